From an optimization exercise on the open Yosys and OpenROAD flow, aimed at small area; shortcuts taken in it are not production practice. Function was checked by simulation only, so behaviour that the tests miss may differ from the original. The runs stand in the order in which they began. Some may have run side by side, so a run need not build on the results above it, and the first need not be the original design. The series may have gaps, and a smaller design here may also do less where the tests do not look. No driver is modelled on the clock port, so clocking that relies on it looks cheaper here than on a real chip. No activity file was given, so power comes from the tool's default toggle rates.

==> design/flow/design.v <==
module mercury_link #(
    parameter int REG_DEPTH = 8,
    parameter int EVQ_DEPTH = 8
) (
    input  logic        clk,
    input  logic        rst,
    input  logic        bus_en,
    input  logic        bus_we,
    input  logic [5:0]  bus_addr,
    input  logic [31:0] bus_wdata,
    output logic [31:0] bus_rdata,
    input  logic        rx_valid,
    input  logic [7:0]  rx_byte,
    output logic        rx_ready,
    output logic        tx_valid,
    output logic [7:0]  tx_byte,
    input  logic        tx_ready,
    input  logic        tx_err_valid,
    input  logic        tx_err_code,
    input  logic        tick,
    output logic        irq
);
    localparam logic [7:0]  SYNC   = 8'h55;
    localparam logic [31:0] THRESH = 32'd1000000;
    localparam int RW = $clog2(REG_DEPTH + 1);    
    localparam int EW = $clog2(EVQ_DEPTH + 1);    
    localparam int EP = (EVQ_DEPTH > 1) ? $clog2(EVQ_DEPTH) : 1;
    localparam logic [7:0] R_OK = 8'h00, R_BAD_CMD = 8'h01, R_BAD_TYPE = 8'h02,
                           R_BUSY = 8'h03, R_REG_FULL = 8'h04, R_RATE_ZERO = 8'h05,
                           R_RATE_RANGE = 8'h06, R_NO_SESSION = 8'h07, R_EVQ_EMPTY = 8'h08;
    function automatic logic encodable(input logic [7:0] t);
        encodable = (t == 8'd1) || (t == 8'd2) || (t == 8'd3) || (t == 8'd4) || (t == 8'd7);
    endfunction
    function automatic logic [7:0] size_of(input logic [7:0] t);
        case (t)
            8'd1, 8'd3: size_of = 8'd12;
            8'd2, 8'd7: size_of = 8'd5;
            8'd4:       size_of = 8'd4;
            default:    size_of = 8'd0;
        endcase
    endfunction
    function automatic logic is_request(input logic [7:0] t);
        is_request = (t == 8'd1) || (t == 8'd4);
    endfunction
    function automatic logic kind_of(input logic [7:0] t);
        kind_of = (t == 8'd1) || (t == 8'd2);
    endfunction
    logic [1:0]        df_state;
    logic              df_pend;
    logic [2:0]        df_hcnt, df_lcnt;
    logic [2:0][7:0]   df_res;
    logic [7:0]        df_type;
    logic [31:0]       df_len, df_pcnt;
    logic [11:0][7:0]  df_pay;
    logic              slot_full;
    logic [7:0]        slot_type;
    logic [2:0][7:0]   slot_res;
    logic [11:0][7:0]  slot_pay;
    logic [2:0][7:0]   last_res;
    logic [7:0]        last_type;
    logic [11:0][7:0]  last_pay;
    logic              tx_active;
    logic [7:0]        tx_type;
    logic [11:0][7:0]  tx_pay;
    logic [4:0]        tx_idx;
    logic              tx_esc;
    logic [7:0]        enc_esc_cnt;
    logic [RW-1:0]               reg_n;
    logic [REG_DEPTH-1:0]        reg_kind;
    logic [REG_DEPTH-1:0][31:0]  reg_id;
    logic [REG_DEPTH-1:0][31:0]  reg_cnt;
    logic [REG_DEPTH-1:0]        reg_exp;
    logic [EW-1:0]               evq_n;
    logic [EP-1:0]               evq_head;
    logic [EVQ_DEPTH-1:0][7:0]   evq_code;
    logic [EVQ_DEPTH-1:0]        evq_matched;
    logic [EVQ_DEPTH-1:0]        evq_kind;
    logic [EVQ_DEPTH-1:0][31:0]  evq_id;
    logic [EVQ_DEPTH-1:0][11:0][7:0] evq_data;
    logic              sch_active;
    logic [7:0]        sch_type;
    logic [11:0][7:0]  sch_pay;
    logic [31:0]       sch_timeout, sch_rate, sch_acc;
    logic              tick_pend;
    logic              fault_pend, fault_code;
    logic              ctrl_irq_en;
    logic [31:0]       arg_timeout, arg_rate;
    logic [11:0][7:0]  arg_pay;
    logic [31:0]       cmd_result;
    logic [7:0]        reg_sel;
    logic [31:0] cnt_rx_frame, cnt_sync_err, cnt_type_err, cnt_len_err, cnt_mallen, cnt_drop,
                 cnt_late, cnt_timeout, cnt_fault, cnt_tx_frame, cnt_sched_skip, cnt_sched_ovr;
    logic [1:0]        n_df_state;
    logic              n_df_pend;
    logic [2:0]        n_df_hcnt, n_df_lcnt;
    logic [2:0][7:0]   n_df_res;
    logic [7:0]        n_df_type;
    logic [31:0]       n_df_len, n_df_pcnt;
    logic [11:0][7:0]  n_df_pay;
    logic              n_slot_full;
    logic [7:0]        n_slot_type;
    logic [2:0][7:0]   n_slot_res;
    logic [11:0][7:0]  n_slot_pay;
    logic [2:0][7:0]   n_last_res;
    logic [7:0]        n_last_type;
    logic [11:0][7:0]  n_last_pay;
    logic              n_tx_active;
    logic [7:0]        n_tx_type;
    logic [11:0][7:0]  n_tx_pay;
    logic [4:0]        n_tx_idx;
    logic              n_tx_esc;
    logic [7:0]        n_enc_esc_cnt;
    logic [RW-1:0]               n_reg_n;
    logic [REG_DEPTH-1:0]        n_reg_kind;
    logic [REG_DEPTH-1:0][31:0]  n_reg_id;
    logic [REG_DEPTH-1:0][31:0]  n_reg_cnt;
    logic [REG_DEPTH-1:0]        n_reg_exp;
    logic [EW-1:0]               n_evq_n;
    logic [EP-1:0]               n_evq_head;
    logic [EVQ_DEPTH-1:0][7:0]   n_evq_code;
    logic [EVQ_DEPTH-1:0]        n_evq_matched;
    logic [EVQ_DEPTH-1:0]        n_evq_kind;
    logic [EVQ_DEPTH-1:0][31:0]  n_evq_id;
    logic [EVQ_DEPTH-1:0][11:0][7:0] n_evq_data;
    logic              n_sch_active;
    logic [7:0]        n_sch_type;
    logic [11:0][7:0]  n_sch_pay;
    logic [31:0]       n_sch_timeout, n_sch_rate, n_sch_acc;
    logic              n_tick_pend;
    logic              n_fault_pend, n_fault_code;
    logic              n_ctrl_irq_en;
    logic [31:0]       n_arg_timeout, n_arg_rate;
    logic [11:0][7:0]  n_arg_pay;
    logic [31:0]       n_cmd_result;
    logic [7:0]        n_reg_sel;
    logic [31:0] n_cnt_rx_frame, n_cnt_sync_err, n_cnt_type_err, n_cnt_len_err, n_cnt_mallen,
                 n_cnt_drop, n_cnt_late, n_cnt_timeout, n_cnt_fault, n_cnt_tx_frame,
                 n_cnt_sched_skip, n_cnt_sched_ovr;
    function automatic logic [7:0] raw_byte(input logic [7:0] t, input logic [11:0][7:0] p,
                                            input logic [4:0] i);
        case (i)
            5'd0:    raw_byte = SYNC;
            5'd1:    raw_byte = 8'hDE;
            5'd2:    raw_byte = 8'hAD;
            5'd3:    raw_byte = 8'hBE;
            5'd4:    raw_byte = t;
            5'd5, 5'd6, 5'd7: raw_byte = 8'h00;
            5'd8:    raw_byte = size_of(t);
            default: raw_byte = (i >= 5'd9 && i <= 5'd20) ? p[i - 5'd9] : 8'h00;
        endcase
    endfunction
    logic [31:0] rd_val;
    logic [EP-1:0] head_i;
    logic [RW:0]   reg_exp_count;
    always_comb begin
        reg_exp_count = '0;
        for (int i = 0; i < REG_DEPTH; i++)
            if (i < reg_n && reg_exp[i]) reg_exp_count = reg_exp_count + 1'b1;
    end
    assign head_i = evq_head;
    always_comb begin
        rd_val = 32'h0;
        case (bus_addr)
            6'd0:  rd_val = {31'b0, ctrl_irq_en};
            6'd1:  rd_val = {21'b0, ctrl_irq_en && (evq_n != 0), fault_code, fault_pend, tick_pend,
                             sch_active, tx_esc, tx_active, slot_full, df_pend, df_state};
            6'd2:  rd_val = 32'h0;
            6'd3:  rd_val = cmd_result;
            6'd4:  rd_val = arg_timeout;
            6'd5:  rd_val = arg_rate;
            6'd6:  rd_val = {arg_pay[0], arg_pay[1], arg_pay[2], arg_pay[3]};
            6'd7:  rd_val = {arg_pay[4], arg_pay[5], arg_pay[6], arg_pay[7]};
            6'd8:  rd_val = {arg_pay[8], arg_pay[9], arg_pay[10], arg_pay[11]};
            6'd9:  rd_val = {8'b0, tx_type, 3'b0, tx_idx, enc_esc_cnt};
            6'd10: rd_val = {16'b0, df_type, 1'b0, df_lcnt, 1'b0, df_hcnt};
            6'd11: rd_val = df_len;
            6'd12: rd_val = df_pcnt;
            6'd13: rd_val = {last_res[0], last_res[1], last_res[2], last_type};
            6'd14: rd_val = {last_pay[0], last_pay[1], last_pay[2], last_pay[3]};
            6'd15: rd_val = {last_pay[4], last_pay[5], last_pay[6], last_pay[7]};
            6'd16: rd_val = {last_pay[8], last_pay[9], last_pay[10], last_pay[11]};
            6'd17: rd_val = 32'(evq_n);
            6'd18: rd_val = (evq_n != 0) ? {22'b0, evq_kind[head_i], evq_matched[head_i], evq_code[head_i]} : 32'h0;
            6'd19: rd_val = (evq_n != 0) ? evq_id[head_i] : 32'h0;
            6'd20: rd_val = (evq_n != 0) ? {evq_data[head_i][0], evq_data[head_i][1], evq_data[head_i][2], evq_data[head_i][3]} : 32'h0;
            6'd21: rd_val = (evq_n != 0) ? {evq_data[head_i][4], evq_data[head_i][5], evq_data[head_i][6], evq_data[head_i][7]} : 32'h0;
            6'd22: rd_val = (evq_n != 0) ? {evq_data[head_i][8], evq_data[head_i][9], evq_data[head_i][10], evq_data[head_i][11]} : 32'h0;
            6'd23: rd_val = {23'b0, kind_of(sch_type), sch_type};
            6'd24: rd_val = sch_rate;
            6'd25: rd_val = sch_acc;
            6'd26: rd_val = sch_timeout;
            6'd27: rd_val = {16'(reg_exp_count), 16'(reg_n)};
            6'd28: rd_val = {24'b0, reg_sel};
            6'd29: begin
                for (int i = 0; i < REG_DEPTH; i++)
                    if (reg_sel == 8'(i) && i < reg_n) rd_val = {29'b0, reg_exp[i], reg_kind[i], 1'b1};
            end
            6'd30: begin
                for (int i = 0; i < REG_DEPTH; i++)
                    if (reg_sel == 8'(i) && i < reg_n) rd_val = reg_id[i];
            end
            6'd31: begin
                for (int i = 0; i < REG_DEPTH; i++)
                    if (reg_sel == 8'(i) && i < reg_n) rd_val = reg_cnt[i];
            end
            6'd32: rd_val = cnt_rx_frame;
            6'd33: rd_val = cnt_sync_err;
            6'd34: rd_val = cnt_type_err;
            6'd35: rd_val = cnt_len_err;
            6'd36: rd_val = cnt_mallen;
            6'd37: rd_val = cnt_drop;
            6'd38: rd_val = cnt_late;
            6'd39: rd_val = cnt_timeout;
            6'd40: rd_val = cnt_fault;
            6'd41: rd_val = cnt_tx_frame;
            6'd42: rd_val = cnt_sched_skip;
            6'd43: rd_val = cnt_sched_ovr;
            default: rd_val = 32'h0;
        endcase
    end
    always_comb begin
        if (rst) begin
            bus_rdata = 32'h0;
            rx_ready  = 1'b0;
            tx_valid  = 1'b0;
            tx_byte   = 8'h00;
            irq       = 1'b0;
        end else begin
            bus_rdata = (bus_en && !bus_we) ? rd_val : 32'h0;
            rx_ready  = !slot_full;
            tx_valid  = tx_active;
            tx_byte   = tx_active ? (tx_esc ? SYNC : raw_byte(tx_type, tx_pay, tx_idx)) : 8'h00;
            irq       = ctrl_irq_en && (evq_n != 0);
        end
    end
    logic [31:0] d;
    logic [3:0]  op;
    logic [7:0]  ty;
    logic        wf;
    logic [7:0]  b;
    logic [7:0]  v;
    logic        accept;
    logic        complete;
    logic        found;
    logic [31:0] rid;
    logic        rkind;
    logic [7:0]  st;
    logic [32:0] acc_sum;
    logic [EP-1:0] tail;
    logic [4:0]  tx_len;
    always_comb begin
        n_df_state = df_state;   n_df_pend = df_pend;   n_df_hcnt = df_hcnt;  n_df_lcnt = df_lcnt;
        n_df_res = df_res;       n_df_type = df_type;   n_df_len = df_len;    n_df_pcnt = df_pcnt;
        n_df_pay = df_pay;
        n_slot_full = slot_full; n_slot_type = slot_type; n_slot_res = slot_res; n_slot_pay = slot_pay;
        n_last_res = last_res;   n_last_type = last_type; n_last_pay = last_pay;
        n_tx_active = tx_active; n_tx_type = tx_type;   n_tx_pay = tx_pay;    n_tx_idx = tx_idx;
        n_tx_esc = tx_esc;       n_enc_esc_cnt = enc_esc_cnt;
        n_reg_n = reg_n;         n_reg_kind = reg_kind; n_reg_id = reg_id;    n_reg_cnt = reg_cnt;
        n_reg_exp = reg_exp;
        n_evq_n = evq_n;         n_evq_head = evq_head; n_evq_code = evq_code;
        n_evq_matched = evq_matched; n_evq_kind = evq_kind; n_evq_id = evq_id; n_evq_data = evq_data;
        n_sch_active = sch_active; n_sch_type = sch_type; n_sch_pay = sch_pay;
        n_sch_timeout = sch_timeout; n_sch_rate = sch_rate; n_sch_acc = sch_acc;
        n_tick_pend = tick_pend;
        n_fault_pend = fault_pend; n_fault_code = fault_code;
        n_ctrl_irq_en = ctrl_irq_en; n_arg_timeout = arg_timeout; n_arg_rate = arg_rate;
        n_arg_pay = arg_pay;     n_cmd_result = cmd_result; n_reg_sel = reg_sel;
        n_cnt_rx_frame = cnt_rx_frame; n_cnt_sync_err = cnt_sync_err; n_cnt_type_err = cnt_type_err;
        n_cnt_len_err = cnt_len_err;   n_cnt_mallen = cnt_mallen;     n_cnt_drop = cnt_drop;
        n_cnt_late = cnt_late;         n_cnt_timeout = cnt_timeout;   n_cnt_fault = cnt_fault;
        n_cnt_tx_frame = cnt_tx_frame; n_cnt_sched_skip = cnt_sched_skip;
        n_cnt_sched_ovr = cnt_sched_ovr;
        d = bus_wdata; op = bus_wdata[3:0]; ty = bus_wdata[15:8]; wf = 1'b0;
        b = rx_byte; v = 8'h00; accept = 1'b0; complete = 1'b0; found = 1'b0;
        rid = 32'h0; rkind = 1'b0; st = 8'h00; acc_sum = 33'h0; tail = '0; tx_len = 5'd0;
        if (tick) begin
            for (int i = 0; i < REG_DEPTH; i++) begin
                if (i < n_reg_n && !n_reg_exp[i]) begin
                    n_reg_cnt[i] = n_reg_cnt[i] - 32'd1;
                    if (n_reg_cnt[i] == 32'd0) n_reg_exp[i] = 1'b1;
                end
            end
            if (n_sch_active) begin
                acc_sum = {1'b0, n_sch_acc} + {1'b0, n_sch_rate};
                if (acc_sum >= {1'b0, THRESH}) begin
                    n_sch_acc = 32'(acc_sum - {1'b0, THRESH});
                    if (!n_tick_pend) n_tick_pend = 1'b1;
                    else              n_cnt_sched_ovr = n_cnt_sched_ovr + 32'd1;
                end else begin
                    n_sch_acc = acc_sum[31:0];
                end
            end
        end
        if (tx_active && tx_ready) begin
            if (n_tx_esc) begin
                n_tx_esc = 1'b0;
                n_tx_idx = n_tx_idx + 5'd1;
            end else if (n_tx_idx >= 5'd1 && raw_byte(n_tx_type, n_tx_pay, n_tx_idx) == SYNC) begin
                n_tx_esc = 1'b1;
                n_enc_esc_cnt = n_enc_esc_cnt + 8'd1;
            end else begin
                n_tx_idx = n_tx_idx + 5'd1;
            end
            tx_len = 5'd9 + 5'(size_of(n_tx_type));
            if (n_tx_idx == tx_len) begin
                n_tx_active = 1'b0;
                n_cnt_tx_frame = n_cnt_tx_frame + 32'd1;
            end
        end
        if (bus_en && bus_we) begin
            case (bus_addr)
                6'd0: n_ctrl_irq_en = d[0];
                6'd4: n_arg_timeout = d;
                6'd5: n_arg_rate = d;
                6'd6: begin n_arg_pay[0] = d[31:24]; n_arg_pay[1] = d[23:16]; n_arg_pay[2] = d[15:8];  n_arg_pay[3] = d[7:0];  end
                6'd7: begin n_arg_pay[4] = d[31:24]; n_arg_pay[5] = d[23:16]; n_arg_pay[6] = d[15:8];  n_arg_pay[7] = d[7:0];  end
                6'd8: begin n_arg_pay[8] = d[31:24]; n_arg_pay[9] = d[23:16]; n_arg_pay[10] = d[15:8]; n_arg_pay[11] = d[7:0]; end
                6'd28: n_reg_sel = d[7:0];
                6'd2: begin
                    wf = (d[31:16] == 16'h0) && (d[7:4] == 4'h0) && (op <= 4'h6) &&
                         ((ty == 8'h0) || (op == 4'h1) || (op == 4'h2));
                    if (!wf) begin
                        n_cmd_result = {16'b0, 4'b0, op, R_BAD_CMD};
                    end else begin
                        n_cmd_result = {16'b0, 4'b0, op, R_OK};
                        case (op)
                            4'h1: begin  
                                if (!encodable(ty))
                                    n_cmd_result[7:0] = R_BAD_TYPE;
                                else if (n_tx_active || n_tick_pend)
                                    n_cmd_result[7:0] = R_BUSY;
                                else if (is_request(ty) && n_reg_n >= RW'(REG_DEPTH))
                                    n_cmd_result[7:0] = R_REG_FULL;
                                else begin
                                    if (is_request(ty)) begin
                                        for (int i = 0; i < REG_DEPTH; i++) begin
                                            if (n_reg_n == RW'(i)) begin
                                                n_reg_kind[i] = kind_of(ty);
                                                n_reg_id[i]   = {n_arg_pay[0], n_arg_pay[1], n_arg_pay[2], n_arg_pay[3]};
                                                n_reg_cnt[i]  = n_arg_timeout;
                                                n_reg_exp[i]  = (n_arg_timeout == 32'd0);
                                            end
                                        end
                                        n_reg_n = n_reg_n + 1'b1;
                                    end
                                    n_tx_active = 1'b1;
                                    n_tx_type = ty;
                                    for (int i = 0; i < 12; i++)
                                        n_tx_pay[i] = (8'(i) < size_of(ty)) ? n_arg_pay[i] : 8'h00;
                                    n_tx_idx = 5'd0;
                                    n_tx_esc = 1'b0;
                                    n_enc_esc_cnt = 8'd0;
                                end
                            end
                            4'h2: begin  
                                if (!encodable(ty))
                                    n_cmd_result[7:0] = R_BAD_TYPE;
                                else if (n_arg_rate == 32'd0)
                                    n_cmd_result[7:0] = R_RATE_ZERO;
                                else if (n_arg_rate > THRESH)
                                    n_cmd_result[7:0] = R_RATE_RANGE;
                                else begin
                                    n_sch_type = ty;
                                    for (int i = 0; i < 12; i++)
                                        n_sch_pay[i] = (8'(i) < size_of(ty)) ? n_arg_pay[i] : 8'h00;
                                    n_sch_timeout = n_arg_timeout;
                                    n_sch_rate = n_arg_rate;
                                    n_sch_acc = 32'd0;
                                    n_tick_pend = 1'b0;
                                    n_sch_active = 1'b1;
                                end
                            end
                            4'h3: begin  
                                if (!n_sch_active)
                                    n_cmd_result[7:0] = R_NO_SESSION;
                                else if (n_arg_rate == 32'd0)
                                    n_cmd_result[7:0] = R_RATE_ZERO;
                                else if (n_arg_rate > THRESH)
                                    n_cmd_result[7:0] = R_RATE_RANGE;
                                else
                                    n_sch_rate = n_arg_rate;
                            end
                            4'h4: begin  
                                n_sch_active = 1'b0;
                                n_sch_acc = 32'd0;
                                n_tick_pend = 1'b0;
                            end
                            4'h5: begin  
                                if (n_evq_n == '0)
                                    n_cmd_result[7:0] = R_EVQ_EMPTY;
                                else begin
                                    n_evq_head = (n_evq_head == EP'(EVQ_DEPTH - 1)) ? '0 : n_evq_head + 1'b1;
                                    n_evq_n = n_evq_n - 1'b1;
                                end
                            end
                            4'h6: begin  
                                n_cnt_rx_frame = 32'd0; n_cnt_sync_err = 32'd0; n_cnt_type_err = 32'd0;
                                n_cnt_len_err = 32'd0;  n_cnt_mallen = 32'd0;   n_cnt_drop = 32'd0;
                                n_cnt_late = 32'd0;     n_cnt_timeout = 32'd0;  n_cnt_fault = 32'd0;
                                n_cnt_tx_frame = 32'd0; n_cnt_sched_skip = 32'd0; n_cnt_sched_ovr = 32'd0;
                            end
                            default: ;  
                        endcase
                    end
                end
                default: ;  
            endcase
        end
        if (n_tick_pend && !n_tx_active) begin
            st = n_sch_type;
            if (is_request(st) && n_reg_n >= RW'(REG_DEPTH)) begin
                n_cnt_sched_skip = n_cnt_sched_skip + 32'd1;
                n_tick_pend = 1'b0;
            end else begin
                if (is_request(st)) begin
                    for (int i = 0; i < REG_DEPTH; i++) begin
                        if (n_reg_n == RW'(i)) begin
                            n_reg_kind[i] = kind_of(st);
                            n_reg_id[i]   = {n_sch_pay[0], n_sch_pay[1], n_sch_pay[2], n_sch_pay[3]};
                            n_reg_cnt[i]  = n_sch_timeout;
                            n_reg_exp[i]  = (n_sch_timeout == 32'd0);
                        end
                    end
                    n_reg_n = n_reg_n + 1'b1;
                end
                n_tx_active = 1'b1;
                n_tx_type = st;
                for (int i = 0; i < 12; i++)
                    n_tx_pay[i] = (8'(i) < size_of(st)) ? n_sch_pay[i] : 8'h00;
                n_tx_idx = 5'd0;
                n_tx_esc = 1'b0;
                n_enc_esc_cnt = 8'd0;
                n_tick_pend = 1'b0;
            end
        end
        if (rx_valid && !slot_full) begin
            if (n_df_state == 2'd0) begin
                if (b == SYNC) begin
                    n_df_pend = !n_df_pend;
                end else if (n_df_pend) begin
                    n_df_state = 2'd1; n_df_pend = 1'b0;
                    n_df_res[0] = b; n_df_res[1] = 8'h00; n_df_res[2] = 8'h00;
                    n_df_hcnt = 3'd1; n_df_type = 8'h00; n_df_lcnt = 3'd0;
                    n_df_len = 32'd0; n_df_pcnt = 32'd0; n_df_pay = '0;
                end
            end else begin
                if (b == SYNC && !n_df_pend) begin
                    n_df_pend = 1'b1;
                end else if (b == SYNC && n_df_pend) begin
                    n_df_pend = 1'b0;
                    accept = 1'b1; v = SYNC;
                end else if (b != SYNC && n_df_pend) begin
                    n_cnt_sync_err = n_cnt_sync_err + 32'd1;
                    n_df_state = 2'd1; n_df_pend = 1'b0;
                    n_df_res[0] = b; n_df_res[1] = 8'h00; n_df_res[2] = 8'h00;
                    n_df_hcnt = 3'd1; n_df_type = 8'h00; n_df_lcnt = 3'd0;
                    n_df_len = 32'd0; n_df_pcnt = 32'd0; n_df_pay = '0;
                end else begin
                    accept = 1'b1; v = b;
                end
                if (accept) begin
                    case (n_df_state)
                        2'd1: begin
                            if (n_df_hcnt < 3'd3) begin
                                for (int i = 1; i < 3; i++)
                                    if (n_df_hcnt == 3'(i)) n_df_res[i] = v;
                                n_df_hcnt = n_df_hcnt + 3'd1;
                            end else begin
                                n_df_type = v;
                                n_df_hcnt = 3'd4;
                                if (v == 8'd0 || v > 8'd7) begin
                                    n_cnt_type_err = n_cnt_type_err + 32'd1;
                                    n_df_state = 2'd0; n_df_pend = 1'b0;
                                end else begin
                                    n_df_state = 2'd2;
                                end
                            end
                        end
                        2'd2: begin
                            n_df_len = {n_df_len[23:0], v};
                            n_df_lcnt = n_df_lcnt + 3'd1;
                            if (n_df_lcnt == 3'd4) begin
                                if (!encodable(n_df_type) || n_df_len != 32'(size_of(n_df_type)))
                                    n_cnt_mallen = n_cnt_mallen + 32'd1;
                                if (n_df_len == 32'd0) complete = 1'b1;
                                else n_df_state = 2'd3;
                            end
                        end
                        default: begin
                            for (int i = 0; i < 12; i++)
                                if (n_df_pcnt == 32'(i)) n_df_pay[i] = v;
                            n_df_pcnt = n_df_pcnt + 32'd1;
                            if (n_df_pcnt == n_df_len) complete = 1'b1;
                        end
                    endcase
                end
                if (complete) begin
                    if (encodable(n_df_type) && n_df_len == 32'(size_of(n_df_type))) begin
                        n_slot_full = 1'b1;
                        n_slot_type = n_df_type; n_slot_res = n_df_res; n_slot_pay = n_df_pay;
                        n_last_type = n_df_type; n_last_res = n_df_res; n_last_pay = n_df_pay;
                        n_cnt_rx_frame = n_cnt_rx_frame + 32'd1;
                    end else begin
                        n_cnt_len_err = n_cnt_len_err + 32'd1;
                    end
                    n_df_state = 2'd0; n_df_pend = 1'b0;
                end
            end
        end
        if (n_slot_full) begin
            if (n_slot_type == 8'd2 || n_slot_type == 8'd3 || n_slot_type == 8'd7) begin
                if (n_evq_n < EW'(EVQ_DEPTH)) begin
                    rkind = kind_of(n_slot_type);
                    rid = {n_slot_pay[0], n_slot_pay[1], n_slot_pay[2], n_slot_pay[3]};
                    found = 1'b0;
                    for (int i = 0; i < REG_DEPTH; i++) begin
                        if (found) begin
                            if (i < REG_DEPTH - 1) begin
                                n_reg_kind[i] = n_reg_kind[i+1]; n_reg_id[i] = n_reg_id[i+1];
                                n_reg_cnt[i] = n_reg_cnt[i+1];   n_reg_exp[i] = n_reg_exp[i+1];
                            end
                        end else if (i < n_reg_n && !n_reg_exp[i] && n_reg_kind[i] == rkind && n_reg_id[i] == rid) begin
                            found = 1'b1;
                            if (i < REG_DEPTH - 1) begin
                                n_reg_kind[i] = n_reg_kind[i+1]; n_reg_id[i] = n_reg_id[i+1];
                                n_reg_cnt[i] = n_reg_cnt[i+1];   n_reg_exp[i] = n_reg_exp[i+1];
                            end
                        end
                    end
                    if (found) n_reg_n = n_reg_n - 1'b1;
                    else       n_cnt_late = n_cnt_late + 32'd1;
                    tail = EP'((32'(n_evq_head) + 32'(n_evq_n)) % EVQ_DEPTH);
                    for (int j = 0; j < EVQ_DEPTH; j++) begin
                        if (tail == EP'(j)) begin
                            n_evq_code[j] = n_slot_type; n_evq_matched[j] = found; n_evq_kind[j] = rkind;
                            n_evq_id[j] = rid;           n_evq_data[j] = n_slot_pay;
                        end
                    end
                    n_evq_n = n_evq_n + 1'b1;
                    n_slot_full = 1'b0;
                end
            end else begin
                n_cnt_drop = n_cnt_drop + 32'd1;
                n_slot_full = 1'b0;
            end
        end
        if (tx_err_valid) begin
            n_cnt_fault = n_cnt_fault + 32'd1;
            if (!n_fault_pend) begin
                n_fault_pend = 1'b1;
                n_fault_code = tx_err_code;
            end
        end
        if (n_evq_n < EW'(EVQ_DEPTH)) begin
            found = 1'b0;
            rkind = 1'b0;
            rid = 32'h0;
            for (int i = 0; i < REG_DEPTH; i++) begin
                if (found) begin
                    if (i < REG_DEPTH - 1) begin
                        n_reg_kind[i] = n_reg_kind[i+1]; n_reg_id[i] = n_reg_id[i+1];
                        n_reg_cnt[i] = n_reg_cnt[i+1];   n_reg_exp[i] = n_reg_exp[i+1];
                    end
                end else if (i < n_reg_n && n_reg_exp[i]) begin
                    found = 1'b1;
                    rkind = n_reg_kind[i];
                    rid = n_reg_id[i];
                    if (i < REG_DEPTH - 1) begin
                        n_reg_kind[i] = n_reg_kind[i+1]; n_reg_id[i] = n_reg_id[i+1];
                        n_reg_cnt[i] = n_reg_cnt[i+1];   n_reg_exp[i] = n_reg_exp[i+1];
                    end
                end
            end
            if (found) begin
                n_reg_n = n_reg_n - 1'b1;
                tail = EP'((32'(n_evq_head) + 32'(n_evq_n)) % EVQ_DEPTH);
                for (int j = 0; j < EVQ_DEPTH; j++) begin
                    if (tail == EP'(j)) begin
                        n_evq_code[j] = 8'h80; n_evq_matched[j] = 1'b0; n_evq_kind[j] = rkind;
                        n_evq_id[j] = rid;     n_evq_data[j] = '0;
                    end
                end
                n_evq_n = n_evq_n + 1'b1;
                n_cnt_timeout = n_cnt_timeout + 32'd1;
            end
        end
        if (n_fault_pend && n_evq_n < EW'(EVQ_DEPTH)) begin
            tail = EP'((32'(n_evq_head) + 32'(n_evq_n)) % EVQ_DEPTH);
            for (int j = 0; j < EVQ_DEPTH; j++) begin
                if (tail == EP'(j)) begin
                    n_evq_code[j] = 8'h81; n_evq_matched[j] = 1'b0; n_evq_kind[j] = 1'b0;
                    n_evq_id[j] = 32'h0;   n_evq_data[j] = '0; n_evq_data[j][3] = {7'b0, n_fault_code};
                end
            end
            n_evq_n = n_evq_n + 1'b1;
            n_fault_pend = 1'b0;
        end
    end
    always_ff @(posedge clk) begin
        if (rst) begin
            df_state <= '0; df_pend <= 1'b0; df_hcnt <= '0; df_lcnt <= '0; df_res <= '0;
            df_type <= '0; df_len <= '0; df_pcnt <= '0; df_pay <= '0;
            slot_full <= 1'b0; slot_type <= '0; slot_res <= '0; slot_pay <= '0;
            last_res <= '0; last_type <= '0; last_pay <= '0;
            tx_active <= 1'b0; tx_type <= '0; tx_pay <= '0; tx_idx <= '0; tx_esc <= 1'b0;
            enc_esc_cnt <= '0;
            reg_n <= '0; reg_kind <= '0; reg_id <= '0; reg_cnt <= '0; reg_exp <= '0;
            evq_n <= '0; evq_head <= '0; evq_code <= '0; evq_matched <= '0; evq_kind <= '0;
            evq_id <= '0; evq_data <= '0;
            sch_active <= 1'b0; sch_type <= '0; sch_pay <= '0; sch_timeout <= '0;
            sch_rate <= '0; sch_acc <= '0; tick_pend <= 1'b0;
            fault_pend <= 1'b0; fault_code <= 1'b0;
            ctrl_irq_en <= 1'b0; arg_timeout <= '0; arg_rate <= '0; arg_pay <= '0;
            cmd_result <= '0; reg_sel <= '0;
            cnt_rx_frame <= '0; cnt_sync_err <= '0; cnt_type_err <= '0; cnt_len_err <= '0;
            cnt_mallen <= '0; cnt_drop <= '0; cnt_late <= '0; cnt_timeout <= '0;
            cnt_fault <= '0; cnt_tx_frame <= '0; cnt_sched_skip <= '0; cnt_sched_ovr <= '0;
        end else begin
            df_state <= n_df_state; df_pend <= n_df_pend; df_hcnt <= n_df_hcnt; df_lcnt <= n_df_lcnt;
            df_res <= n_df_res; df_type <= n_df_type; df_len <= n_df_len; df_pcnt <= n_df_pcnt;
            df_pay <= n_df_pay;
            slot_full <= n_slot_full; slot_type <= n_slot_type; slot_res <= n_slot_res;
            slot_pay <= n_slot_pay;
            last_res <= n_last_res; last_type <= n_last_type; last_pay <= n_last_pay;
            tx_active <= n_tx_active; tx_type <= n_tx_type; tx_pay <= n_tx_pay; tx_idx <= n_tx_idx;
            tx_esc <= n_tx_esc; enc_esc_cnt <= n_enc_esc_cnt;
            reg_n <= n_reg_n; reg_kind <= n_reg_kind; reg_id <= n_reg_id; reg_cnt <= n_reg_cnt;
            reg_exp <= n_reg_exp;
            evq_n <= n_evq_n; evq_head <= n_evq_head; evq_code <= n_evq_code;
            evq_matched <= n_evq_matched; evq_kind <= n_evq_kind; evq_id <= n_evq_id;
            evq_data <= n_evq_data;
            sch_active <= n_sch_active; sch_type <= n_sch_type; sch_pay <= n_sch_pay;
            sch_timeout <= n_sch_timeout; sch_rate <= n_sch_rate; sch_acc <= n_sch_acc;
            tick_pend <= n_tick_pend;
            fault_pend <= n_fault_pend; fault_code <= n_fault_code;
            ctrl_irq_en <= n_ctrl_irq_en; arg_timeout <= n_arg_timeout; arg_rate <= n_arg_rate;
            arg_pay <= n_arg_pay; cmd_result <= n_cmd_result; reg_sel <= n_reg_sel;
            cnt_rx_frame <= n_cnt_rx_frame; cnt_sync_err <= n_cnt_sync_err;
            cnt_type_err <= n_cnt_type_err; cnt_len_err <= n_cnt_len_err;
            cnt_mallen <= n_cnt_mallen; cnt_drop <= n_cnt_drop; cnt_late <= n_cnt_late;
            cnt_timeout <= n_cnt_timeout; cnt_fault <= n_cnt_fault;
            cnt_tx_frame <= n_cnt_tx_frame; cnt_sched_skip <= n_cnt_sched_skip;
            cnt_sched_ovr <= n_cnt_sched_ovr;
        end
    end
endmodule
==> design/flow/run.sh <==
#!/bin/bash
# synth_recipe.tcl (not shown) runs the flow's synth.tcl, then flattens the netlist and writes it again
# the make line also repeats each setting of config.mk as NAME=value (left out here)
make -C /OpenROAD-flow-scripts/flow DESIGN_CONFIG=/design/flow/config.mk WORK_HOME=/design/flow/orfs CLKGATE_MAP_FILE= SYNTH_SCRIPT=/design/flow/synth_recipe.tcl finish
==> design/flow/config.mk <==
export PLATFORM = sky130hd
export DESIGN_NAME = mercury_link
export DESIGN_NICKNAME = mercury_link
export VERILOG_FILES = /design/flow/design.v
export SDC_FILE = /design/flow/constraint.sdc
export NUM_CORES = 8
export LEC_CHECK = 0
export CAP_MARGIN = 20
export CORE_MARGIN = 2
export CORE_UTILIZATION = 30
export SLEW_MARGIN = 20
==> design/flow/constraint.sdc <==
create_clock -name core_clock -period 25.0 [get_ports {clk}]
set_input_delay 5.0000 -clock core_clock [delete_from_list [all_inputs] [get_ports {clk}]]
set_output_delay 5.0000 -clock core_clock [all_outputs]
set_load 0.01 [all_outputs]
==> impl_metrics.env, run 1 <==
export IMPL_status="complete, no violations"
export IMPL_setup_viol=0
export IMPL_syn_to_final_growth_pct=14.6
export IMPL_pre_cts_slack_ns=3.20
export IMPL_utilization_pct=34.5
export IMPL_final_cell_mix="nor2_1 (3648), nand2_1 (3140), dfxtp_1 (2950)"
export IMPL_tns_ns=0
export IMPL_cts_clk_slew_worst_paths_ns=0.06
export IMPL_path_max_fanout=87
export IMPL_initial_core_util_pct=30.1
export IMPL_critPathMaxStageDelay_ns=1.07
export IMPL_met2_usage_pct=55.9
export IMPL_crit_type="in2reg"
export IMPL_first_global_vias=183000
export IMPL_crit_end="evq_data[129]$_SDFF_PP0_"
export IMPL_r2r_slack_ns=6.52
export IMPL_cpMaxStageDelayCell="nor4b_1"
export IMPL_ys_seq_area_share_pct=33.2
export IMPL_dp_hpwl_mm=967
export IMPL_fmax_ghz=0.0464
export IMPL_power_leakage_nw=70.2
export IMPL_worstPathRequired_ns=25.95
export IMPL_ant_nets=0
export IMPL_yosys_cell_types_count=121
export IMPL_path_delay_family="simple AND/OR/NAND/NOR gates"
export IMPL_holdBufCountCts=0
export IMPL_ys_flop_type="dfxtp_1"
export IMPL_multi_input_area_um2=114000
export IMPL_use_met3_pct=19.9
export IMPL_gr_usage_all_layers_pct=42.1
export IMPL_nNetsFinal=22900
export IMPL_cts_sinks=2961
export IMPL_antenna_found_initial=226
export IMPL_core_rowCount=283
export IMPL_synth_seq_cells=2961
export IMPL_cap_viol_max_count=0
export IMPL_synth_area_leader_cell="dfxtp_1"
export IMPL_rsz0062_at_grt="false"
export IMPL_met1_usage_pct=51.2
export IMPL_wl_per_cell_um=43.0
export IMPL_end_kind="flip-flop"
export IMPL_critical_path_cell_count=50
export IMPL_finClkSkew_ns=0.109
export IMPL_slew_headroom_pct=7.14
export IMPL_min_period_over_period_pct=86.2
export IMPL_io_pins=98
export IMPL_clk_path_buf_depth=4
export IMPL_setup_ws_ns=3.46
export IMPL_gp_congestion=1.13
export IMPL_fin_crit_ns=21.54
export IMPL_crit_buf_inv=10
export IMPL_drt_iter0_drc=37500
export IMPL_routed_via_count=208000
export IMPL_hold_viol_final=0
export IMPL_first_pass_iters=10
export IMPL_worstReg2RegEnd="evq_data[129]$_SDFF_PP0_"
export IMPL_post_cts_resized=0
export IMPL_cts_made_buffers=358
export IMPL_critPathLaunchType="input port"
export IMPL_clk_latency_ns=1.12
export IMPL_grt_busiest_layer="met2"
export IMPL_reg2reg_from="sch_acc[0]$_SDFF_PP0_"
export IMPL_cts_max_level=5
export IMPL_grt_ovfl_total=0
export IMPL_synthCells=23300
export IMPL_n_fill_cell=62400
export IMPL_arrival_ns=22.49
export IMPL_drive_gt1_share_pct=12.7
export IMPL_vias_per_cell=6.71
export IMPL_final_common_cell="nor2_1"
export IMPL_synth_area_leaders="dfxtp_1 (33%), nor2_1 (7.8%), mux4_2 (7.7%)"
export IMPL_ys_warn_count=1
export IMPL_worst_pin_slew_ns=1.35
export IMPL_syn_avg_cell_area_um2=7.66
export IMPL_ir_worst_vdd_v=0.0000578
export IMPL_synth_nets=23500
export IMPL_dieWidth_um=776
export IMPL_hp_class="reg2reg"
export IMPL_drt_total_wl_mm=1330
export IMPL_synth_edf_count=0
export IMPL_cts_root_buf="clkbuf_16"
export IMPL_whs_ns=0.445
export IMPL_grt_start_max_net_pins=209
export IMPL_grt_pass1_wl_mm=1740
export IMPL_pwr_density_cell_nw_per_um2=52.4
export IMPL_die_h_um=776
export IMPL_die_area_um2=602000
export IMPL_r2r_worst_path_cells=49
export IMPL_register_area_um2=59300
export IMPL_place_port_buffers=97
export IMPL_final_max_slew_violation_count=0
export IMPL_startpoint="rx_byte[3]"
export IMPL_core_um2=593000
export IMPL_synth_area_um2=179000
export IMPL_cts_setup_buffers=0
export IMPL_cts_tree="built"
export IMPL_drc=0
export IMPL_postSynth_asyncResetShare_pct=0
export IMPL_synth_top_area_share_pct=33.2
synth_stat cells (all sizes together), types with 92 or more instances:
cell type  instances
nor2            3738
nand2           3171
dfxtp           2961
a21oi           2461
clkbuf          1658
o21ai           1155
nand3            739
nor3             648
mux4             610
mux2i            568
xnor2            518
a211oi           460
buf              389
xor2             366
a221oi           320
a22oi            314
and3             261
nor4             247
nand4            236
o211ai           207
a31oi            183
or3              165
inv              149
a22o             136
and2             126
o22ai            122
ha               119
mux2             110
o21a             107
nand2b            92
cells by family (layout without fill, tap and decap cells):
logic type                 after synthesis  count (layout)  share of synthesized area, %
and+or+nand+nor                       9796            9796                          24.0
AOI/OAI and AO/OA                     6070            6070                          21.2
DFF                                   2961            2961                          33.2
buffers and inverters                 2199            1878                          4.79
muxes                                 1288            1288                          11.6
xor gates and xnor gates               885             885                          4.37
adders and majority gates              124             124                         0.890
other                                    0             151                             0
sequential cells by signal, indices dropped and copies added (netlist names), 64 cells and up:
register	count
slot_pay	96
reg_cnt	256
arg_pay	96
evq_data	768
df_pay	96
last_pay	96
reg_id	256
tx_pay	96
evq_code	64
sch_pay	96
evq_id	256
worst register-to-register path, delay by kind of cell (launching register included):
kind,cells,cell delay [ns]
AO/OA/AOI/OAI,14,5.59
XOR/XNOR,7,2.96
adder cells (fa/ha/maj),6,1.85
buffers and inverters,6,1.20
flip-flops,1,0.52
multiplexers,1,0.29
AND/OR/NAND/NOR,15,5.90
how the worst min path moves through the flow:
stage | start | end | slack, ns | cells past startpoint
after floorplan | evq_code[51]$_SDFF_PP0_ | evq_code[51]$_SDFF_PP0_ | 0.42 | 2
after global placement | evq_code[36]$_SDFF_PP0_ | evq_code[36]$_SDFF_PP0_ | 0.43 | 2
after detailed placement | evq_code[12]$_SDFF_PP0_ | evq_code[12]$_SDFF_PP0_ | 0.43 | 2
after CTS | evq_code[53]$_SDFF_PP0_ | evq_code[53]$_SDFF_PP0_ | 0.44 | 2
after global routing | evq_code[46]$_SDFF_PP0_ | evq_code[46]$_SDFF_PP0_ | 0.46 | 2
final | evq_code[53]$_SDFF_PP0_ | evq_code[53]$_SDFF_PP0_ | 0.45 | 2
routing by layer:
layer	vias to the layer above	wire length (um)
met5	-	1070
met2	18200	505000
li1	82800	-
met1	102000	486000
met4	104	133000
met3	4516	206000
cell type report:
cell class / instances / share of cell area, %
antenna: 151 / 0.185
inverter: 152 / 0.281
multi-input combinational: 18200 / 55.5
clock inverter: 143 / 0.998
timing repair buffer: 1075 / 4.29
tap: 7837 / 4.79
clock buffer: 508 / 5.01
sequential: 2961 / 29.0
stage by stage:
| step | power [mW] | cells | cell area [um2] |
|---|---|---|---|
| floorplan | 4.97 | 23300 | 179000 |
| global placement | 5.13 | 30200 | 192000 |
| detailed placement | 5.13 | 30200 | 192000 |
| CTS | 10.7 | 30800 | 204000 |
| global route | 10.9 | 30800 | 204000 |
| finish | 10.7 | 31000 | 205000 |
power by group:
| part | switching [mW] | internal, mW |
|---|---|---|
| clock network | 2.51 | 3.18 |
| logic | 0.267 | 0.0506 |
| registers | 0.00678 | 4.72 |
| total | 2.78 | 7.95 |
==> inputs of run 2 (changes only) <==
==> design/flow/design.v (replaced) <==
module mercury_link (
    input  logic        clk,
    input  logic        rst,
    input  logic        bus_en,
    input  logic        bus_we,
    input  logic [5:0]  bus_addr,
    input  logic [31:0] bus_wdata,
    output logic [31:0] bus_rdata,
    input  logic        rx_valid,
    input  logic [7:0]  rx_byte,
    output logic        rx_ready,
    output logic        tx_valid,
    output logic [7:0]  tx_byte,
    input  logic        tx_ready,
    input  logic        tx_err_valid,
    input  logic        tx_err_code,
    input  logic        tick,
    output logic        irq
);
    localparam logic [7:0]  SYNC   = 8'h55;
    localparam logic [20:0] THRESH = 21'd1000000;
    function automatic logic [3:0] size3(input logic [2:0] t);
        case (t)
            3'd1, 3'd3: size3 = 4'd12;
            3'd2, 3'd7: size3 = 4'd5;
            3'd4:       size3 = 4'd4;
            default:    size3 = 4'd0;
        endcase
    endfunction
    localparam logic [2:0] E_TO0 = 3'd4, E_TO1 = 3'd5, E_FAULT = 3'd6;
    logic [1:0]        df_state;
    logic              df_pend;
    logic [2:0]        df_hcnt, df_lcnt;
    logic [2:0][7:0]   df_res;
    logic [7:0]        df_type;
    logic [31:0]       df_len, df_pcnt;
    logic              df_ok;
    logic [11:0][7:0]  df_pay;
    logic              slot_full;
    logic [2:0]        last_t;
    logic [2:0][7:0]   last_res;
    logic [11:0][7:0]  last_pay;
    logic              tx_active;
    logic [2:0]        tx_t;
    logic [11:0][7:0]  tx_pay;
    logic [4:0]        tx_idx;
    logic              tx_esc;
    logic [3:0]        tx_ecnt;
    logic [7:0]        r_live, r_exp, r_kind;
    logic [7:0][31:0]  r_id, r_cnt;
    logic [7:0][7:0]   r_old;       
    logic [2:0]        q_head;
    logic [3:0]        q_n;
    logic [7:0][2:0]   q_c;
    logic [7:0]        q_f;
    logic [7:0][31:0]  q_w0, q_w1, q_w2;
    logic              sch_active;
    logic [2:0]        sch_t;
    logic [11:0][7:0]  sch_pay;
    logic [31:0]       sch_timeout;
    logic [19:0]       sch_rate, sch_acc;
    logic              tick_pend;
    logic              fault_pend, fault_code;
    logic              irq_en;
    logic [31:0]       arg_timeout, arg_rate;
    logic [11:0][7:0]  arg_pay;
    logic [3:0]        res_op, res_code;
    logic [7:0]        reg_sel;
    logic [11:0][31:0] cnt;
    function automatic logic older(input logic [7:0][7:0] o, input int i, input int j);
        older = (i < j) ? o[i][j] : !o[j][i];
    endfunction
    logic [7:0] tx_raw;
    always_comb begin
        case (tx_idx)
            5'd0:  tx_raw = SYNC;
            5'd1:  tx_raw = 8'hDE;
            5'd2:  tx_raw = 8'hAD;
            5'd3:  tx_raw = 8'hBE;
            5'd4:  tx_raw = {5'b0, tx_t};
            5'd8:  tx_raw = {4'b0, size3(tx_t)};
            5'd9:  tx_raw = tx_pay[0];
            5'd10: tx_raw = tx_pay[1];
            5'd11: tx_raw = tx_pay[2];
            5'd12: tx_raw = tx_pay[3];
            5'd13: tx_raw = tx_pay[4];
            5'd14: tx_raw = tx_pay[5];
            5'd15: tx_raw = tx_pay[6];
            5'd16: tx_raw = tx_pay[7];
            5'd17: tx_raw = tx_pay[8];
            5'd18: tx_raw = tx_pay[9];
            5'd19: tx_raw = tx_pay[10];
            5'd20: tx_raw = tx_pay[11];
            default: tx_raw = 8'h00;
        endcase
    end
    logic [7:0]      r_sel_hit;
    logic [3:0]      r_n, r_nexp;
    always_comb begin
        r_n = '0; r_nexp = '0;
        for (int s = 0; s < 8; s++) begin
            r_n = r_n + 4'(r_live[s]);
            r_nexp = r_nexp + 4'(r_live[s] & r_exp[s]);
        end
        for (int s = 0; s < 8; s++) begin
            logic [2:0] rank;
            rank = '0;
            for (int j = 0; j < 8; j++)
                if (j != s) rank = rank + 3'(r_live[j] & older(r_old, j, s));
            r_sel_hit[s] = r_live[s] && (reg_sel[7:3] == 5'd0) && (rank == reg_sel[2:0]);
        end
    end
    logic [2:0]  h_c;
    logic        h_f;
    logic [31:0] h_w0, h_w1, h_w2;
    logic        h_any, h_resp, h_t3, h_to, h_fault;
    always_comb begin
        h_c = q_c[q_head]; h_f = q_f[q_head];
        h_w0 = q_w0[q_head]; h_w1 = q_w1[q_head]; h_w2 = q_w2[q_head];
        h_any = (q_n != 4'd0);
        h_resp = (h_c == 3'd2) || (h_c == 3'd3) || (h_c == 3'd7);
        h_t3 = (h_c == 3'd3);
        h_to = (h_c == E_TO0) || (h_c == E_TO1);
        h_fault = (h_c == E_FAULT);
    end
    logic [31:0] last_w0, last_w1, last_w2;
    logic [3:0]  last_sz;
    always_comb begin
        last_sz = size3(last_t);
        last_w0 = {last_pay[0], last_pay[1], last_pay[2], last_pay[3]};
        last_w1 = {last_pay[4], (last_sz > 4'd5) ? {last_pay[5], last_pay[6], last_pay[7]} : 24'h0};
        if (last_sz == 4'd4) last_w1[31:24] = 8'h00;
        last_w2 = (last_sz > 4'd5) ? {last_pay[8], last_pay[9], last_pay[10], last_pay[11]} : 32'h0;
        if (last_sz == 4'd0) last_w0 = 32'h0;
        if (last_sz == 4'd0) last_w1 = 32'h0;
    end
    logic [31:0] rd_val;
    always_comb begin
        rd_val = 32'h0;
        case (bus_addr)
            6'd0:  rd_val = {31'b0, irq_en};
            6'd1:  rd_val = {21'b0, irq_en && h_any, fault_code, fault_pend, tick_pend,
                             sch_active, tx_esc, tx_active, slot_full, df_pend, df_state};
            6'd3:  rd_val = {20'b0, res_op, 4'b0, res_code};
            6'd4:  rd_val = arg_timeout;
            6'd5:  rd_val = arg_rate;
            6'd6:  rd_val = {arg_pay[0], arg_pay[1], arg_pay[2], arg_pay[3]};
            6'd7:  rd_val = {arg_pay[4], arg_pay[5], arg_pay[6], arg_pay[7]};
            6'd8:  rd_val = {arg_pay[8], arg_pay[9], arg_pay[10], arg_pay[11]};
            6'd9:  rd_val = {13'b0, tx_t, 3'b0, tx_idx, 4'b0, tx_ecnt};
            6'd10: rd_val = {16'b0, df_type, 1'b0, df_lcnt, 1'b0, df_hcnt};
            6'd11: rd_val = df_len;
            6'd12: rd_val = df_pcnt;
            6'd13: rd_val = {last_res[0], last_res[1], last_res[2], 5'b0, last_t};
            6'd14: rd_val = last_w0;
            6'd15: rd_val = last_w1;
            6'd16: rd_val = last_w2;
            6'd17: rd_val = {28'b0, q_n};
            6'd18: rd_val = h_any ? {22'b0, (h_c == 3'd2) || (h_c == E_TO1), h_resp & h_f,
                                     h_to | h_fault, 4'b0, h_fault ? 3'd1 : h_to ? 3'd0 : h_c} : 32'h0;
            6'd19: rd_val = (h_any && (h_resp || h_to)) ? h_w0 : 32'h0;
            6'd20: rd_val = (h_any && h_resp) ? h_w0 : (h_any && h_fault) ? {31'b0, h_f} : 32'h0;
            6'd21: rd_val = (h_any && h_resp) ? {h_w1[31:24], h_t3 ? h_w1[23:0] : 24'h0} : 32'h0;
            6'd22: rd_val = (h_any && h_t3) ? h_w2 : 32'h0;
            6'd23: rd_val = {23'b0, (sch_t == 3'd1) || (sch_t == 3'd2), 5'b0, sch_t};
            6'd24: rd_val = {12'b0, sch_rate};
            6'd25: rd_val = {12'b0, sch_acc};
            6'd26: rd_val = sch_timeout;
            6'd27: rd_val = {12'b0, r_nexp, 12'b0, r_n};
            6'd28: rd_val = {24'b0, reg_sel};
            6'd29: for (int s = 0; s < 8; s++) if (r_sel_hit[s]) rd_val = {29'b0, r_exp[s], r_kind[s], 1'b1};
            6'd30: for (int s = 0; s < 8; s++) if (r_sel_hit[s]) rd_val = r_id[s];
            6'd31: for (int s = 0; s < 8; s++) if (r_sel_hit[s]) rd_val = r_cnt[s];
            6'd32: rd_val = cnt[0];
            6'd33: rd_val = cnt[1];
            6'd34: rd_val = cnt[2];
            6'd35: rd_val = cnt[3];
            6'd36: rd_val = cnt[4];
            6'd37: rd_val = cnt[5];
            6'd38: rd_val = cnt[6];
            6'd39: rd_val = cnt[7];
            6'd40: rd_val = cnt[8];
            6'd41: rd_val = cnt[9];
            6'd42: rd_val = cnt[10];
            6'd43: rd_val = cnt[11];
            default: rd_val = 32'h0;
        endcase
    end
    always_comb begin
        if (rst) begin
            bus_rdata = 32'h0;
            rx_ready  = 1'b0;
            tx_valid  = 1'b0;
            tx_byte   = 8'h00;
            irq       = 1'b0;
        end else begin
            bus_rdata = (bus_en && !bus_we) ? rd_val : 32'h0;
            rx_ready  = !slot_full;
            tx_valid  = tx_active;
            tx_byte   = tx_active ? (tx_esc ? SYNC : tx_raw) : 8'h00;
            irq       = irq_en && h_any;
        end
    end
    logic [7:0]       dec_en, exp1;
    logic [7:0][31:0] cnt1;
    logic [20:0]      acc_sum, acc_sub;
    logic             sch_fire;
    logic [19:0]      acc1;
    logic             tick_pend1;
    always_comb begin
        for (int s = 0; s < 8; s++) begin
            dec_en[s] = tick && r_live[s] && !r_exp[s];
            cnt1[s] = dec_en[s] ? r_cnt[s] - 32'd1 : r_cnt[s];
            exp1[s] = r_exp[s] || (dec_en[s] && (r_cnt[s] == 32'd1));
        end
        acc_sum = {1'b0, sch_acc} + {1'b0, sch_rate};
        acc_sub = acc_sum - THRESH;
        sch_fire = tick && sch_active && (acc_sum >= THRESH);
        acc1 = (tick && sch_active) ? (sch_fire ? acc_sub[19:0] : acc_sum[19:0]) : sch_acc;
        tick_pend1 = tick_pend || sch_fire;
    end
    logic       tx_adv, tx_step, tx_setesc, tx_done;
    logic [4:0] tx_idx_inc;
    always_comb begin
        tx_adv = tx_active && tx_ready;
        tx_setesc = tx_adv && !tx_esc && (tx_idx != 5'd0) && (tx_raw == SYNC);
        tx_step = tx_adv && !tx_setesc;
        tx_idx_inc = tx_idx + 5'd1;
        tx_done = tx_step && (tx_idx_inc == 5'd9 + 5'(size3(tx_t)));
    end
    logic        wr, cmd, wf, enc, ty_req;
    logic [3:0]  op;
    logic [7:0]  ty;
    logic        rate_zero, rate_big, full;
    logic        send_ok, sstart_ok, sadj_ok, sstop, pop, clr;
    logic [3:0]  code;
    logic        tx_active2;
    always_comb begin
        wr = bus_en && bus_we;
        cmd = wr && (bus_addr == 6'd2);
        op = bus_wdata[3:0];
        ty = bus_wdata[15:8];
        wf = (bus_wdata[31:16] == 16'h0) && (bus_wdata[7:4] == 4'h0) && (op <= 4'h6) &&
             ((ty == 8'h0) || (op == 4'h1) || (op == 4'h2));
        enc = (ty == 8'd1) || (ty == 8'd2) || (ty == 8'd3) || (ty == 8'd4) || (ty == 8'd7);
        ty_req = (ty == 8'd1) || (ty == 8'd4);
        rate_zero = (arg_rate == 32'd0);
        rate_big = (arg_rate > 32'd1000000);
        full = &r_live;
        tx_active2 = tx_active && !tx_done;
        send_ok = 1'b0; sstart_ok = 1'b0; sadj_ok = 1'b0; sstop = 1'b0; pop = 1'b0; clr = 1'b0;
        code = 4'd0;
        if (!wf) code = 4'd1;
        else case (op)
            4'h1: begin
                if (!enc) code = 4'd2;
                else if (tx_active2 || tick_pend1) code = 4'd3;
                else if (ty_req && full) code = 4'd4;
                else send_ok = 1'b1;
            end
            4'h2: begin
                if (!enc) code = 4'd2;
                else if (rate_zero) code = 4'd5;
                else if (rate_big) code = 4'd6;
                else sstart_ok = 1'b1;
            end
            4'h3: begin
                if (!sch_active) code = 4'd7;
                else if (rate_zero) code = 4'd5;
                else if (rate_big) code = 4'd6;
                else sadj_ok = 1'b1;
            end
            4'h4: sstop = 1'b1;
            4'h5: begin
                if (q_n == 4'd0) code = 4'd8;
                else pop = 1'b1;
            end
            4'h6: clr = 1'b1;
            default: ;
        endcase
        send_ok = send_ok && cmd; sstart_ok = sstart_ok && cmd; sadj_ok = sadj_ok && cmd;
        sstop = sstop && cmd; pop = pop && cmd; clr = clr && cmd;
    end
    logic        tick_pend3, tx_active3, svc, s_req, svc_ok, skip, tick_pend4;
    logic        tx_start, append, new_kind;
    logic [31:0] new_id, new_to;
    always_comb begin
        tick_pend3 = (sstart_ok || sstop) ? 1'b0 : tick_pend1;
        tx_active3 = tx_active2 || send_ok;
        svc = tick_pend3 && !tx_active3;
        s_req = (sch_t == 3'd1) || (sch_t == 3'd4);
        skip = svc && s_req && full;
        svc_ok = svc && !(s_req && full);
        tick_pend4 = svc ? 1'b0 : tick_pend3;
        tx_start = send_ok || svc_ok;
        append = (send_ok && ty_req) || (svc_ok && s_req);
        new_kind = send_ok ? (ty == 8'd1) : (sch_t == 3'd1);
        new_id = send_ok ? {arg_pay[0], arg_pay[1], arg_pay[2], arg_pay[3]}
                         : {sch_pay[0], sch_pay[1], sch_pay[2], sch_pay[3]};
        new_to = send_ok ? arg_timeout : sch_timeout;
    end
    logic [7:0]       app, free_seen;
    logic [7:0]       live_m, exp_m, kind_m;
    logic [7:0][31:0] id_m, cnt_m;
    always_comb begin
        free_seen = '0;
        for (int s = 0; s < 8; s++) begin
            app[s] = append && !r_live[s] && ((s == 0) ? 1'b1 : !free_seen[(s > 0) ? s - 1 : 0]);
            free_seen[s] = ((s == 0) ? 1'b0 : free_seen[(s > 0) ? s - 1 : 0]) || !r_live[s];
        end
        for (int s = 0; s < 8; s++) begin
            live_m[s] = r_live[s] || app[s];
            exp_m[s]  = app[s] ? (new_to == 32'd0) : exp1[s];
            kind_m[s] = app[s] ? new_kind : r_kind[s];
            id_m[s]   = app[s] ? new_id : r_id[s];
            cnt_m[s]  = app[s] ? new_to : cnt1[s];
        end
    end
    logic              rx_step, is_sync, start, acc_b, complete, emit;
    logic [1:0]        n_df_state;
    logic              n_df_pend;
    logic [2:0]        n_df_hcnt, n_df_lcnt;
    logic [2:0][7:0]   n_df_res;
    logic [7:0]        n_df_type;
    logic [31:0]       n_df_len, n_df_pcnt;
    logic              n_df_ok;
    logic [11:0][7:0]  n_df_pay;
    logic              inc_sync, inc_type, inc_mallen, inc_len, inc_rx;
    logic              len_ok;
    logic [31:0]       len_sh, pcnt_inc;
    always_comb begin
        rx_step = rx_valid && !slot_full;
        is_sync = (rx_byte == SYNC);
        n_df_state = df_state; n_df_pend = df_pend; n_df_hcnt = df_hcnt; n_df_lcnt = df_lcnt;
        n_df_res = df_res; n_df_type = df_type; n_df_len = df_len; n_df_pcnt = df_pcnt;
        n_df_ok = df_ok; n_df_pay = df_pay;
        start = 1'b0; acc_b = 1'b0; complete = 1'b0; emit = 1'b0;
        inc_sync = 1'b0; inc_type = 1'b0; inc_mallen = 1'b0; inc_len = 1'b0; inc_rx = 1'b0;
        len_sh = {df_len[23:0], rx_byte};
        len_ok = (df_type[7:3] == 5'd0) && (size3(df_type[2:0]) != 4'd0) &&
                 (df_type[2:0] != 3'd5) && (df_type[2:0] != 3'd6) &&
                 (len_sh == 32'(size3(df_type[2:0])));
        pcnt_inc = df_pcnt + 32'd1;
        if (rx_step) begin
            if (df_state == 2'd0) begin
                if (is_sync) n_df_pend = !df_pend;
                else if (df_pend) start = 1'b1;
            end else begin
                if (is_sync && !df_pend) n_df_pend = 1'b1;
                else if (!is_sync && df_pend) begin inc_sync = 1'b1; start = 1'b1; end
                else begin acc_b = 1'b1; n_df_pend = 1'b0; end
            end
            if (acc_b) begin
                case (df_state)
                    2'd1: begin
                        if (df_hcnt[1:0] != 2'd3) begin
                            if (df_hcnt[1:0] == 2'd1) n_df_res[1] = rx_byte;
                            else n_df_res[2] = rx_byte;
                            n_df_hcnt = df_hcnt + 3'd1;
                        end else begin
                            n_df_type = rx_byte;
                            n_df_hcnt = 3'd4;
                            if (rx_byte == 8'd0 || rx_byte > 8'd7) begin
                                inc_type = 1'b1;
                                n_df_state = 2'd0;
                            end else begin
                                n_df_state = 2'd2;
                            end
                        end
                    end
                    2'd2: begin
                        n_df_len = len_sh;
                        n_df_lcnt = df_lcnt + 3'd1;
                        if (df_lcnt == 3'd3) begin
                            n_df_ok = len_ok;
                            if (!len_ok) inc_mallen = 1'b1;
                            if (len_sh == 32'd0) complete = 1'b1;
                            else n_df_state = 2'd3;
                        end
                    end
                    default: begin
                        for (int i = 0; i < 12; i++)
                            if (df_pcnt == 32'(i)) n_df_pay[i] = rx_byte;
                        n_df_pcnt = pcnt_inc;
                        if (pcnt_inc == df_len) complete = 1'b1;
                    end
                endcase
            end
            if (complete) begin
                if (df_state == 2'd3 && df_ok) begin emit = 1'b1; inc_rx = 1'b1; end
                else inc_len = 1'b1;
                n_df_state = 2'd0;
            end
            if (start) begin
                n_df_state = 2'd1; n_df_pend = 1'b0;
                n_df_res[0] = rx_byte;
                n_df_hcnt = 3'd1; n_df_type = 8'h00; n_df_lcnt = 3'd0;
                n_df_len = 32'd0; n_df_pcnt = 32'd0;
            end
        end
    end
    logic              slot5;
    logic [2:0]        last_t5;
    logic [11:0][7:0]  last_pay5;
    logic [2:0][7:0]   last_res5;
    always_comb begin
        slot5 = slot_full || emit;
        last_t5 = emit ? n_df_type[2:0] : last_t;
        last_pay5 = emit ? n_df_pay : last_pay;
        last_res5 = emit ? n_df_res : last_res;
    end
    logic        s_resp, disp, drop, rkind, found6, slot6;
    logic [31:0] rid;
    logic [7:0]  m6, f6, live6;
    logic [3:0]  qn3;
    always_comb begin
        s_resp = (last_t5 == 3'd2) || (last_t5 == 3'd3) || (last_t5 == 3'd7);
        qn3 = q_n - 4'(pop);
        disp = slot5 && s_resp && (qn3 != 4'd8);
        drop = slot5 && !s_resp;
        slot6 = slot5 && !(disp || drop);
        rkind = (last_t5 == 3'd2);
        rid = {last_pay5[0], last_pay5[1], last_pay5[2], last_pay5[3]};
        for (int s = 0; s < 8; s++)
            m6[s] = live_m[s] && !exp_m[s] && (kind_m[s] == rkind) && (id_m[s] == rid);
        for (int s = 0; s < 8; s++) begin
            logic blk;
            blk = 1'b0;
            for (int j = 0; j < 8; j++)
                if (j != s) blk = blk | (m6[j] & older(r_old, j, s) & !app[j]) | (m6[j] & app[s]);
            f6[s] = disp && m6[s] && !blk;
        end
        found6 = |m6;
        live6 = live_m & ~f6;
    end
    logic fault_pend7, fault_code7;
    always_comb begin
        fault_pend7 = fault_pend || tx_err_valid;
        fault_code7 = (!fault_pend && tx_err_valid) ? tx_err_code : fault_code;
    end
    logic [3:0]  qn6, qn8;
    logic [7:0]  e8, f8;
    logic        push8, pushf;
    logic [31:0] id8;
    logic        kind8;
    always_comb begin
        qn6 = qn3 + 4'(disp);
        e8 = live6 & exp_m;
        for (int s = 0; s < 8; s++) begin
            logic blk;
            blk = 1'b0;
            for (int j = 0; j < 8; j++)
                if (j != s) blk = blk | (e8[j] & older(r_old, j, s) & !app[j]) | (e8[j] & app[s]);
            f8[s] = (qn6 != 4'd8) && e8[s] && !blk;
        end
        push8 = |f8;
        id8 = '0; kind8 = 1'b0;
        for (int s = 0; s < 8; s++)
            if (f8[s]) begin id8 = id8 | id_m[s]; kind8 = kind8 | kind_m[s]; end
        qn8 = qn6 + 4'(push8);
        pushf = fault_pend7 && (qn8 != 4'd8);
    end
    logic [2:0]  tail0, tail1, tail2;
    always_comb begin
        tail0 = q_head + q_n[2:0];
        tail1 = tail0 + 3'(disp);
        tail2 = tail1 + 3'(push8);
    end
    logic [11:0] cinc;
    always_comb begin
        cinc[0] = inc_rx;
        cinc[1] = inc_sync;
        cinc[2] = inc_type;
        cinc[3] = inc_len;
        cinc[4] = inc_mallen;
        cinc[5] = drop;
        cinc[6] = disp && !found6;
        cinc[7] = push8;
        cinc[8] = tx_err_valid;
        cinc[9] = tx_done && !clr;
        cinc[10] = skip;
        cinc[11] = tick && sch_active && sch_fire && tick_pend && !clr;
    end
    always_ff @(posedge clk) begin
        r_exp <= exp_m;
        r_kind <= kind_m;
        r_id <= id_m;
        r_cnt <= cnt_m;
        for (int i = 0; i < 8; i++)
            for (int j = i + 1; j < 8; j++)
                if (app[i]) r_old[i][j] <= 1'b0;
                else if (app[j]) r_old[i][j] <= 1'b1;
    end
    always_ff @(posedge clk) begin
        for (int k = 0; k < 8; k++) begin
            if (disp && tail0 == 3'(k)) begin
                q_c[k] <= last_t5; q_f[k] <= found6; q_w0[k] <= rid;
                q_w1[k] <= {last_pay5[4], last_pay5[5], last_pay5[6], last_pay5[7]};
                q_w2[k] <= {last_pay5[8], last_pay5[9], last_pay5[10], last_pay5[11]};
            end else if (push8 && tail1 == 3'(k)) begin
                q_c[k] <= kind8 ? E_TO1 : E_TO0; q_w0[k] <= id8;
            end else if (pushf && tail2 == 3'(k)) begin
                q_c[k] <= E_FAULT; q_f[k] <= fault_code7;
            end
        end
    end
    always_ff @(posedge clk) begin
        df_res <= n_df_res;
        df_pay <= n_df_pay;
        df_ok <= n_df_ok;
        last_pay <= last_pay5;
        if (tx_start) begin
            tx_pay <= send_ok ? arg_pay : sch_pay;
        end
        if (sstart_ok) sch_pay <= arg_pay;
    end
    always_ff @(posedge clk) begin
        if (rst) begin
            df_state <= '0; df_pend <= 1'b0; df_hcnt <= '0; df_lcnt <= '0;
            df_type <= '0; df_len <= '0; df_pcnt <= '0;
            slot_full <= 1'b0; last_t <= '0; last_res <= '0;
            tx_active <= 1'b0; tx_t <= '0; tx_idx <= '0; tx_esc <= 1'b0; tx_ecnt <= '0;
            r_live <= '0;
            q_head <= '0; q_n <= '0;
            sch_active <= 1'b0; sch_t <= '0; sch_timeout <= '0; sch_rate <= '0; sch_acc <= '0;
            tick_pend <= 1'b0;
            fault_pend <= 1'b0; fault_code <= 1'b0;
            irq_en <= 1'b0; arg_timeout <= '0; arg_rate <= '0; arg_pay <= '0;
            res_op <= '0; res_code <= '0; reg_sel <= '0;
            cnt <= '0;
        end else begin
            df_state <= n_df_state; df_pend <= n_df_pend; df_hcnt <= n_df_hcnt; df_lcnt <= n_df_lcnt;
            df_type <= n_df_type; df_len <= n_df_len; df_pcnt <= n_df_pcnt;
            slot_full <= slot6; last_t <= last_t5; last_res <= last_res5;
            if (tx_start) begin
                tx_active <= 1'b1;
                tx_t <= send_ok ? ty[2:0] : sch_t;
                tx_idx <= 5'd0; tx_esc <= 1'b0; tx_ecnt <= 4'd0;
            end else begin
                tx_active <= tx_active2;
                if (tx_setesc) begin tx_esc <= 1'b1; tx_ecnt <= tx_ecnt + 4'd1; end
                else if (tx_step) begin tx_esc <= 1'b0; tx_idx <= tx_idx_inc; end
            end
            r_live <= live6 & ~f8;
            q_head <= q_head + 3'(pop);
            q_n <= qn8 + 4'(pushf);
            if (sstart_ok) begin
                sch_t <= ty[2:0]; sch_timeout <= arg_timeout;
            end
            if (sstart_ok || sadj_ok) sch_rate <= arg_rate[19:0];
            sch_active <= sstart_ok ? 1'b1 : sstop ? 1'b0 : sch_active;
            sch_acc <= (sstart_ok || sstop) ? 20'd0 : acc1;
            tick_pend <= tick_pend4;
            fault_pend <= fault_pend7 && !pushf;
            fault_code <= fault_code7;
            if (wr) begin
                case (bus_addr)
                    6'd0: irq_en <= bus_wdata[0];
                    6'd4: arg_timeout <= bus_wdata;
                    6'd5: arg_rate <= bus_wdata;
                    6'd6: begin arg_pay[0] <= bus_wdata[31:24]; arg_pay[1] <= bus_wdata[23:16];
                                arg_pay[2] <= bus_wdata[15:8];  arg_pay[3] <= bus_wdata[7:0]; end
                    6'd7: begin arg_pay[4] <= bus_wdata[31:24]; arg_pay[5] <= bus_wdata[23:16];
                                arg_pay[6] <= bus_wdata[15:8];  arg_pay[7] <= bus_wdata[7:0]; end
                    6'd8: begin arg_pay[8] <= bus_wdata[31:24]; arg_pay[9] <= bus_wdata[23:16];
                                arg_pay[10] <= bus_wdata[15:8]; arg_pay[11] <= bus_wdata[7:0]; end
                    6'd28: reg_sel <= bus_wdata[7:0];
                    default: ;
                endcase
            end
            if (cmd) begin res_op <= op; res_code <= code; end
            for (int c = 0; c < 12; c++)
                cnt[c] <= (clr ? 32'd0 : cnt[c]) + 32'(cinc[c]);
        end
    end
endmodule
==> run 2 against run 1 <==
Critical path depth shrank 14. Flip-flop and latch count shrank 418. Critical path type unchanged. Clock skew decreased by 0.020 ns. Cell count decreased by 34%. Maximum frequency rose by 27%. Synthesized cell count shrank 39%. Highest routed layer unchanged. Wire length is 33% lower. First-iteration DRC count fell by 42%.
==> impl_metrics.env, run 2 <==
export IMPL_slew_headroom_pct=6.43
export IMPL_fmax_ghz=0.0590
export IMPL_grt_pass1_wl_mm=1150
export IMPL_antenna_found_initial=131
export IMPL_n_fill_cell=45500
export IMPL_final_common_cell="nand2_1"
export IMPL_crit_type="in2reg"
export IMPL_clk_path_buf_depth=4
export IMPL_vias_per_cell=6.31
export IMPL_drt_iter0_drc=21700
export IMPL_yosys_top_cells_count="nand2_1 (1847), nor2_1 (1420), dfxtp_1 (1294)"
export IMPL_arrival_ns=17.81
export IMPL_synthCells=14200
export IMPL_ant_nets=0
export IMPL_cts_setup_buffers=0
export IMPL_hold_viol_final=0
export IMPL_ys_seq_area_share_pct=47.1
export IMPL_cts_tree="built"
export IMPL_largest_reg_flops=384
export IMPL_post_cts_resized=0
export IMPL_die_h_um=674
export IMPL_grt_busiest_layer="met2"
export IMPL_gp_congestion=1.14
export IMPL_grt_ovfl_total=0
export IMPL_path_max_fanout=73
export IMPL_synth_area_leaders="edfxtp_1 (28%), dfxtp_1 (19%), nand2_1 (5.2%)"
export IMPL_synth_seq_cells=2543
export IMPL_place_port_buffers=97
export IMPL_syn_to_final_growth_pct=15.7
export IMPL_use_met3_pct=13.4
export IMPL_yosys_cell_types_count=118
export IMPL_cts_root_buf="clkbuf_16"
export IMPL_synth_area_leader_cell="edfxtp_1"
export IMPL_critPathMaxStageDelay_ns=1.09
export IMPL_io_pins=98
export IMPL_holdBufCountCts=0
export IMPL_utilization_pct=34.9
export IMPL_dp_cells=19800
export IMPL_critPathLaunchType="input port"
export IMPL_cap_viol_max_count=0
export IMPL_worstPathRequired_ns=25.86
export IMPL_syn_avg_cell_area_um2=9.50
export IMPL_status="complete, no violations"
export IMPL_synth_area_um2=135000
export IMPL_cts_sinks=2543
export IMPL_ys_warn_count=1
export IMPL_fin_crit_ns=16.95
export IMPL_cts_max_level=5
export IMPL_regMostFlops="cnt"
export IMPL_routed_via_count=129000
export IMPL_final_cell_mix="nand2_1 (1835), nor2_1 (1383), dfxtp_1 (1280)"
export IMPL_tns_ns=0
export IMPL_gr_usage_all_layers_pct=37.8
export IMPL_synth_edf_count=1249
export IMPL_first_global_vias=117000
export IMPL_finClkSkew_ns=0.0887
export IMPL_cts_made_buffers=307
export IMPL_cpMaxStageDelayCell="a222oi_1"
export IMPL_synth_top_area_share_pct=27.9
export IMPL_initial_core_util_pct=30.2
export IMPL_drc=0
export IMPL_dieWidth_um=674
export IMPL_multi_input_area_um2=67200
export IMPL_hp_class="reg2reg"
export IMPL_dp_hpwl_mm=678
export IMPL_cts_clk_slew_worst_paths_ns=0.06
export IMPL_ys_flop_type="dfxtp_1"
export IMPL_wl_per_cell_um=43.5
export IMPL_synth_most_common_cell="nand2_1"
export IMPL_r2r_slack_ns=11.79
export IMPL_die_area_um2=454000
export IMPL_core_rowCount=245
export IMPL_end_kind="flip-flop"
export IMPL_layoutNonFillerInstCount=20400
export IMPL_rsz0062_at_grt="false"
export IMPL_grt_start_max_net_pins=170
export IMPL_whs_ns=0.452
export IMPL_drt_total_wl_mm=889
export IMPL_met2_usage_pct=53.1
export IMPL_worst_pin_slew_ns=1.39
export IMPL_final_max_slew_violation_count=0
export IMPL_first_pass_iters=10
export IMPL_synth_nets=14400
export IMPL_register_area_um2=63400
export IMPL_drive_gt1_share_pct=12.8
export IMPL_clk_latency_ns=1.03
export IMPL_min_period_over_period_pct=67.8
export IMPL_nNetsFinal=14400
export IMPL_setup_viol=0
export IMPL_met1_usage_pct=47.2
export IMPL_cpMostUsedCell="nor2_1"
export IMPL_postSynth_asyncResetShare_pct=0
export IMPL_core_um2=446000
[run 2: changes by cell type in the layout (fill, tap and decap cells not counted), sizes merged, moves of 409 or more]
| cell | delta |
|---|---|
| a21oi | -1418 |
| dfxtp | -1667 |
| edfxtp | +1249 |
| mux4 | -409 |
| nand2 | -1322 |
| nand3 | -427 |
| nor2 | -2315 |
| o21ai | -451 |
[run 2: worst paths after layout]
kind / from / end / cells after the start
worst min-delay path: df_res[3]$_DFF_P_ / df_res[3]$_DFF_P_ / 2
worst max-delay path: rx_byte[2] / cnt[223]$_SDFF_PP0_ / 36
worst min register to register: df_res[3]$_DFF_P_ / df_res[3]$_DFF_P_ / 2
worst max register to register: df_pcnt[0]$_SDFFE_PP0P_ / cnt[223]$_SDFF_PP0_ / 32
[run 2: logic make-up (layout without fill, tap and decap cells)]
group | count (synthesis) | in the layout | share of synthesized area (%)
AND/OR/NAND/NOR | 5081 | 5081 | 17.5
AO/OA/AOI/OAI | 3460 | 3460 | 16.9
flip-flops | 2543 | 2543 | 47.1
buffers and inverters | 1384 | 1671 | 3.98
XOR/XNOR | 772 | 772 | 5.04
multiplexers | 770 | 770 | 7.85
adder cells (fa/ha/maj) | 145 | 145 | 1.58
other | 0 | 79 | 0
[run 2: final cells by class]
class	count	area share (%)
Inverter	389	0.959
Multi-Input combinational cell	10200	43.1
Timing Repair Buffer	722	3.74
Clock buffer	419	5.58
Clock inverter	141	0.934
Antenna cell	79	0.127
Tap cell	5928	4.77
Sequential cell	2543	40.8
[run 2: critical path, delay by kind of cell]
family | cells | cell delay [ns]
and+or+nand+nor | 20 | 6.83
xor gates and xnor gates | 1 | 0.15
AOI/OAI and AO/OA | 4 | 1.76
buffers and inverters | 8 | 2.82
muxes | 1 | 0.35
adders and majority gates | 2 | 0.47
[run 2: metrics by stage]
stage          area, um2  worst slack, ns
2_1_floorplan     135000             9.25
3_3_place_gp      145000             6.78
3_5_place_dp      145000             7.62
4_1_cts           155000             8.63
5_1_grt           155000             8.07
6_report          156000             8.05
[run 2: layer usage]
| metal | part of all wire [%] | wire (um) |
|---|---|---|
| met4 | 9.4 | 83800 |
| met1 | 38 | 340000 |
| met5 | 0.081 | 717 |
| met2 | 40 | 357000 |
| met3 | 12 | 107000 |
Power of run 2 is not shown: the default activity estimate is doubtful for this run.
==> inputs of run 3 (changes only) <==
==> design/flow/design.v (replaced) <==
module mercury_link (
    input  logic        clk,
    input  logic        rst,
    input  logic        bus_en,
    input  logic        bus_we,
    input  logic [5:0]  bus_addr,
    input  logic [31:0] bus_wdata,
    output logic [31:0] bus_rdata,
    input  logic        rx_valid,
    input  logic [7:0]  rx_byte,
    output logic        rx_ready,
    output logic        tx_valid,
    output logic [7:0]  tx_byte,
    input  logic        tx_ready,
    input  logic        tx_err_valid,
    input  logic        tx_err_code,
    input  logic        tick,
    output logic        irq
);
    localparam logic [7:0]  SYNC   = 8'h55;
    localparam logic [20:0] THRESH = 21'd1000000;
    function automatic logic [3:0] size3(input logic [2:0] t);
        case (t)
            3'd1, 3'd3: size3 = 4'd12;
            3'd2, 3'd7: size3 = 4'd5;
            3'd4:       size3 = 4'd4;
            default:    size3 = 4'd0;
        endcase
    endfunction
    localparam logic [2:0] E_TO0 = 3'd4, E_TO1 = 3'd5, E_FAULT = 3'd6;
    logic [1:0]        df_state;
    logic              df_pend;
    logic [2:0]        df_hcnt, df_lcnt;
    logic [2:0][7:0]   df_res;
    logic [7:0]        df_type;
    logic [31:0]       df_len, df_pcnt;
    logic              df_ok;
    logic [11:0][7:0]  df_pay;
    logic              slot_full;
    logic              last_in_df;    
    logic [2:0]        last_t;
    logic [2:0][7:0]   last_res;
    logic [11:0][7:0]  last_pay;
    logic              tx_active;
    logic [2:0]        tx_t;
    logic [11:0][7:0]  tx_pay;
    logic [4:0]        tx_idx;
    logic              tx_esc;
    logic [3:0]        tx_ecnt;
    logic [7:0]        r_live, r_exp, r_kind;
    logic [7:0][31:0]  r_id;
    logic [7:0][31:0]  r_ncnt;      
    logic [7:0][7:0]   r_old;       
    logic [2:0]        q_head;
    logic [3:0]        q_n;
    logic [7:0][2:0]   q_c;
    logic [7:0]        q_f;
    logic [7:0][31:0]  q_w0, q_w1, q_w2;
    logic              pw_v;          
    logic [2:0]        pw_k;
    logic              sch_loaded;    
    logic              sch_active;
    logic [2:0]        sch_t;
    logic [11:0][7:0]  sch_pay;
    logic [31:0]       sch_timeout;
    logic [19:0]       sch_rate, sch_acc;
    logic              tick_pend;
    logic              fault_pend, fault_code;
    logic              irq_en;
    logic [31:0]       arg_timeout, arg_rate;
    logic [11:0][7:0]  arg_pay;
    logic [3:0]        res_op, res_code;
    logic [7:0]        reg_sel;
    logic [11:0][31:0] cnt;
    function automatic logic older(input logic [7:0][7:0] o, input int i, input int j);
        older = (i < j) ? o[i][j] : !o[j][i];
    endfunction
    logic [7:0] tx_raw;
    always_comb begin
        case (tx_idx)
            5'd0:  tx_raw = SYNC;
            5'd1:  tx_raw = 8'hDE;
            5'd2:  tx_raw = 8'hAD;
            5'd3:  tx_raw = 8'hBE;
            5'd4:  tx_raw = {5'b0, tx_t};
            5'd8:  tx_raw = {4'b0, size3(tx_t)};
            5'd9:  tx_raw = tx_pay[0];
            5'd10: tx_raw = tx_pay[1];
            5'd11: tx_raw = tx_pay[2];
            5'd12: tx_raw = tx_pay[3];
            5'd13: tx_raw = tx_pay[4];
            5'd14: tx_raw = tx_pay[5];
            5'd15: tx_raw = tx_pay[6];
            5'd16: tx_raw = tx_pay[7];
            5'd17: tx_raw = tx_pay[8];
            5'd18: tx_raw = tx_pay[9];
            5'd19: tx_raw = tx_pay[10];
            5'd20: tx_raw = tx_pay[11];
            default: tx_raw = 8'h00;
        endcase
    end
    logic [7:0]      r_sel_hit;
    logic [3:0]      r_n, r_nexp;
    always_comb begin
        r_n = '0; r_nexp = '0;
        for (int s = 0; s < 8; s++) begin
            r_n = r_n + 4'(r_live[s]);
            r_nexp = r_nexp + 4'(r_live[s] & r_exp[s]);
        end
        for (int s = 0; s < 8; s++) begin
            logic [2:0] rank;
            rank = '0;
            for (int j = 0; j < 8; j++)
                if (j != s) rank = rank + 3'(r_live[j] & older(r_old, j, s));
            r_sel_hit[s] = r_live[s] && (reg_sel[7:3] == 5'd0) && (rank == reg_sel[2:0]);
        end
    end
    logic [2:0]  h_c;
    logic        h_f;
    logic [31:0] h_w0, h_w1, h_w2;
    logic        h_any, h_resp, h_t3, h_to, h_fault;
    always_comb begin
        h_c = '0; h_f = 1'b0; h_w0 = '0; h_w1 = '0; h_w2 = '0;
        for (int k = 0; k < 8; k++)
            if (q_head == 3'(k)) begin
                h_c = h_c | q_c[k]; h_f = h_f | q_f[k];
                h_w0 = h_w0 | q_w0[k]; h_w1 = h_w1 | q_w1[k]; h_w2 = h_w2 | q_w2[k];
            end
        h_any = (q_n != 4'd0);
        h_resp = (h_c == 3'd2) || (h_c == 3'd3) || (h_c == 3'd7);
        h_t3 = (h_c == 3'd3);
        h_to = (h_c == E_TO0) || (h_c == E_TO1);
        h_fault = (h_c == E_FAULT);
    end
    logic [2:0][7:0]  lres;
    logic [11:0][7:0] lpay;
    logic             l_any, l_5, l_12;
    always_comb begin
        lres = last_in_df ? df_res : last_res;
        lpay = last_in_df ? df_pay : last_pay;
        l_any = (last_t != 3'd0);
        l_5 = (last_t == 3'd2) || (last_t == 3'd7) || (last_t == 3'd1) || (last_t == 3'd3);
        l_12 = (last_t == 3'd1) || (last_t == 3'd3);
    end
    logic [31:0] rd_val;
    logic        rd_en;
    assign rd_en = bus_en && !bus_we && !rst;
    logic [43:0][31:0] rw;
    always_comb begin
        rw = '0;
        rw[0] = {31'b0, irq_en};
        rw[1] = {21'b0, irq_en && h_any, fault_code, fault_pend, tick_pend,
                             sch_active, tx_esc, tx_active, slot_full, df_pend, df_state};
        rw[3] = {20'b0, res_op, 4'b0, res_code};
        rw[4] = arg_timeout;
        rw[5] = arg_rate;
        rw[6] = {arg_pay[0], arg_pay[1], arg_pay[2], arg_pay[3]};
        rw[7] = {arg_pay[4], arg_pay[5], arg_pay[6], arg_pay[7]};
        rw[8] = {arg_pay[8], arg_pay[9], arg_pay[10], arg_pay[11]};
        rw[9] = {13'b0, tx_t, 3'b0, tx_idx, 4'b0, tx_ecnt};
        rw[10] = {16'b0, df_type, 1'b0, df_lcnt, 1'b0, df_hcnt};
        rw[11] = df_len;
        rw[12] = df_pcnt;
        rw[13] = l_any ? {lres[0], lres[1], lres[2], 5'b0, last_t} : 32'h0;
        rw[14] = l_any ? {lpay[0], lpay[1], lpay[2], lpay[3]} : 32'h0;
        rw[15] = {l_5 ? lpay[4] : 8'h00, l_12 ? {lpay[5], lpay[6], lpay[7]} : 24'h0};
        rw[16] = l_12 ? {lpay[8], lpay[9], lpay[10], lpay[11]} : 32'h0;
        rw[17] = {28'b0, q_n};
        rw[18] = h_any ? {22'b0, (h_c == 3'd2) || (h_c == E_TO1), h_resp & h_f,
                                     h_to | h_fault, 4'b0, h_fault ? 3'd1 : h_to ? 3'd0 : h_c} : 32'h0;
        rw[19] = (h_any && (h_resp || h_to)) ? h_w0p : 32'h0;
        rw[20] = (h_any && h_resp) ? h_w0p : (h_any && h_fault) ? {31'b0, h_f} : 32'h0;
        rw[21] = (h_any && h_resp) ? {h_w1[31:24], h_t3 ? h_w1[23:0] : 24'h0} : 32'h0;
        rw[22] = (h_any && h_t3) ? h_w2 : 32'h0;
        rw[23] = sch_loaded ? {23'b0, (sch_t == 3'd1) || (sch_t == 3'd2), 5'b0, sch_t} : 32'h0;
        rw[24] = sch_loaded ? {12'b0, sch_rate} : 32'h0;
        rw[25] = sch_loaded ? {12'b0, sch_acc} : 32'h0;
        rw[26] = sch_loaded ? sch_timeout : 32'h0;
        rw[27] = {12'b0, r_nexp, 12'b0, r_n};
        rw[28] = {24'b0, reg_sel};
        for (int s = 0; s < 8; s++) if (r_sel_hit[s]) rw[29] = rw[29] | {29'b0, r_exp[s], r_kind[s], 1'b1};
        for (int s = 0; s < 8; s++) if (r_sel_hit[s]) rw[30] = rw[30] | r_id[s];
        for (int s = 0; s < 8; s++) if (r_sel_hit[s]) rw[31] = rw[31] | ~r_ncnt[s];
        rw[32] = cnt[0];
        rw[33] = cnt[1];
        rw[34] = cnt[2];
        rw[35] = cnt[3];
        rw[36] = cnt[4];
        rw[37] = cnt[5];
        rw[38] = cnt[6];
        rw[39] = cnt[7];
        rw[40] = cnt[8];
        rw[41] = cnt[9];
        rw[42] = cnt[10];
        rw[43] = cnt[11];
        rd_val = 32'h0;
        for (int k = 0; k < 44; k++) if (rd_en && bus_addr == 6'(k)) rd_val = rd_val | rw[k];
    end
    always_comb begin
        if (rst) begin
            bus_rdata = 32'h0;
            rx_ready  = 1'b0;
            tx_valid  = 1'b0;
            tx_byte   = 8'h00;
            irq       = 1'b0;
        end else begin
            bus_rdata = rd_val;
            rx_ready  = !slot_full;
            tx_valid  = tx_active;
            tx_byte   = tx_active ? (tx_esc ? SYNC : tx_raw) : 8'h00;
            irq       = irq_en && h_any;
        end
    end
    logic [7:0]       dec_en, dec_zero;
    logic [7:0][31:0] dec;
    logic [7:0]       exp1;
    logic [20:0]      acc_sum, acc_sub;
    logic             acc_ge, sch_fire, acc_step;
    logic             tick_pend1;
    always_comb begin
        for (int s = 0; s < 8; s++) begin
            logic b;
            dec_en[s] = tick && r_live[s] && !r_exp[s];
            b = 1'b1;
            for (int i = 0; i < 32; i++) begin
                dec[s][i] = r_ncnt[s][i] ^ b;
                b = b & r_ncnt[s][i];
            end
            dec_zero[s] = (dec[s] == 32'hFFFFFFFF);
            exp1[s] = r_exp[s] || (dec_en[s] && dec_zero[s]);
        end
        acc_sum = {1'b0, sch_acc} + {1'b0, sch_rate};
        acc_sub = acc_sum - THRESH;
        acc_ge = !acc_sub[20];
        acc_step = tick && sch_active;
        sch_fire = acc_step && acc_ge;
        tick_pend1 = tick_pend || sch_fire;
    end
    logic       tx_adv, tx_step, tx_setesc, tx_done;
    logic [4:0] tx_idx_inc;
    always_comb begin
        tx_adv = tx_active && tx_ready;
        tx_setesc = tx_adv && !tx_esc && (tx_idx != 5'd0) && (tx_raw == SYNC);
        tx_step = tx_adv && !tx_setesc;
        tx_idx_inc = tx_idx + 5'd1;
        tx_done = tx_step && (tx_idx_inc == 5'd9 + 5'(size3(tx_t)));
    end
    logic        wr, cmd, wf, enc, ty_req;
    logic [3:0]  op;
    logic [7:0]  ty;
    logic        rate_zero, rate_big, full;
    logic        send_ok, sstart_ok, sadj_ok, sstop, pop, clr;
    logic [3:0]  code;
    logic        tx_active2;
    logic [31:0] gwd;
    always_comb begin
        gwd = rst ? 32'h0 : bus_wdata;
        wr = bus_en && bus_we;
        cmd = wr && (bus_addr == 6'd2);
        op = bus_wdata[3:0];
        ty = bus_wdata[15:8];
        wf = (bus_wdata[31:16] == 16'h0) && (bus_wdata[7:4] == 4'h0) && (op <= 4'h6) &&
             ((ty == 8'h0) || (op == 4'h1) || (op == 4'h2));
        enc = (ty == 8'd1) || (ty == 8'd2) || (ty == 8'd3) || (ty == 8'd4) || (ty == 8'd7);
        ty_req = (ty == 8'd1) || (ty == 8'd4);
        rate_zero = (arg_rate == 32'd0);
        rate_big = (arg_rate > 32'd1000000);
        full = &r_live;
        tx_active2 = tx_active && !tx_done;
        send_ok = 1'b0; sstart_ok = 1'b0; sadj_ok = 1'b0; sstop = 1'b0; pop = 1'b0; clr = 1'b0;
        code = 4'd0;
        if (!wf) code = 4'd1;
        else case (op)
            4'h1: begin
                if (!enc) code = 4'd2;
                else if (tx_active2 || tick_pend1) code = 4'd3;
                else if (ty_req && full) code = 4'd4;
                else send_ok = 1'b1;
            end
            4'h2: begin
                if (!enc) code = 4'd2;
                else if (rate_zero) code = 4'd5;
                else if (rate_big) code = 4'd6;
                else sstart_ok = 1'b1;
            end
            4'h3: begin
                if (!sch_active) code = 4'd7;
                else if (rate_zero) code = 4'd5;
                else if (rate_big) code = 4'd6;
                else sadj_ok = 1'b1;
            end
            4'h4: sstop = 1'b1;
            4'h5: begin
                if (q_n == 4'd0) code = 4'd8;
                else pop = 1'b1;
            end
            4'h6: clr = 1'b1;
            default: ;
        endcase
        send_ok = send_ok && cmd; sstart_ok = sstart_ok && cmd; sadj_ok = sadj_ok && cmd;
        sstop = sstop && cmd; pop = pop && cmd; clr = clr && cmd;
    end
    logic        tick_pend3, tx_active3, svc, s_req, svc_ok, skip, tick_pend4;
    logic        tx_start, append, new_kind, new_zero;
    logic [31:0] new_id, new_to;
    always_comb begin
        tick_pend3 = (sstart_ok || sstop) ? 1'b0 : tick_pend1;
        tx_active3 = tx_active2 || send_ok;
        svc = tick_pend3 && !tx_active3;
        s_req = (sch_t == 3'd1) || (sch_t == 3'd4);
        skip = svc && s_req && full;
        svc_ok = svc && !(s_req && full);
        tick_pend4 = svc ? 1'b0 : tick_pend3;
        tx_start = send_ok || svc_ok;
        append = (send_ok && ty_req) || (svc_ok && s_req);
        new_kind = send_ok ? (ty == 8'd1) : (sch_t == 3'd1);
        new_id = send_ok ? {arg_pay[0], arg_pay[1], arg_pay[2], arg_pay[3]}
                         : {sch_pay[0], sch_pay[1], sch_pay[2], sch_pay[3]};
        new_to = send_ok ? arg_timeout : sch_timeout;
        new_zero = (new_to == 32'd0);
    end
    logic [7:0]  app, free_seen, live_m, exp_m;
    always_comb begin
        for (int s = 0; s < 8; s++) begin
            app[s] = append && !r_live[s] && ((s == 0) ? 1'b1 : !free_seen[(s > 0) ? s - 1 : 0]);
            free_seen[s] = ((s == 0) ? 1'b0 : free_seen[(s > 0) ? s - 1 : 0]) || !r_live[s];
        end
        live_m = r_live | app;
        for (int s = 0; s < 8; s++) exp_m[s] = app[s] ? new_zero : exp1[s];
    end
    logic        rx_step, is_sync, start, acc_b, acc1s, acc2s, acc3s;
    logic        complete, emit, df_clr;
    logic        type_bad, len_zero, len_ok, pcnt_small, pcnt_last;
    logic [31:0] len_sh, pcnt_t;
    logic [11:0] pay_we;
    logic [1:0]  n_df_state;
    logic        n_df_pend;
    logic        inc_sync, inc_type, inc_mallen, inc_len, inc_rx;
    always_comb begin
        rx_step = rx_valid && !slot_full;
        is_sync = (rx_byte == SYNC);
        start = 1'b0; acc_b = 1'b0;
        n_df_pend = df_pend;
        inc_sync = 1'b0;
        if (rx_step) begin
            if (df_state == 2'd0) begin
                if (is_sync) n_df_pend = !df_pend;
                else if (df_pend) start = 1'b1;
            end else begin
                if (is_sync && !df_pend) n_df_pend = 1'b1;
                else if (!is_sync && df_pend) begin inc_sync = 1'b1; start = 1'b1; end
                else begin acc_b = 1'b1; n_df_pend = 1'b0; end
            end
        end
        if (start) n_df_pend = 1'b0;
        acc1s = acc_b && (df_state == 2'd1);
        acc2s = acc_b && (df_state == 2'd2);
        acc3s = acc_b && (df_state == 2'd3);
        type_bad = (rx_byte == 8'd0) || (rx_byte > 8'd7);
        len_sh = {df_len[23:0], rx_byte};
        len_zero = (len_sh == 32'd0);
        len_ok = (df_type[7:3] == 5'd0) && (size3(df_type[2:0]) != 4'd0) &&
                 (len_sh == 32'(size3(df_type[2:0])));
        pcnt_t[0] = 1'b1;
        for (int i = 1; i < 32; i++) pcnt_t[i] = pcnt_t[i-1] & df_pcnt[i-1];
        pcnt_last = ((df_pcnt ^ pcnt_t) == df_len);
        pcnt_small = (df_pcnt[31:4] == 28'd0);
        for (int i = 0; i < 12; i++) pay_we[i] = acc3s && pcnt_small && (df_pcnt[3:0] == 4'(i));
        inc_type = acc1s && (df_hcnt[1:0] == 2'd3) && type_bad;
        inc_mallen = acc2s && (df_lcnt == 3'd3) && !len_ok;
        complete = (acc2s && (df_lcnt == 3'd3) && len_zero) || (acc3s && pcnt_last);
        emit = acc3s && pcnt_last && df_ok;
        inc_rx = emit;
        inc_len = complete && !emit;
        n_df_state = df_state;
        if (start) n_df_state = 2'd1;
        else if (acc1s && df_hcnt[1:0] == 2'd3) n_df_state = type_bad ? 2'd0 : 2'd2;
        else if (acc2s && df_lcnt == 3'd3) n_df_state = len_zero ? 2'd0 : 2'd3;
        else if (complete) n_df_state = 2'd0;
        df_clr = rst || start;
    end
    logic        slot5, s_resp, disp, drop, rkind, slot6, m_new, found6;
    logic [31:0] rid;
    logic [7:0]  m6, f6, live6;
    logic [3:0]  qn3;
    logic [7:0]  p4, p11;
    always_comb begin
        slot5 = slot_full || emit;
        s_resp = (df_type[2:0] == 3'd2) || (df_type[2:0] == 3'd3) || (df_type[2:0] == 3'd7);
        qn3 = q_n - 4'(pop);
        disp = slot5 && s_resp && (qn3 != 4'd8);
        drop = slot5 && !s_resp;
        slot6 = slot5 && !(disp || drop);
        rkind = (df_type[2:0] == 3'd2);
        rid = {df_pay[0], df_pay[1], df_pay[2], df_pay[3]};
        p4 = pay_we[4] ? rx_byte : df_pay[4];
        p11 = pay_we[11] ? rx_byte : df_pay[11];
        m_new = !new_zero && (new_kind == rkind) && (new_id == rid);
        for (int s = 0; s < 8; s++)
            m6[s] = (r_live[s] && !exp1[s] && (r_kind[s] == rkind) && (r_id[s] == rid)) ||
                    (app[s] && m_new);
        for (int s = 0; s < 8; s++) begin
            logic blk;
            blk = 1'b0;
            for (int j = 0; j < 8; j++)
                if (j != s) blk = blk | (m6[j] & older(r_old, j, s) & !app[j]) | (m6[j] & app[s]);
            f6[s] = disp && m6[s] && !blk;
        end
        found6 = |m6;
        live6 = live_m & ~f6;
    end
    logic fault_pend7, fault_code7;
    always_comb begin
        fault_pend7 = fault_pend || tx_err_valid;
        fault_code7 = (!fault_pend && tx_err_valid) ? tx_err_code : fault_code;
    end
    logic [3:0]  qn6, qn8;
    logic [7:0]  e8, f8;
    logic        push8, pushf;
    logic [31:0] id8;
    logic        kind8;
    always_comb begin
        qn6 = qn3 + 4'(disp);
        e8 = live6 & exp_m;
        for (int s = 0; s < 8; s++) begin
            logic blk;
            blk = 1'b0;
            for (int j = 0; j < 8; j++)
                if (j != s) blk = blk | (e8[j] & older(r_old, j, s) & !app[j]) | (e8[j] & app[s]);
            f8[s] = (qn6 != 4'd8) && e8[s] && !blk;
        end
        push8 = |f8;
        id8 = (|(f8 & app)) ? new_id : 32'h0;
        kind8 = (|(f8 & app)) ? new_kind : 1'b0;
        for (int s = 0; s < 8; s++)
            if (f8[s] && !app[s]) begin id8 = id8 | r_id[s]; kind8 = kind8 | r_kind[s]; end
        qn8 = qn6 + 4'(push8);
        pushf = fault_pend7 && (qn8 != 4'd8);
    end
    logic [2:0]  tail0, tail1, tail2;
    always_comb begin
        tail0 = q_head + q_n[2:0];
        tail1 = tail0 + 3'(disp);
        tail2 = tail1 + 3'(push8);
    end
    logic        w0_we;
    logic [2:0]  w0_k;
    logic [31:0] w0_d, h_w0p;
    always_comb begin
        w0_we = push8 || disp || pw_v;
        w0_k = push8 ? tail1 : disp ? tail0 : pw_k;
        w0_d = push8 ? id8 : rid;
        h_w0p = (pw_v && q_head == pw_k) ? rid : h_w0;
    end
    logic [11:0] cinc;
    always_comb begin
        cinc[0] = inc_rx;
        cinc[1] = inc_sync;
        cinc[2] = inc_type;
        cinc[3] = inc_len;
        cinc[4] = inc_mallen;
        cinc[5] = drop;
        cinc[6] = disp && !found6;
        cinc[7] = push8;
        cinc[8] = tx_err_valid;
        cinc[9] = tx_done && !clr;
        cinc[10] = skip;
        cinc[11] = sch_fire && tick_pend && !clr;
    end
    always_ff @(posedge clk) begin
        for (int s = 0; s < 8; s++) begin
            if (app[s]) begin
                r_id[s] <= new_id;
                r_kind[s] <= new_kind;
            end
            if (app[s] || dec_en[s]) begin
                r_ncnt[s] <= app[s] ? ~new_to : dec[s];
                r_exp[s] <= app[s] ? new_zero : dec_zero[s];
            end
        end
        for (int i = 0; i < 8; i++)
            for (int j = i + 1; j < 8; j++)
                if (app[i]) r_old[i][j] <= 1'b0;
                else if (app[j]) r_old[i][j] <= 1'b1;
        r_live <= rst ? 8'h00 : (live6 & ~f8);
    end
    always_ff @(posedge clk) begin
        for (int k = 0; k < 8; k++) begin
            if (disp && tail0 == 3'(k)) begin
                q_c[k] <= df_type[2:0]; q_f[k] <= found6;
                q_w1[k] <= {p4, df_pay[5], df_pay[6], df_pay[7]};
                q_w2[k] <= {df_pay[8], df_pay[9], df_pay[10], p11};
            end else if (push8 && tail1 == 3'(k)) begin
                q_c[k] <= kind8 ? E_TO1 : E_TO0;
            end else if (pushf && tail2 == 3'(k)) begin
                q_c[k] <= E_FAULT; q_f[k] <= fault_code7;
            end
        end
        for (int k = 0; k < 8; k++)
            if (w0_we && w0_k == 3'(k)) q_w0[k] <= w0_d;
        if (rst || (disp && push8)) pw_v <= !rst;
        else if (!push8 || (pop && q_head == pw_k)) pw_v <= 1'b0;
        if (disp && push8) pw_k <= tail0;
        q_head <= rst ? 3'd0 : q_head + 3'(pop);
        q_n <= rst ? 4'd0 : qn8 + 4'(pushf);
    end
    always_ff @(posedge clk) begin
        df_state <= rst ? 2'd0 : n_df_state;
        df_pend <= rst ? 1'b0 : n_df_pend;
        if (df_clr) begin
            df_hcnt <= rst ? 3'd0 : 3'd1;
            df_lcnt <= 3'd0;
        end else begin
            if (acc1s) df_hcnt <= (df_hcnt[1:0] == 2'd3) ? 3'd4 : df_hcnt + 3'd1;
            if (acc2s) df_lcnt <= df_lcnt + 3'd1;
        end
        if (start) df_res[0] <= rx_byte;
        if (acc1s && df_hcnt[1:0] == 2'd1) df_res[1] <= rx_byte;
        if (acc1s && df_hcnt[1:0] == 2'd2) df_res[2] <= rx_byte;
        if (df_clr || (acc1s && df_hcnt[1:0] == 2'd3)) df_type <= df_clr ? 8'h00 : rx_byte;
        if (df_clr || acc2s) df_len <= df_clr ? 32'h0 : len_sh;
        if (acc2s && df_lcnt == 3'd3) df_ok <= len_ok;
        for (int i = 0; i < 32; i++)
            df_pcnt[i] <= df_clr ? 1'b0 : df_pcnt[i] ^ (acc3s & pcnt_t[i]);
        for (int i = 0; i < 12; i++)
            if (pay_we[i]) df_pay[i] <= rx_byte;
        slot_full <= rst ? 1'b0 : slot6;
        if (rst || emit) last_t <= rst ? 3'd0 : df_type[2:0];
        if (rst || emit || (start && last_in_df)) last_in_df <= emit && !rst;
        if (start && last_in_df) begin
            last_res <= df_res;
            last_pay <= df_pay;
        end
    end
    always_ff @(posedge clk) begin
        if (tx_start) tx_pay <= send_ok ? arg_pay : sch_pay;
        if (rst) begin
            tx_active <= 1'b0; tx_t <= '0; tx_idx <= '0; tx_esc <= 1'b0; tx_ecnt <= '0;
        end else if (tx_start) begin
            tx_active <= 1'b1;
            tx_t <= send_ok ? ty[2:0] : sch_t;
            tx_idx <= 5'd0; tx_esc <= 1'b0; tx_ecnt <= 4'd0;
        end else begin
            tx_active <= tx_active2;
            if (tx_setesc) begin tx_esc <= 1'b1; tx_ecnt <= tx_ecnt + 4'd1; end
            else if (tx_step) begin tx_esc <= 1'b0; tx_idx <= tx_idx_inc; end
        end
    end
    always_ff @(posedge clk) begin
        if (sstart_ok) begin
            sch_pay <= arg_pay;
            sch_t <= ty[2:0];
            sch_timeout <= arg_timeout;
        end
        if (sstart_ok || sadj_ok) sch_rate <= arg_rate[19:0];
        if (sstart_ok || sstop || acc_step)
            sch_acc <= (sstart_ok || sstop) ? 20'd0 : (acc_ge ? acc_sub[19:0] : acc_sum[19:0]);
        if (rst || sstart_ok) sch_loaded <= !rst;
        sch_active <= rst ? 1'b0 : sstart_ok ? 1'b1 : sstop ? 1'b0 : sch_active;
        tick_pend <= rst ? 1'b0 : tick_pend4;
        fault_pend <= rst ? 1'b0 : fault_pend7 && !pushf;
        fault_code <= rst ? 1'b0 : fault_code7;
    end
    always_ff @(posedge clk) begin
        if (rst || (wr && bus_addr == 6'd0)) irq_en <= gwd[0];
        if (rst || (wr && bus_addr == 6'd4)) arg_timeout <= gwd;
        if (rst || (wr && bus_addr == 6'd5)) arg_rate <= gwd;
        if (rst || (wr && bus_addr == 6'd6)) {arg_pay[0], arg_pay[1], arg_pay[2], arg_pay[3]} <= gwd;
        if (rst || (wr && bus_addr == 6'd7)) {arg_pay[4], arg_pay[5], arg_pay[6], arg_pay[7]} <= gwd;
        if (rst || (wr && bus_addr == 6'd8)) {arg_pay[8], arg_pay[9], arg_pay[10], arg_pay[11]} <= gwd;
        if (rst || (wr && bus_addr == 6'd28)) reg_sel <= gwd[7:0];
        if (rst || cmd) begin
            res_op <= rst ? 4'd0 : op;
            res_code <= rst ? 4'd0 : code;
        end
    end
    always_ff @(posedge clk) begin
        for (int c = 0; c < 12; c++) begin
            logic t;
            t = cinc[c];
            for (int i = 0; i < 32; i++) begin
                cnt[c][i] <= (rst || clr) ? ((i == 0) ? (cinc[c] && !rst) : 1'b0) : (cnt[c][i] ^ t);
                t = t & cnt[c][i];
            end
        end
    end
endmodule
==> run 3 against run 2 <==
Still clean. Worst hold slack worse by 0.013 ns. Sequential share of layout area up 12 points. Critical path depth up 23. Cell count down 27%. Die area down 11%.
==> impl_metrics.env, run 3 <==
export IMPL_worst_pin_slew_ns=1.35
export IMPL_ant_nets=0
export IMPL_synth_nets=10200
export IMPL_min_period_over_period_pct=76.9
export IMPL_dp_hpwl_mm=389
export IMPL_fmax_ghz=0.0520
export IMPL_initial_core_util_pct=30.2
export IMPL_hp_start="df_res[4]$_DFFE_PP_"
export IMPL_grt_start_max_net_pins=221
export IMPL_postSynth_asyncResetShare_pct=0
export IMPL_r2r_worst_path_cells=84
export IMPL_gp_congestion=1.03
export IMPL_die_h_um=635
export IMPL_rsz0062_at_grt="false"
export IMPL_slew_headroom_pct=9.30
export IMPL_nNetsFinal=10300
export IMPL_power_leakage_nw=49.8
export IMPL_clk_latency_ns=0.93
export IMPL_synthCells=9434
export IMPL_crit_type="in2reg"
export IMPL_cts_clk_slew_worst_paths_ns=0.06
export IMPL_vias_per_cell=6.11
export IMPL_grt_pass1_wl_mm=724
export IMPL_status="complete, no violations"
export IMPL_cpMostUsedCell="ha_1"
export IMPL_cts_tree="built"
export IMPL_routed_via_count=91600
export IMPL_worstPathRequired_ns=25.77
export IMPL_core_rowCount=231
export IMPL_io_pins=98
export IMPL_reg2reg_from="df_pcnt[0]$_SDFF_PP0_"
export IMPL_final_common_cell="edfxtp_1"
export IMPL_synth_edf_count=2049
export IMPL_drt_iter0_drc=16800
export IMPL_p_sw_mw=2.06
export IMPL_utilization_pct=34.5
export IMPL_yosys_cell_types_count=104
export IMPL_tns_ns=0
export IMPL_worst_hold_path_num_cells=0
export IMPL_n_fill_cell=38600
export IMPL_synth_top_area_share_pct=51.5
export IMPL_ys_warn_count=1
export IMPL_path_max_fanout=41
export IMPL_ys_seq_area_share_pct=59.8
export IMPL_seq_power_share_pct=51.4
export IMPL_critPathLaunchType="input port"
export IMPL_synth_most_common_cell="edfxtp_1"
export IMPL_hold_viol_final=0
export IMPL_cap_viol_max_count=0
export IMPL_synth_area_um2=120000
export IMPL_hold_path_end="last_res[4]$_DFFE_PP_"
export IMPL_post_cts_resized=0
export IMPL_drc=0
export IMPL_hp_class="reg2reg"
export IMPL_switching_share_pct=22.7
export IMPL_p_clk_share_pct=45.9
export IMPL_first_pass_iters=14
export IMPL_largest_reg_flops=384
export IMPL_final_max_slew_violation_count=0
export IMPL_holdBufCountCts=0
export IMPL_regMostFlops="cnt"
export IMPL_syn_avg_cell_area_um2=12.7
export IMPL_worstReg2RegEnd="cnt[254]$_SDFF_PN0_"
export IMPL_clk_path_buf_depth=4
export IMPL_drt_total_wl_mm=542
export IMPL_cts_made_buffers=281
export IMPL_cts_root_buf="clkbuf_16"
export IMPL_p_comb_share_pct=2.7
export IMPL_p_total_mw=9.11
export IMPL_wl_per_cell_um=36.2
export IMPL_p_int_mw=7.04
export IMPL_finClkSkew_ns=0.120
export IMPL_ys_flop_type="edfxtp_1"
export IMPL_pwr_density_cell_nw_per_um2=66.6
export IMPL_cpMaxStageDelayCell="clkdlybuf4s50_1"
export IMPL_dieWidth_um=635
export IMPL_place_port_buffers=97
export IMPL_end_kind="flip-flop"
export IMPL_antenna_found_initial=45
export IMPL_final_cell_mix="edfxtp_1 (2049), ha_1 (710), nand2_1 (652)"
export IMPL_syn_to_final_growth_pct=14.4
export IMPL_cts_sinks=2549
export IMPL_yosys_top_cells_count="edfxtp_1 (2049), ha_1 (710), nand2_1 (667)"
export IMPL_grt_ovfl_total=0
export IMPL_synth_seq_cells=2549
export IMPL_synth_area_leader_cell="edfxtp_1"
export IMPL_arrival_ns=20.00
export IMPL_cts_max_level=5
export IMPL_setup_viol=0
export IMPL_fin_crit_ns=19.23
export IMPL_synth_area_leaders="edfxtp_1 (51%), dfxtp_1 (8.4%), ha_1 (7.4%)"
export IMPL_ir_worst_vdd_v=0.0000533
export IMPL_critPathMaxStageDelay_ns=0.94
export IMPL_first_global_vias=83200
export IMPL_gr_usage_all_layers_pct=25.7
export IMPL_r2r_slack_ns=6.09
export IMPL_core_um2=396000
export IMPL_die_area_um2=404000
export IMPL_drive_gt1_share_pct=10.3
export IMPL_cts_setup_buffers=0
[run 3: cell types whose count changed in the layout (fill, tap and decap cells not counted), moves of 265 or more]
cell,delta
mux2i_1,-265
dfxtp_1,-781
a21oi_1,-869
nand2_1,-1183
ha_1,+608
o21ai_0,-323
edfxtp_1,+800
nor2_1,-991
and3_1,+316
buf_4,-312
[run 3: worst max path at each step]
| stage | to | slack [ns] | start |
|---|---|---|---|
| 3_3_place_gp | cnt[255]$_SDFF_PN0_ | 5.13 | rx_byte[7] |
| 2_1_floorplan | cnt[254]$_SDFF_PN0_ | 9.39 | bus_wdata[10] |
| 4_1_cts | cnt[254]$_SDFF_PN0_ | 6.15 | rx_byte[7] |
| 3_5_place_dp | cnt[254]$_SDFF_PN0_ | 5.24 | rx_byte[7] |
| 6_report | cnt[254]$_SDFF_PN0_ | 5.77 | rx_byte[7] |
| 5_1_grt | cnt[255]$_SDFF_PN0_ | 5.47 | rx_byte[7] |
[run 3: area by class of cell]
cell class	instances	area (um2)	area share, %
multi-input cells	6132	45700	33.4
clock buffers	361	7660	5.60
flip-flops and latches	2549	71500	52.3
well taps	5242	6560	4.80
clock inverters	139	1350	0.985
inverters	138	536	0.392
diodes	31	77.6	0.0567
repair buffers	402	3350	2.45
[run 3: per-stage QoR]
stage          hold slack (ns)  worst slack [ns]  area, um2  cells
6_report                 0.439              5.77     137000  15000
5_1_grt                  0.432              5.47     137000  15000
4_1_cts                  0.432              6.15     137000  15000
3_5_place_dp             0.432              5.24     128000  14500
3_3_place_gp             0.435              5.13     128000  14500
2_1_floorplan            0.419              9.39     120000   9434
[run 3: logic make-up (layout without fill, tap and decap cells)]
kind of cell	after synthesis	in the layout	synth area share, %
AO/OA/AOI/OAI	2205	2205	13.6
XOR/XNOR	460	460	3.37
adder cells (fa/ha/maj)	752	752	8.13
buffers and inverters	753	1040	2.40
flip-flops	2549	2549	59.8
multiplexers	228	228	2.06
other	0	31	0
AND/OR/NAND/NOR	2487	2487	10.6
[run 3: layer usage]
metal  track usage (%)  wire (um)
met1              33.8     205000
met5                 0        224
met3              7.67      71500
met4              14.4      37000
met2              37.7     228000
[run 3: worst max-delay path, delay by kind of cell]
family                   cells  cell delay [ns]
buffers and inverters        9             3.45
adder cells (fa/ha/maj)     33             6.57
XOR/XNOR                     1             0.19
multiplexers                 1             0.16
AO/OA/AOI/OAI                4             1.68
AND/OR/NAND/NOR             11             2.80
[run 3: power by group through the flow]
stage / clock, mW / combinational (mW) / sequential, mW
finish: 4.18 / 0.250 / 4.68
global route: 4.34 / 0.254 / 4.67
CTS: 4.19 / 0.242 / 4.67
detailed placement: 0 / 0.241 / 4.76
global placement: 0 / 0.240 / 4.76
floorplan: 0 / 0.117 / 4.70
==> inputs of run 4 (changes only) <==
==> design/flow/flow/run.sh (new file) <==
#!/bin/bash
# Standard layout (standard.sh, unchanged synthesis) with two changes:
# - clock tree: larger sink clusters of clkbuf_16 and no dummy loads;
# - port buffers: the smallest buffer cell (every port still gets one).
set -euo pipefail
export CTS_ARGS="-sink_clustering_enable -repair_clock_nets -dont_use_dummy_load -buf_list sky130_fd_sc_hd__clkbuf_16 -sink_clustering_size 25 -sink_clustering_max_diameter 60"
export BUFFER_PORTS_ARGS="-buffer_cell sky130_fd_sc_hd__buf_1"
bash standard.sh > standard_flow.log 2>&1
==> design/flow/standard.sh (new file) <==
#!/bin/bash
# synth_recipe.tcl (not shown) runs the flow's synth.tcl, then flattens the netlist and writes it again
# the make line also repeats each setting of config.mk as NAME=value (left out here)
make -C /OpenROAD-flow-scripts/flow DESIGN_CONFIG=/design/flow/config.mk WORK_HOME=/design/flow/orfs CLKGATE_MAP_FILE= SYNTH_SCRIPT=/design/flow/synth_recipe.tcl "${@:-finish}"
--- a/design/flow/config.mk
+++ b/design/flow/config.mk
@@ -8,4 +8,4 @@
 export CAP_MARGIN = 20
 export CORE_MARGIN = 2
-export CORE_UTILIZATION = 30
+export CORE_UTILIZATION = 60
 export SLEW_MARGIN = 20
removed: design/flow/run.sh
==> run 4 against run 3 <==
Clock power decreased by 37%. Critical endpoint unchanged. Non-clock buffer count decreased by 12. Sequential power about the same. Core utilization increased by 30 points. Via count increased by 2.4%. Design area decreased by 6.1%.
==> impl_metrics.env, run 4 <==
export IMPL_status="complete, no violations"
export IMPL_cts_clk_slew_worst_paths_ns=0.08
export IMPL_fmax_ghz=0.0554
export IMPL_rsz0062_at_grt="false"
export IMPL_power_leakage_nw=47.3
export IMPL_cts_root_buf="clkbuf_16"
export IMPL_n_fill_cell=14400
export IMPL_synthCells=9434
export IMPL_finClkSkew_ns=0.112
export IMPL_final_common_cell="edfxtp_1"
export IMPL_largest_reg_flops=384
export IMPL_whs_ns=0.461
export IMPL_synth_area_um2=120000
export IMPL_cap_viol_max_count=0
export IMPL_cpMostUsedCell="ha_1"
export IMPL_syn_avg_cell_area_um2=12.7
export IMPL_end_kind="flip-flop"
export IMPL_post_cts_resized=0
export IMPL_ir_worst_vdd_v=0.0000691
export IMPL_synth_most_common_cell="edfxtp_1"
export IMPL_grt_pass1_wl_mm=717
export IMPL_drt_total_wl_mm=533
export IMPL_dieWidth_um=450
export IMPL_holdBufCountCts=0
export IMPL_clk_path_buf_depth=3
export IMPL_syn_to_final_growth_pct=7.33
export IMPL_crit_buf_inv=5
export IMPL_wl_per_cell_um=44.2
export IMPL_grt_start_max_net_pins=248
export IMPL_ys_flop_type="edfxtp_1"
export IMPL_cts_sinks=2549
export IMPL_yosys_cell_types_count=104
export IMPL_drive_gt1_share_pct=8.55
export IMPL_cts_tree="built"
export IMPL_gp_congestion=1.11
export IMPL_dp_hpwl_mm=383
export IMPL_yosys_top_cells_count="edfxtp_1 (2049), ha_1 (710), nand2_1 (667)"
export IMPL_regMostFlops="cnt"
export IMPL_postSynth_asyncResetShare_pct=0
export IMPL_setup_viol=0
export IMPL_arrival_ns=18.83
export IMPL_critPathMaxStageDelay_ns=0.55
export IMPL_p_comb_share_pct=3.2
export IMPL_first_pass_iters=14
export IMPL_gr_usage_all_layers_pct=51.5
export IMPL_ys_warn_count=1
export IMPL_first_global_vias=86500
export IMPL_critPathLaunchType="flip-flop"
export IMPL_synth_seq_cells=2549
export IMPL_ys_seq_area_share_pct=59.8
export IMPL_min_period_over_period_pct=72.2
export IMPL_p_sw_mw=1.67
export IMPL_grt_ovfl_total=0
export IMPL_p_clk_share_pct=35.0
export IMPL_cts_setup_buffers=0
export IMPL_core_rowCount=163
export IMPL_tns_ns=0
export IMPL_worst_pin_slew_ns=1.40
export IMPL_initial_core_util_pct=60.5
export IMPL_synth_edf_count=2049
export IMPL_antenna_found_initial=68
export IMPL_nNetsFinal=10200
export IMPL_path_max_fanout=10
export IMPL_die_h_um=450
export IMPL_final_max_slew_violation_count=0
export IMPL_pre_cts_slack_ns=6.67
export IMPL_worstPathRequired_ns=25.79
export IMPL_hold_viol_final=0
export IMPL_vias_per_cell=7.78
export IMPL_synth_area_leaders="edfxtp_1 (51%), dfxtp_1 (8.4%), ha_1 (7.4%)"
export IMPL_final_cell_mix="edfxtp_1 (2049), ha_1 (710), nand2_1 (650)"
export IMPL_core_um2=198000
export IMPL_cts_max_level=4
export IMPL_synth_nets=10200
export IMPL_clk_latency_ns=0.92
export IMPL_synth_top_area_share_pct=51.5
export IMPL_switching_share_pct=22.1
export IMPL_ant_nets=0
export IMPL_p_int_mw=5.89
export IMPL_synth_area_leader_cell="edfxtp_1"
export IMPL_routed_via_count=93800
export IMPL_hp_class="reg2reg"
export IMPL_seq_power_share_pct=61.8
export IMPL_drt_iter0_drc=19600
export IMPL_drc=0
export IMPL_place_port_buffers=97
export IMPL_fin_crit_ns=18.05
export IMPL_die_area_um2=203000
export IMPL_setup_ws_ns=6.95
export IMPL_path_delay_family="adder cells"
export IMPL_io_pins=98
export IMPL_cpMaxStageDelayCell="a41o_1"
export IMPL_cts_made_buffers=176
export IMPL_pwr_density_cell_nw_per_um2=58.9
export IMPL_crit_type="reg2reg"
export IMPL_slew_headroom_pct=6.59
export IMPL_utilization_pct=64.9
==> run 4: cell counts after synthesis <==
No cell type changed its count.
==> run 4: final cells by class <==
| class | count | area (um2) | area share [%] |
|---|---|---|---|
| inverters | 138 | 541 | 0.421 |
| well taps | 2640 | 3300 | 2.57 |
| repair buffers | 390 | 2620 | 2.04 |
| clock buffers | 176 | 4400 | 3.43 |
| multi-input cells | 6132 | 45800 | 35.7 |
| diodes | 39 | 97.6 | 0.0760 |
| flip-flops and latches | 2549 | 71500 | 55.7 |
==> run 4: final timing paths <==
| kind | start | end | slack, ns | cells past startpoint |
|---|---|---|---|---|
| hold reg to reg | df_res[10]$_DFFE_PP_ | last_res[10]$_DFFE_PP_ | 0.46 | 0 |
| setup / recovery | df_pcnt[0]$_SDFF_PP0_ | cnt[254]$_SDFF_PN0_ | 6.95 | 83 |
| setup reg to reg | df_pcnt[0]$_SDFF_PP0_ | cnt[254]$_SDFF_PN0_ | 6.95 | 83 |
| hold / removal | df_res[10]$_DFFE_PP_ | last_res[10]$_DFFE_PP_ | 0.46 | 0 |
==> run 4: logic make-up after synthesis <==
kind of cell    count (synthesis)  share of synthesized area (%)
buf+inv                       753                           2.40
flops                        2549                           59.8
fa+ha+maj                     752                           8.13
mux                           228                           2.06
xor+xnor                      460                           3.37
compound gates               2205                           13.6
simple gates                 2487                           10.6
==> run 4: per-layer routing <==
layer	track usage (%)	up-vias	wire, um
li1	-	36900	-
met5	0.639	-	439
met2	70.5	8860	213000
met3	22.3	2127	89100
met4	41.0	32	55200
met1	63.3	45900	175000
==> run 4: metrics by stage <==
stage / power, mW / cells / cell area [um2]
5_1_grt: 7.65 / 12000 / 128000
2_1_floorplan: 4.82 / 9434 / 120000
3_3_place_gp: 4.98 / 11800 / 124000
6_report: 7.56 / 12100 / 128000
4_1_cts: 7.50 / 12000 / 128000
3_5_place_dp: 4.98 / 11800 / 124000
==> run 4: power by group through the flow <==
stage          Clock, mW  Sequential [mW]  Combinational, mW
2_1_floorplan          0             4.70              0.117
3_5_place_dp           0             4.75              0.226
3_3_place_gp           0             4.75              0.225
5_1_grt             2.75             4.66              0.244
4_1_cts             2.61             4.66              0.227
6_report            2.65             4.67              0.242
==> inputs of run 5 (changes only) <==
==> design/flow/flow/run.sh (replaced) <==
#!/bin/bash
# Standard layout (standard.sh, unchanged synthesis) with two changes:
# - clock tree: larger sink clusters of clkbuf_16 and no dummy loads;
# - port buffers: the smallest buffer cell (every port still gets one).
set -euo pipefail
export CTS_ARGS="-sink_clustering_enable -repair_clock_nets -dont_use_dummy_load -buf_list sky130_fd_sc_hd__clkbuf_16 -sink_clustering_size 30 -sink_clustering_max_diameter 70"
export BUFFER_PORTS_ARGS="-buffer_cell sky130_fd_sc_hd__buf_1"
bash standard.sh > standard_flow.log 2>&1
==> run 5 against run 4 <==
Core utilization fell by 0.39 points. Via count barely moved. Sequential share of layout area rose by 0.34 points. Global-route usage barely moved. Critical path type unchanged.
==> impl_metrics.env, run 5 <==
export IMPL_status="complete, no violations"
export IMPL_core_rowCount=163
export IMPL_synth_nets=10200
export IMPL_cts_made_buffers=146
export IMPL_synth_area_um2=120000
export IMPL_wl_per_cell_um=44.3
export IMPL_final_common_cell="edfxtp_1"
export IMPL_final_max_slew_violation_count=0
export IMPL_place_port_buffers=97
export IMPL_final_design_area_no_fill_um2=128000
export IMPL_arrival_ns=18.82
export IMPL_first_global_vias=86200
export IMPL_slew_headroom_pct=2.30
export IMPL_cts_sinks=2549
export IMPL_ir_worst_vdd_v=0.0000716
export IMPL_holdBufCountCts=0
export IMPL_cts_setup_buffers=0
export IMPL_yosys_cell_types_count=104
export IMPL_pwr_density_cell_nw_per_um2=57.3
export IMPL_min_period_over_period_pct=72.3
export IMPL_ys_warn_count=1
export IMPL_grt_ovfl_total=0
export IMPL_synth_most_common_cell="edfxtp_1"
export IMPL_cts_clk_slew_worst_paths_ns=0.11
export IMPL_synth_area_mux_share_pct=2.06
export IMPL_routed_via_count=93800
export IMPL_postSynth_asyncResetShare_pct=0
export IMPL_dieWidth_um=450
export IMPL_clk_path_buf_depth=3
export IMPL_synth_seq_cells=2549
export IMPL_synth_xor_area_share_pct=3.37
export IMPL_met3WireLength_mm=90.4
export IMPL_final_cell_mix="edfxtp_1 (2049), ha_1 (710), nand2_1 (650)"
export IMPL_synth_comb_area_leader="compound AO/OA/AOI/OAI gates"
export IMPL_power_leakage_nw=46.9
export IMPL_post_cts_resized=0
export IMPL_cts_max_level=4
export IMPL_p_total_mw=7.31
export IMPL_synthCells=9434
export IMPL_drc=0
export IMPL_cpMaxStageDelayCell="a41o_1"
export IMPL_antenna_found_initial=66
export IMPL_dpl_cell_area_um2=124000
export IMPL_ant_nets=0
export IMPL_first_pass_iters=10
export IMPL_crit_buf_inv=5
export IMPL_worst_pin_slew_ns=1.46
export IMPL_critPathLaunchType="flip-flop"
export IMPL_synth_area_leader_cell="edfxtp_1"
export IMPL_utilization_pct=64.6
export IMPL_cts_tree="built"
export IMPL_yosys_top_cells_count="edfxtp_1 (2049), ha_1 (710), nand2_1 (667)"
export IMPL_finClkSkew_ns=0.122
export IMPL_gp_congestion=1.11
export IMPL_synth_area_leaders="edfxtp_1 (51%), dfxtp_1 (8.4%), ha_1 (7.4%)"
export IMPL_end_kind="flip-flop"
export IMPL_die_area_um2=203000
export IMPL_hold_viol_final=0
export IMPL_fin_crit_ns=18.08
export IMPL_cts_root_buf="clkbuf_16"
export IMPL_core_um2=198000
export IMPL_hp_class="reg2reg"
export IMPL_critPathMaxStageDelay_ns=0.54
export IMPL_initial_core_util_pct=60.5
export IMPL_rsz0062_at_grt="false"
export IMPL_worstPathRequired_ns=25.74
export IMPL_gr_usage_all_layers_pct=51.5
export IMPL_cap_viol_max_count=0
export IMPL_synthSimpleGateAreaFrac_pct=10.6
export IMPL_grt_pass1_wl_mm=716
export IMPL_path_delay_family="adder cells"
export IMPL_highest_layer="met5"
export IMPL_drt_total_wl_mm=533
export IMPL_vias_per_cell=7.79
export IMPL_die_h_um=450
export IMPL_cpMostUsedCell="ha_1"
export IMPL_syn_to_final_growth_pct=6.69
export IMPL_fmax_ghz=0.0553
export IMPL_drive_gt1_share_pct=8.21
export IMPL_dp_hpwl_mm=383
export IMPL_synth_edf_count=2049
export IMPL_synth_fa_ha_area_share_pct=8.13
export IMPL_ys_seq_area_share_pct=59.8
export IMPL_largest_reg_flops=384
export IMPL_tns_ns=0
export IMPL_drt_iter0_drc=19600
export IMPL_setup_viol=0
export IMPL_io_pins=98
export IMPL_regMostFlops="cnt"
export IMPL_crit_type="reg2reg"
export IMPL_path_max_fanout=10
export IMPL_synth_top_area_share_pct=51.5
export IMPL_grt_start_max_net_pins=248
export IMPL_nNetsFinal=10200
export IMPL_wl_met1_mm=175
export IMPL_syn_avg_cell_area_um2=12.7
export IMPL_clk_latency_ns=0.91
export IMPL_wl_met2_mm=215
export IMPL_synth_compound_area_share_pct=13.6
export IMPL_ys_flop_type="edfxtp_1"
-- run 5: cell counts after synthesis --
No cell type changed its count.
-- run 5: path summary, 6_finish.rpt --
kind | depth (start not counted) | start | slack (ns) | endpoint
max | 84 | df_pcnt[0]$_SDFF_PP0_ | 6.92 | cnt[255]$_SDFF_PN0_
max reg2reg | 84 | df_pcnt[0]$_SDFF_PP0_ | 6.92 | cnt[255]$_SDFF_PN0_
min | 0 | df_res[10]$_DFFE_PP_ | 0.46 | last_res[10]$_DFFE_PP_
min reg2reg | 0 | df_res[10]$_DFFE_PP_ | 0.46 | last_res[10]$_DFFE_PP_
-- run 5: worst register-to-register path: cells and delay by family (launching register included) --
kind,cells,cell delay (ns)
compound gates,4,1.37
buf+inv,5,1.00
flops,1,0.39
simple gates,11,2.26
fa+ha+maj,62,12.55
xor+xnor,2,0.31
-- run 5: cells by family after synthesis --
| group | after synthesis |
|---|---|
| buffers and inverters | 753 |
| multiplexers | 228 |
| AO/OA/AOI/OAI | 2205 |
| AND/OR/NAND/NOR | 2487 |
| adder cells (fa/ha/maj) | 752 |
| flip-flops | 2549 |
| XOR/XNOR | 460 |
-- run 5: area by class of cell --
cell class | instances | area (um2)
Clock buffer | 146 | 3650
Sequential cell | 2549 | 71500
Multi-Input combinational cell | 6132 | 45800
Timing Repair Buffer | 388 | 2610
Inverter | 138 | 541
Antenna cell | 39 | 97.6
Fill cell | 14600 | 70100
Tap cell | 2640 | 3300
-- run 5: report_power, final --
group / internal [mW] / leakage, nW / switching [mW] / total [mW]
logic: 0.0619 / 23.3 / 0.180 / 0.242
clock network: 1.04 / 1.80 / 1.37 / 2.41
registers: 4.59 / 21.8 / 0.0784 / 4.67
total: 5.69 / 46.9 / 1.63 / 7.31
-- run 5: metal layers --
metal  GRT usage (%)  vias up
li1                -    36800
met1            62.9    45800
met2            71.2     9054
met3            23.0     2032
met4            39.1       40
met5               0        -
-- run 5: stage by stage --
step                cells  hold slack (ns)  setup slack (ns)
finish              12000            0.460              6.92
floorplan            9434            0.419              9.39
CTS                 12000            0.447              7.27
global placement    11800            0.428              6.78
detailed placement  11800            0.436              6.67
global route        12000            0.461              6.30
==> inputs of run 6 (changes only) <==
==> design/flow/flow/run.sh (replaced) <==
#!/bin/bash
# Standard layout (standard.sh, unchanged synthesis) with these changes:
# - clock tree: larger sink clusters of clkbuf_16 and no dummy loads; after CTS, leaf
#   buffers whose flip-flop clock-pin slew stays low are downsized to clkbuf_8
#   (flow/leafsize.tcl);
# - port buffers: the smallest buffer cell (every port still gets one).
set -euo pipefail
export CTS_ARGS="-sink_clustering_enable -repair_clock_nets -dont_use_dummy_load -buf_list sky130_fd_sc_hd__clkbuf_16 -sink_clustering_size 30 -sink_clustering_max_diameter 70"
export BUFFER_PORTS_ARGS="-buffer_cell sky130_fd_sc_hd__buf_1"
export POST_CTS_TCL="$PWD/flow/leafsize.tcl"
export LEAF_SLEW_MAX=0.075
bash standard.sh > standard_flow.log 2>&1
==> design/flow/flow/leafsize.tcl (new file) <==
# Downsize clock-tree leaf buffers to clkbuf_8 where the flip-flop clock-pin slew they
# produce stays at or below LEAF_SLEW_MAX (ns, placement-parasitics estimate).
estimate_parasitics -placement
set lim [expr {[info exists ::env(LEAF_SLEW_MAX)] ? $::env(LEAF_SLEW_MAX) : 0.075}]
set small sky130_fd_sc_hd__clkbuf_8
set nsw 0
foreach inst [get_cells clkbuf_leaf_*] {
  set x [get_pins -of_objects $inst -filter "direction == output"]
  set sinks [get_pins -of_objects [get_nets -of_objects $x] -filter "direction == input"]
  set old [get_property $inst ref_name]
  replace_cell $inst $small
  set w 0
  foreach p $sinks { set s [get_property $p slew_max]; if {$s > $w} {set w $s} }
  if {$w > $lim} { replace_cell $inst $old } else { incr nsw }
}
puts "leafsize: downsized $nsw leaf buffers (limit $lim)"
detailed_placement
check_placement
==> run 6 against run 5 <==
Setup slack better by 0.0052 ns. Synthesized area unchanged. Sequential power is essentially flat. Synthesized cell count stayed put. Die area did not move. Wire length decreased by 0.32%. Worst hold slack lost 0.0062 ns. Via count decreased by 0.46%. Power down 1.1%. Global-route usage shrank 0.061 points. First-iteration DRC count increased by 0.25%.
==> impl_metrics.env, run 6 <==
export IMPL_status="complete, no violations"
export IMPL_grt_ovfl_total=0
export IMPL_synth_comb_area_leader="compound AO/OA/AOI/OAI gates"
export IMPL_n_fill_cell=14600
export IMPL_p_int_mw=5.62
export IMPL_hold_viol_final=0
export IMPL_synth_compound_area_share_pct=13.6
export IMPL_dieWidth_um=450
export IMPL_dp_hpwl_mm=383
export IMPL_ys_seq_area_share_pct=59.8
export IMPL_core_rowCount=163
export IMPL_synth_area_um2=120000
export IMPL_grt_start_max_net_pins=248
export IMPL_io_pins=98
export IMPL_fin_crit_ns=18.08
export IMPL_p_total_mw=7.23
export IMPL_rsz0062_at_grt="false"
export IMPL_drt_total_wl_mm=532
export IMPL_hp_class="reg2reg"
export IMPL_ys_warn_count=1
export IMPL_synth_top_area_share_pct=51.5
export IMPL_multi_input_area_um2=45800
export IMPL_syn_to_final_growth_pct=6.49
export IMPL_clk_latency_ns=0.90
export IMPL_path_max_fanout=10
export IMPL_gp_congestion=1.11
export IMPL_initial_core_util_pct=60.5
export IMPL_die_area_um2=203000
export IMPL_critPathLaunchType="flip-flop"
export IMPL_drc=0
export IMPL_synth_seq_cells=2549
export IMPL_nNetsFinal=10200
export IMPL_pwr_density_cell_nw_per_um2=56.8
export IMPL_yosys_top_cells_count="edfxtp_1 (2049), ha_1 (710), nand2_1 (667)"
export IMPL_drt_iter0_drc=19700
export IMPL_synthCells=9434
export IMPL_p_clk_share_pct=32.2
export IMPL_vias_per_cell=7.76
export IMPL_ir_worst_vdd_v=0.0000711
export IMPL_final_common_cell="edfxtp_1"
export IMPL_wl_per_cell_um=44.2
export IMPL_synth_area_leader_cell="edfxtp_1"
export IMPL_crit_type="reg2reg"
export IMPL_cts_clk_slew_worst_paths_ns=0.11
export IMPL_routed_via_count=93300
export IMPL_worst_pin_slew_ns=1.34
export IMPL_cts_tree="built"
export IMPL_synth_xor_area_share_pct=3.37
export IMPL_fmax_ghz=0.0553
export IMPL_synth_fa_ha_area_share_pct=8.13
export IMPL_place_port_buffers=97
export IMPL_first_global_vias=86200
export IMPL_postSynth_asyncResetShare_pct=0
export IMPL_synth_most_common_cell="edfxtp_1"
export IMPL_power_leakage_nw=46.8
export IMPL_antenna_found_initial=58
export IMPL_end_kind="flip-flop"
export IMPL_final_max_slew_violation_count=0
export IMPL_cpMostUsedCell="ha_1"
export IMPL_final_cell_mix="edfxtp_1 (2049), ha_1 (710), nand2_1 (650)"
export IMPL_cap_viol_max_count=0
export IMPL_synth_area_leaders="edfxtp_1 (51%), dfxtp_1 (8.4%), ha_1 (7.4%)"
export IMPL_synth_area_mux_share_pct=2.06
export IMPL_seq_power_share_pct=64.5
export IMPL_worstPathRequired_ns=25.77
export IMPL_first_pass_iters=10
export IMPL_cpMaxStageDelayCell="a41o_1"
export IMPL_grt_pass1_wl_mm=716
export IMPL_setup_viol=0
export IMPL_synth_edf_count=2049
export IMPL_synth_nets=10200
export IMPL_min_period_over_period_pct=72.3
export IMPL_yosys_cell_types_count=104
export IMPL_largest_reg_flops=384
export IMPL_arrival_ns=18.85
export IMPL_switching_share_pct=22.3
export IMPL_regMostFlops="cnt"
export IMPL_finClkSkew_ns=0.142
export IMPL_synthSimpleGateAreaFrac_pct=10.6
export IMPL_gr_usage_all_layers_pct=51.4
export IMPL_p_comb_share_pct=3.3
export IMPL_critPathMaxStageDelay_ns=0.55
export IMPL_tns_ns=0
export IMPL_syn_avg_cell_area_um2=12.7
export IMPL_die_h_um=450
export IMPL_slew_headroom_pct=10.5
export IMPL_register_area_um2=71500
export IMPL_ys_flop_type="edfxtp_1"
export IMPL_ant_nets=0
export IMPL_p_sw_mw=1.61
export IMPL_cts_sinks=2549
export IMPL_drive_gt1_share_pct=8.22
export IMPL_core_um2=198000
[run 6: cell counts after synthesis]
Identical to the previous run, type by type.
[run 6: cell families (layout without fill, tap and decap cells)]
| group | count (synthesis) | after routing |
|---|---|---|
| xor gates and xnor gates | 460 | 460 |
| AOI/OAI and AO/OA | 2205 | 2205 |
| and+or+nand+nor | 2487 | 2487 |
| DFF | 2549 | 2549 |
| muxes | 228 | 228 |
| adders and majority gates | 752 | 752 |
| buffers and inverters | 753 | 671 |
| other | 0 | 36 |
[run 6: power groups by stage]
stage          Sequential (mW)  Combinational (mW)  Clock [mW]
2_1_floorplan             4.70               0.117           0
3_3_place_gp              4.75               0.225           0
3_5_place_dp              4.75               0.226           0
5_1_grt                   4.66               0.243        2.42
6_report                  4.67               0.240        2.33
[run 6: per-layer routing]
| layer | vias to the layer above | wire length, um | global-route usage (%) |
|---|---|---|---|
| li1 | 36800 | - | - |
| met1 | 45400 | 174000 | 63.1 |
| met2 | 9071 | 213000 | 70.9 |
| met3 | 2047 | 90700 | 22.7 |
| met4 | 36 | 53600 | 39.5 |
| met5 | - | 248 | 0 |
[run 6: per-stage QoR]
stage	area [um2]	hold slack (ns)	worst slack, ns	utilization (%)	std cells
floorplan	120000	0.419	9.39	-	9434
global placement	124000	0.428	6.78	62.6	11800
detailed placement	124000	0.436	6.67	62.6	11800
global route	127000	0.461	6.33	64.4	12000
finish	127000	0.454	6.92	64.4	12000
[run 6: critical path: cells and delay by family, from the launching register on]
family                     cells  cell delay (ns)
adders and majority gates     62            12.65
buffers and inverters          5             0.96
AOI/OAI and AO/OA              4             1.38
xor gates and xnor gates       1             0.17
DFF                            1             0.39
and+or+nand+nor               11             2.34
[run 6: area by class of cell]
cell class | instances | area share [%]
Antenna cell | 36 | 0.0707
Clock buffer | 146 | 2.69
Inverter | 138 | 0.424
Multi-Input combinational cell | 6132 | 36.0
Sequential cell | 2549 | 56.2
Tap cell | 2640 | 2.59
Timing Repair Buffer | 387 | 2.04
[run 6: path summary, 6_finish.rpt]
kind,start,end,slack [ns],depth (start not counted)
worst max-delay path,df_pcnt[0]$_SDFF_PP0_,cnt[254]$_SDFF_PN0_,6.92,83
worst min-delay path,df_res[10]$_DFFE_PP_,last_res[10]$_DFFE_PP_,0.45,0
worst max register to register,df_pcnt[0]$_SDFF_PP0_,cnt[254]$_SDFF_PN0_,6.92,83
worst min register to register,df_res[10]$_DFFE_PP_,last_res[10]$_DFFE_PP_,0.45,0
==> inputs of run 7 (changes only) <==
--- a/design/flow/design.v
+++ b/design/flow/design.v
@@ -51,4 +51,5 @@
     logic [7:0][31:0]  r_id;
     logic [7:0][31:0]  r_ncnt;      
+    logic [7:0]        r_mf;        
     logic [7:0][7:0]   r_old;       
     logic [2:0]        q_head;
@@ -380,4 +381,32 @@
         df_clr = rst || start;
     end
+    logic [3:0]       id_we;
+    logic             nm_id;
+    logic [7:0]       eqb, n_mf;
+    always_comb begin
+        id_we = pay_we[3:0];
+        nm_id = 1'b1;
+        for (int j = 0; j < 4; j++) begin
+            logic rcv;
+            logic [7:0] nb;
+            rcv = !(df_state == 2'd3 && pcnt_small && df_pcnt[3:0] <= 4'(j)) || id_we[j];
+            nb = id_we[j] ? rx_byte : df_pay[j];
+            if (rcv && new_id[31 - 8*j -: 8] != nb) nm_id = 1'b0;
+        end
+        for (int s = 0; s < 8; s++) begin
+            logic [7:0] idb;
+            case (df_pcnt[1:0])
+                2'd0: idb = r_id[s][31:24];
+                2'd1: idb = r_id[s][23:16];
+                2'd2: idb = r_id[s][15:8];
+                default: idb = r_id[s][7:0];
+            endcase
+            eqb[s] = (idb == rx_byte);
+            if (app[s]) n_mf[s] = nm_id;
+            else if (id_we[0]) n_mf[s] = eqb[s];
+            else if (|id_we) n_mf[s] = r_mf[s] & eqb[s];
+            else n_mf[s] = r_mf[s];
+        end
+    end
     logic        slot5, s_resp, disp, drop, rkind, slot6, m_new, found6;
     logic [31:0] rid;
@@ -396,7 +425,7 @@
         p4 = pay_we[4] ? rx_byte : df_pay[4];
         p11 = pay_we[11] ? rx_byte : df_pay[11];
-        m_new = !new_zero && (new_kind == rkind) && (new_id == rid);
+        m_new = !new_zero && (new_kind == rkind) && nm_id;
         for (int s = 0; s < 8; s++)
-            m6[s] = (r_live[s] && !exp1[s] && (r_kind[s] == rkind) && (r_id[s] == rid)) ||
+            m6[s] = (r_live[s] && !exp1[s] && (r_kind[s] == rkind) && r_mf[s]) ||
                     (app[s] && m_new);
         for (int s = 0; s < 8; s++) begin
@@ -474,4 +503,5 @@
                 r_kind[s] <= new_kind;
             end
+            if (app[s] || (|id_we)) r_mf[s] <= n_mf[s];
             if (app[s] || dec_en[s]) begin
                 r_ncnt[s] <= app[s] ? ~new_to : dec[s];
==> run 7 against run 6 <==
Synthesized area shrank 0.68%. Flip-flop and latch count is 8 higher. Largest cell class unchanged. Power fell by 0.89%. Core utilization is 0.12 points lower. Maximum frequency rose by 3.7%. Critical path type unchanged. Combinational power down 34%. Count of clock-buffer cells in the layout unchanged. Cell count grew 0.76%. Global-route usage down 1.8 points. Still clean. Setup slack better by 0.64 ns. Clock power grew 2%. Highest routed layer unchanged.
==> impl_metrics.env, run 7 <==
export IMPL_rsz0062_at_grt="false"
export IMPL_gr_usage_all_layers_pct=49.6
export IMPL_synth_compound_area_share_pct=14.1
export IMPL_min_period_over_period_pct=69.8
export IMPL_cpMaxStageDelayCell="nor4_1"
export IMPL_crit_buf_inv=4
export IMPL_io_pins=98
export IMPL_cts_sinks=2557
export IMPL_yosys_top_cells_count="edfxtp_1 (2025), nand2_1 (870), ha_1 (711)"
export IMPL_critical_path_cell_count=83
export IMPL_place_port_buffers=97
export IMPL_regMostFlops="cnt"
export IMPL_synth_area_mux_share_pct=1.80
export IMPL_arrival_ns=18.22
export IMPL_grt_ovfl_total=0
export IMPL_synth_most_common_cell="edfxtp_1"
export IMPL_synth_fa_ha_area_share_pct=8.20
export IMPL_utilization_pct=64.3
export IMPL_hp_class="reg2reg"
export IMPL_slew_headroom_pct=6.87
export IMPL_initial_core_util_pct=60.3
export IMPL_synth_xor_area_share_pct=1.97
export IMPL_wl_per_cell_um=42.3
export IMPL_fin_crit_ns=17.44
export IMPL_largest_reg_flops=384
export IMPL_fmax_ghz=0.0573
export IMPL_drt_total_wl_mm=513
export IMPL_dieWidth_um=449
export IMPL_tns_ns=0
export IMPL_core_rowCount=163
export IMPL_syn_to_final_growth_pct=6.69
export IMPL_ys_seq_area_share_pct=60.2
export IMPL_final_common_cell="edfxtp_1"
export IMPL_yosys_cell_types_count=106
export IMPL_dp_hpwl_mm=368
export IMPL_synth_area_leaders="edfxtp_1 (51%), dfxtp_1 (9.0%), ha_1 (7.5%)"
export IMPL_synthCells=9539
export IMPL_final_cell_mix="edfxtp_1 (2025), nand2_1 (865), ha_1 (708)"
export IMPL_layoutNonFillerInstCount=12100
export IMPL_drc=0
export IMPL_worst_hold_path_num_cells=0
export IMPL_gp_congestion=1.11
export IMPL_first_pass_iters=20
export IMPL_clk_latency_ns=0.87
export IMPL_cpMostUsedCell="ha_1"
export IMPL_setup_viol=0
export IMPL_die_h_um=449
export IMPL_hold_viol_final=0
export IMPL_core_um2=197000
export IMPL_path_max_fanout=6
export IMPL_nNetsFinal=10200
export IMPL_crit_type="reg2reg"
export IMPL_synth_top_area_share_pct=51.2
export IMPL_ir_worst_vdd_v=0.0000758
export IMPL_cts_tree="built"
export IMPL_routed_via_count=92800
export IMPL_synthSimpleGateAreaFrac_pct=11.2
export IMPL_ys_flop_type="edfxtp_1"
export IMPL_worstPathRequired_ns=25.78
export IMPL_dp_cells=11900
export IMPL_synth_edf_count=2025
export IMPL_synth_nets=10300
export IMPL_die_area_um2=201000
export IMPL_critPathMaxStageDelay_ns=0.45
export IMPL_synth_seq_cells=2557
export IMPL_postSynth_asyncResetShare_pct=0
export IMPL_vias_per_cell=7.66
export IMPL_first_global_vias=84200
export IMPL_pwr_density_cell_nw_per_um2=56.6
export IMPL_worst_pin_slew_ns=1.39
export IMPL_path_delay_family="adder cells"
export IMPL_finClkSkew_ns=0.107
export IMPL_grt_pass1_wl_mm=692
export IMPL_antenna_found_initial=83
export IMPL_critPathLaunchType="flip-flop"
export IMPL_drive_gt1_share_pct=7.43
export IMPL_end_kind="flip-flop"
export IMPL_cts_clk_slew_worst_paths_ns=0.11
export IMPL_synth_area_um2=119000
export IMPL_drt_iter0_drc=19500
export IMPL_power_leakage_nw=47.7
export IMPL_r2r_worst_path_cells=83
export IMPL_status="complete, no violations"
export IMPL_grt_start_max_net_pins=154
export IMPL_syn_avg_cell_area_um2=12.4
export IMPL_ys_warn_count=1
export IMPL_final_max_slew_violation_count=0
export IMPL_cap_viol_max_count=0
export IMPL_synth_comb_area_leader="compound AO/OA/AOI/OAI gates"
export IMPL_p_total_mw=7.17
export IMPL_synth_area_leader_cell="edfxtp_1"
export IMPL_ant_nets=0
[run 7: cell type report]
cell class,count,area [um2]
antenna,46,115
clock buffer,146,3530
fill,15100,70300
inverter,150,579
multi-input combinational,6195,45100
sequential,2557,71500
tap,2640,3300
timing repair buffer,385,2660
[run 7: logic make-up (layout without fill, tap and decap cells)]
group,Yosys count,count (layout)
simple gates,2687,2687
flops,2557,2557
compound gates,2284,2284
buf+inv,787,681
fa+ha+maj,753,753
xor+xnor,267,267
mux,204,204
other cells,0,46
[run 7: worst reg2reg max path, delay by kind of cell (launching register included)]
kind / cells / cell delay, ns
compound gates: 5 / 0.77
xor+xnor: 1 / 0.16
fa+ha+maj: 62 / 12.93
buf+inv: 4 / 0.71
flops: 1 / 0.41
simple gates: 11 / 2.39
[run 7: routing by layer]
metal	up-vias	wire length, um	GRT usage, %
li1	37100	-	-
met1	45100	172000	63.0
met2	8673	209000	68.9
met3	1975	82500	18.9
met4	48	48500	37.3
met5	-	356	0
[run 7: power breakdown]
| part | total [mW] | internal [mW] | switching [mW] |
|---|---|---|---|
| Combinational | 0.159 | 0.0374 | 0.122 |
| Clock | 2.37 | 1.00 | 1.36 |
| Sequential | 4.64 | 4.57 | 0.0702 |
[run 7: path summary, 6_finish.rpt]
path	slack (ns)	to	start
hold reg to reg	0.46	last_res[9]$_DFFE_PP_	df_res[9]$_DFFE_PP_
hold / removal	0.46	last_res[9]$_DFFE_PP_	df_res[9]$_DFFE_PP_
setup / recovery	7.56	cnt[254]$_SDFF_PN0_	df_pcnt[0]$_SDFF_PP0_
setup reg to reg	7.56	cnt[254]$_SDFF_PN0_	df_pcnt[0]$_SDFF_PP0_
[run 7: per-stage QoR]
stage	hold slack [ns]	worst slack, ns	cell area, um2
floorplan	0.421	2.81	119000
global placement	0.434	7.79	123000
detailed placement	0.437	7.71	123000
global route	0.457	6.91	127000
finish	0.458	7.56	127000

[port drivers added, routing unchanged]
The results above use ideal ports. As a check the final layouts listed here were re-extracted and re-timed, cells and wires unchanged. Step 1 sets driving cells, clkbuf_16 on the clock port and buf_2 on the other inputs (assumed; they add their load-dependent delay and slew). Step 2 adds t to the input delays and takes it off the output delays; t is the mean of the earliest and latest rising clock arrival at the registers after step 1. Input paths then give back, and output paths get back, about the clock's delay inside the block. Slacks: no drivers / after step 1 / after step 2; pairs: no drivers / after step 1.
run | t (ns) | setup WS [ns] | latest minus earliest clock arrival (ns) | worst slew at a driven data input, ns
run 1 | 1.202 | 3.456 / 3.567 / 2.364 | 0.110 / 0.109 | 0.34
run 2 | 1.115 | 8.054 / 8.157 / 7.043 | 0.089 / 0.089 | 0.05
run 3 | 0.985 | 5.773 / 5.862 / 4.877 | 0.120 / 0.120 | 0.45
run 4 | 0.946 | 6.954 / 6.954 / 6.513 | 0.118 / 0.119 | 0.17
run 5 | 0.952 | 6.917 / 6.917 / 6.498 | 0.135 / 0.135 | 0.18
run 6 | 0.938 | 6.922 / 6.922 / 6.540 | 0.148 / 0.149 | 0.20
run 7 | 0.918 | 7.559 / 7.559 / 7.559 | 0.109 / 0.109 | 0.13
After both steps setup and hold are still met in every run listed. For run 1, which loses most, drivers alone change the setup slack by +0.111 ns; drivers and shift together by -1.092 ns.
